This design comes from an exercise in tuning for small area, a short achievable clock period and few clock cycles on the open sky130 flow, not from production work. RTL that was checked went through simulation tests only; none was proved equivalent to the original. The runs stand in the order in which they began. Some may have run side by side, so a run need not build on the results above it, and the first need not be the original design. Not every run is shown, and edits may drop behaviour that the tests do not exercise. Function not checked in run 1: the RTL went through the layout flow alone.

**flow/design.v**
```verilog
module cprq_nl (
    input  wire [22:0] n,      
    input  wire        odd,    
    output reg  [5:0]  nl      
);
    function [22:0] lim_of;
        input [5:0] row;
        input       par;
        reg   [22:0] lim;
        begin
            case (row)
            6'd0 : lim = par ? 23'd224918  : 23'd228730 ;  
            6'd1 : lim = par ? 23'd318527  : 23'd323926 ;  
            6'd2 : lim = par ? 23'd390663  : 23'd397284 ;  
            6'd3 : lim = par ? 23'd451737  : 23'd459394 ;  
            6'd4 : lim = par ? 23'd505776  : 23'd514349 ;  
            6'd5 : lim = par ? 23'd554844  : 23'd564248 ;  
            6'd6 : lim = par ? 23'd600164  : 23'd610336 ;  
            6'd7 : lim = par ? 23'd642533  : 23'd653423 ;  
            6'd8 : lim = par ? 23'd682504  : 23'd694072 ;  
            6'd9 : lim = par ? 23'd720479  : 23'd732691 ;  
            6'd10: lim = par ? 23'd756762  : 23'd769589 ;  
            6'd11: lim = par ? 23'd791589  : 23'd805006 ;  
            6'd12: lim = par ? 23'd825146  : 23'd839132 ;  
            6'd13: lim = par ? 23'd857586  : 23'd872121 ;  
            6'd14: lim = par ? 23'd889033  : 23'd904102 ;  
            6'd15: lim = par ? 23'd919593  : 23'd935179 ;  
            6'd16: lim = par ? 23'd949353  : 23'd965444 ;  
            6'd17: lim = par ? 23'd978390  : 23'd994973 ;  
            6'd18: lim = par ? 23'd1006768 : 23'd1023832;  
            6'd19: lim = par ? 23'd1034545 : 23'd1052079;  
            6'd20: lim = par ? 23'd1061769 : 23'd1079765;  
            6'd21: lim = par ? 23'd1088486 : 23'd1106935;  
            6'd22: lim = par ? 23'd1114735 : 23'd1133629;  
            6'd23: lim = par ? 23'd1140550 : 23'd1159881;  
            6'd24: lim = par ? 23'd1165962 : 23'd1185724;  
            6'd25: lim = par ? 23'd1191001 : 23'd1211187;  
            6'd26: lim = par ? 23'd1215692 : 23'd1236297;  
            6'd27: lim = par ? 23'd1240057 : 23'd1261075;  
            6'd28: lim = par ? 23'd1264120 : 23'd1285546;  
            6'd29: lim = par ? 23'd1287899 : 23'd1309728;  
            6'd30: lim = par ? 23'd1311412 : 23'd1333639;  
            6'd31: lim = par ? 23'd1334676 : 23'd1357297;  
            6'd32: lim = par ? 23'd1357706 : 23'd1380718;  
            6'd33: lim = par ? 23'd1380517 : 23'd1403915;  
            6'd34: lim = par ? 23'd1403121 : 23'd1426903;  
            6'd35: lim = par ? 23'd1425532 : 23'd1449693;  
            6'd36: lim = par ? 23'd1447759 : 23'd1472298;  
            6'd37: lim = par ? 23'd1469815 : 23'd1494728;  
            6'd38: lim = par ? 23'd1491709 : 23'd1516992;  
            6'd39: lim = par ? 23'd1513450 : 23'd1539102;  
            6'd40: lim = par ? 23'd1535046 : 23'd1561064;  
            6'd41: lim = par ? 23'd1556506 : 23'd1582887;  
            6'd42: lim = par ? 23'd1577835 : 23'd1604578;  
            6'd43: lim = par ? 23'd1599040 : 23'd1626143;  
            6'd44: lim = par ? 23'd1620127 : 23'd1647587;  
            6'd45: lim = par ? 23'd1641099 : 23'd1668914;  
            6'd46: lim = par ? 23'd1661958 : 23'd1690127;  
            6'd47: lim = par ? 23'd1682706 : 23'd1711226;  
            6'd48: lim = par ? 23'd1703339 : 23'd1732210;  
            6'd49: lim = par ? 23'd1723853 : 23'd1753071;  
            6'd50: lim = par ? 23'd1744234 : 23'd1773797;  
            6'd51: lim = par ? 23'd1764460 : 23'd1794366;  
            6'd52: lim = par ? 23'd1784489 : 23'd1814735;  
            6'd53: lim = par ? 23'd1804247 : 23'd1834827;  
            6'd54: lim = par ? 23'd1823578 : 23'd1854486;  
            6'd55: lim = par ? 23'd1842133 : 23'd1873355;  
            6'd56: lim = par ? 23'd1858887 : 23'd1890394;  
            6'd57: lim = par ? 23'd1868868 : 23'd1900544;  
            6'd58: lim = par ? 23'd1933312 : 23'd1966080;  
            default: lim = 23'd0;
            endcase
            lim_of = lim;
        end
    endfunction
    integer k;
    reg found;
    always @(*) begin
        nl    = 6'd1;    
        found = 1'b0;
        for (k = 0; k < 59; k = k + 1) begin
            if (!found && n <= lim_of(k[5:0], odd)) begin
                nl    = 6'd59 - k[5:0];
                found = 1'b1;
            end
        end
    end
endmodule
module cprq_zone_quant (
    input  wire [31:0]       w,       
    input  wire [5:0]        nz,      
    output wire signed [7:0] zone,    
    output wire [17:0]       code     
);
    localparam [38:0] M      = 39'd3019898880;    
    localparam [38:0] OFFSET = 39'd193273528320;  
    wire signed [38:0] prod   = $signed(w) * $signed({1'b0, nz});
    wire        [38:0] biased = prod + OFFSET;
    wire        [38:0] quot   = biased / M;
    wire        [38:0] rem    = biased % M;
    wire        [38:0] scaled = (rem << 1) + 39'd23040;
    wire        [38:0] q18    = scaled / 39'd46080;
    assign zone = quot[7:0] - 8'sd64;
    assign code = q18[17:0];
endmodule
module cprq_alt_enc (
    input  wire        present,
    input  wire [31:0] w,
    output wire [11:0] ac
);
    wire signed [32:0] biased = $signed({w[31], w}) + 33'sd259200;
    wire signed [24:0] steps  = biased[32:8];             
    wire        [24:0] q      = steps / 25'd25;           
    wire        [10:0] idx    = steps[24]      ? 11'd0 :
                                (q > 25'd2047) ? 11'd2047 : q[10:0];
    assign ac = present ? {idx[10:4], 1'b1, idx[3:0]} : 12'h000;
endmodule
module cprq_abs32 (
    input  wire [31:0] w,
    output wire [31:0] m
);
    assign m = w[31] ? (~w + 32'd1) : w;
endmodule
module cprq_vel_enc (
    input  wire        present,
    input  wire [31:0] w,
    input  wire        ss,
    output wire [10:0] code
);
    wire [31:0] m;
    cprq_abs32 u_abs (.w(w), .m(m));
    wire [32:0] sub_q = ({1'b0, m} + 33'd384)  >> 8;
    wire [32:0] sup_q = ({1'b0, m} + 33'd1536) >> 10;
    wire [32:0] q     = ss ? sup_q : sub_q;
    wire [9:0]  mag   = (q > 33'd1023) ? 10'd1023 : q[9:0];
    assign code = present ? {w[31], mag} : 11'h000;
endmodule
module cprq_vr_enc (
    input  wire        present,
    input  wire [31:0] w,
    output wire [9:0]  code
);
    wire [31:0] m;
    cprq_abs32 u_abs (.w(w), .m(m));
    wire [32:0] q   = ({1'b0, m} + 33'd24576) >> 14;
    wire [8:0]  mag = (q > 33'd511) ? 9'd511 : q[8:0];
    assign code = present ? {w[31], mag} : 10'h000;
endmodule
module cprq_ss_dec (
    input  wire        ns_present,
    input  wire [31:0] ns_w,
    input  wire        ew_present,
    input  wire [31:0] ew_w,
    output wire        ss
);
    wire [31:0] ns_m, ew_m;
    cprq_abs32 u_ns (.w(ns_w), .m(ns_m));
    cprq_abs32 u_ew (.w(ew_w), .m(ew_m));
    assign ss = (ns_present && ns_m > 32'd256000) ||
                (ew_present && ew_m > 32'd256000);
endmodule
module cprq_core (
    input  wire         clk,
    input  wire         rst,             
    input  wire         cmd_valid,
    output wire         cmd_ready,
    input  wire [31:0]  cmd_hdr,
    input  wire [31:0]  cmd_addr,
    input  wire [31:0]  cmd_a,
    input  wire [31:0]  cmd_b,
    input  wire [31:0]  cmd_c,
    output wire         rsp_valid,
    input  wire         rsp_ready,
    output reg  [1:0]   rsp_status,
    output reg          rsp_f0v,
    output reg          rsp_f1v,
    output reg  [111:0] rsp_frame0,
    output reg  [111:0] rsp_frame1,
    output wire         crc_req_valid,
    input  wire         crc_req_ready,
    output reg  [87:0]  crc_req_msg,
    input  wire         crc_rsp_valid,
    output wire         crc_rsp_ready,
    input  wire [23:0]  crc_rsp_val
);
    localparam [2:0] S_IDLE    = 3'd0,
                     S_DECODE  = 3'd1,
                     S_LAT     = 3'd2,
                     S_LON     = 3'd3,
                     S_CRC_REQ = 3'd4,
                     S_CRC_RSP = 3'd5,
                     S_RESP    = 3'd6;
    localparam [1:0] OP_MKPOS = 2'b01,
                     OP_MKALT = 2'b10,
                     OP_MKVEL = 2'b11;
    localparam [1:0] ST_OK          = 2'b00,
                     ST_ERR_VARIANT = 2'b01,
                     ST_ERR_OP      = 2'b10;
    localparam [4:0] TYPE_ALT = 5'd0,
                     TYPE_POS = 5'd17,
                     TYPE_VEL = 5'd19;
    reg [2:0] state;
    reg [31:0] x_hdr, x_addr, x_a, x_b, x_c;
    reg        odd;
    reg [17:0]       yz18;
    reg signed [7:0] lat_zone;
    wire [1:0]  op  = x_hdr[1:0];
    wire [1:0]  variant = x_hdr[3:2];
    wire        pa  = x_hdr[4];
    wire        pb  = x_hdr[5];
    wire        pc  = x_hdr[6];
    wire [23:0] address = x_addr[23:0];
    reg [7:0] fb;
    reg       imf;
    always @(*) begin
        case (variant)
            2'b00:   begin fb = 8'h92; imf = 1'b0; end    
            2'b01:   begin fb = 8'h95; imf = 1'b0; end    
            default: begin fb = 8'h92; imf = 1'b1; end    
        endcase
    end
    wire [11:0] ac;
    wire        ss;
    wire [10:0] ens, eew;
    wire [9:0]  evr;
    cprq_alt_enc u_alt (.present(pc), .w(x_c), .ac(ac));
    cprq_ss_dec  u_ss  (.ns_present(pa), .ns_w(x_a), .ew_present(pb), .ew_w(x_b), .ss(ss));
    cprq_vel_enc u_ns  (.present(pa), .w(x_a), .ss(ss), .code(ens));
    cprq_vel_enc u_ew  (.present(pb), .w(x_b), .ss(ss), .code(eew));
    cprq_vr_enc  u_vr  (.present(pc), .w(x_c), .code(evr));
    wire signed [7:0] lat_zone_w;
    wire [17:0]       yz18_w;
    cprq_zone_quant u_lat (
        .w(x_a), .nz(odd ? 6'd59 : 6'd60), .zone(lat_zone_w), .code(yz18_w)
    );
    wire signed [24:0] s_lat = $signed({7'd0, yz18}) + ($signed(lat_zone) <<< 17);
    wire        [24:0] n_lat = s_lat[24] ? -s_lat : s_lat;
    wire [5:0] nl;
    cprq_nl u_nl (.n(n_lat[22:0]), .odd(odd), .nl(nl));
    wire [5:0] nz_lon = (nl > {5'd0, odd}) ? nl - {5'd0, odd} : 6'd1;
    wire signed [7:0] lon_zone_unused;
    wire [17:0]       xz18_w;
    cprq_zone_quant u_lon (
        .w(x_b), .nz(nz_lon), .zone(lon_zone_unused), .code(xz18_w)
    );
    wire [16:0] yz = yz18[16:0];
    wire [16:0] xz = xz18_w[16:0];
    wire [31:0] head = {fb, address};
    wire [55:0] me_pos = {TYPE_POS, 2'b00, imf, ac, 1'b0, odd, yz, xz};
    wire [55:0] me_alt = {TYPE_ALT, 2'b00, imf, ac, 1'b0, 1'b0, 17'd0, 17'd0};
    wire [2:0]  st     = ss ? 3'd2 : 3'd1;
    wire [55:0] me_vel = {TYPE_VEL, st, imf, 4'b0000, eew, ens, 1'b1, evr, 2'b00, 8'h00};
    assign cmd_ready     = (state == S_IDLE) && !rst;
    assign rsp_valid     = (state == S_RESP);
    assign crc_req_valid = (state == S_CRC_REQ);
    assign crc_rsp_ready = (state == S_CRC_RSP);
    always @(posedge clk) begin
        if (rst) begin
            state <= S_IDLE;
        end else begin
            case (state)
                S_IDLE: begin
                    if (cmd_valid) begin
                        x_hdr  <= cmd_hdr;
                        x_addr <= cmd_addr;
                        x_a    <= cmd_a;
                        x_b    <= cmd_b;
                        x_c    <= cmd_c;
                        state  <= S_DECODE;
                    end
                end
                S_DECODE: begin
                    rsp_f0v    <= 1'b0;
                    rsp_f1v    <= 1'b0;
                    rsp_frame0 <= 112'd0;
                    rsp_frame1 <= 112'd0;
                    odd        <= 1'b0;
                    if (op == 2'b00) begin
                        rsp_status <= ST_ERR_OP;
                        state      <= S_RESP;
                    end else if (variant == 2'b11) begin
                        rsp_status <= ST_ERR_VARIANT;
                        state      <= S_RESP;
                    end else begin
                        rsp_status <= ST_OK;
                        case (op)
                            OP_MKPOS: state <= S_LAT;
                            OP_MKALT: begin
                                crc_req_msg <= {head, me_alt};
                                state       <= S_CRC_REQ;
                            end
                            OP_MKVEL: begin
                                crc_req_msg <= {head, me_vel};
                                state       <= S_CRC_REQ;
                            end
                            default: state <= S_RESP;    
                        endcase
                    end
                end
                S_LAT: begin
                    yz18     <= yz18_w;
                    lat_zone <= lat_zone_w;
                    state    <= S_LON;
                end
                S_LON: begin
                    crc_req_msg <= {head, me_pos};
                    state       <= S_CRC_REQ;
                end
                S_CRC_REQ: begin
                    if (crc_req_ready)
                        state <= S_CRC_RSP;
                end
                S_CRC_RSP: begin
                    if (crc_rsp_valid) begin
                        if (op == OP_MKPOS && odd) begin
                            rsp_frame1 <= {crc_req_msg, crc_rsp_val};
                            rsp_f1v    <= 1'b1;
                            state      <= S_RESP;
                        end else begin
                            rsp_frame0 <= {crc_req_msg, crc_rsp_val};
                            rsp_f0v    <= 1'b1;
                            if (op == OP_MKPOS) begin
                                odd   <= 1'b1;
                                state <= S_LAT;
                            end else begin
                                state <= S_RESP;
                            end
                        end
                    end
                end
                S_RESP: begin
                    if (rsp_ready)
                        state <= S_IDLE;
                end
                default: state <= S_IDLE;
            endcase
        end
    end
endmodule
```
**flow/run.sh**
```bash
#!/bin/bash
# synth_recipe.tcl (not shown) runs the flow's synth.tcl, then flattens the netlist and writes it again
# the make line also repeats each setting of config.mk as NAME=value (left out here)
make -C /OpenROAD-flow-scripts/flow DESIGN_CONFIG=/design/flow/config.mk WORK_HOME=/design/flow/orfs CLKGATE_MAP_FILE= SYNTH_SCRIPT=/design/flow/synth_recipe.tcl finish
```
**flow/config.mk**
```make
export PLATFORM = sky130hd
export DESIGN_NAME = cprq_core
export DESIGN_NICKNAME = cprq_core
export VERILOG_FILES = /design/flow/design.v
export SDC_FILE = /design/flow/constraint.sdc
export NUM_CORES = 4
export LEC_CHECK = 0
export CAP_MARGIN = 20
export CORE_MARGIN = 2
export CORE_UTILIZATION = 40
export SLEW_MARGIN = 20
```
**flow/constraint.sdc**
```tcl
create_clock -name core_clock -period 34.0 [get_ports {clk}]
set_input_delay 6.8000 -clock core_clock [delete_from_list [all_inputs] [get_ports {clk}]]
set_output_delay 6.8000 -clock core_clock [all_outputs]
set_load 0.01 [all_outputs]
```
==> results.json, run 1 <==
{
  "cts_tree": "built",
  "fmax_mhz": 30.5,
  "grt_pass1_vias": 75400,
  "first_iter_violations": 7786,
  "synth-simple-area-share": 0.250,
  "track_usage": 0.359,
  "fin_cells": 13400,
  "start_util": 0.402,
  "fin_skew_ns": 0.0668,
  "seq_area_frac_synth": 0.188,
  "ys.flop_type": "edfxtp_1",
  "fin_crit_ns": 32.77,
  "hold_viol": 0,
  "synthMuxAreaShare": 0.0237,
  "finalCritPeriodShare": 0.964,
  "synth-edff-count": 440,
  "root_buffer": "clkbuf_16",
  "status": "complete, no violations",
  "core-area_um2": 176000,
  "cp_common_cell": "buf_4",
  "worstMarginPinSlew_ns": 1.29,
  "setup_viol": 0,
  "finalSetupTns_ns": 0,
  "synth_warnings": 2,
  "cp-startpoint": "yz18[17]",
  "synth_compound_area_frac": 0.254,
  "synth_area_um2": 70500,
  "worstSetupPathType": "flip-flop to flip-flop",
  "crit_arrival_ns": 33.17,
  "start_kind": "flip-flop",
  "syn_area_per_cell_um2": 8.10,
  "required_ns": 34.40,
  "worstPathMaxFanout": 19,
  "post_drt_wl_per_cell_um": 25.2,
  "cts_sinks": 443,
  "cp-end-kind": "flip-flop",
  "drive_above_1_share": 0.279,
  "maxSlewViolCount": 0,
  "antenna_found_initial": 12,
  "reg2reg_from": "yz18[17]",
  "critPathSlowestCell": "or4_4",
  "drv_cap": 0,
  "synth_comb_area_leader": "compound AO/OA/AOI/OAI gates",
  "dpl.hpwl_um": 278000,
  "syn2layout_area_growth_pct": 36.0,
  "die_area_um2": 180000,
  "vias_per_cell": 5.96,
  "rows": 154,
  "grt_max_degree": 86,
  "synth_seq_cells": 443,
  "final_common_cell": "buf_4",
  "grt-ovfl-total": 0,
  "vias": 79800,
  "place_inst": 13200,
  "portBuffers": 456,
  "slew_headroom": 0.134,
  "cts.clk_slew.worst_paths_ns": 0.07,
  "syn_inst": 8704,
  "min-delay-start": "x_addr[3]",
  "final_cell_mix": "buf_4 (2,148), nand2_1 (830), nor2_1 (802)",
  "cts_buffers": 48,
  "num_io_pins": 510,
  "synthAdderAreaFrac": 0.134,
  "gp_congestion": 1.05,
  "die_w_um": 424,
  "dr.pass1.iters": 7,
  "htreeDepth": 2,
  "hold_path.class": "flip-flop to flip-flop",
  "fillCellCount": 16500,
  "place_ws_ns": -0.572,
  "clockBufferDepth": 3,
  "nNetsFinal": 11800,
  "routed_wl_um": 337000,
  "drt.antenna.violating_nets": 0,
  "synthDistinctLibCells": 201,
  "cts_hold_buf": 0,
  "synthArstFlopShare": 0,
  "drc": 0,
  "die-height_um": 424,
  "worstSkewPairLatency_ns": 0.71,
  "grt_pass1_wl_um": 491000,
  "setup_slack_ns": 1.23,
  "yosys.area_share.xor_xnor": 0.0903,
  "max_stage_delay_ns": 0.59
}
-- Yosys cell counts (31+ instances only) --
cell type  number  share of area
a211o_1        36         0.0045
a211oi_1      103          0.011
a21boi_0       34         0.0036
a21o_1        102          0.011
a21oi_1       577          0.041
a311oi_1       31         0.0039
a31oi_1       125          0.011
and2_1        287          0.025
and3_1         79         0.0070
buf_4          46         0.0049
buf_6          35         0.0056
clkbuf_1      242          0.013
edfxtp_1      440           0.19
fa_1          262          0.074
ha_1          314          0.056
inv_1         419          0.022
mux2i_1        97          0.014
nand2_1       833          0.044
nand2b_1       70         0.0062
nand3_1       343          0.024
nand4_1       148          0.013
nor2_1        821          0.044
nor2b_1        36         0.0032
nor3_1        279          0.020
nor3b_1        32         0.0034
nor4_1        131          0.012
o2111ai_1      33         0.0041
o211ai_1       76         0.0081
o21a_1         56         0.0060
o21ai_0       429          0.030
o21ai_1        49         0.0035
o21bai_1       37         0.0039
o22ai_1        40         0.0036
o31ai_1        77         0.0082
or2_2          53         0.0047
or3_1          87         0.0077
or4_1          44         0.0047
xnor2_1       431          0.054
xor2_1        230          0.029
-- path summary, 6_finish.rpt --
path	to	slack (ns)	cells after the start
worst max-delay path	crc_req_msg[0]	1.23	157
worst min-delay path	crc_req_msg[59]	0.39	0
worst max register to register	crc_req_msg[0]	1.23	157
worst min register to register	crc_req_msg[59]	0.39	0
-- layout make-up --
cell class,instances,area [µm²],share of cell area
Multi-Input combinational cell,7422,55100,0.575
Timing Repair Buffer,2633,21200,0.221
Sequential cell,443,13300,0.138
Tap cell,2340,2930,0.0305
Inverter,449,1740,0.0181
Clock buffer,53,1220,0.0127
Clock inverter,36,423,0.00441
Antenna cell,8,20.0,0.000209
-- metal layers --
layer,share of wire,global-route usage,vias to the layer above,wire [µm]
li1,-,-,36800,-
met1,0.44,0.503,39000,149000
met2,0.43,0.546,3461,145000
met3,0.082,0.0619,525,27500
met4,0.047,0.141,0,15700
met5,0,0,-,0
-- sequential cells by signal, summed over array words and instances (netlist names), 8 cells and up --
register / count
yz18: 18
x_a: 32
lat_zone: 8
crc_req_msg: 78
x_addr: 24
rsp_frame0: 103
rsp_frame1: 103
x_b: 32
x_c: 32
-- cell families (layout without fill, tap and decap cells) --
kind of cell / count (synthesis) / after routing
flops: 443 / 443
other cells: 2 / 29
mux: 153 / 153
fa+ha+maj: 602 / 602
buf+inv: 860 / 3171
simple gates: 3482 / 3482
xor+xnor: 691 / 692
compound gates: 2471 / 2472
-- critical path, delay by kind of cell, from the launching register on --
kind	cells	cell delay, ns
xor gates and xnor gates	5	0.69
adders and majority gates	8	2.93
and+or+nand+nor	31	6.32
DFF	1	0.34
AOI/OAI and AO/OA	71	15.66
buffers and inverters	40	5.81
muxes	2	0.66
-- metrics by stage --
step	utilization	cell area [µm²]	hold slack [ns]
2_1_floorplan	-	70600	0.400
3_3_place_gp	0.522	91700	0.401
3_5_place_dp	0.522	91700	0.405
4_1_cts	0.532	93400	0.391
5_1_grt	0.546	95900	0.407
6_report	0.546	95900	0.393
-- timing repair --
action                     CTS  global route
cloned                       0             4
resized for setup           21           361
pin swaps                    0           109
setup endpoints to repair    1             5
setup buffers                0            76
Power of run 1 is left out: the tool's default activity adds up to more than one toggle a clock period on the data nets, which glitch-free logic cannot reach.
==> run 2, diff against run 1 <==
==> flow/design.v (replaced) <==
module cprq_nl (
    input  wire [22:0] n,
    input  wire        odd,
    output wire [5:0]  nz
);
    wire [63:0] t;
    assign t[0] = n > (odd ? 23'd224918 : 23'd228730);
    assign t[1] = n > (odd ? 23'd318527 : 23'd323926);
    assign t[2] = n > (odd ? 23'd390663 : 23'd397284);
    assign t[3] = n > (odd ? 23'd451737 : 23'd459394);
    assign t[4] = n > (odd ? 23'd505776 : 23'd514349);
    assign t[5] = n > (odd ? 23'd554844 : 23'd564248);
    assign t[6] = n > (odd ? 23'd600164 : 23'd610336);
    assign t[7] = n > (odd ? 23'd642533 : 23'd653423);
    assign t[8] = n > (odd ? 23'd682504 : 23'd694072);
    assign t[9] = n > (odd ? 23'd720479 : 23'd732691);
    assign t[10] = n > (odd ? 23'd756762 : 23'd769589);
    assign t[11] = n > (odd ? 23'd791589 : 23'd805006);
    assign t[12] = n > (odd ? 23'd825146 : 23'd839132);
    assign t[13] = n > (odd ? 23'd857586 : 23'd872121);
    assign t[14] = n > (odd ? 23'd889033 : 23'd904102);
    assign t[15] = n > (odd ? 23'd919593 : 23'd935179);
    assign t[16] = n > (odd ? 23'd949353 : 23'd965444);
    assign t[17] = n > (odd ? 23'd978390 : 23'd994973);
    assign t[18] = n > (odd ? 23'd1006768 : 23'd1023832);
    assign t[19] = n > (odd ? 23'd1034545 : 23'd1052079);
    assign t[20] = n > (odd ? 23'd1061769 : 23'd1079765);
    assign t[21] = n > (odd ? 23'd1088486 : 23'd1106935);
    assign t[22] = n > (odd ? 23'd1114735 : 23'd1133629);
    assign t[23] = n > (odd ? 23'd1140550 : 23'd1159881);
    assign t[24] = n > (odd ? 23'd1165962 : 23'd1185724);
    assign t[25] = n > (odd ? 23'd1191001 : 23'd1211187);
    assign t[26] = n > (odd ? 23'd1215692 : 23'd1236297);
    assign t[27] = n > (odd ? 23'd1240057 : 23'd1261075);
    assign t[28] = n > (odd ? 23'd1264120 : 23'd1285546);
    assign t[29] = n > (odd ? 23'd1287899 : 23'd1309728);
    assign t[30] = n > (odd ? 23'd1311412 : 23'd1333639);
    assign t[31] = n > (odd ? 23'd1334676 : 23'd1357297);
    assign t[32] = n > (odd ? 23'd1357706 : 23'd1380718);
    assign t[33] = n > (odd ? 23'd1380517 : 23'd1403915);
    assign t[34] = n > (odd ? 23'd1403121 : 23'd1426903);
    assign t[35] = n > (odd ? 23'd1425532 : 23'd1449693);
    assign t[36] = n > (odd ? 23'd1447759 : 23'd1472298);
    assign t[37] = n > (odd ? 23'd1469815 : 23'd1494728);
    assign t[38] = n > (odd ? 23'd1491709 : 23'd1516992);
    assign t[39] = n > (odd ? 23'd1513450 : 23'd1539102);
    assign t[40] = n > (odd ? 23'd1535046 : 23'd1561064);
    assign t[41] = n > (odd ? 23'd1556506 : 23'd1582887);
    assign t[42] = n > (odd ? 23'd1577835 : 23'd1604578);
    assign t[43] = n > (odd ? 23'd1599040 : 23'd1626143);
    assign t[44] = n > (odd ? 23'd1620127 : 23'd1647587);
    assign t[45] = n > (odd ? 23'd1641099 : 23'd1668914);
    assign t[46] = n > (odd ? 23'd1661958 : 23'd1690127);
    assign t[47] = n > (odd ? 23'd1682706 : 23'd1711226);
    assign t[48] = n > (odd ? 23'd1703339 : 23'd1732210);
    assign t[49] = n > (odd ? 23'd1723853 : 23'd1753071);
    assign t[50] = n > (odd ? 23'd1744234 : 23'd1773797);
    assign t[51] = n > (odd ? 23'd1764460 : 23'd1794366);
    assign t[52] = n > (odd ? 23'd1784489 : 23'd1814735);
    assign t[53] = n > (odd ? 23'd1804247 : 23'd1834827);
    assign t[54] = n > (odd ? 23'd1823578 : 23'd1854486);
    assign t[55] = n > (odd ? 23'd1842133 : 23'd1873355);
    assign t[56] = n > (odd ? 23'd1858887 : 23'd1890394);
    assign t[57] = n > (odd ? 23'd1868868 : 23'd1900544);
    assign t[58] = n > (odd ? 23'd1933312 : 23'd1966080);
    assign t[59] = 1'b0;    
    assign t[60] = 1'b0;    
    assign t[61] = 1'b0;    
    assign t[62] = 1'b0;    
    assign t[63] = 1'b0;    
    wire [5:0] f;
    assign f[5] = t[31];
    reg b4;
    always @(*) begin
        case (f[5:5])
            1'd0: b4 = t[15];
            1'd1: b4 = t[47];
            default: b4 = 1'b0;
        endcase
    end
    assign f[4] = b4;
    reg b3;
    always @(*) begin
        case (f[5:4])
            2'd0: b3 = t[7];
            2'd1: b3 = t[23];
            2'd2: b3 = t[39];
            2'd3: b3 = t[55];
            default: b3 = 1'b0;
        endcase
    end
    assign f[3] = b3;
    reg b2;
    always @(*) begin
        case (f[5:3])
            3'd0: b2 = t[3];
            3'd1: b2 = t[11];
            3'd2: b2 = t[19];
            3'd3: b2 = t[27];
            3'd4: b2 = t[35];
            3'd5: b2 = t[43];
            3'd6: b2 = t[51];
            3'd7: b2 = t[59];
            default: b2 = 1'b0;
        endcase
    end
    assign f[2] = b2;
    reg b1;
    always @(*) begin
        case (f[5:2])
            4'd0: b1 = t[1];
            4'd1: b1 = t[5];
            4'd2: b1 = t[9];
            4'd3: b1 = t[13];
            4'd4: b1 = t[17];
            4'd5: b1 = t[21];
            4'd6: b1 = t[25];
            4'd7: b1 = t[29];
            4'd8: b1 = t[33];
            4'd9: b1 = t[37];
            4'd10: b1 = t[41];
            4'd11: b1 = t[45];
            4'd12: b1 = t[49];
            4'd13: b1 = t[53];
            4'd14: b1 = t[57];
            4'd15: b1 = t[61];
            default: b1 = 1'b0;
        endcase
    end
    assign f[1] = b1;
    reg b0;
    always @(*) begin
        case (f[5:1])
            5'd0: b0 = t[0];
            5'd1: b0 = t[2];
            5'd2: b0 = t[4];
            5'd3: b0 = t[6];
            5'd4: b0 = t[8];
            5'd5: b0 = t[10];
            5'd6: b0 = t[12];
            5'd7: b0 = t[14];
            5'd8: b0 = t[16];
            5'd9: b0 = t[18];
            5'd10: b0 = t[20];
            5'd11: b0 = t[22];
            5'd12: b0 = t[24];
            5'd13: b0 = t[26];
            5'd14: b0 = t[28];
            5'd15: b0 = t[30];
            5'd16: b0 = t[32];
            5'd17: b0 = t[34];
            5'd18: b0 = t[36];
            5'd19: b0 = t[38];
            5'd20: b0 = t[40];
            5'd21: b0 = t[42];
            5'd22: b0 = t[44];
            5'd23: b0 = t[46];
            5'd24: b0 = t[48];
            5'd25: b0 = t[50];
            5'd26: b0 = t[52];
            5'd27: b0 = t[54];
            5'd28: b0 = t[56];
            5'd29: b0 = t[58];
            5'd30: b0 = t[60];
            5'd31: b0 = t[62];
            default: b0 = 1'b0;
        endcase
    end
    assign f[0] = b0;
    wire [5:0] lim = odd ? 6'd57 : 6'd58;
    assign nz = (f > lim) ? 6'd1 : (odd ? 6'd58 - f : 6'd59 - f);
endmodule
module cprq_div3_26 (
    input  wire [25:0] x,
    output wire [25:0] q,
    output wire [1:0] r
);
    function [2:0] step;    
        input [1:0] ri;
        input        b;
        begin
            case ({ri, b})
                3'd0: step = {1'b0, 2'd0};
                3'd1: step = {1'b0, 2'd1};
                3'd2: step = {1'b0, 2'd2};
                3'd3: step = {1'b1, 2'd0};
                3'd4: step = {1'b1, 2'd1};
                3'd5: step = {1'b1, 2'd2};
                default: step = {1'b0, 2'd0};
            endcase
        end
    endfunction
    wire [1:0] rr [0:26];
    assign rr[26] = 2'd0;
    genvar i;
    generate
        for (i = 25; i >= 0; i = i - 1) begin : g_step
            wire [2:0] o = step(rr[i+1], x[i]);
            assign q[i]  = o[2];
            assign rr[i] = o[1:0];
        end
    endgenerate
    assign r = rr[0];
endmodule
module cprq_div15_23 (
    input  wire [22:0] x,
    output wire [22:0] q,
    output wire [3:0] r
);
    function [4:0] step;    
        input [3:0] ri;
        input        b;
        begin
            case ({ri, b})
                5'd0: step = {1'b0, 4'd0};
                5'd1: step = {1'b0, 4'd1};
                5'd2: step = {1'b0, 4'd2};
                5'd3: step = {1'b0, 4'd3};
                5'd4: step = {1'b0, 4'd4};
                5'd5: step = {1'b0, 4'd5};
                5'd6: step = {1'b0, 4'd6};
                5'd7: step = {1'b0, 4'd7};
                5'd8: step = {1'b0, 4'd8};
                5'd9: step = {1'b0, 4'd9};
                5'd10: step = {1'b0, 4'd10};
                5'd11: step = {1'b0, 4'd11};
                5'd12: step = {1'b0, 4'd12};
                5'd13: step = {1'b0, 4'd13};
                5'd14: step = {1'b0, 4'd14};
                5'd15: step = {1'b1, 4'd0};
                5'd16: step = {1'b1, 4'd1};
                5'd17: step = {1'b1, 4'd2};
                5'd18: step = {1'b1, 4'd3};
                5'd19: step = {1'b1, 4'd4};
                5'd20: step = {1'b1, 4'd5};
                5'd21: step = {1'b1, 4'd6};
                5'd22: step = {1'b1, 4'd7};
                5'd23: step = {1'b1, 4'd8};
                5'd24: step = {1'b1, 4'd9};
                5'd25: step = {1'b1, 4'd10};
                5'd26: step = {1'b1, 4'd11};
                5'd27: step = {1'b1, 4'd12};
                5'd28: step = {1'b1, 4'd13};
                5'd29: step = {1'b1, 4'd14};
                default: step = {1'b0, 4'd0};
            endcase
        end
    endfunction
    wire [3:0] rr [0:23];
    assign rr[23] = 4'd0;
    genvar i;
    generate
        for (i = 22; i >= 0; i = i - 1) begin : g_step
            wire [4:0] o = step(rr[i+1], x[i]);
            assign q[i]  = o[4];
            assign rr[i] = o[3:0];
        end
    endgenerate
    assign r = rr[0];
endmodule
module cprq_div45_24 (
    input  wire [23:0] x,
    output wire [23:0] q,
    output wire [5:0] r
);
    function [6:0] step;    
        input [5:0] ri;
        input        b;
        begin
            case ({ri, b})
                7'd0: step = {1'b0, 6'd0};
                7'd1: step = {1'b0, 6'd1};
                7'd2: step = {1'b0, 6'd2};
                7'd3: step = {1'b0, 6'd3};
                7'd4: step = {1'b0, 6'd4};
                7'd5: step = {1'b0, 6'd5};
                7'd6: step = {1'b0, 6'd6};
                7'd7: step = {1'b0, 6'd7};
                7'd8: step = {1'b0, 6'd8};
                7'd9: step = {1'b0, 6'd9};
                7'd10: step = {1'b0, 6'd10};
                7'd11: step = {1'b0, 6'd11};
                7'd12: step = {1'b0, 6'd12};
                7'd13: step = {1'b0, 6'd13};
                7'd14: step = {1'b0, 6'd14};
                7'd15: step = {1'b0, 6'd15};
                7'd16: step = {1'b0, 6'd16};
                7'd17: step = {1'b0, 6'd17};
                7'd18: step = {1'b0, 6'd18};
                7'd19: step = {1'b0, 6'd19};
                7'd20: step = {1'b0, 6'd20};
                7'd21: step = {1'b0, 6'd21};
                7'd22: step = {1'b0, 6'd22};
                7'd23: step = {1'b0, 6'd23};
                7'd24: step = {1'b0, 6'd24};
                7'd25: step = {1'b0, 6'd25};
                7'd26: step = {1'b0, 6'd26};
                7'd27: step = {1'b0, 6'd27};
                7'd28: step = {1'b0, 6'd28};
                7'd29: step = {1'b0, 6'd29};
                7'd30: step = {1'b0, 6'd30};
                7'd31: step = {1'b0, 6'd31};
                7'd32: step = {1'b0, 6'd32};
                7'd33: step = {1'b0, 6'd33};
                7'd34: step = {1'b0, 6'd34};
                7'd35: step = {1'b0, 6'd35};
                7'd36: step = {1'b0, 6'd36};
                7'd37: step = {1'b0, 6'd37};
                7'd38: step = {1'b0, 6'd38};
                7'd39: step = {1'b0, 6'd39};
                7'd40: step = {1'b0, 6'd40};
                7'd41: step = {1'b0, 6'd41};
                7'd42: step = {1'b0, 6'd42};
                7'd43: step = {1'b0, 6'd43};
                7'd44: step = {1'b0, 6'd44};
                7'd45: step = {1'b1, 6'd0};
                7'd46: step = {1'b1, 6'd1};
                7'd47: step = {1'b1, 6'd2};
                7'd48: step = {1'b1, 6'd3};
                7'd49: step = {1'b1, 6'd4};
                7'd50: step = {1'b1, 6'd5};
                7'd51: step = {1'b1, 6'd6};
                7'd52: step = {1'b1, 6'd7};
                7'd53: step = {1'b1, 6'd8};
                7'd54: step = {1'b1, 6'd9};
                7'd55: step = {1'b1, 6'd10};
                7'd56: step = {1'b1, 6'd11};
                7'd57: step = {1'b1, 6'd12};
                7'd58: step = {1'b1, 6'd13};
                7'd59: step = {1'b1, 6'd14};
                7'd60: step = {1'b1, 6'd15};
                7'd61: step = {1'b1, 6'd16};
                7'd62: step = {1'b1, 6'd17};
                7'd63: step = {1'b1, 6'd18};
                7'd64: step = {1'b1, 6'd19};
                7'd65: step = {1'b1, 6'd20};
                7'd66: step = {1'b1, 6'd21};
                7'd67: step = {1'b1, 6'd22};
                7'd68: step = {1'b1, 6'd23};
                7'd69: step = {1'b1, 6'd24};
                7'd70: step = {1'b1, 6'd25};
                7'd71: step = {1'b1, 6'd26};
                7'd72: step = {1'b1, 6'd27};
                7'd73: step = {1'b1, 6'd28};
                7'd74: step = {1'b1, 6'd29};
                7'd75: step = {1'b1, 6'd30};
                7'd76: step = {1'b1, 6'd31};
                7'd77: step = {1'b1, 6'd32};
                7'd78: step = {1'b1, 6'd33};
                7'd79: step = {1'b1, 6'd34};
                7'd80: step = {1'b1, 6'd35};
                7'd81: step = {1'b1, 6'd36};
                7'd82: step = {1'b1, 6'd37};
                7'd83: step = {1'b1, 6'd38};
                7'd84: step = {1'b1, 6'd39};
                7'd85: step = {1'b1, 6'd40};
                7'd86: step = {1'b1, 6'd41};
                7'd87: step = {1'b1, 6'd42};
                7'd88: step = {1'b1, 6'd43};
                7'd89: step = {1'b1, 6'd44};
                default: step = {1'b0, 6'd0};
            endcase
        end
    endfunction
    wire [5:0] rr [0:24];
    assign rr[24] = 6'd0;
    genvar i;
    generate
        for (i = 23; i >= 0; i = i - 1) begin : g_step
            wire [6:0] o = step(rr[i+1], x[i]);
            assign q[i]  = o[6];
            assign rr[i] = o[5:0];
        end
    endgenerate
    assign r = rr[0];
endmodule
module cprq_div45_12 (
    input  wire [11:0] x,
    output wire [11:0] q,
    output wire [5:0] r
);
    function [6:0] step;    
        input [5:0] ri;
        input        b;
        begin
            case ({ri, b})
                7'd0: step = {1'b0, 6'd0};
                7'd1: step = {1'b0, 6'd1};
                7'd2: step = {1'b0, 6'd2};
                7'd3: step = {1'b0, 6'd3};
                7'd4: step = {1'b0, 6'd4};
                7'd5: step = {1'b0, 6'd5};
                7'd6: step = {1'b0, 6'd6};
                7'd7: step = {1'b0, 6'd7};
                7'd8: step = {1'b0, 6'd8};
                7'd9: step = {1'b0, 6'd9};
                7'd10: step = {1'b0, 6'd10};
                7'd11: step = {1'b0, 6'd11};
                7'd12: step = {1'b0, 6'd12};
                7'd13: step = {1'b0, 6'd13};
                7'd14: step = {1'b0, 6'd14};
                7'd15: step = {1'b0, 6'd15};
                7'd16: step = {1'b0, 6'd16};
                7'd17: step = {1'b0, 6'd17};
                7'd18: step = {1'b0, 6'd18};
                7'd19: step = {1'b0, 6'd19};
                7'd20: step = {1'b0, 6'd20};
                7'd21: step = {1'b0, 6'd21};
                7'd22: step = {1'b0, 6'd22};
                7'd23: step = {1'b0, 6'd23};
                7'd24: step = {1'b0, 6'd24};
                7'd25: step = {1'b0, 6'd25};
                7'd26: step = {1'b0, 6'd26};
                7'd27: step = {1'b0, 6'd27};
                7'd28: step = {1'b0, 6'd28};
                7'd29: step = {1'b0, 6'd29};
                7'd30: step = {1'b0, 6'd30};
                7'd31: step = {1'b0, 6'd31};
                7'd32: step = {1'b0, 6'd32};
                7'd33: step = {1'b0, 6'd33};
                7'd34: step = {1'b0, 6'd34};
                7'd35: step = {1'b0, 6'd35};
                7'd36: step = {1'b0, 6'd36};
                7'd37: step = {1'b0, 6'd37};
                7'd38: step = {1'b0, 6'd38};
                7'd39: step = {1'b0, 6'd39};
                7'd40: step = {1'b0, 6'd40};
                7'd41: step = {1'b0, 6'd41};
                7'd42: step = {1'b0, 6'd42};
                7'd43: step = {1'b0, 6'd43};
                7'd44: step = {1'b0, 6'd44};
                7'd45: step = {1'b1, 6'd0};
                7'd46: step = {1'b1, 6'd1};
                7'd47: step = {1'b1, 6'd2};
                7'd48: step = {1'b1, 6'd3};
                7'd49: step = {1'b1, 6'd4};
                7'd50: step = {1'b1, 6'd5};
                7'd51: step = {1'b1, 6'd6};
                7'd52: step = {1'b1, 6'd7};
                7'd53: step = {1'b1, 6'd8};
                7'd54: step = {1'b1, 6'd9};
                7'd55: step = {1'b1, 6'd10};
                7'd56: step = {1'b1, 6'd11};
                7'd57: step = {1'b1, 6'd12};
                7'd58: step = {1'b1, 6'd13};
                7'd59: step = {1'b1, 6'd14};
                7'd60: step = {1'b1, 6'd15};
                7'd61: step = {1'b1, 6'd16};
                7'd62: step = {1'b1, 6'd17};
                7'd63: step = {1'b1, 6'd18};
                7'd64: step = {1'b1, 6'd19};
                7'd65: step = {1'b1, 6'd20};
                7'd66: step = {1'b1, 6'd21};
                7'd67: step = {1'b1, 6'd22};
                7'd68: step = {1'b1, 6'd23};
                7'd69: step = {1'b1, 6'd24};
                7'd70: step = {1'b1, 6'd25};
                7'd71: step = {1'b1, 6'd26};
                7'd72: step = {1'b1, 6'd27};
                7'd73: step = {1'b1, 6'd28};
                7'd74: step = {1'b1, 6'd29};
                7'd75: step = {1'b1, 6'd30};
                7'd76: step = {1'b1, 6'd31};
                7'd77: step = {1'b1, 6'd32};
                7'd78: step = {1'b1, 6'd33};
                7'd79: step = {1'b1, 6'd34};
                7'd80: step = {1'b1, 6'd35};
                7'd81: step = {1'b1, 6'd36};
                7'd82: step = {1'b1, 6'd37};
                7'd83: step = {1'b1, 6'd38};
                7'd84: step = {1'b1, 6'd39};
                7'd85: step = {1'b1, 6'd40};
                7'd86: step = {1'b1, 6'd41};
                7'd87: step = {1'b1, 6'd42};
                7'd88: step = {1'b1, 6'd43};
                7'd89: step = {1'b1, 6'd44};
                default: step = {1'b0, 6'd0};
            endcase
        end
    endfunction
    wire [5:0] rr [0:12];
    assign rr[12] = 6'd0;
    genvar i;
    generate
        for (i = 11; i >= 0; i = i - 1) begin : g_step
            wire [6:0] o = step(rr[i+1], x[i]);
            assign q[i]  = o[6];
            assign rr[i] = o[5:0];
        end
    endgenerate
    assign r = rr[0];
endmodule
module cprq_div25_16 (
    input  wire [15:0] x,
    output wire [15:0] q,
    output wire [4:0] r
);
    function [5:0] step;    
        input [4:0] ri;
        input        b;
        begin
            case ({ri, b})
                6'd0: step = {1'b0, 5'd0};
                6'd1: step = {1'b0, 5'd1};
                6'd2: step = {1'b0, 5'd2};
                6'd3: step = {1'b0, 5'd3};
                6'd4: step = {1'b0, 5'd4};
                6'd5: step = {1'b0, 5'd5};
                6'd6: step = {1'b0, 5'd6};
                6'd7: step = {1'b0, 5'd7};
                6'd8: step = {1'b0, 5'd8};
                6'd9: step = {1'b0, 5'd9};
                6'd10: step = {1'b0, 5'd10};
                6'd11: step = {1'b0, 5'd11};
                6'd12: step = {1'b0, 5'd12};
                6'd13: step = {1'b0, 5'd13};
                6'd14: step = {1'b0, 5'd14};
                6'd15: step = {1'b0, 5'd15};
                6'd16: step = {1'b0, 5'd16};
                6'd17: step = {1'b0, 5'd17};
                6'd18: step = {1'b0, 5'd18};
                6'd19: step = {1'b0, 5'd19};
                6'd20: step = {1'b0, 5'd20};
                6'd21: step = {1'b0, 5'd21};
                6'd22: step = {1'b0, 5'd22};
                6'd23: step = {1'b0, 5'd23};
                6'd24: step = {1'b0, 5'd24};
                6'd25: step = {1'b1, 5'd0};
                6'd26: step = {1'b1, 5'd1};
                6'd27: step = {1'b1, 5'd2};
                6'd28: step = {1'b1, 5'd3};
                6'd29: step = {1'b1, 5'd4};
                6'd30: step = {1'b1, 5'd5};
                6'd31: step = {1'b1, 5'd6};
                6'd32: step = {1'b1, 5'd7};
                6'd33: step = {1'b1, 5'd8};
                6'd34: step = {1'b1, 5'd9};
                6'd35: step = {1'b1, 5'd10};
                6'd36: step = {1'b1, 5'd11};
                6'd37: step = {1'b1, 5'd12};
                6'd38: step = {1'b1, 5'd13};
                6'd39: step = {1'b1, 5'd14};
                6'd40: step = {1'b1, 5'd15};
                6'd41: step = {1'b1, 5'd16};
                6'd42: step = {1'b1, 5'd17};
                6'd43: step = {1'b1, 5'd18};
                6'd44: step = {1'b1, 5'd19};
                6'd45: step = {1'b1, 5'd20};
                6'd46: step = {1'b1, 5'd21};
                6'd47: step = {1'b1, 5'd22};
                6'd48: step = {1'b1, 5'd23};
                6'd49: step = {1'b1, 5'd24};
                default: step = {1'b0, 5'd0};
            endcase
        end
    endfunction
    wire [4:0] rr [0:16];
    assign rr[16] = 5'd0;
    genvar i;
    generate
        for (i = 15; i >= 0; i = i - 1) begin : g_step
            wire [5:0] o = step(rr[i+1], x[i]);
            assign q[i]  = o[5];
            assign rr[i] = o[4:0];
        end
    endgenerate
    assign r = rr[0];
endmodule
module cprq_alt_enc (
    input  wire        present,
    input  wire [31:0] w,
    output wire [11:0] ac
);
    wire signed [24:0] k   = $signed({w[31], w[31:8]}) + 25'sd1012 + $signed({24'd0, w[7]});
    wire               neg = k[24];
    wire               big = (k >= 25'sd51200);
    wire [15:0]        q;
    wire [4:0]         r_unused;
    cprq_div25_16 u_div (.x(k[15:0]), .q(q), .r(r_unused));
    wire [10:0] idx = neg ? 11'd0 : big ? 11'd2047 : q[10:0];
    assign ac = present ? {idx[10:4], 1'b1, idx[3:0]} : 12'h000;
endmodule
module cprq_ss_cmp (
    input  wire [31:0] w,
    output wire        gt
);
    wire [30:0] x = w[30:0] ^ {31{w[31]}};    
    assign gt = (x > 31'd256000) | (w[31] & (x == 31'd256000));
endmodule
module cprq_vel_enc (
    input  wire        present,
    input  wire [31:0] w,
    input  wire        ss,
    output wire [10:0] code
);
    wire [30:0] x   = w[30:0] ^ {31{w[31]}};    
    wire        big = |x[30:20];
    wire [20:0] t   = {1'b0, x[19:0]} + (ss ? 21'd1536 : 21'd384) + {20'd0, w[31]};
    wire        sat = big | (ss ? t[20] : |t[20:18]);
    wire [9:0]  mag = sat ? 10'd1023 : (ss ? t[19:10] : t[17:8]);
    assign code = present ? {w[31], mag} : 11'h000;
endmodule
module cprq_vr_enc (
    input  wire        present,
    input  wire [31:0] w,
    output wire [9:0]  code
);
    wire [30:0] x   = w[30:0] ^ {31{w[31]}};
    wire [24:0] t   = {1'b0, x[23:0]} + 25'd24576 + {24'd0, w[31]};
    wire        sat = (|x[30:24]) | t[24] | t[23];
    wire [8:0]  mag = sat ? 9'd511 : t[22:14];
    assign code = present ? {w[31], mag} : 10'h000;
endmodule
module cprq_lat_even (
    input  wire [31:0] a,
    output wire [23:0] s,
    output wire [8:0]  er
);
    wire [26:0] w  = {a[31], a[31:6]} + 27'd3;         
    wire [25:0] y  = w[26:1];                           
    wire [25:0] yb = y + 26'h1800000;                   
    wire [25:0] q;
    wire [1:0]  r;
    cprq_div3_26 u_div (.x(yb), .q(q), .r(r));
    assign s  = {~q[23], q[22:0]};                      
    assign er = {r, w[0], a[5:0]};                      
endmodule
module cprq_lat_odd (
    input  wire [23:0] se,
    input  wire [8:0]  er,
    output wire [23:0] so
);
    wire [22:0] zb = {se[23], se[23:2]} + 23'h3C0000;   
    wire [22:0] q;
    wire [3:0]  r;
    cprq_div15_23 u_div (.x(zb), .q(q), .r(r));
    wire [5:0]  h   = {r, se[1:0]};
    wire [14:0] lhs = {h, 9'd0} - {2'd0, h, 7'd0};      
    wire [14:0] rhs = {er, 6'd0} - {4'd0, er, 2'd0} - {6'd0, er} + 15'd192;
    wire        t   = lhs > rhs;
    assign so = se - {1'b0, q} + 24'h040000 - {23'd0, t};
endmodule
module cprq_lon (
    input  wire [5:0]  nz,
    input  wire [16:0] bh,       
    input  wire [5:0]  r45,
    input  wire [8:0]  b9,
    output wire [16:0] xz
);
    wire [16:0] p1 = nz * bh;
    wire [14:0] p2 = nz * b9 + 15'd256;
    wire [11:0] sm = nz * r45 + 12'd22 + {9'd0, p2[14:9]};
    wire [11:0] c;
    wire [5:0]  r_unused;
    cprq_div45_12 u_div (.x(sm), .q(c), .r(r_unused));
    assign xz = p1 + {11'd0, c[5:0]};
endmodule
module cprq_bsplit (
    input  wire [31:0] b,
    output wire [16:0] bh,
    output wire [5:0]  r45
);
    wire [5:0]  top = {b[31], b[31:27]} + 6'd45;        
    wire [23:0] xbu = {top, b[26:9]};
    wire [23:0] q;
    cprq_div45_24 u_div (.x(xbu), .q(q), .r(r45));
    assign bh = q[16:0];
endmodule
module cprq_core (
    input  wire         clk,
    input  wire         rst,             
    input  wire         cmd_valid,
    output reg          cmd_ready,
    input  wire [31:0]  cmd_hdr,
    input  wire [31:0]  cmd_addr,
    input  wire [31:0]  cmd_a,
    input  wire [31:0]  cmd_b,
    input  wire [31:0]  cmd_c,
    output reg          rsp_valid,
    input  wire         rsp_ready,
    output reg  [1:0]   rsp_status,
    output reg          rsp_f0v,
    output reg          rsp_f1v,
    output reg  [111:0] rsp_frame0,
    output reg  [111:0] rsp_frame1,
    output reg          crc_req_valid,
    input  wire         crc_req_ready,
    output reg  [87:0]  crc_req_msg,
    input  wire         crc_rsp_valid,
    output reg          crc_rsp_ready,
    input  wire [23:0]  crc_rsp_val
);
    localparam [1:0] OP_MKPOS = 2'b01,
                     OP_MKALT = 2'b10,
                     OP_MKVEL = 2'b11;
    localparam [4:0] TYPE_ALT = 5'd0,
                     TYPE_POS = 5'd17,
                     TYPE_VEL = 5'd19;
    localparam [2:0] P0 = 3'd0, P1 = 3'd1, P2 = 3'd2, P3 = 3'd3, P4 = 3'd4;
    reg [2:0]  ph;
    reg [6:0]  c_hdr;
    reg [23:0] c_addr;
    reg [31:0] c_a, c_b, c_c;
    reg [23:0] s_lat;       
    reg [5:0]  nz;
    reg        m_wait;      
    reg        m_slot;      
    reg        m_last;      
    reg [33:0] pend;        
    reg        pend_v;
    wire [1:0] op      = c_hdr[1:0];
    wire [1:0] variant = c_hdr[3:2];
    wire       pa      = c_hdr[4];
    wire       pb      = c_hdr[5];
    wire       pc      = c_hdr[6];
    wire       is_err  = (op == 2'b00) || (variant == 2'b11);
    wire       is_pos  = (op == OP_MKPOS) && (variant != 2'b11);
    wire [7:0] fb      = (variant == 2'b01) ? 8'h95 : 8'h92;
    wire       imf     = (variant == 2'b10);
    wire [11:0] ac;
    wire        ss, ss_a, ss_b;
    wire [10:0] ens, eew;
    wire [9:0]  evr;
    cprq_alt_enc u_alt (.present(pc), .w(c_c), .ac(ac));
    cprq_ss_cmp  u_ssa (.w(c_a), .gt(ss_a));
    cprq_ss_cmp  u_ssb (.w(c_b), .gt(ss_b));
    assign ss = (pa & ss_a) | (pb & ss_b);
    cprq_vel_enc u_ns  (.present(pa), .w(c_a), .ss(ss), .code(ens));
    cprq_vel_enc u_ew  (.present(pb), .w(c_b), .ss(ss), .code(eew));
    cprq_vr_enc  u_vr  (.present(pc), .w(c_c), .code(evr));
    wire [23:0] se_w;
    wire [8:0]  er_w;
    cprq_lat_even u_late (.a(c_a), .s(se_w), .er(er_w));
    wire [23:0] so_w;
    cprq_lat_odd u_lato (.se(s_lat), .er(c_a[8:0]), .so(so_w));
    wire [16:0] bh_w;
    wire [5:0]  r45_w;
    cprq_bsplit u_bs (.b(c_b), .bh(bh_w), .r45(r45_w));
    wire        nl_odd = (ph == P3);
    wire [23:0] nl_s   = nl_odd ? c_a[23:0] : s_lat;
    wire [22:0] nl_n   = nl_s[23] ? (~nl_s[22:0] + 23'd1) : nl_s[22:0];
    wire [5:0]  nz_w;
    cprq_nl u_nl (.n(nl_n), .odd(nl_odd), .nz(nz_w));
    wire [16:0] xz_w;
    cprq_lon u_lon (.nz(nz), .bh(c_b[31:15]), .r45(c_b[14:9]), .b9(c_b[8:0]), .xz(xz_w));
    wire [31:0] head   = {fb, c_addr};
    wire [55:0] me_pos = {TYPE_POS, 2'b00, imf, ac, 1'b0, 1'b0, s_lat[16:0], xz_w};
    wire [55:0] me_alt = {TYPE_ALT, 2'b00, imf, ac, 1'b0, 1'b0, 34'd0};
    wire [2:0]  st     = ss ? 3'd2 : 3'd1;
    wire [55:0] me_vel = {TYPE_VEL, st, imf, 4'b0000, eew, ens, 1'b1, evr, 2'b00, 8'h00};
    wire [87:0] first_msg = {head, is_pos ? me_pos : (op == OP_MKALT) ? me_alt : me_vel};
    wire ans       = m_wait && crc_rsp_valid && crc_rsp_ready;
    wire msg_free  = !(crc_req_valid || m_wait) || ans;
    wire odd_load  = ans && !m_slot && !m_last;
    wire first_rdy = ((ph == P3) && is_pos) || ((ph == P1) && !is_pos && !is_err);
    wire first_load = first_rdy && msg_free && !pend_v;
    wire err_done  = (ph == P1) && is_err && !crc_req_valid && !m_wait && !pend_v && !rsp_valid;
    wire rsp_take  = rsp_valid && rsp_ready;
    reg [2:0] ph_n;
    always @(*) begin
        ph_n = ph;
        case (ph)
            P0: ph_n = P0;
            P1: if (is_pos) ph_n = P2;
                else if (first_load || err_done) ph_n = P0;
            P2: ph_n = P3;
            P3: if (first_load) ph_n = P4;
            P4: ph_n = P0;
            default: ph_n = P0;
        endcase
        if ((ph_n == P0) && cmd_valid && cmd_ready)
            ph_n = P1;
    end
    always @(posedge clk) begin
        if (rst) begin
            ph            <= P0;
            cmd_ready     <= 1'b0;
            crc_req_valid <= 1'b0;
            m_wait        <= 1'b0;
            pend_v        <= 1'b0;
            rsp_valid     <= 1'b0;
            crc_rsp_ready <= 1'b0;
        end else begin
            ph        <= ph_n;
            cmd_ready <= (ph_n == P0) || (ph_n == P4);
            if (crc_req_valid && crc_req_ready) begin
                crc_req_valid <= 1'b0;
                m_wait        <= 1'b1;
            end
            if (ans)
                m_wait <= 1'b0;
            if (odd_load || first_load)
                crc_req_valid <= 1'b1;
            if (odd_load)
                pend_v <= 1'b0;
            if (ph == P4)
                pend_v <= 1'b1;
            if (rsp_take)
                rsp_valid <= 1'b0;
            if ((ans && m_last) || err_done)
                rsp_valid <= 1'b1;
            crc_rsp_ready <= !(((ans && m_last) || err_done) || (rsp_valid && !rsp_take));
        end
        if (cmd_valid && cmd_ready && (ph_n == P1)) begin
            c_hdr  <= cmd_hdr[6:0];
            c_addr <= cmd_addr[23:0];
            c_a    <= cmd_a;
            c_b    <= cmd_b;
            c_c    <= cmd_c;
        end else begin
            if (ph == P1 && is_pos) begin
                s_lat    <= se_w;
                c_a[8:0] <= er_w;
                c_b      <= {bh_w, r45_w, c_b[8:0]};
            end
            if (ph == P2) begin
                nz        <= nz_w;
                c_a[23:0] <= so_w;
            end
            if (ph == P3 && first_load)
                nz <= nz_w;
        end
        if (ph == P4)
            pend <= {c_a[16:0], xz_w};
        if (first_load) begin
            crc_req_msg <= first_msg;
            m_slot      <= 1'b0;
            m_last      <= !is_pos;
        end else if (odd_load) begin
            crc_req_msg[34:0] <= {1'b1, pend};
            m_slot            <= 1'b1;
            m_last            <= 1'b1;
        end
        if (ans) begin
            if (m_slot) begin
                rsp_frame1 <= {crc_req_msg, crc_rsp_val};
                rsp_f1v    <= 1'b1;
            end else begin
                rsp_frame0 <= {crc_req_msg, crc_rsp_val};
                rsp_f0v    <= 1'b1;
                rsp_frame1 <= 112'd0;
                rsp_f1v    <= 1'b0;
            end
            rsp_status <= 2'b00;
        end
        if (err_done) begin
            rsp_frame0 <= 112'd0;
            rsp_frame1 <= 112'd0;
            rsp_f0v    <= 1'b0;
            rsp_f1v    <= 1'b0;
            rsp_status <= (op == 2'b00) ? 2'b10 : 2'b01;
        end
    end
endmodule
==> results.json, run 2 <==
{
  "status": "complete, no violations",
  "yosys.cell_count.top_type": "nand2_1",
  "die-height_um": 381,
  "start_util": 0.403,
  "nNetsFinal": 8502,
  "fin_cells": 9599,
  "synth.top_cell.area_share": 0.143,
  "met3WireLength_um": 16300,
  "start_kind": "flip-flop",
  "drt.antenna.violating_nets": 0,
  "setup_viol": 0,
  "fillCellCount": 14100,
  "finalSetupTns_ns": 0,
  "synthArstFlopShare": 0,
  "cts_buffers": 57,
  "cts.clk_slew.worst_paths_ns": 0.06,
  "cp-end-kind": "flip-flop",
  "ys.flop_type": "edfxtp_1",
  "postCtsSetupRepairBufs": 0,
  "die_w_um": 381,
  "vias": 58800,
  "die_area_um2": 145000,
  "first_iter_violations": 5726,
  "synthDistinctLibCells": 145,
  "drc": 0,
  "met2RoutedLength_um": 105000,
  "synth_warnings": 7,
  "synth_top_area_cell": "edfxtp_1",
  "required_ns": 34.37,
  "cp_common_cell": "ha_1",
  "drive_above_1_share": 0.0613,
  "critPathSlowestCell": "a2111oi_0",
  "clockBufferDepth": 3,
  "final_cell_mix": "nand2_1 (984), a21oi_1 (721), nor2_1 (593)",
  "worstPathMaxFanout": 11,
  "rows": 138,
  "largest_registers": "rsp_frame0: 103 flops, rsp_frame1: 103 flops, crc_req_msg: 78 flops",
  "place_inst": 9483,
  "post_drt_wl_per_cell_um": 24.0,
  "fmax_mhz": 36.2,
  "fin_crit_ns": 27.61,
  "drv_cap": 0,
  "final_common_cell": "nand2_1",
  "synth_area_um2": 56900,
  "grt_pass1_vias": 54500,
  "gp_congestion": 1.05,
  "finalCritPeriodShare": 0.812,
  "htreeDepth": 2,
  "portBuffers": 456,
  "grt-ovfl-total": 0,
  "ctsResizeCount": 0,
  "dpl.hpwl_um": 177000,
  "crit_arrival_ns": 27.98,
  "syn_inst": 7444,
  "grt_max_degree": 90,
  "grt_pass1_wl_um": 345000,
  "max_stage_delay_ns": 0.99,
  "synth_common_cells": "nand2_1 (986), a21oi_1 (724), nor2_1 (594)",
  "syn_area_per_cell_um2": 7.65,
  "routed_wl_um": 230000,
  "dr.pass1.iters": 6,
  "maxSlewViolCount": 0,
  "cts_hold_buf": 0,
  "worstSetupPathType": "flip-flop to flip-flop",
  "antenna_found_initial": 12,
  "root_buffer": "clkbuf_16",
  "synth-edff-count": 272,
  "num_io_pins": 510,
  "vias_per_cell": 6.13,
  "core-area_um2": 141000,
  "netlist_top_cells_area": "edfxtp_1 (14%), ha_1 (12%), dfxtp_1 (7.6%), nand2_1 (6.5%), a21oi_1 (6.4%)",
  "track_usage": 0.302,
  "worstSkewPairLatency_ns": 0.70,
  "routed.top_layer": "met5",
  "wl_met1_um": 98700,
  "cts_sinks": 488,
  "slew_headroom": 0.121,
  "hold_path.class": "flip-flop to flip-flop",
  "rsz0062_at_grt": "false",
  "fin_skew_ns": 0.0616,
  "hold_viol": 0,
  "synth_seq_cells": 488,
  "syn2layout_area_growth_pct": 14.2,
  "worstMarginPinSlew_ns": 1.31,
  "cts_tree": "built",
  "seq_area_frac_synth": 0.219
}
run 2: changes by cell type after synthesis, sizes merged, moves of 98 or more:
cell / delta
edfxtp: -168
a21oi: +124
fa: -150
dfxtp: +213
and2: -184
xor2: -168
nand2: +146
nor2: -235
nor3: -98
xnor2: -294
ha: +230
run 2: layout make-up:
class | count | area (µm²) | share of cell area
tap | 1890 | 2360 | 0.0364
inverter | 490 | 1850 | 0.0284
multi-input combinational | 6037 | 40900 | 0.629
sequential | 488 | 12500 | 0.192
timing repair buffer | 582 | 5530 | 0.0851
clock buffer | 77 | 1600 | 0.0247
antenna | 5 | 12.5 | 0.000192
clock inverter | 30 | 279 | 0.00429
run 2: per-stage QoR:
| step | setup slack (ns) | util | instance area [µm²] | hold WS [ns] |
|---|---|---|---|---|
| after CTS | 6.55 | 0.459 | 65000 | 0.420 |
| final | 6.39 | 0.460 | 65000 | 0.420 |
| after floorplan | 10.91 | - | 57000 | 0.400 |
| after detailed placement | 6.62 | 0.446 | 63100 | 0.405 |
| after global routing | 3.66 | 0.460 | 65000 | 0.424 |
| after global placement | 7.36 | 0.446 | 63100 | 0.401 |
run 2: path summary, 6_finish.rpt:
path | depth (start not counted) | start | slack (ns) | to
hold / removal | 0 | c_addr[2] | 0.42 | crc_req_msg[58]
setup / recovery | 112 | s_lat[21] | 6.39 | c_a[22]
hold reg to reg | 0 | c_addr[2] | 0.42 | crc_req_msg[58]
setup reg to reg | 112 | s_lat[21] | 6.39 | c_a[22]
run 2: critical path, delay by kind of cell, from the launching register on:
family	cells	cell delay (ns)
DFF	1	0.45
xor gates and xnor gates	3	0.90
adders and majority gates	16	3.49
muxes	10	3.98
and+or+nand+nor	33	5.44
buffers and inverters	12	1.47
AOI/OAI and AO/OA	38	11.54
run 2: cell families after synthesis:
family / Yosys count / synth area share
other: 2 / 0.000132
adders and majority gates: 656 / 0.159
xor gates and xnor gates: 226 / 0.0350
and+or+nand+nor: 2704 / 0.222
AOI/OAI and AO/OA: 2299 / 0.271
buffers and inverters: 937 / 0.0667
DFF: 488 / 0.219
muxes: 132 / 0.0262
run 2: per-layer routing:
metal  global-route usage  vias to the layer above
li1                     -                    27400
met1                0.404                    28600
met2                0.494                     2388
met3               0.0387                      489
met4                0.119                        4
met5                    0                        -
Testbench counts for the RTL of run 2, summed over its fixed seeds: cycles 5,582.
Power of run 2 is left out for the same reason.
==> run 3, diff against run 2 <==
--- a/flow/design.v
+++ b/flow/design.v
@@ -682,7 +682,7 @@
     output reg          rsp_f0v,
     output reg          rsp_f1v,
     output reg  [111:0] rsp_frame0,
-    output reg  [111:0] rsp_frame1,
+    output wire [111:0] rsp_frame1,
     output reg          crc_req_valid,
     input  wire         crc_req_ready,
     output reg  [87:0]  crc_req_msg,
@@ -706,8 +706,12 @@
     reg        m_wait;      
     reg        m_slot;      
     reg        m_last;      
-    reg [33:0] pend;        
-    reg        pend_v;
+    reg [87:0] nmsg;        
+    reg        n_v;
+    reg        n_slot;
+    reg        n_last;
+    reg [58:0] f1_lo;       
+    assign rsp_frame1 = {rsp_frame0[111:59] & {53{rsp_f1v}}, f1_lo};
     wire [1:0] op      = c_hdr[1:0];
     wire [1:0] variant = c_hdr[3:2];
     wire       pa      = c_hdr[4];
@@ -751,21 +755,27 @@
     wire [87:0] first_msg = {head, is_pos ? me_pos : (op == OP_MKALT) ? me_alt : me_vel};
     wire ans       = m_wait && crc_rsp_valid && crc_rsp_ready;
     wire msg_free  = !(crc_req_valid || m_wait) || ans;
-    wire odd_load  = ans && !m_slot && !m_last;
-    wire first_rdy = ((ph == P3) && is_pos) || ((ph == P1) && !is_pos && !is_err);
-    wire first_load = first_rdy && msg_free && !pend_v;
-    wire err_done  = (ph == P1) && is_err && !crc_req_valid && !m_wait && !pend_v && !rsp_valid;
+    wire n_to_m    = n_v && msg_free;                        
+    wire n_free    = !n_v || n_to_m;
+    wire short_rdy = (ph == P1) && !is_pos && !is_err;       
+    wire pos_rdy   = (ph == P3);                             
+    wire c_to_m    = (short_rdy || pos_rdy) && msg_free && !n_v;
+    wire c_to_n    = short_rdy && !c_to_m && n_free;
+    wire odd_to_n  = (ph == P4) && n_free;
+    wire err_done  = (ph == P1) && is_err && !crc_req_valid && !m_wait && !n_v && !rsp_valid;
     wire rsp_take  = rsp_valid && rsp_ready;
+    wire last_ans  = ans && m_last;
+    wire n_v_n     = (c_to_n || odd_to_n) || (n_v && !n_to_m);
     reg [2:0] ph_n;
     always @(*) begin
         ph_n = ph;
         case (ph)
             P0: ph_n = P0;
             P1: if (is_pos) ph_n = P2;
-                else if (first_load || err_done) ph_n = P0;
+                else if (c_to_m || c_to_n || err_done) ph_n = P0;
             P2: ph_n = P3;
-            P3: if (first_load) ph_n = P4;
-            P4: ph_n = P0;
+            P3: if (c_to_m) ph_n = P4;
+            P4: if (odd_to_n) ph_n = P0;
             default: ph_n = P0;
         endcase
         if ((ph_n == P0) && cmd_valid && cmd_ready)
@@ -777,29 +787,26 @@
             cmd_ready     <= 1'b0;
             crc_req_valid <= 1'b0;
             m_wait        <= 1'b0;
-            pend_v        <= 1'b0;
+            n_v           <= 1'b0;
             rsp_valid     <= 1'b0;
             crc_rsp_ready <= 1'b0;
         end else begin
             ph        <= ph_n;
-            cmd_ready <= (ph_n == P0) || (ph_n == P4);
+            cmd_ready <= (ph_n == P0) || ((ph_n == P4) && !n_v_n);
             if (crc_req_valid && crc_req_ready) begin
                 crc_req_valid <= 1'b0;
                 m_wait        <= 1'b1;
             end
             if (ans)
                 m_wait <= 1'b0;
-            if (odd_load || first_load)
+            if (n_to_m || c_to_m)
                 crc_req_valid <= 1'b1;
-            if (odd_load)
-                pend_v <= 1'b0;
-            if (ph == P4)
-                pend_v <= 1'b1;
+            n_v <= n_v_n;
             if (rsp_take)
                 rsp_valid <= 1'b0;
-            if ((ans && m_last) || err_done)
+            if (last_ans || err_done)
                 rsp_valid <= 1'b1;
-            crc_rsp_ready <= !(((ans && m_last) || err_done) || (rsp_valid && !rsp_take));
+            crc_rsp_ready <= !((last_ans || err_done) || (rsp_valid && !rsp_take));
         end
         if (cmd_valid && cmd_ready && (ph_n == P1)) begin
             c_hdr  <= cmd_hdr[6:0];
@@ -817,35 +824,42 @@
                 nz        <= nz_w;
                 c_a[23:0] <= so_w;
             end
-            if (ph == P3 && first_load)
+            if (ph == P3 && c_to_m)
                 nz <= nz_w;
         end
-        if (ph == P4)
-            pend <= {c_a[16:0], xz_w};
-        if (first_load) begin
+        if (odd_to_n) begin
+            nmsg   <= {crc_req_msg[87:35], 1'b1, c_a[16:0], xz_w};
+            n_slot <= 1'b1;
+            n_last <= 1'b1;
+        end else if (c_to_n) begin
+            nmsg   <= first_msg;
+            n_slot <= 1'b0;
+            n_last <= 1'b1;
+        end
+        if (n_to_m) begin
+            crc_req_msg <= nmsg;
+            m_slot      <= n_slot;
+            m_last      <= n_last;
+        end else if (c_to_m) begin
             crc_req_msg <= first_msg;
             m_slot      <= 1'b0;
             m_last      <= !is_pos;
-        end else if (odd_load) begin
-            crc_req_msg[34:0] <= {1'b1, pend};
-            m_slot            <= 1'b1;
-            m_last            <= 1'b1;
         end
         if (ans) begin
             if (m_slot) begin
-                rsp_frame1 <= {crc_req_msg, crc_rsp_val};
-                rsp_f1v    <= 1'b1;
+                f1_lo   <= {crc_req_msg[34:0], crc_rsp_val};
+                rsp_f1v <= 1'b1;
             end else begin
                 rsp_frame0 <= {crc_req_msg, crc_rsp_val};
                 rsp_f0v    <= 1'b1;
-                rsp_frame1 <= 112'd0;
+                f1_lo      <= 59'd0;
                 rsp_f1v    <= 1'b0;
             end
             rsp_status <= 2'b00;
         end
         if (err_done) begin
             rsp_frame0 <= 112'd0;
-            rsp_frame1 <= 112'd0;
+            f1_lo      <= 59'd0;
             rsp_f0v    <= 1'b0;
             rsp_f1v    <= 1'b0;
             rsp_status <= (op == 2'b00) ? 2'b10 : 2'b01;
==> flow/flow/run.sh (new file) <==
#!/bin/bash
# Own layout flow: the standard flow (standard.sh) with
#  - synthesis through flow/synth.tcl: the standard flow's script, but ABC maps with an
#    area-recovering script at a realistic delay target; no full-adder
#    extraction and yosys's own carry-lookahead mapping (registers unchanged);
#  - timing repair aiming below the 34 ns constraint (SETUP_SLACK_MARGIN),
#    so that the achieved period is short. The SDC is the standard flow's, unchanged.
# Every tool's output goes to the ORFS logs under orfs/logs; make's own
# output goes to flow_make.log in this folder.
set -euo pipefail
W=$PWD
export FLOW_ABC_DELAY_PS=6000
bash standard.sh \
  SYNTH_SCRIPT=$W/flow/synth.tcl \
  ADDER_MAP_FILE= \
  SYNTH_OPERATIONS_ARGS=-nofsm \
  SETUP_SLACK_MARGIN=21 \
  finish > $W/flow_make.log 2>&1
==> flow/flow/synth.tcl (new file) <==
# The standard flow's synthesis script (synth_recipe.tcl) with one change: ABC maps with
# yosys's own area-recovering script at a realistic delay target instead of
# ORFS's fixed minimum-delay script. Registers are mapped before ABC, exactly
# as in the standard synthesis.
proc synth {args} { yosys synth -nofsm -noshare {*}$args }
proc abc {args} {
  set out {}
  set skip 0
  foreach a $args {
    if {$skip} { set skip 0; continue }
    if {$a eq "-script" || $a eq "-D"} { set skip 1; continue }
    lappend out $a
  }
  yosys abc {*}$out -D $::env(FLOW_ABC_DELAY_PS)
}
source $::env(SCRIPTS_DIR)/synth.tcl
# left out here: clear keep_hierarchy, flatten, clean up, hide names made inside functions, write 1_2_yosys.v
==> flow/standard.sh (new file) <==
#!/bin/bash
# synth_recipe.tcl (not shown) runs the flow's synth.tcl, then flattens the netlist and writes it again
# the make line also repeats each setting of config.mk as NAME=value (left out here)
make -C /OpenROAD-flow-scripts/flow DESIGN_CONFIG=/design/flow/config.mk WORK_HOME=/design/flow/orfs CLKGATE_MAP_FILE= SYNTH_SCRIPT=/design/flow/synth_recipe.tcl "${@:-finish}"
removed: flow/run.sh
==> results.json, run 3 <==
{
  "status": "complete, no violations",
  "root_buffer": "clkbuf_16",
  "start_kind": "flip-flop",
  "cts.clk_slew.worst_paths_ns": 0.06,
  "htreeDepth": 2,
  "synth_seq_cells": 520,
  "start_util": 0.403,
  "maxSlewViolCount": 0,
  "vias": 53100,
  "syn2layout_area_growth_pct": 37.9,
  "rsz0062_at_grt": "true",
  "r2r_end": "c_a[23]",
  "reg2reg_from": "s_lat[21]",
  "nNetsFinal": 7197,
  "yosys.cell_count.top_type": "nor2_1",
  "wl_met1_um": 91000,
  "vias_per_cell": 6.19,
  "netlist_top_cells_area": "edfxtp_1 (22%), dfxtp_1 (8.0%), nor2_1 (7.4%), nand2_1 (7.2%), xnor2_1 (6.2%)",
  "synth-edff-count": 336,
  "worstMarginPinSlew_ns": 1.25,
  "cts_sinks": 520,
  "drt.antenna.violating_nets": 0,
  "min-delay-start": "n_slot",
  "cts_buffers": 60,
  "cp_common_cell": "maj3_2",
  "final_cell_mix": "nand2_1 (857), nor2_1 (843), buf_4 (535)",
  "fillCellCount": 10500,
  "portBuffers": 476,
  "die-height_um": 343,
  "track_usage": 0.360,
  "largest_reg_flops": 112,
  "drc": 0,
  "syn_area_per_cell_um2": 7.48,
  "core-area_um2": 114000,
  "cp-end-kind": "flip-flop",
  "dpl.hpwl_um": 166000,
  "synth_area_um2": 46000,
  "ys.flop_type": "edfxtp_1",
  "finalSetupTns_ns": 0,
  "setup_viol": 0,
  "largest_registers": "rsp_frame0: 112 flops, crc_req_msg: 88 flops, nmsg: 88 flops",
  "whs_endpoint": "n_slot",
  "die_area_um2": 118000,
  "routed.top_layer": "met5",
  "clockBufferDepth": 3,
  "met3WireLength_um": 19200,
  "fin_skew_ns": 0.0430,
  "whs_path_depth": 2,
  "dr.pass1.iters": 7,
  "max_stage_delay_ns": 0.57,
  "grt_pass1_wl_um": 319000,
  "rows": 124,
  "met2RoutedLength_um": 104000,
  "first_iter_violations": 5457,
  "synth.top_cell.area_share": 0.219,
  "hold_viol": 0,
  "required_ns": 34.42,
  "gp_congestion": 1.11,
  "syn_inst": 6153,
  "critPathSlowestCell": "or4_4",
  "slew_headroom": 0.160,
  "synth_warnings": 7,
  "die_w_um": 343,
  "worstPathMaxFanout": 7,
  "cts_tree": "built",
  "crit_arrival_ns": 16.35,
  "worstSkewPairLatency_ns": 0.69,
  "final_common_cell": "nand2_1",
  "grt-ovfl-total": 0,
  "num_io_pins": 510,
  "finalCritPeriodShare": 0.468,
  "drive_above_1_share": 0.208,
  "synthDistinctLibCells": 131,
  "seq_area_frac_synth": 0.299,
  "grt_pass1_vias": 48200,
  "fin_crit_ns": 15.93,
  "post_drt_wl_per_cell_um": 26.5,
  "fmax_mhz": 62.8,
  "r2r_setup_slack_ns": 18.07,
  "drv_cap": 0,
  "regMostFlops": "rsp_frame0",
  "synth_common_cells": "nor2_1 (902), nand2_1 (888), o21ai_0 (405)",
  "worstSetupPathType": "flip-flop to flip-flop",
  "reg2reg_depth": 61,
  "synthArstFlopShare": 0,
  "antenna_found_initial": 17,
  "synth_top_area_cell": "edfxtp_1",
  "grt_max_degree": 83,
  "routed_wl_um": 227000,
  "hold_path.class": "flip-flop to flip-flop"
}
-- run 3: changes by cell type after synthesis, sizes merged, moves of 98 or more --
cell and change:
inv -385, nor2 +301, xor2 +117, a21oi -349, nand2 -98, xnor2 +168, ha -544, fa -112
nand3 -122
-- run 3: metal layers --
metal	vias up	track usage
met5	-	0.000401
met4	6	0.174
met3	595	0.0569
met2	2737	0.585
met1	25600	0.466
li1	24200	-
-- run 3: worst max-delay path, delay by kind of cell (launching register included) --
| family | cells | cell delay (ns) |
|---|---|---|
| adder cells (fa/ha/maj) | 8 | 2.63 |
| multiplexers | 2 | 0.59 |
| AND/OR/NAND/NOR | 16 | 4.35 |
| flip-flops | 1 | 0.46 |
| buffers and inverters | 2 | 0.36 |
| XOR/XNOR | 1 | 0.16 |
| AO/OA/AOI/OAI | 32 | 7.10 |
-- run 3: metrics by stage --
step | cells | setup slack (ns) | util | cell area, µm² | hold slack, ns
2_1_floorplan | 6153 | 18.60 | - | 47000 | 0.432
5_1_grt | 8576 | 17.63 | 0.556 | 63500 | 0.489
6_report | 8577 | 18.07 | 0.556 | 63500 | 0.464
4_1_cts | 8411 | 18.37 | 0.529 | 60400 | 0.466
3_5_place_dp | 7974 | 16.86 | 0.470 | 53600 | 0.453
3_3_place_gp | 7972 | 17.09 | 0.469 | 53600 | 0.441
-- run 3: layout make-up --
cell class | count | area, µm² | area share
multi-input combinational | 5243 | 35600 | 0.560
sequential | 520 | 13800 | 0.217
timing repair buffer | 1088 | 9910 | 0.156
tap | 1512 | 1890 | 0.0298
clock buffer | 90 | 1710 | 0.0269
inverter | 94 | 360 | 0.00568
clock inverter | 21 | 243 | 0.00382
antenna | 9 | 22.5 | 0.000355
-- run 3: worst max-delay path by stage --
stage	start	to	slack (ns)	depth (start not counted)
after floorplan	s_lat[20]	c_a[23]	18.60	62
after global placement	c_b[31]	c_b[10]	17.09	60
after detailed placement	c_b[31]	c_b[10]	16.86	60
after CTS	s_lat[21]	c_a[23]	18.37	62
after global routing	s_lat[21]	c_a[23]	17.63	61
final	s_lat[21]	c_a[23]	18.07	61
-- run 3: what timing repair did --
item	CTS	global route
setup endpoints to repair	70	60
gates resized for setup	445	371
hold buffers	0	0
gates cloned	7	2
pin swaps	272	273
setup buffers	319	154
-- run 3: cells by family after synthesis --
| group | count (synthesis) | synth area share |
|---|---|---|
| flip-flops | 520 | 0.299 |
| adder cells (fa/ha/maj) | 67 | 0.0148 |
| AO/OA/AOI/OAI | 1712 | 0.247 |
| buffers and inverters | 391 | 0.0337 |
| multiplexers | 48 | 0.0107 |
| XOR/XNOR | 529 | 0.106 |
| AND/OR/NAND/NOR | 2886 | 0.288 |
Testbench counts for the RTL of run 3, summed over its fixed seeds: cycles 4,802.
Power of run 3 is left out for the same reason.
==> run 4, diff against run 3 <==
--- a/flow/design.v
+++ b/flow/design.v
@@ -175,92 +175,159 @@
     output wire [25:0] q,
     output wire [1:0] r
 );
-    function [2:0] step;    
+    function [3:0] step;    
         input [1:0] ri;
-        input        b;
+        input [1:0] d;
         begin
-            case ({ri, b})
-                3'd0: step = {1'b0, 2'd0};
-                3'd1: step = {1'b0, 2'd1};
-                3'd2: step = {1'b0, 2'd2};
-                3'd3: step = {1'b1, 2'd0};
-                3'd4: step = {1'b1, 2'd1};
-                3'd5: step = {1'b1, 2'd2};
-                default: step = {1'b0, 2'd0};
+            case ({ri, d})
+                4'd0: step = {2'd0, 2'd0};
+                4'd1: step = {2'd0, 2'd1};
+                4'd2: step = {2'd0, 2'd2};
+                4'd3: step = {2'd1, 2'd0};
+                4'd4: step = {2'd1, 2'd1};
+                4'd5: step = {2'd1, 2'd2};
+                4'd6: step = {2'd2, 2'd0};
+                4'd7: step = {2'd2, 2'd1};
+                4'd8: step = {2'd2, 2'd2};
+                4'd9: step = {2'd3, 2'd0};
+                4'd10: step = {2'd3, 2'd1};
+                4'd11: step = {2'd3, 2'd2};
+                default: step = 4'd0;
             endcase
         end
     endfunction
-    wire [1:0] rr [0:26];
-    assign rr[26] = 2'd0;
+    wire [1:0] rr [0:13];
+    assign rr[13] = 2'd0;
     genvar i;
     generate
-        for (i = 25; i >= 0; i = i - 1) begin : g_step
-            wire [2:0] o = step(rr[i+1], x[i]);
-            assign q[i]  = o[2];
+        for (i = 12; i >= 0; i = i - 1) begin : g_step
+            wire [3:0] o = step(rr[i+1], x[2*i+1:2*i]);
+            assign q[2*i+1:2*i] = o[3:2];
             assign rr[i] = o[1:0];
         end
     endgenerate
     assign r = rr[0];
 endmodule
-module cprq_div15_23 (
-    input  wire [22:0] x,
-    output wire [22:0] q,
-    output wire [3:0] r
+module cprq_div45_12a (
+    input  wire [11:0] x,
+    output wire [11:0] q,
+    output wire [5:0] r
 );
-    function [4:0] step;    
-        input [3:0] ri;
+    function [6:0] step;    
+        input [5:0] ri;
         input        b;
         begin
             case ({ri, b})
-                5'd0: step = {1'b0, 4'd0};
-                5'd1: step = {1'b0, 4'd1};
-                5'd2: step = {1'b0, 4'd2};
-                5'd3: step = {1'b0, 4'd3};
-                5'd4: step = {1'b0, 4'd4};
-                5'd5: step = {1'b0, 4'd5};
-                5'd6: step = {1'b0, 4'd6};
-                5'd7: step = {1'b0, 4'd7};
-                5'd8: step = {1'b0, 4'd8};
-                5'd9: step = {1'b0, 4'd9};
-                5'd10: step = {1'b0, 4'd10};
-                5'd11: step = {1'b0, 4'd11};
-                5'd12: step = {1'b0, 4'd12};
-                5'd13: step = {1'b0, 4'd13};
-                5'd14: step = {1'b0, 4'd14};
-                5'd15: step = {1'b1, 4'd0};
-                5'd16: step = {1'b1, 4'd1};
-                5'd17: step = {1'b1, 4'd2};
-                5'd18: step = {1'b1, 4'd3};
-                5'd19: step = {1'b1, 4'd4};
-                5'd20: step = {1'b1, 4'd5};
-                5'd21: step = {1'b1, 4'd6};
-                5'd22: step = {1'b1, 4'd7};
-                5'd23: step = {1'b1, 4'd8};
-                5'd24: step = {1'b1, 4'd9};
-                5'd25: step = {1'b1, 4'd10};
-                5'd26: step = {1'b1, 4'd11};
-                5'd27: step = {1'b1, 4'd12};
-                5'd28: step = {1'b1, 4'd13};
-                5'd29: step = {1'b1, 4'd14};
-                default: step = {1'b0, 4'd0};
+                7'd0: step = {1'b0, 6'd0};
+                7'd1: step = {1'b0, 6'd1};
+                7'd2: step = {1'b0, 6'd2};
+                7'd3: step = {1'b0, 6'd3};
+                7'd4: step = {1'b0, 6'd4};
+                7'd5: step = {1'b0, 6'd5};
+                7'd6: step = {1'b0, 6'd6};
+                7'd7: step = {1'b0, 6'd7};
+                7'd8: step = {1'b0, 6'd8};
+                7'd9: step = {1'b0, 6'd9};
+                7'd10: step = {1'b0, 6'd10};
+                7'd11: step = {1'b0, 6'd11};
+                7'd12: step = {1'b0, 6'd12};
+                7'd13: step = {1'b0, 6'd13};
+                7'd14: step = {1'b0, 6'd14};
+                7'd15: step = {1'b0, 6'd15};
+                7'd16: step = {1'b0, 6'd16};
+                7'd17: step = {1'b0, 6'd17};
+                7'd18: step = {1'b0, 6'd18};
+                7'd19: step = {1'b0, 6'd19};
+                7'd20: step = {1'b0, 6'd20};
+                7'd21: step = {1'b0, 6'd21};
+                7'd22: step = {1'b0, 6'd22};
+                7'd23: step = {1'b0, 6'd23};
+                7'd24: step = {1'b0, 6'd24};
+                7'd25: step = {1'b0, 6'd25};
+                7'd26: step = {1'b0, 6'd26};
+                7'd27: step = {1'b0, 6'd27};
+                7'd28: step = {1'b0, 6'd28};
+                7'd29: step = {1'b0, 6'd29};
+                7'd30: step = {1'b0, 6'd30};
+                7'd31: step = {1'b0, 6'd31};
+                7'd32: step = {1'b0, 6'd32};
+                7'd33: step = {1'b0, 6'd33};
+                7'd34: step = {1'b0, 6'd34};
+                7'd35: step = {1'b0, 6'd35};
+                7'd36: step = {1'b0, 6'd36};
+                7'd37: step = {1'b0, 6'd37};
+                7'd38: step = {1'b0, 6'd38};
+                7'd39: step = {1'b0, 6'd39};
+                7'd40: step = {1'b0, 6'd40};
+                7'd41: step = {1'b0, 6'd41};
+                7'd42: step = {1'b0, 6'd42};
+                7'd43: step = {1'b0, 6'd43};
+                7'd44: step = {1'b0, 6'd44};
+                7'd45: step = {1'b1, 6'd0};
+                7'd46: step = {1'b1, 6'd1};
+                7'd47: step = {1'b1, 6'd2};
+                7'd48: step = {1'b1, 6'd3};
+                7'd49: step = {1'b1, 6'd4};
+                7'd50: step = {1'b1, 6'd5};
+                7'd51: step = {1'b1, 6'd6};
+                7'd52: step = {1'b1, 6'd7};
+                7'd53: step = {1'b1, 6'd8};
+                7'd54: step = {1'b1, 6'd9};
+                7'd55: step = {1'b1, 6'd10};
+                7'd56: step = {1'b1, 6'd11};
+                7'd57: step = {1'b1, 6'd12};
+                7'd58: step = {1'b1, 6'd13};
+                7'd59: step = {1'b1, 6'd14};
+                7'd60: step = {1'b1, 6'd15};
+                7'd61: step = {1'b1, 6'd16};
+                7'd62: step = {1'b1, 6'd17};
+                7'd63: step = {1'b1, 6'd18};
+                7'd64: step = {1'b1, 6'd19};
+                7'd65: step = {1'b1, 6'd20};
+                7'd66: step = {1'b1, 6'd21};
+                7'd67: step = {1'b1, 6'd22};
+                7'd68: step = {1'b1, 6'd23};
+                7'd69: step = {1'b1, 6'd24};
+                7'd70: step = {1'b1, 6'd25};
+                7'd71: step = {1'b1, 6'd26};
+                7'd72: step = {1'b1, 6'd27};
+                7'd73: step = {1'b1, 6'd28};
+                7'd74: step = {1'b1, 6'd29};
+                7'd75: step = {1'b1, 6'd30};
+                7'd76: step = {1'b1, 6'd31};
+                7'd77: step = {1'b1, 6'd32};
+                7'd78: step = {1'b1, 6'd33};
+                7'd79: step = {1'b1, 6'd34};
+                7'd80: step = {1'b1, 6'd35};
+                7'd81: step = {1'b1, 6'd36};
+                7'd82: step = {1'b1, 6'd37};
+                7'd83: step = {1'b1, 6'd38};
+                7'd84: step = {1'b1, 6'd39};
+                7'd85: step = {1'b1, 6'd40};
+                7'd86: step = {1'b1, 6'd41};
+                7'd87: step = {1'b1, 6'd42};
+                7'd88: step = {1'b1, 6'd43};
+                7'd89: step = {1'b1, 6'd44};
+                default: step = {1'b0, 6'd0};
             endcase
         end
     endfunction
-    wire [3:0] rr [0:23];
-    assign rr[23] = 4'd0;
+    wire [5:0] rr [0:12];
+    assign rr[12] = 6'd0;
     genvar i;
     generate
-        for (i = 22; i >= 0; i = i - 1) begin : g_step
-            wire [4:0] o = step(rr[i+1], x[i]);
-            assign q[i]  = o[4];
-            assign rr[i] = o[3:0];
+        for (i = 11; i >= 0; i = i - 1) begin : g_step
+            wire [6:0] o = step(rr[i+1], x[i]);
+            assign q[i]  = o[6];
+            assign rr[i] = o[5:0];
         end
     endgenerate
     assign r = rr[0];
 endmodule
-module cprq_div45_24 (
-    input  wire [23:0] x,
-    output wire [23:0] q,
+module cprq_div45_12b (
+    input  wire [5:0] ri,
+    input  wire [11:0] x,
+    output wire [11:0] q,
     output wire [5:0] r
 );
     function [6:0] step;    
@@ -362,11 +429,11 @@
             endcase
         end
     endfunction
-    wire [5:0] rr [0:24];
-    assign rr[24] = 6'd0;
+    wire [5:0] rr [0:12];
+    assign rr[12] = ri;
     genvar i;
     generate
-        for (i = 23; i >= 0; i = i - 1) begin : g_step
+        for (i = 11; i >= 0; i = i - 1) begin : g_step
             wire [6:0] o = step(rr[i+1], x[i]);
             assign q[i]  = o[6];
             assign rr[i] = o[5:0];
@@ -374,9 +441,10 @@
     endgenerate
     assign r = rr[0];
 endmodule
-module cprq_div45_12 (
-    input  wire [11:0] x,
-    output wire [11:0] q,
+module cprq_div45_6 (
+    input  wire [5:0] ri,
+    input  wire [5:0] x,
+    output wire [5:0] q,
     output wire [5:0] r
 );
     function [6:0] step;    
@@ -478,11 +546,11 @@
             endcase
         end
     endfunction
-    wire [5:0] rr [0:12];
-    assign rr[12] = 6'd0;
+    wire [5:0] rr [0:6];
+    assign rr[6] = ri;
     genvar i;
     generate
-        for (i = 11; i >= 0; i = i - 1) begin : g_step
+        for (i = 5; i >= 0; i = i - 1) begin : g_step
             wire [6:0] o = step(rr[i+1], x[i]);
             assign q[i]  = o[6];
             assign rr[i] = o[5:0];
@@ -490,9 +558,10 @@
     endgenerate
     assign r = rr[0];
 endmodule
-module cprq_div25_16 (
-    input  wire [15:0] x,
-    output wire [15:0] q,
+module cprq_div25_11 (
+    input  wire [4:0] ri,
+    input  wire [10:0] x,
+    output wire [10:0] q,
     output wire [4:0] r
 );
     function [5:0] step;    
@@ -554,11 +623,11 @@
             endcase
         end
     endfunction
-    wire [4:0] rr [0:16];
-    assign rr[16] = 5'd0;
+    wire [4:0] rr [0:11];
+    assign rr[11] = ri;
     genvar i;
     generate
-        for (i = 15; i >= 0; i = i - 1) begin : g_step
+        for (i = 10; i >= 0; i = i - 1) begin : g_step
             wire [5:0] o = step(rr[i+1], x[i]);
             assign q[i]  = o[5];
             assign rr[i] = o[4:0];
@@ -571,13 +640,13 @@
     input  wire [31:0] w,
     output wire [11:0] ac
 );
-    wire signed [24:0] k   = $signed({w[31], w[31:8]}) + 25'sd1012 + $signed({24'd0, w[7]});
-    wire               neg = k[24];
-    wire               big = (k >= 25'sd51200);
-    wire [15:0]        q;
-    wire [4:0]         r_unused;
-    cprq_div25_16 u_div (.x(k[15:0]), .q(q), .r(r_unused));
-    wire [10:0] idx = neg ? 11'd0 : big ? 11'd2047 : q[10:0];
+    wire [24:0] k   = {w[31], w[31:8]} + 25'd1012 + {24'd0, w[7]};
+    wire        neg = k[24];
+    wire        big = !neg && (k[23:0] >= 24'd51200);
+    wire [10:0] q;
+    wire [4:0]  r_unused;
+    cprq_div25_11 u_div (.ri(k[15:11]), .x(k[10:0]), .q(q), .r(r_unused));
+    wire [10:0] idx = neg ? 11'd0 : big ? 11'd2047 : q;
     assign ac = present ? {idx[10:4], 1'b1, idx[3:0]} : 12'h000;
 endmodule
 module cprq_ss_cmp (
@@ -616,29 +685,31 @@
     output wire [23:0] s,
     output wire [8:0]  er
 );
-    wire [26:0] w  = {a[31], a[31:6]} + 27'd3;         
-    wire [25:0] y  = w[26:1];                           
+    wire [25:0] y  = {a[31], a[31:7]} + 26'd1 + {25'd0, a[6]};
     wire [25:0] yb = y + 26'h1800000;                   
     wire [25:0] q;
     wire [1:0]  r;
     cprq_div3_26 u_div (.x(yb), .q(q), .r(r));
     assign s  = {~q[23], q[22:0]};                      
-    assign er = {r, w[0], a[5:0]};                      
+    assign er = {r, ~a[6], a[5:0]};                     
 endmodule
 module cprq_lat_odd (
     input  wire [23:0] se,
     input  wire [8:0]  er,
     output wire [23:0] so
 );
-    wire [22:0] zb = {se[23], se[23:2]} + 23'h3C0000;   
-    wire [22:0] q;
-    wire [3:0]  r;
-    cprq_div15_23 u_div (.x(zb), .q(q), .r(r));
-    wire [5:0]  h   = {r, se[1:0]};
+    wire [21:0] z  = se[23:2];
+    wire [6:0]  s1 = {3'd0, z[3:0]} + {3'd0, z[7:4]} + {3'd0, z[11:8]} + {3'd0, z[15:12]}
+                   + {3'd0, z[19:16]} + {5'd0, z[21:20]} + (z[21] ? 7'd11 : 7'd0);
+    wire [3:0]  m  = s1 % 7'd15;
+    wire [5:0]  h  = {m, se[1:0]};
     wire [14:0] lhs = {h, 9'd0} - {2'd0, h, 7'd0};      
     wire [14:0] rhs = {er, 6'd0} - {4'd0, er, 2'd0} - {6'd0, er} + 15'd192;
     wire        t   = lhs > rhs;
-    assign so = se - {1'b0, q} + 24'h040000 - {23'd0, t};
+    wire [23:0] zs  = {{2{z[21]}}, z};
+    wire [23:0] mr  = {m, m, m, m, m, m};
+    assign so = se + zs + (zs << 4) + (zs << 8) + (zs << 12) + (zs << 16) + (zs << 20)
+              - mr - {23'd0, t};
 endmodule
 module cprq_lon (
     input  wire [5:0]  nz,
@@ -649,22 +720,30 @@
 );
     wire [16:0] p1 = nz * bh;
     wire [14:0] p2 = nz * b9 + 15'd256;
-    wire [11:0] sm = nz * r45 + 12'd22 + {9'd0, p2[14:9]};
-    wire [11:0] c;
+    wire [11:0] sm = nz * r45 + 12'd22 + {6'd0, p2[14:9]};
+    wire [5:0]  c;
     wire [5:0]  r_unused;
-    cprq_div45_12 u_div (.x(sm), .q(c), .r(r_unused));
-    assign xz = p1 + {11'd0, c[5:0]};
+    cprq_div45_6 u_div (.ri(sm[11:6]), .x(sm[5:0]), .q(c), .r(r_unused));
+    assign xz = p1 + {11'd0, c};
 endmodule
-module cprq_bsplit (
+module cprq_bsplit_a (
     input  wire [31:0] b,
-    output wire [16:0] bh,
-    output wire [5:0]  r45
+    output wire [31:0] o
 );
-    wire [5:0]  top = {b[31], b[31:27]} + 6'd45;        
-    wire [23:0] xbu = {top, b[26:9]};
-    wire [23:0] q;
-    cprq_div45_24 u_div (.x(xbu), .q(q), .r(r45));
-    assign bh = q[16:0];
+    wire [5:0]  top = {b[31], b[31:27]} + 6'd45;
+    wire [11:0] q;
+    wire [5:0]  r;
+    cprq_div45_12a u_div (.x({top, b[26:21]}), .q(q), .r(r));
+    assign o = {q[4:0], r, b[20:9], b[8:0]};
+endmodule
+module cprq_bsplit_b (
+    input  wire [31:0] i,
+    output wire [31:0] o
+);
+    wire [11:0] q;
+    wire [5:0]  r;
+    cprq_div45_12b u_div (.ri(i[26:21]), .x(i[20:9]), .q(q), .r(r));
+    assign o = {i[31:27], q, r, i[8:0]};
 endmodule
 module cprq_core (
     input  wire         clk,
@@ -737,9 +816,9 @@
     cprq_lat_even u_late (.a(c_a), .s(se_w), .er(er_w));
     wire [23:0] so_w;
     cprq_lat_odd u_lato (.se(s_lat), .er(c_a[8:0]), .so(so_w));
-    wire [16:0] bh_w;
-    wire [5:0]  r45_w;
-    cprq_bsplit u_bs (.b(c_b), .bh(bh_w), .r45(r45_w));
+    wire [31:0] bsa_w, bsb_w;
+    cprq_bsplit_a u_bsa (.b(c_b), .o(bsa_w));
+    cprq_bsplit_b u_bsb (.i(c_b), .o(bsb_w));
     wire        nl_odd = (ph == P3);
     wire [23:0] nl_s   = nl_odd ? c_a[23:0] : s_lat;
     wire [22:0] nl_n   = nl_s[23] ? (~nl_s[22:0] + 23'd1) : nl_s[22:0];
@@ -818,11 +897,12 @@
             if (ph == P1 && is_pos) begin
                 s_lat    <= se_w;
                 c_a[8:0] <= er_w;
-                c_b      <= {bh_w, r45_w, c_b[8:0]};
+                c_b      <= bsa_w;
             end
             if (ph == P2) begin
                 nz        <= nz_w;
                 c_a[23:0] <= so_w;
+                c_b       <= bsb_w;
             end
             if (ph == P3 && c_to_m)
                 nz <= nz_w;
==> results.json, run 4 <==
{
  "status": "complete, no violations",
  "wl_met1_um": 88800,
  "routed.top_layer": "met5",
  "cp-end-kind": "flip-flop",
  "required_ns": 34.44,
  "worstPathMaxFanout": 8,
  "fin_skew_ns": 0.0738,
  "die_area_um2": 119000,
  "yosys.cell_count.top_type": "nand2_1",
  "seq_area_frac_synth": 0.297,
  "grt_max_degree": 89,
  "met3WireLength_um": 18700,
  "dpl.hpwl_um": 167000,
  "synthDistinctLibCells": 106,
  "fillCellCount": 11200,
  "critPathSlowestCell": "edfxtp_1",
  "vias": 49900,
  "synth_area_um2": 46400,
  "fmax_mhz": 79.1,
  "core-area_um2": 115000,
  "synth.top_cell.area_share": 0.218,
  "post_drt_wl_per_cell_um": 26.4,
  "routed_wl_um": 218000,
  "fin_crit_ns": 12.64,
  "drt.antenna.violating_nets": 0,
  "syn_inst": 6192,
  "synthArstFlopShare": 0,
  "cp_common_cell": "maj3_2",
  "max_stage_delay_ns": 0.55,
  "grt-ovfl-total": 0,
  "setup_viol": 0,
  "synth_warnings": 7,
  "netlist_top_cells_area": "edfxtp_1 (22%), nand2_1 (9.8%), dfxtp_1 (7.9%), xnor2_1 (6.9%), nor2_1 (5.6%)",
  "portBuffers": 476,
  "largest_reg_flops": 112,
  "grt_pass1_vias": 45600,
  "nNetsFinal": 6864,
  "die_w_um": 344,
  "synth_top_area_cell": "edfxtp_1",
  "regMostFlops": "rsp_frame0",
  "synth_common_cells": "nand2_1 (1,210), nor2_1 (697), a21oi_1 (446)",
  "rsz0062_at_grt": "false",
  "syn_area_per_cell_um2": 7.49,
  "htreeDepth": 2,
  "die-height_um": 344,
  "crit_arrival_ns": 13.08,
  "hold_path.class": "flip-flop to flip-flop",
  "cts_sinks": 520,
  "syn2layout_area_growth_pct": 23.3,
  "grt_pass1_wl_um": 308000,
  "gp_congestion": 1.06,
  "clockBufferDepth": 3,
  "drv_cap": 0,
  "drive_above_1_share": 0.0917,
  "dr.pass1.iters": 6,
  "synth_seq_cells": 520,
  "cts.clk_slew.worst_paths_ns": 0.06,
  "slew_headroom": 0.138,
  "final_cell_mix": "nand2_1 (1,203), nor2_1 (684), clkdlybuf4s50_1 (476)",
  "worstMarginPinSlew_ns": 1.28,
  "first_iter_violations": 5037,
  "worstSkewPairLatency_ns": 0.70,
  "cts_tree": "built",
  "antenna_found_initial": 10,
  "finalSetupTns_ns": 0,
  "start_kind": "flip-flop",
  "root_buffer": "clkbuf_16",
  "maxSlewViolCount": 0,
  "hold_viol": 0,
  "rows": 124,
  "largest_registers": "rsp_frame0: 112 flops, crc_req_msg: 88 flops, nmsg: 88 flops",
  "final_common_cell": "nand2_1",
  "start_util": 0.404,
  "vias_per_cell": 6.05,
  "drc": 0,
  "finalCritPeriodShare": 0.372,
  "track_usage": 0.349,
  "synth-edff-count": 336,
  "worstSetupPathType": "flip-flop to flip-flop",
  "num_io_pins": 510,
  "ys.flop_type": "edfxtp_1",
  "cts_buffers": 60,
  "met2RoutedLength_um": 98200
}
## run 4: path summary, 6_finish.rpt
check / endpoint / startpoint / cells past startpoint / slack [ns]
worst min-delay path: crc_req_msg[39] / nmsg[39] / 2 / 0.45
worst max-delay path: crc_req_msg[16] / c_b[6] / 50 / 21.36
worst max register to register: crc_req_msg[16] / c_b[6] / 50 / 21.36
worst min register to register: crc_req_msg[39] / nmsg[39] / 2 / 0.45
## run 4: routing by layer
metal | track usage | vias up
li1 | - | 23200
met1 | 0.450 | 23900
met2 | 0.561 | 2331
met3 | 0.0685 | 470
met4 | 0.163 | 6
met5 | 0 | -
## run 4: final cells by class
class	count	area [µm²]	area share
inverters	122	463	0.00810
multi-input cells	5260	32200	0.564
flip-flops and latches	520	13800	0.241
clock inverters	29	330	0.00578
diodes	4	10.0	0.000175
well taps	1512	1890	0.0331
repair buffers	710	6770	0.118
clock buffers	85	1720	0.0300
## run 4: cell families after synthesis
| kind of cell | share of synthesized area |
|---|---|
| flip-flops | 0.297 |
| XOR/XNOR | 0.130 |
| multiplexers | 0.0106 |
| buffers and inverters | 0.0335 |
| AND/OR/NAND/NOR | 0.278 |
| adder cells (fa/ha/maj) | 0.0224 |
| AO/OA/AOI/OAI | 0.228 |
## run 4: worst max-delay path: cells and delay by family (launching register included)
family	cells	cell delay [ns]
fa+ha+maj	5	1.73
buf+inv	1	0.18
xor+xnor	7	2.09
flops	1	0.55
mux	1	0.27
compound gates	30	5.99
simple gates	6	1.57
## run 4: metrics by stage
step | area (µm²) | util | worst slack, ns | hold WS (ns) | instances
after floorplan | 46400 | - | 21.94 | 0.432 | 6192
after global placement | 53200 | 0.464 | 19.47 | 0.441 | 8029
after detailed placement | 53200 | 0.464 | 19.23 | 0.446 | 8029
after CTS | 55700 | 0.486 | 21.01 | 0.439 | 8166
after global routing | 57200 | 0.499 | 20.85 | 0.469 | 8239
final | 57200 | 0.499 | 21.36 | 0.448 | 8242
## run 4: repair_timing
action | 4_1_cts | 5_1_grt
endpoints found under the setup margin | 31 | 40
cloned | 0 | 6
pin swaps | 15 | 78
hold buffers | 0 | 0
setup buffers | 23 | 66
resized for setup | 48 | 153
Testbench counts for the RTL of run 4, summed over its fixed seeds: cycles 4,802.
Power of run 4 is left out for the same reason.
==> run 5, diff against run 4 <==
--- a/flow/design.v
+++ b/flow/design.v
@@ -3,66 +3,67 @@
     input  wire        odd,
     output wire [5:0]  nz
 );
+    wire [28:0] m = {n, 6'd0} - {4'd0, n, 2'd0} - (odd ? 29'd0 : {6'd0, n});
     wire [63:0] t;
-    assign t[0] = n > (odd ? 23'd224918 : 23'd228730);
-    assign t[1] = n > (odd ? 23'd318527 : 23'd323926);
-    assign t[2] = n > (odd ? 23'd390663 : 23'd397284);
-    assign t[3] = n > (odd ? 23'd451737 : 23'd459394);
-    assign t[4] = n > (odd ? 23'd505776 : 23'd514349);
-    assign t[5] = n > (odd ? 23'd554844 : 23'd564248);
-    assign t[6] = n > (odd ? 23'd600164 : 23'd610336);
-    assign t[7] = n > (odd ? 23'd642533 : 23'd653423);
-    assign t[8] = n > (odd ? 23'd682504 : 23'd694072);
-    assign t[9] = n > (odd ? 23'd720479 : 23'd732691);
-    assign t[10] = n > (odd ? 23'd756762 : 23'd769589);
-    assign t[11] = n > (odd ? 23'd791589 : 23'd805006);
-    assign t[12] = n > (odd ? 23'd825146 : 23'd839132);
-    assign t[13] = n > (odd ? 23'd857586 : 23'd872121);
-    assign t[14] = n > (odd ? 23'd889033 : 23'd904102);
-    assign t[15] = n > (odd ? 23'd919593 : 23'd935179);
-    assign t[16] = n > (odd ? 23'd949353 : 23'd965444);
-    assign t[17] = n > (odd ? 23'd978390 : 23'd994973);
-    assign t[18] = n > (odd ? 23'd1006768 : 23'd1023832);
-    assign t[19] = n > (odd ? 23'd1034545 : 23'd1052079);
-    assign t[20] = n > (odd ? 23'd1061769 : 23'd1079765);
-    assign t[21] = n > (odd ? 23'd1088486 : 23'd1106935);
-    assign t[22] = n > (odd ? 23'd1114735 : 23'd1133629);
-    assign t[23] = n > (odd ? 23'd1140550 : 23'd1159881);
-    assign t[24] = n > (odd ? 23'd1165962 : 23'd1185724);
-    assign t[25] = n > (odd ? 23'd1191001 : 23'd1211187);
-    assign t[26] = n > (odd ? 23'd1215692 : 23'd1236297);
-    assign t[27] = n > (odd ? 23'd1240057 : 23'd1261075);
-    assign t[28] = n > (odd ? 23'd1264120 : 23'd1285546);
-    assign t[29] = n > (odd ? 23'd1287899 : 23'd1309728);
-    assign t[30] = n > (odd ? 23'd1311412 : 23'd1333639);
-    assign t[31] = n > (odd ? 23'd1334676 : 23'd1357297);
-    assign t[32] = n > (odd ? 23'd1357706 : 23'd1380718);
-    assign t[33] = n > (odd ? 23'd1380517 : 23'd1403915);
-    assign t[34] = n > (odd ? 23'd1403121 : 23'd1426903);
-    assign t[35] = n > (odd ? 23'd1425532 : 23'd1449693);
-    assign t[36] = n > (odd ? 23'd1447759 : 23'd1472298);
-    assign t[37] = n > (odd ? 23'd1469815 : 23'd1494728);
-    assign t[38] = n > (odd ? 23'd1491709 : 23'd1516992);
-    assign t[39] = n > (odd ? 23'd1513450 : 23'd1539102);
-    assign t[40] = n > (odd ? 23'd1535046 : 23'd1561064);
-    assign t[41] = n > (odd ? 23'd1556506 : 23'd1582887);
-    assign t[42] = n > (odd ? 23'd1577835 : 23'd1604578);
-    assign t[43] = n > (odd ? 23'd1599040 : 23'd1626143);
-    assign t[44] = n > (odd ? 23'd1620127 : 23'd1647587);
-    assign t[45] = n > (odd ? 23'd1641099 : 23'd1668914);
-    assign t[46] = n > (odd ? 23'd1661958 : 23'd1690127);
-    assign t[47] = n > (odd ? 23'd1682706 : 23'd1711226);
-    assign t[48] = n > (odd ? 23'd1703339 : 23'd1732210);
-    assign t[49] = n > (odd ? 23'd1723853 : 23'd1753071);
-    assign t[50] = n > (odd ? 23'd1744234 : 23'd1773797);
-    assign t[51] = n > (odd ? 23'd1764460 : 23'd1794366);
-    assign t[52] = n > (odd ? 23'd1784489 : 23'd1814735);
-    assign t[53] = n > (odd ? 23'd1804247 : 23'd1834827);
-    assign t[54] = n > (odd ? 23'd1823578 : 23'd1854486);
-    assign t[55] = n > (odd ? 23'd1842133 : 23'd1873355);
-    assign t[56] = n > (odd ? 23'd1858887 : 23'd1890394);
-    assign t[57] = n > (odd ? 23'd1868868 : 23'd1900544);
-    assign t[58] = n > (odd ? 23'd1933312 : 23'd1966080);
+    assign t[0] = m > 29'd13495125;
+    assign t[1] = m > 29'd19111658;
+    assign t[2] = m > 29'd23439814;
+    assign t[3] = m > 29'd27104254;
+    assign t[4] = m > 29'd30346611;
+    assign t[5] = m > 29'd33290662;
+    assign t[6] = m > 29'd36009852;
+    assign t[7] = m > 29'd38551990;
+    assign t[8] = m > 29'd40950251;
+    assign t[9] = m > 29'd43228771;
+    assign t[10] = m > 29'd45405760;
+    assign t[11] = m > 29'd47495355;
+    assign t[12] = m > 29'd49508793;
+    assign t[13] = m > 29'd51455185;
+    assign t[14] = m > 29'd53342035;
+    assign t[15] = m > 29'd55175616;
+    assign t[16] = m > 29'd56961235;
+    assign t[17] = m > 29'd58703429;
+    assign t[18] = m > 29'd60406117;
+    assign t[19] = m > 29'd62072708;
+    assign t[20] = m > 29'd63706193;
+    assign t[21] = m > 29'd65309214;
+    assign t[22] = m > 29'd66884120;
+    assign t[23] = m > 29'd68433008;
+    assign t[24] = m > 29'd69957764;
+    assign t[25] = m > 29'd71460089;
+    assign t[26] = m > 29'd72941525;
+    assign t[27] = m > 29'd74403478;
+    assign t[28] = m > 29'd75847229;
+    assign t[29] = m > 29'd77273955;
+    assign t[30] = m > 29'd78684738;
+    assign t[31] = m > 29'd80080575;
+    assign t[32] = m > 29'd81462388;
+    assign t[33] = m > 29'd82831032;
+    assign t[34] = m > 29'd84187299;
+    assign t[35] = m > 29'd85531926;
+    assign t[36] = m > 29'd86865599;
+    assign t[37] = m > 29'd88188955;
+    assign t[38] = m > 29'd89502584;
+    assign t[39] = m > 29'd90807034;
+    assign t[40] = m > 29'd92102809;
+    assign t[41] = m > 29'd93390370;
+    assign t[42] = m > 29'd94670131;
+    assign t[43] = m > 29'd95942456;
+    assign t[44] = m > 29'd97207652;
+    assign t[45] = m > 29'd98465956;
+    assign t[46] = m > 29'd99717519;
+    assign t[47] = m > 29'd100962374;
+    assign t[48] = m > 29'd102200391;
+    assign t[49] = m > 29'd103431202;
+    assign t[50] = m > 29'd104654062;
+    assign t[51] = m > 29'd105867610;
+    assign t[52] = m > 29'd107069389;
+    assign t[53] = m > 29'd108254820;
+    assign t[54] = m > 29'd109414712;
+    assign t[55] = m > 29'd110527983;
+    assign t[56] = m > 29'd111533246;
+    assign t[57] = m > 29'd112132096;
+    assign t[58] = m > 29'd115998720;
     assign t[59] = 1'b0;    
     assign t[60] = 1'b0;    
     assign t[61] = 1'b0;    
@@ -708,8 +709,10 @@
     wire        t   = lhs > rhs;
     wire [23:0] zs  = {{2{z[21]}}, z};
     wire [23:0] mr  = {m, m, m, m, m, m};
-    assign so = se + zs + (zs << 4) + (zs << 8) + (zs << 12) + (zs << 16) + (zs << 20)
-              - mr - {23'd0, t};
+    wire [23:0] p1  = zs + (zs << 4);                    
+    wire [23:0] p2  = p1 + (p1 << 8);                    
+    wire [23:0] p3  = p2 + (p2 << 16);                   
+    assign so = se + p3 - mr - {23'd0, t};
 endmodule
 module cprq_lon (
     input  wire [5:0]  nz,
@@ -908,7 +911,7 @@
                 nz <= nz_w;
         end
         if (odd_to_n) begin
-            nmsg   <= {crc_req_msg[87:35], 1'b1, c_a[16:0], xz_w};
+            nmsg[34:0] <= {1'b1, c_a[16:0], xz_w};
             n_slot <= 1'b1;
             n_last <= 1'b1;
         end else if (c_to_n) begin
@@ -917,7 +920,9 @@
             n_last <= 1'b1;
         end
         if (n_to_m) begin
-            crc_req_msg <= nmsg;
+            if (!n_slot)
+                crc_req_msg[87:35] <= nmsg[87:35];
+            crc_req_msg[34:0] <= nmsg[34:0];
             m_slot      <= n_slot;
             m_last      <= n_last;
         end else if (c_to_m) begin
--- a/flow/flow/run.sh
+++ b/flow/flow/run.sh
@@ -14,5 +14,5 @@
   SYNTH_SCRIPT=$W/flow/synth.tcl \
   ADDER_MAP_FILE= \
   SYNTH_OPERATIONS_ARGS=-nofsm \
-  SETUP_SLACK_MARGIN=21 \
+  SETUP_SLACK_MARGIN=24 \
   finish > $W/flow_make.log 2>&1
==> results.json, run 5 <==
{
  "largest_registers": "rsp_frame0: 103 flops, crc_req_msg: 78 flops, nmsg: 78 flops",
  "finalSetupTns_ns": 0,
  "slew_headroom": 0.245,
  "fin_crit_ns": 12.56,
  "regMostFlops": "rsp_frame0",
  "gp_congestion": 1.02,
  "drive_above_1_share": 0.201,
  "clockBufferDepth": 3,
  "synth_common_cells": "nor2_1 (878), nand2_1 (792), xnor2_1 (467)",
  "vias": 46100,
  "dr.pass1.iters": 6,
  "cts_buffers": 57,
  "routed_wl_um": 170000,
  "die_area_um2": 112000,
  "portBuffers": 456,
  "antenna_found_initial": 9,
  "setup_viol": 0,
  "num_io_pins": 510,
  "grt_util_met2": 0.474,
  "netlist_top_cells_area": "edfxtp_1 (22%), xnor2_1 (9.3%), dfxtp_1 (7.9%), nor2_1 (7.5%), nand2_1 (6.8%)",
  "drv_cap": 0,
  "fin_skew_ns": 0.0536,
  "status": "complete, no violations",
  "worstMarginPinSlew_ns": 1.12,
  "grt_pass1_vias": 42700,
  "die-height_um": 335,
  "grt_pass1_wl_um": 253000,
  "rsz0062_at_grt": "true",
  "crit_arrival_ns": 13.04,
  "cts_sinks": 490,
  "fmax_mhz": 79.6,
  "cts.clk_slew.worst_paths_ns": 0.06,
  "die_w_um": 335,
  "synth_top_area_cell": "edfxtp_1",
  "ys.flop_type": "edfxtp_1",
  "start_util": 0.403,
  "root_buffer": "clkbuf_16",
  "htreeDepth": 2,
  "start_kind": "flip-flop",
  "syn_area_per_cell_um2": 7.55,
  "finalCritPeriodShare": 0.369,
  "final_cell_mix": "nor2_1 (825), nand2_1 (751), buf_4 (477)",
  "vias_per_cell": 5.72,
  "drc": 0,
  "dpl.hpwl_um": 121000,
  "worstPathMaxFanout": 6,
  "fillCellCount": 10000,
  "synth_warnings": 7,
  "grt_max_degree": 89,
  "nNetsFinal": 6789,
  "busiest_layer": "met2",
  "hold_path.class": "flip-flop to flip-flop",
  "core-area_um2": 109000,
  "synth_area_um2": 43800,
  "critPathSlowestCell": "edfxtp_1",
  "seq_area_frac_synth": 0.296,
  "track_usage": 0.284,
  "final_util": 0.550,
  "worstSetupPathType": "flip-flop to flip-flop",
  "post_drt_wl_per_cell_um": 21.1,
  "use_met1": 0.382,
  "max_stage_delay_ns": 0.45,
  "syn_inst": 5807,
  "worstSkewPairLatency_ns": 0.69,
  "cp-end-kind": "flip-flop",
  "synth_seq_cells": 490,
  "hold_viol": 0,
  "yosys.cell_count.top_type": "nor2_1",
  "final_common_cell": "nor2_1",
  "first_iter_violations": 3963,
  "required_ns": 34.48,
  "syn2layout_area_growth_pct": 36.5,
  "grt-ovfl-total": 0,
  "cp_common_cell": "buf_4",
  "synthDistinctLibCells": 104,
  "rows": 121,
  "synth-edff-count": 316,
  "synthArstFlopShare": 0,
  "largest_reg_flops": 103,
  "cts_tree": "built",
  "synth.top_cell.area_share": 0.217,
  "grt_use_met3": 0.0354,
  "drt.antenna.violating_nets": 0,
  "maxSlewViolCount": 0
}
run 5: changes by cell type in the layout (fill, tap and decap cells not counted), sizes merged, moves of 30 or more:
cell,before,now
xor2,215,249
and2,163,123
nand2,1210,792
nor2,698,883
a22o,138,21
nor3,144,265
nor4,65,35
nand3,150,117
buf,227,548
maj3,103,141
nand4,88,41
xnor2,368,471
a21oi,452,367
run 5: metal layers:
metal  vias to the layer above  part of all wire
met3                       281             0.065
met2                      1654              0.47
met1                     22200              0.43
met5                         -           0.00013
met4                         4             0.034
li1                      22000                 -
run 5: repair_timing:
item                                    CTS  global route
setup buffers                           340           124
gates resized for setup                 506           247
pin swaps                               254           199
endpoints found under the setup margin  126            92
hold buffers                              0             0
cloned                                    6             5
run 5: final timing paths:
kind	cells after the start	from	slack, ns	endpoint
hold / removal	0	c_addr[22]	0.43	nmsg[78]
hold reg to reg	0	c_addr[22]	0.43	nmsg[78]
setup / recovery	67	nz[1]	21.44	crc_req_msg[6]
setup reg to reg	67	nz[1]	21.44	crc_req_msg[6]
run 5: cell type report:
| class | instances | area, µm² | area share |
|---|---|---|---|
| Sequential cell | 490 | 13000 | 0.217 |
| Timing Repair Buffer | 1014 | 9340 | 0.156 |
| Inverter | 144 | 551 | 0.00920 |
| Multi-Input combinational cell | 4892 | 33300 | 0.557 |
| Tap cell | 1414 | 1770 | 0.0296 |
| Clock buffer | 82 | 1590 | 0.0266 |
| Clock inverter | 25 | 292 | 0.00487 |
| Antenna cell | 3 | 7.51 | 0.000125 |
run 5: per-stage QoR:
stage / hold WS, ns / setup slack [ns] / cells / cell area (µm²)
after detailed placement: 0.434 / 19.46 / 7479 / 50600
after floorplan: 0.426 / 21.78 / 5825 / 44900
final: 0.431 / 21.44 / 8064 / 59800
after global placement: 0.430 / 19.53 / 7479 / 50600
after CTS: 0.432 / 21.70 / 7932 / 57600
after global routing: 0.432 / 20.79 / 8064 / 59800
run 5: logic make-up after synthesis:
| family | synth area share |
|---|---|
| and+or+nand+nor | 0.264 |
| adders and majority gates | 0.0329 |
| DFF | 0.296 |
| buffers and inverters | 0.0411 |
| muxes | 0.0110 |
| other | 0.000171 |
| AOI/OAI and AO/OA | 0.195 |
| xor gates and xnor gates | 0.160 |
run 5: critical path: cells and delay by family (launching register included):
kind	cells	cell delay (ns)
AOI/OAI and AO/OA	23	4.29
buffers and inverters	22	2.84
xor gates and xnor gates	10	2.18
adders and majority gates	4	1.32
and+or+nand+nor	8	1.23
DFF	1	0.45
Testbench counts for the RTL of run 5, summed over its fixed seeds: cycles 4,802.
Power of run 5 is left out for the same reason.
==> run 6, diff against run 5 <==
==> flow/design.v (replaced) <==
module cprq_nl (
    input  wire [31:0] a,
    input  wire        odd,
    output wire [5:0]  nz
);
    wire [30:0] x = a[30:0] ^ {31{a[31]}};
    wire [31:0] v = {1'b0, x} + {31'd0, odd & a[31]};
    wire [63:0] t;
    assign t[0] = v > (odd ? 32'd87832580 : 32'd87832511);
    assign t[1] = v > (odd ? 32'd124387688 : 32'd124387775);
    assign t[2] = v > (odd ? 32'd152557407 : 32'd152557247);
    assign t[3] = v > (odd ? 32'd176407322 : 32'd176407487);
    assign t[4] = v > (odd ? 32'd197510009 : 32'd197510207);
    assign t[5] = v > (odd ? 32'd216671479 : 32'd216671423);
    assign t[6] = v > (odd ? 32'd234369323 : 32'd234369215);
    assign t[7] = v > (odd ? 32'd250914776 : 32'd250914623);
    assign t[8] = v > (odd ? 32'd266523791 : 32'd266523839);
    assign t[9] = v > (odd ? 32'd281353350 : 32'd281353535);
    assign t[10] = v > (odd ? 32'd295522169 : 32'd295522367);
    assign t[11] = v > (odd ? 32'd309122408 : 32'd309122495);
    assign t[12] = v > (odd ? 32'd322226701 : 32'd322226879);
    assign t[13] = v > (odd ? 32'd334894795 : 32'd334894655);
    assign t[14] = v > (odd ? 32'd347175115 : 32'd347175359);
    assign t[15] = v > (odd ? 32'd359109054 : 32'd359108927);
    assign t[16] = v > (odd ? 32'd370730587 : 32'd370730687);
    assign t[17] = v > (odd ? 32'd382069781 : 32'd382069823);
    assign t[18] = v > (odd ? 32'd393151631 : 32'd393151679);
    assign t[19] = v > (odd ? 32'd403998785 : 32'd403998527);
    assign t[20] = v > (odd ? 32'd414629987 : 32'd414629951);
    assign t[21] = v > (odd ? 32'd425063202 : 32'd425063231);
    assign t[22] = v > (odd ? 32'd435313659 : 32'd435313727);
    assign t[23] = v > (odd ? 32'd445394635 : 32'd445394495);
    assign t[24] = v > (odd ? 32'd455318237 : 32'd455318207);
    assign t[25] = v > (odd ? 32'd465096178 : 32'd465095999);
    assign t[26] = v > (odd ? 32'd474738223 : 32'd474738239);
    assign t[27] = v > (odd ? 32'd484252962 : 32'd484252991);
    assign t[28] = v > (odd ? 32'd493649768 : 32'd493649855);
    assign t[29] = v > (odd ? 32'd502935669 : 32'd502935743);
    assign t[30] = v > (odd ? 32'd512117694 : 32'd512117567);
    assign t[31] = v > (odd ? 32'd521202484 : 32'd521202239);
    assign t[32] = v > (odd ? 32'd530195894 : 32'd530195903);
    assign t[33] = v > (odd ? 32'd539103783 : 32'd539103551);
    assign t[34] = v > (odd ? 32'd547930836 : 32'd547930943);
    assign t[35] = v > (odd ? 32'd556682522 : 32'd556682303);
    assign t[36] = v > (odd ? 32'd565362353 : 32'd565362623);
    assign t[37] = v > (odd ? 32'd573975408 : 32'd573975743);
    assign t[38] = v > (odd ? 32'd582525201 : 32'd582525119);
    assign t[39] = v > (odd ? 32'd591015246 : 32'd591015359);
    assign t[40] = v > (odd ? 32'd599448667 : 32'd599448767);
    assign t[41] = v > (odd ? 32'd607828978 : 32'd607828799);
    assign t[42] = v > (odd ? 32'd616158134 : 32'd616158143);
    assign t[43] = v > (odd ? 32'd624438866 : 32'd624439103);
    assign t[44] = v > (odd ? 32'd632673518 : 32'd632673599);
    assign t[45] = v > (odd ? 32'd640863262 : 32'd640863167);
    assign t[46] = v > (odd ? 32'd649008878 : 32'd649008959);
    assign t[47] = v > (odd ? 32'd657111148 : 32'd657110975);
    assign t[48] = v > (odd ? 32'd665168509 : 32'd665168831);
    assign t[49] = v > (odd ? 32'd673179400 : 32'd673179455);
    assign t[50] = v > (odd ? 32'd681138353 : 32'd681138239);
    assign t[51] = v > (odd ? 32'd689036778 : 32'd689036735);
    assign t[52] = v > (odd ? 32'd696858272 : 32'd696858431);
    assign t[53] = v > (odd ? 32'd704573938 : 32'd704573759);
    assign t[54] = v > (odd ? 32'd712122858 : 32'd712122815);
    assign t[55] = v > (odd ? 32'd719368743 : 32'd719368511);
    assign t[56] = v > (odd ? 32'd725911322 : 32'd725911487);
    assign t[57] = v > (odd ? 32'd729808987 : 32'd729809087);
    assign t[58] = v > (odd ? 32'd754974915 : 32'd754974911);
    assign t[59] = 1'b0;    
    assign t[60] = 1'b0;    
    assign t[61] = 1'b0;    
    assign t[62] = 1'b0;    
    assign t[63] = 1'b0;    
    wire [5:0] f;
    assign f[5] = t[31];
    reg b4;
    always @(*) begin
        case (f[5:5])
            1'd0: b4 = t[15];
            1'd1: b4 = t[47];
            default: b4 = 1'b0;
        endcase
    end
    assign f[4] = b4;
    reg b3;
    always @(*) begin
        case (f[5:4])
            2'd0: b3 = t[7];
            2'd1: b3 = t[23];
            2'd2: b3 = t[39];
            2'd3: b3 = t[55];
            default: b3 = 1'b0;
        endcase
    end
    assign f[3] = b3;
    reg b2;
    always @(*) begin
        case (f[5:3])
            3'd0: b2 = t[3];
            3'd1: b2 = t[11];
            3'd2: b2 = t[19];
            3'd3: b2 = t[27];
            3'd4: b2 = t[35];
            3'd5: b2 = t[43];
            3'd6: b2 = t[51];
            3'd7: b2 = t[59];
            default: b2 = 1'b0;
        endcase
    end
    assign f[2] = b2;
    reg b1;
    always @(*) begin
        case (f[5:2])
            4'd0: b1 = t[1];
            4'd1: b1 = t[5];
            4'd2: b1 = t[9];
            4'd3: b1 = t[13];
            4'd4: b1 = t[17];
            4'd5: b1 = t[21];
            4'd6: b1 = t[25];
            4'd7: b1 = t[29];
            4'd8: b1 = t[33];
            4'd9: b1 = t[37];
            4'd10: b1 = t[41];
            4'd11: b1 = t[45];
            4'd12: b1 = t[49];
            4'd13: b1 = t[53];
            4'd14: b1 = t[57];
            4'd15: b1 = t[61];
            default: b1 = 1'b0;
        endcase
    end
    assign f[1] = b1;
    reg b0;
    always @(*) begin
        case (f[5:1])
            5'd0: b0 = t[0];
            5'd1: b0 = t[2];
            5'd2: b0 = t[4];
            5'd3: b0 = t[6];
            5'd4: b0 = t[8];
            5'd5: b0 = t[10];
            5'd6: b0 = t[12];
            5'd7: b0 = t[14];
            5'd8: b0 = t[16];
            5'd9: b0 = t[18];
            5'd10: b0 = t[20];
            5'd11: b0 = t[22];
            5'd12: b0 = t[24];
            5'd13: b0 = t[26];
            5'd14: b0 = t[28];
            5'd15: b0 = t[30];
            5'd16: b0 = t[32];
            5'd17: b0 = t[34];
            5'd18: b0 = t[36];
            5'd19: b0 = t[38];
            5'd20: b0 = t[40];
            5'd21: b0 = t[42];
            5'd22: b0 = t[44];
            5'd23: b0 = t[46];
            5'd24: b0 = t[48];
            5'd25: b0 = t[50];
            5'd26: b0 = t[52];
            5'd27: b0 = t[54];
            5'd28: b0 = t[56];
            5'd29: b0 = t[58];
            5'd30: b0 = t[60];
            5'd31: b0 = t[62];
            default: b0 = 1'b0;
        endcase
    end
    assign f[0] = b0;
    wire [5:0] lim = odd ? 6'd57 : 6'd58;
    assign nz = (f > lim) ? 6'd1 : (odd ? 6'd58 - f : 6'd59 - f);
endmodule
module cprq_div3_26 (
    input  wire [25:0] x,
    output wire [25:0] q,
    output wire [1:0] r
);
    function [3:0] step;    
        input [1:0] ri;
        input [1:0] d;
        begin
            case ({ri, d})
                4'd0: step = {2'd0, 2'd0};
                4'd1: step = {2'd0, 2'd1};
                4'd2: step = {2'd0, 2'd2};
                4'd3: step = {2'd1, 2'd0};
                4'd4: step = {2'd1, 2'd1};
                4'd5: step = {2'd1, 2'd2};
                4'd6: step = {2'd2, 2'd0};
                4'd7: step = {2'd2, 2'd1};
                4'd8: step = {2'd2, 2'd2};
                4'd9: step = {2'd3, 2'd0};
                4'd10: step = {2'd3, 2'd1};
                4'd11: step = {2'd3, 2'd2};
                default: step = 4'd0;
            endcase
        end
    endfunction
    wire [1:0] rr [0:13];
    assign rr[13] = 2'd0;
    genvar i;
    generate
        for (i = 12; i >= 0; i = i - 1) begin : g_step
            wire [3:0] o = step(rr[i+1], x[2*i+1:2*i]);
            assign q[2*i+1:2*i] = o[3:2];
            assign rr[i] = o[1:0];
        end
    endgenerate
    assign r = rr[0];
endmodule
module cprq_div25_11 (
    input  wire [4:0] ri,
    input  wire [10:0] x,
    output wire [10:0] q,
    output wire [4:0] r
);
    function [5:0] step;    
        input [4:0] ri;
        input        b;
        begin
            case ({ri, b})
                6'd0: step = {1'b0, 5'd0};
                6'd1: step = {1'b0, 5'd1};
                6'd2: step = {1'b0, 5'd2};
                6'd3: step = {1'b0, 5'd3};
                6'd4: step = {1'b0, 5'd4};
                6'd5: step = {1'b0, 5'd5};
                6'd6: step = {1'b0, 5'd6};
                6'd7: step = {1'b0, 5'd7};
                6'd8: step = {1'b0, 5'd8};
                6'd9: step = {1'b0, 5'd9};
                6'd10: step = {1'b0, 5'd10};
                6'd11: step = {1'b0, 5'd11};
                6'd12: step = {1'b0, 5'd12};
                6'd13: step = {1'b0, 5'd13};
                6'd14: step = {1'b0, 5'd14};
                6'd15: step = {1'b0, 5'd15};
                6'd16: step = {1'b0, 5'd16};
                6'd17: step = {1'b0, 5'd17};
                6'd18: step = {1'b0, 5'd18};
                6'd19: step = {1'b0, 5'd19};
                6'd20: step = {1'b0, 5'd20};
                6'd21: step = {1'b0, 5'd21};
                6'd22: step = {1'b0, 5'd22};
                6'd23: step = {1'b0, 5'd23};
                6'd24: step = {1'b0, 5'd24};
                6'd25: step = {1'b1, 5'd0};
                6'd26: step = {1'b1, 5'd1};
                6'd27: step = {1'b1, 5'd2};
                6'd28: step = {1'b1, 5'd3};
                6'd29: step = {1'b1, 5'd4};
                6'd30: step = {1'b1, 5'd5};
                6'd31: step = {1'b1, 5'd6};
                6'd32: step = {1'b1, 5'd7};
                6'd33: step = {1'b1, 5'd8};
                6'd34: step = {1'b1, 5'd9};
                6'd35: step = {1'b1, 5'd10};
                6'd36: step = {1'b1, 5'd11};
                6'd37: step = {1'b1, 5'd12};
                6'd38: step = {1'b1, 5'd13};
                6'd39: step = {1'b1, 5'd14};
                6'd40: step = {1'b1, 5'd15};
                6'd41: step = {1'b1, 5'd16};
                6'd42: step = {1'b1, 5'd17};
                6'd43: step = {1'b1, 5'd18};
                6'd44: step = {1'b1, 5'd19};
                6'd45: step = {1'b1, 5'd20};
                6'd46: step = {1'b1, 5'd21};
                6'd47: step = {1'b1, 5'd22};
                6'd48: step = {1'b1, 5'd23};
                6'd49: step = {1'b1, 5'd24};
                default: step = {1'b0, 5'd0};
            endcase
        end
    endfunction
    wire [4:0] rr [0:11];
    assign rr[11] = ri;
    genvar i;
    generate
        for (i = 10; i >= 0; i = i - 1) begin : g_step
            wire [5:0] o = step(rr[i+1], x[i]);
            assign q[i]  = o[5];
            assign rr[i] = o[4:0];
        end
    endgenerate
    assign r = rr[0];
endmodule
module cprq_alt_enc (
    input  wire        present,
    input  wire [31:0] w,
    output wire [11:0] ac
);
    wire [24:0] k   = {w[31], w[31:8]} + 25'd1012 + {24'd0, w[7]};
    wire        neg = k[24];
    wire        big = !neg && (k[23:0] >= 24'd51200);
    wire [10:0] q;
    wire [4:0]  r_unused;
    cprq_div25_11 u_div (.ri(k[15:11]), .x(k[10:0]), .q(q), .r(r_unused));
    wire [10:0] idx = neg ? 11'd0 : big ? 11'd2047 : q;
    assign ac = present ? {idx[10:4], 1'b1, idx[3:0]} : 12'h000;
endmodule
module cprq_ss_cmp (
    input  wire [31:0] w,
    output wire        gt
);
    wire [30:0] x = w[30:0] ^ {31{w[31]}};    
    assign gt = (x > 31'd256000) | (w[31] & (x == 31'd256000));
endmodule
module cprq_vel_enc (
    input  wire        present,
    input  wire [31:0] w,
    input  wire        ss,
    output wire [10:0] code
);
    wire [30:0] x   = w[30:0] ^ {31{w[31]}};    
    wire        big = |x[30:20];
    wire [20:0] t   = {1'b0, x[19:0]} + (ss ? 21'd1536 : 21'd384) + {20'd0, w[31]};
    wire        sat = big | (ss ? t[20] : |t[20:18]);
    wire [9:0]  mag = sat ? 10'd1023 : (ss ? t[19:10] : t[17:8]);
    assign code = present ? {w[31], mag} : 11'h000;
endmodule
module cprq_vr_enc (
    input  wire        present,
    input  wire [31:0] w,
    output wire [9:0]  code
);
    wire [30:0] x   = w[30:0] ^ {31{w[31]}};
    wire [24:0] t   = {1'b0, x[23:0]} + 25'd24576 + {24'd0, w[31]};
    wire        sat = (|x[30:24]) | t[24] | t[23];
    wire [8:0]  mag = sat ? 9'd511 : t[22:14];
    assign code = present ? {w[31], mag} : 10'h000;
endmodule
module cprq_lat_even (
    input  wire [31:0] a,
    output wire [23:0] s,
    output wire [8:0]  er
);
    wire [25:0] y  = {a[31], a[31:7]} + 26'd1 + {25'd0, a[6]};
    wire [25:0] yb = y + 26'h1800000;                   
    wire [25:0] q;
    wire [1:0]  r;
    cprq_div3_26 u_div (.x(yb), .q(q), .r(r));
    assign s  = {~q[23], q[22:0]};                      
    assign er = {r, ~a[6], a[5:0]};                     
endmodule
module cprq_zq_mul (
    input  wire [5:0]  n,
    input  wire [31:0] w,
    output wire [28:0] u
);
    wire signed [37:0] p = $signed(w) * $signed({1'b0, n}) + 38'sd11520;
    assign u = p[37:9];
endmodule
module cprq_zq_div (
    input  wire [28:0] u,
    output wire [16:0] code
);
    wire [6:0] s5 = {3'd0, u[3:0]} + {3'd0, u[7:4]} + {3'd0, u[11:8]} + {3'd0, u[15:12]}
                  + {3'd0, u[19:16]} + {3'd0, u[23:20]} + {3'd0, u[27:24]} + {4'd0, u[28], 2'd0};
    wire [8:0] s9 = {3'd0, u[5:0]} + {3'd0, u[11:6]} + {3'd0, u[17:12]} + {3'd0, u[23:18]}
                  + {5'd0, u[27:24]} + {7'd0, u[28], 1'b0};
    wire [2:0] r5 = s5 % 7'd5;
    wire [3:0] r9 = s9 % 9'd9;
    reg  [5:0] r;
    always @(*) begin
        r = 6'd0;
        case ({r5, r9})
            {3'd0, 4'd0}: r = 6'd0;
            {3'd0, 4'd1}: r = 6'd10;
            {3'd0, 4'd2}: r = 6'd20;
            {3'd0, 4'd3}: r = 6'd30;
            {3'd0, 4'd4}: r = 6'd40;
            {3'd0, 4'd5}: r = 6'd5;
            {3'd0, 4'd6}: r = 6'd15;
            {3'd0, 4'd7}: r = 6'd25;
            {3'd0, 4'd8}: r = 6'd35;
            {3'd1, 4'd0}: r = 6'd36;
            {3'd1, 4'd1}: r = 6'd1;
            {3'd1, 4'd2}: r = 6'd11;
            {3'd1, 4'd3}: r = 6'd21;
            {3'd1, 4'd4}: r = 6'd31;
            {3'd1, 4'd5}: r = 6'd41;
            {3'd1, 4'd6}: r = 6'd6;
            {3'd1, 4'd7}: r = 6'd16;
            {3'd1, 4'd8}: r = 6'd26;
            {3'd2, 4'd0}: r = 6'd27;
            {3'd2, 4'd1}: r = 6'd37;
            {3'd2, 4'd2}: r = 6'd2;
            {3'd2, 4'd3}: r = 6'd12;
            {3'd2, 4'd4}: r = 6'd22;
            {3'd2, 4'd5}: r = 6'd32;
            {3'd2, 4'd6}: r = 6'd42;
            {3'd2, 4'd7}: r = 6'd7;
            {3'd2, 4'd8}: r = 6'd17;
            {3'd3, 4'd0}: r = 6'd18;
            {3'd3, 4'd1}: r = 6'd28;
            {3'd3, 4'd2}: r = 6'd38;
            {3'd3, 4'd3}: r = 6'd3;
            {3'd3, 4'd4}: r = 6'd13;
            {3'd3, 4'd5}: r = 6'd23;
            {3'd3, 4'd6}: r = 6'd33;
            {3'd3, 4'd7}: r = 6'd43;
            {3'd3, 4'd8}: r = 6'd8;
            {3'd4, 4'd0}: r = 6'd9;
            {3'd4, 4'd1}: r = 6'd19;
            {3'd4, 4'd2}: r = 6'd29;
            {3'd4, 4'd3}: r = 6'd39;
            {3'd4, 4'd4}: r = 6'd4;
            {3'd4, 4'd5}: r = 6'd14;
            {3'd4, 4'd6}: r = 6'd24;
            {3'd4, 4'd7}: r = 6'd34;
            {3'd4, 4'd8}: r = 6'd44;
            default: r = 6'd0;
        endcase
    end
    wire [16:0] v = u[16:0] - {11'd0, r};
    assign code = (v << 14) + (v << 12) - (v << 7) + (v << 5) + (v << 2) + v;
endmodule
module cprq_core (
    input  wire         clk,
    input  wire         rst,             
    input  wire         cmd_valid,
    output reg          cmd_ready,
    input  wire [31:0]  cmd_hdr,
    input  wire [31:0]  cmd_addr,
    input  wire [31:0]  cmd_a,
    input  wire [31:0]  cmd_b,
    input  wire [31:0]  cmd_c,
    output reg          rsp_valid,
    input  wire         rsp_ready,
    output reg  [1:0]   rsp_status,
    output reg          rsp_f0v,
    output reg          rsp_f1v,
    output reg  [111:0] rsp_frame0,
    output wire [111:0] rsp_frame1,
    output reg          crc_req_valid,
    input  wire         crc_req_ready,
    output reg  [87:0]  crc_req_msg,
    input  wire         crc_rsp_valid,
    output reg          crc_rsp_ready,
    input  wire [23:0]  crc_rsp_val
);
    localparam [1:0] OP_MKPOS = 2'b01,
                     OP_MKALT = 2'b10,
                     OP_MKVEL = 2'b11;
    localparam [4:0] TYPE_ALT = 5'd0,
                     TYPE_POS = 5'd17,
                     TYPE_VEL = 5'd19;
    localparam [2:0] P0 = 3'd0, P1 = 3'd1, P2 = 3'd2, P3 = 3'd3, P4 = 3'd4;
    reg [2:0]  ph;
    reg [6:0]  c_hdr;
    reg [23:0] c_addr;
    reg [31:0] c_a, c_b, c_c;
    reg [16:0] s_lat;       
    reg [16:0] yz_o;        
    reg [28:0] zq_r;        
    reg [5:0]  nz;
    reg        m_wait;      
    reg        m_slot;      
    reg        m_last;      
    reg [87:0] nmsg;        
    reg        n_v;
    reg        n_slot;
    reg        n_last;
    reg [58:0] f1_lo;       
    assign rsp_frame1 = {rsp_frame0[111:59] & {53{rsp_f1v}}, f1_lo};
    wire [1:0] op      = c_hdr[1:0];
    wire [1:0] variant = c_hdr[3:2];
    wire       pa      = c_hdr[4];
    wire       pb      = c_hdr[5];
    wire       pc      = c_hdr[6];
    wire       is_err  = (op == 2'b00) || (variant == 2'b11);
    wire       is_pos  = (op == OP_MKPOS) && (variant != 2'b11);
    wire [7:0] fb      = (variant == 2'b01) ? 8'h95 : 8'h92;
    wire       imf     = (variant == 2'b10);
    wire [11:0] ac;
    wire        ss, ss_a, ss_b;
    wire [10:0] ens, eew;
    wire [9:0]  evr;
    cprq_alt_enc u_alt (.present(pc), .w(c_c), .ac(ac));
    cprq_ss_cmp  u_ssa (.w(c_a), .gt(ss_a));
    cprq_ss_cmp  u_ssb (.w(c_b), .gt(ss_b));
    assign ss = (pa & ss_a) | (pb & ss_b);
    cprq_vel_enc u_ns  (.present(pa), .w(c_a), .ss(ss), .code(ens));
    cprq_vel_enc u_ew  (.present(pb), .w(c_b), .ss(ss), .code(eew));
    cprq_vr_enc  u_vr  (.present(pc), .w(c_c), .code(evr));
    wire [23:0] se_w;
    wire [8:0]  er_unused;
    cprq_lat_even u_late (.a(c_a), .s(se_w), .er(er_unused));
    wire        nl_odd = (ph == P2);
    wire [5:0]  nz_w;
    cprq_nl u_nl (.a(c_a), .odd(nl_odd), .nz(nz_w));
    wire        zq_lat = (ph == P1);
    wire [28:0] zq_u;
    cprq_zq_mul u_zq1 (.n(zq_lat ? 6'd59 : nz), .w(zq_lat ? c_a : c_b), .u(zq_u));
    wire [16:0] xz_w;
    cprq_zq_div u_zq2 (.u(zq_r), .code(xz_w));
    wire [31:0] head   = {fb, c_addr};
    wire [55:0] me_pos = {TYPE_POS, 2'b00, imf, ac, 1'b0, 1'b0, s_lat, xz_w};
    wire [55:0] me_alt = {TYPE_ALT, 2'b00, imf, ac, 1'b0, 1'b0, 34'd0};
    wire [2:0]  st     = ss ? 3'd2 : 3'd1;
    wire [55:0] me_vel = {TYPE_VEL, st, imf, 4'b0000, eew, ens, 1'b1, evr, 2'b00, 8'h00};
    wire [87:0] first_msg = {head, is_pos ? me_pos : (op == OP_MKALT) ? me_alt : me_vel};
    wire ans       = m_wait && crc_rsp_valid && crc_rsp_ready;
    wire msg_free  = !(crc_req_valid || m_wait) || ans;
    wire n_to_m    = n_v && msg_free;                        
    wire n_free    = !n_v || n_to_m;
    wire short_rdy = (ph == P1) && !is_pos && !is_err;       
    wire pos_rdy   = (ph == P3);                             
    wire c_to_m    = (short_rdy || pos_rdy) && msg_free && !n_v;
    wire c_to_n    = short_rdy && !c_to_m && n_free;
    wire odd_to_n  = (ph == P4) && n_free;
    wire err_done  = (ph == P1) && is_err && !crc_req_valid && !m_wait && !n_v && !rsp_valid;
    wire rsp_take  = rsp_valid && rsp_ready;
    wire last_ans  = ans && m_last;
    wire n_v_n     = (c_to_n || odd_to_n) || (n_v && !n_to_m);
    reg [2:0] ph_n;
    always @(*) begin
        ph_n = ph;
        case (ph)
            P0: ph_n = P0;
            P1: if (is_pos) ph_n = P2;
                else if (c_to_m || c_to_n || err_done) ph_n = P0;
            P2: ph_n = P3;
            P3: if (c_to_m) ph_n = P4;
            P4: if (odd_to_n) ph_n = P0;
            default: ph_n = P0;
        endcase
        if (cmd_valid && cmd_ready)
            ph_n = P1;
    end
    always @(posedge clk) begin
        if (rst) begin
            ph            <= P0;
            cmd_ready     <= 1'b0;
            crc_req_valid <= 1'b0;
            m_wait        <= 1'b0;
            n_v           <= 1'b0;
            rsp_valid     <= 1'b0;
            crc_rsp_ready <= 1'b0;
        end else begin
            ph        <= ph_n;
            cmd_ready <= (ph_n == P0) || ((ph_n == P4) && !n_v_n);
            if (crc_req_valid && crc_req_ready) begin
                crc_req_valid <= 1'b0;
                m_wait        <= 1'b1;
            end
            if (ans)
                m_wait <= 1'b0;
            if (n_to_m || c_to_m)
                crc_req_valid <= 1'b1;
            n_v <= n_v_n;
            if (rsp_take)
                rsp_valid <= 1'b0;
            if (last_ans || err_done)
                rsp_valid <= 1'b1;
            crc_rsp_ready <= !((last_ans || err_done) || (rsp_valid && !rsp_take));
        end
        if (cmd_valid && cmd_ready) begin
            c_hdr  <= cmd_hdr[6:0];
            c_addr <= cmd_addr[23:0];
            c_a    <= cmd_a;
            c_b    <= cmd_b;
            c_c    <= cmd_c;
        end else begin
            if (ph == P1 && is_pos) begin
                s_lat <= se_w[16:0];
                nz    <= nz_w;
                zq_r  <= zq_u;
            end
            if (ph == P2) begin
                nz    <= nz_w;
                yz_o  <= xz_w;
                zq_r  <= zq_u;
            end
            if (ph == P3 && c_to_m)
                zq_r  <= zq_u;
        end
        if (odd_to_n) begin
            nmsg[34:0] <= {1'b1, yz_o, xz_w};
            n_slot <= 1'b1;
            n_last <= 1'b1;
        end else if (c_to_n) begin
            nmsg   <= first_msg;
            n_slot <= 1'b0;
            n_last <= 1'b1;
        end
        if (n_to_m) begin
            if (!n_slot)
                crc_req_msg[87:35] <= nmsg[87:35];
            crc_req_msg[34:0] <= nmsg[34:0];
            m_slot      <= n_slot;
            m_last      <= n_last;
        end else if (c_to_m) begin
            crc_req_msg <= first_msg;
            m_slot      <= 1'b0;
            m_last      <= !is_pos;
        end
        if (ans) begin
            if (m_slot) begin
                f1_lo   <= {crc_req_msg[34:0], crc_rsp_val};
                rsp_f1v <= 1'b1;
            end else begin
                rsp_frame0 <= {crc_req_msg, crc_rsp_val};
                rsp_f0v    <= 1'b1;
                f1_lo      <= 59'd0;
                rsp_f1v    <= 1'b0;
            end
            rsp_status <= 2'b00;
        end
        if (err_done) begin
            rsp_frame0 <= 112'd0;
            f1_lo      <= 59'd0;
            rsp_f0v    <= 1'b0;
            rsp_f1v    <= 1'b0;
            rsp_status <= (op == 2'b00) ? 2'b10 : 2'b01;
        end
    end
endmodule
--- a/flow/flow/run.sh
+++ b/flow/flow/run.sh
@@ -14,5 +14,5 @@
   SYNTH_SCRIPT=$W/flow/synth.tcl \
   ADDER_MAP_FILE= \
   SYNTH_OPERATIONS_ARGS=-nofsm \
-  SETUP_SLACK_MARGIN=24 \
+  SETUP_SLACK_MARGIN=24.5 \
   finish > $W/flow_make.log 2>&1
==> results.json, run 6 <==
{
  "max_stage_delay_ns": 0.54,
  "met3WireLength_um": 18900,
  "synth_area_um2": 41200,
  "dpl.hpwl_um": 143000,
  "largest_registers": "rsp_frame0: 103 flops, crc_req_msg: 78 flops, nmsg: 78 flops",
  "finalCritPeriodShare": 0.364,
  "grt-ovfl-total": 0,
  "routed_wl_um": 189000,
  "synth_common_cells": "nor2_1 (835), nand2_1 (646), xnor2_1 (411)",
  "critPathSlowestCell": "or4_4",
  "cp.buffers_inverters": 1,
  "rows": 117,
  "num_io_pins": 510,
  "root_buffer": "clkbuf_16",
  "drv_cap": 0,
  "seq_area_frac_synth": 0.343,
  "cts_hold_buf": 0,
  "regArea_um2": 14200,
  "r2r_end": "crc_req_msg[16]",
  "fin_crit_ns": 12.38,
  "synth_seq_cells": 529,
  "critical_path.endpoint": "crc_req_msg[16]",
  "cts_buffers": 59,
  "syn2layout_area_growth_pct": 34.8,
  "fillCellCount": 9381,
  "cp-startpoint": "zq_r[6]",
  "ys.flop_type": "edfxtp_1",
  "vias": 43200,
  "critPathTopFamily": "adder cells",
  "syn_inst": 5180,
  "synth-edff-count": 355,
  "synthArstFlopShare": 0,
  "drc": 0,
  "synth_warnings": 5,
  "reg2reg_from": "zq_r[6]",
  "slew_headroom": 0.171,
  "final_common_cell": "nor2_1",
  "synthDistinctLibCells": 109,
  "synthAdderAreaFrac": 0.0286,
  "status": "complete, no violations",
  "grt_pass1_wl_um": 266000,
  "gp_congestion": 1.08,
  "multi_input_area_um2": 28900,
  "hold_viol": 0,
  "die_w_um": 325,
  "worstMarginPinSlew_ns": 1.23,
  "yosys.cell_count.top_type": "nor2_1",
  "syn_area_per_cell_um2": 7.95,
  "drive_above_1_share": 0.178,
  "cts_tree": "built",
  "clockBufferDepth": 3,
  "cp-end-kind": "flip-flop",
  "first_iter_violations": 4087,
  "yosys.area_share.xor_xnor": 0.156,
  "worstSetupPathType": "flip-flop to flip-flop",
  "hold_path.class": "flip-flop to flip-flop",
  "fin_skew_ns": 0.0140,
  "final_cell_mix": "nor2_1 (782), nand2_1 (611), clkdlybuf4s50_1 (456)",
  "synth_top_area_cell": "edfxtp_1",
  "portBuffers": 456,
  "reg2reg_depth": 45,
  "synthMuxAreaShare": 0.0133,
  "cts.clk_slew.worst_paths_ns": 0.06,
  "dr.pass1.iters": 6,
  "htreeDepth": 2,
  "nNetsFinal": 6117,
  "maxSlewViolCount": 0,
  "crit_arrival_ns": 12.75,
  "grt_max_degree": 93,
  "start_kind": "flip-flop",
  "vias_per_cell": 5.88,
  "required_ns": 34.37,
  "synth-simple-area-share": 0.262,
  "die_area_um2": 106000,
  "worstPathMaxFanout": 5,
  "track_usage": 0.336,
  "start_util": 0.404,
  "path_depth": 45,
  "drt.antenna.violating_nets": 0,
  "core-area_um2": 102000,
  "fmax_mhz": 80.7,
  "grt_pass1_vias": 39300,
  "largest_reg_flops": 103,
  "die-height_um": 325,
  "netlist_top_cells_area": "edfxtp_1 (26%), xnor2_1 (8.7%), dfxtp_1 (8.5%), nor2_1 (7.6%), nand2_1 (5.9%)",
  "regMostFlops": "rsp_frame0",
  "setup_viol": 0,
  "cts_sinks": 529,
  "synth_compound_area_frac": 0.161,
  "met2RoutedLength_um": 81600,
  "worstSkewPairLatency_ns": 0.66,
  "cp_common_cell": "maj3_2",
  "synth_comb_area_leader": "simple AND/OR/NAND/NOR gates",
  "synth.top_cell.area_share": 0.259,
  "routed.top_layer": "met5",
  "wl_met1_um": 80600,
  "post_drt_wl_per_cell_um": 25.7,
  "finalSetupTns_ns": 0,
  "rsz0062_at_grt": "true",
  "antenna_found_initial": 4,
  "r2r_setup_slack_ns": 21.62
}
run 6: cell types whose count changed after synthesis, moves of 42 or more:
cell,before,now
xnor2_1,467,411
xor2_1,247,191
nor2_1,878,835
o21ai_0,353,280
clkbuf_1,229,168
a31oi_1,97,55
nand2_1,792,646
nor3_1,264,329
run 6: layout make-up:
cell class                      count  area share
Inverter                          134     0.00917
Timing Repair inverter              1   0.0000901
Clock buffer                       81      0.0299
Clock inverter                     30     0.00669
Tap cell                         1368      0.0308
Sequential cell                   529       0.255
Antenna cell                        1   0.0000450
Timing Repair Buffer              884       0.148
Multi-Input combinational cell   4318       0.521
run 6: worst reg2reg max path, delay by kind of cell (launching register included):
kind                     cells  cell delay (ns)
adder cells (fa/ha/maj)     14             4.58
AO/OA/AOI/OAI               15             3.05
XOR/XNOR                     7             1.97
AND/OR/NAND/NOR              8             1.82
flip-flops                   1             0.50
buffers and inverters        1             0.17
run 6: kinds of logic after synthesis:
logic type / Yosys count
DFF: 529
AOI/OAI and AO/OA: 1070
muxes: 53
adders and majority gates: 116
buffers and inverters: 352
and+or+nand+nor: 2402
other: 2
xor gates and xnor gates: 656
run 6: metrics by stage:
stage	cell area, µm²	cells	hold WS (ns)	setup WS [ns]	utilization
global route	55600	7345	0.458	21.16	0.544
detailed placement	47800	6900	0.434	19.72	0.469
global placement	47800	6900	0.430	19.66	0.468
CTS	52800	7174	0.449	21.78	0.518
finish	55600	7346	0.446	21.62	0.544
floorplan	41600	5198	0.426	22.26	-
run 6: per-layer routing:
layer,global-route usage,vias up
li1,-,19800
met1,0.467,20800
met2,0.514,2158
met3,0.0752,405
met4,0.112,4
met5,0,-
run 6: repair_timing:
item	4_1_cts	5_1_grt
hold endpoints to repair	0	0
setup buffers	157	168
gates cloned	6	3
setup endpoints to repair	103	115
resized for setup	332	290
pin swaps	104	177
run 6: worst min path at each step:
stage                          start  endpoint  cells after the start
after global routing       c_addr[4]  nmsg[60]                      0
after CTS                  c_addr[4]  nmsg[60]                      0
after global placement     c_addr[3]  nmsg[59]                      0
after detailed placement   c_addr[4]  nmsg[60]                      0
after floorplan            c_addr[0]  nmsg[56]                      0
final                     c_addr[21]  nmsg[77]                      0
Testbench counts for the RTL of run 6, summed over its fixed seeds: cycles 4,802.
Power of run 6 is left out for the same reason.
==> run 7, diff against run 6 <==
--- a/flow/design.v
+++ b/flow/design.v
@@ -3,68 +3,67 @@
     input  wire        odd,
     output wire [5:0]  nz
 );
-    wire [30:0] x = a[30:0] ^ {31{a[31]}};
-    wire [31:0] v = {1'b0, x} + {31'd0, odd & a[31]};
+    wire [31:0] y = {a[30:0] ^ {31{a[31]}}, a[31]};
     wire [63:0] t;
-    assign t[0] = v > (odd ? 32'd87832580 : 32'd87832511);
-    assign t[1] = v > (odd ? 32'd124387688 : 32'd124387775);
-    assign t[2] = v > (odd ? 32'd152557407 : 32'd152557247);
-    assign t[3] = v > (odd ? 32'd176407322 : 32'd176407487);
-    assign t[4] = v > (odd ? 32'd197510009 : 32'd197510207);
-    assign t[5] = v > (odd ? 32'd216671479 : 32'd216671423);
-    assign t[6] = v > (odd ? 32'd234369323 : 32'd234369215);
-    assign t[7] = v > (odd ? 32'd250914776 : 32'd250914623);
-    assign t[8] = v > (odd ? 32'd266523791 : 32'd266523839);
-    assign t[9] = v > (odd ? 32'd281353350 : 32'd281353535);
-    assign t[10] = v > (odd ? 32'd295522169 : 32'd295522367);
-    assign t[11] = v > (odd ? 32'd309122408 : 32'd309122495);
-    assign t[12] = v > (odd ? 32'd322226701 : 32'd322226879);
-    assign t[13] = v > (odd ? 32'd334894795 : 32'd334894655);
-    assign t[14] = v > (odd ? 32'd347175115 : 32'd347175359);
-    assign t[15] = v > (odd ? 32'd359109054 : 32'd359108927);
-    assign t[16] = v > (odd ? 32'd370730587 : 32'd370730687);
-    assign t[17] = v > (odd ? 32'd382069781 : 32'd382069823);
-    assign t[18] = v > (odd ? 32'd393151631 : 32'd393151679);
-    assign t[19] = v > (odd ? 32'd403998785 : 32'd403998527);
-    assign t[20] = v > (odd ? 32'd414629987 : 32'd414629951);
-    assign t[21] = v > (odd ? 32'd425063202 : 32'd425063231);
-    assign t[22] = v > (odd ? 32'd435313659 : 32'd435313727);
-    assign t[23] = v > (odd ? 32'd445394635 : 32'd445394495);
-    assign t[24] = v > (odd ? 32'd455318237 : 32'd455318207);
-    assign t[25] = v > (odd ? 32'd465096178 : 32'd465095999);
-    assign t[26] = v > (odd ? 32'd474738223 : 32'd474738239);
-    assign t[27] = v > (odd ? 32'd484252962 : 32'd484252991);
-    assign t[28] = v > (odd ? 32'd493649768 : 32'd493649855);
-    assign t[29] = v > (odd ? 32'd502935669 : 32'd502935743);
-    assign t[30] = v > (odd ? 32'd512117694 : 32'd512117567);
-    assign t[31] = v > (odd ? 32'd521202484 : 32'd521202239);
-    assign t[32] = v > (odd ? 32'd530195894 : 32'd530195903);
-    assign t[33] = v > (odd ? 32'd539103783 : 32'd539103551);
-    assign t[34] = v > (odd ? 32'd547930836 : 32'd547930943);
-    assign t[35] = v > (odd ? 32'd556682522 : 32'd556682303);
-    assign t[36] = v > (odd ? 32'd565362353 : 32'd565362623);
-    assign t[37] = v > (odd ? 32'd573975408 : 32'd573975743);
-    assign t[38] = v > (odd ? 32'd582525201 : 32'd582525119);
-    assign t[39] = v > (odd ? 32'd591015246 : 32'd591015359);
-    assign t[40] = v > (odd ? 32'd599448667 : 32'd599448767);
-    assign t[41] = v > (odd ? 32'd607828978 : 32'd607828799);
-    assign t[42] = v > (odd ? 32'd616158134 : 32'd616158143);
-    assign t[43] = v > (odd ? 32'd624438866 : 32'd624439103);
-    assign t[44] = v > (odd ? 32'd632673518 : 32'd632673599);
-    assign t[45] = v > (odd ? 32'd640863262 : 32'd640863167);
-    assign t[46] = v > (odd ? 32'd649008878 : 32'd649008959);
-    assign t[47] = v > (odd ? 32'd657111148 : 32'd657110975);
-    assign t[48] = v > (odd ? 32'd665168509 : 32'd665168831);
-    assign t[49] = v > (odd ? 32'd673179400 : 32'd673179455);
-    assign t[50] = v > (odd ? 32'd681138353 : 32'd681138239);
-    assign t[51] = v > (odd ? 32'd689036778 : 32'd689036735);
-    assign t[52] = v > (odd ? 32'd696858272 : 32'd696858431);
-    assign t[53] = v > (odd ? 32'd704573938 : 32'd704573759);
-    assign t[54] = v > (odd ? 32'd712122858 : 32'd712122815);
-    assign t[55] = v > (odd ? 32'd719368743 : 32'd719368511);
-    assign t[56] = v > (odd ? 32'd725911322 : 32'd725911487);
-    assign t[57] = v > (odd ? 32'd729808987 : 32'd729809087);
-    assign t[58] = v > (odd ? 32'd754974915 : 32'd754974911);
+    assign t[0] = y > (odd ? 32'd175665160 : 32'd175665023);
+    assign t[1] = y > (odd ? 32'd248775376 : 32'd248775551);
+    assign t[2] = y > (odd ? 32'd305114814 : 32'd305114495);
+    assign t[3] = y > (odd ? 32'd352814644 : 32'd352814975);
+    assign t[4] = y > (odd ? 32'd395020018 : 32'd395020415);
+    assign t[5] = y > (odd ? 32'd433342958 : 32'd433342847);
+    assign t[6] = y > (odd ? 32'd468738646 : 32'd468738431);
+    assign t[7] = y > (odd ? 32'd501829552 : 32'd501829247);
+    assign t[8] = y > (odd ? 32'd533047582 : 32'd533047679);
+    assign t[9] = y > (odd ? 32'd562706700 : 32'd562707071);
+    assign t[10] = y > (odd ? 32'd591044338 : 32'd591044735);
+    assign t[11] = y > (odd ? 32'd618244816 : 32'd618244991);
+    assign t[12] = y > (odd ? 32'd644453402 : 32'd644453759);
+    assign t[13] = y > (odd ? 32'd669789590 : 32'd669789311);
+    assign t[14] = y > (odd ? 32'd694350230 : 32'd694350719);
+    assign t[15] = y > (odd ? 32'd718218108 : 32'd718217855);
+    assign t[16] = y > (odd ? 32'd741461174 : 32'd741461375);
+    assign t[17] = y > (odd ? 32'd764139562 : 32'd764139647);
+    assign t[18] = y > (odd ? 32'd786303262 : 32'd786303359);
+    assign t[19] = y > (odd ? 32'd807997570 : 32'd807997055);
+    assign t[20] = y > (odd ? 32'd829259974 : 32'd829259903);
+    assign t[21] = y > (odd ? 32'd850126404 : 32'd850126463);
+    assign t[22] = y > (odd ? 32'd870627318 : 32'd870627455);
+    assign t[23] = y > (odd ? 32'd890789270 : 32'd890788991);
+    assign t[24] = y > (odd ? 32'd910636474 : 32'd910636415);
+    assign t[25] = y > (odd ? 32'd930192356 : 32'd930191999);
+    assign t[26] = y > (odd ? 32'd949476446 : 32'd949476479);
+    assign t[27] = y > (odd ? 32'd968505924 : 32'd968505983);
+    assign t[28] = y > (odd ? 32'd987299536 : 32'd987299711);
+    assign t[29] = y > (odd ? 32'd1005871338 : 32'd1005871487);
+    assign t[30] = y > (odd ? 32'd1024235388 : 32'd1024235135);
+    assign t[31] = y > (odd ? 32'd1042404968 : 32'd1042404479);
+    assign t[32] = y > (odd ? 32'd1060391788 : 32'd1060391807);
+    assign t[33] = y > (odd ? 32'd1078207566 : 32'd1078207103);
+    assign t[34] = y > (odd ? 32'd1095861672 : 32'd1095861887);
+    assign t[35] = y > (odd ? 32'd1113365044 : 32'd1113364607);
+    assign t[36] = y > (odd ? 32'd1130724706 : 32'd1130725247);
+    assign t[37] = y > (odd ? 32'd1147950816 : 32'd1147951487);
+    assign t[38] = y > (odd ? 32'd1165050402 : 32'd1165050239);
+    assign t[39] = y > (odd ? 32'd1182030492 : 32'd1182030719);
+    assign t[40] = y > (odd ? 32'd1198897334 : 32'd1198897535);
+    assign t[41] = y > (odd ? 32'd1215657956 : 32'd1215657599);
+    assign t[42] = y > (odd ? 32'd1232316268 : 32'd1232316287);
+    assign t[43] = y > (odd ? 32'd1248877732 : 32'd1248878207);
+    assign t[44] = y > (odd ? 32'd1265347036 : 32'd1265347199);
+    assign t[45] = y > (odd ? 32'd1281726524 : 32'd1281726335);
+    assign t[46] = y > (odd ? 32'd1298017756 : 32'd1298017919);
+    assign t[47] = y > (odd ? 32'd1314222296 : 32'd1314221951);
+    assign t[48] = y > (odd ? 32'd1330337018 : 32'd1330337663);
+    assign t[49] = y > (odd ? 32'd1346358800 : 32'd1346358911);
+    assign t[50] = y > (odd ? 32'd1362276706 : 32'd1362276479);
+    assign t[51] = y > (odd ? 32'd1378073556 : 32'd1378073471);
+    assign t[52] = y > (odd ? 32'd1393716544 : 32'd1393716863);
+    assign t[53] = y > (odd ? 32'd1409147876 : 32'd1409147519);
+    assign t[54] = y > (odd ? 32'd1424245716 : 32'd1424245631);
+    assign t[55] = y > (odd ? 32'd1438737486 : 32'd1438737023);
+    assign t[56] = y > (odd ? 32'd1451822644 : 32'd1451822975);
+    assign t[57] = y > (odd ? 32'd1459617974 : 32'd1459618175);
+    assign t[58] = y > (odd ? 32'd1509949830 : 32'd1509949823);
     assign t[59] = 1'b0;    
     assign t[60] = 1'b0;    
     assign t[61] = 1'b0;    
@@ -210,78 +209,128 @@
     endgenerate
     assign r = rr[0];
 endmodule
-module cprq_div25_11 (
+module cprq_div25_12 (
     input  wire [4:0] ri,
-    input  wire [10:0] x,
-    output wire [10:0] q,
+    input  wire [11:0] x,
+    output wire [11:0] q,
     output wire [4:0] r
 );
-    function [5:0] step;    
+    function [6:0] step;    
         input [4:0] ri;
-        input        b;
+        input [1:0]  dg;
         begin
-            case ({ri, b})
-                6'd0: step = {1'b0, 5'd0};
-                6'd1: step = {1'b0, 5'd1};
-                6'd2: step = {1'b0, 5'd2};
-                6'd3: step = {1'b0, 5'd3};
-                6'd4: step = {1'b0, 5'd4};
-                6'd5: step = {1'b0, 5'd5};
-                6'd6: step = {1'b0, 5'd6};
-                6'd7: step = {1'b0, 5'd7};
-                6'd8: step = {1'b0, 5'd8};
-                6'd9: step = {1'b0, 5'd9};
-                6'd10: step = {1'b0, 5'd10};
-                6'd11: step = {1'b0, 5'd11};
-                6'd12: step = {1'b0, 5'd12};
-                6'd13: step = {1'b0, 5'd13};
-                6'd14: step = {1'b0, 5'd14};
-                6'd15: step = {1'b0, 5'd15};
-                6'd16: step = {1'b0, 5'd16};
-                6'd17: step = {1'b0, 5'd17};
-                6'd18: step = {1'b0, 5'd18};
-                6'd19: step = {1'b0, 5'd19};
-                6'd20: step = {1'b0, 5'd20};
-                6'd21: step = {1'b0, 5'd21};
-                6'd22: step = {1'b0, 5'd22};
-                6'd23: step = {1'b0, 5'd23};
-                6'd24: step = {1'b0, 5'd24};
-                6'd25: step = {1'b1, 5'd0};
-                6'd26: step = {1'b1, 5'd1};
-                6'd27: step = {1'b1, 5'd2};
-                6'd28: step = {1'b1, 5'd3};
-                6'd29: step = {1'b1, 5'd4};
-                6'd30: step = {1'b1, 5'd5};
-                6'd31: step = {1'b1, 5'd6};
-                6'd32: step = {1'b1, 5'd7};
-                6'd33: step = {1'b1, 5'd8};
-                6'd34: step = {1'b1, 5'd9};
-                6'd35: step = {1'b1, 5'd10};
-                6'd36: step = {1'b1, 5'd11};
-                6'd37: step = {1'b1, 5'd12};
-                6'd38: step = {1'b1, 5'd13};
-                6'd39: step = {1'b1, 5'd14};
-                6'd40: step = {1'b1, 5'd15};
-                6'd41: step = {1'b1, 5'd16};
-                6'd42: step = {1'b1, 5'd17};
-                6'd43: step = {1'b1, 5'd18};
-                6'd44: step = {1'b1, 5'd19};
-                6'd45: step = {1'b1, 5'd20};
-                6'd46: step = {1'b1, 5'd21};
-                6'd47: step = {1'b1, 5'd22};
-                6'd48: step = {1'b1, 5'd23};
-                6'd49: step = {1'b1, 5'd24};
-                default: step = {1'b0, 5'd0};
+            case ({ri, dg})
+                7'd0: step = {2'd0, 5'd0};
+                7'd1: step = {2'd0, 5'd1};
+                7'd2: step = {2'd0, 5'd2};
+                7'd3: step = {2'd0, 5'd3};
+                7'd4: step = {2'd0, 5'd4};
+                7'd5: step = {2'd0, 5'd5};
+                7'd6: step = {2'd0, 5'd6};
+                7'd7: step = {2'd0, 5'd7};
+                7'd8: step = {2'd0, 5'd8};
+                7'd9: step = {2'd0, 5'd9};
+                7'd10: step = {2'd0, 5'd10};
+                7'd11: step = {2'd0, 5'd11};
+                7'd12: step = {2'd0, 5'd12};
+                7'd13: step = {2'd0, 5'd13};
+                7'd14: step = {2'd0, 5'd14};
+                7'd15: step = {2'd0, 5'd15};
+                7'd16: step = {2'd0, 5'd16};
+                7'd17: step = {2'd0, 5'd17};
+                7'd18: step = {2'd0, 5'd18};
+                7'd19: step = {2'd0, 5'd19};
+                7'd20: step = {2'd0, 5'd20};
+                7'd21: step = {2'd0, 5'd21};
+                7'd22: step = {2'd0, 5'd22};
+                7'd23: step = {2'd0, 5'd23};
+                7'd24: step = {2'd0, 5'd24};
+                7'd25: step = {2'd1, 5'd0};
+                7'd26: step = {2'd1, 5'd1};
+                7'd27: step = {2'd1, 5'd2};
+                7'd28: step = {2'd1, 5'd3};
+                7'd29: step = {2'd1, 5'd4};
+                7'd30: step = {2'd1, 5'd5};
+                7'd31: step = {2'd1, 5'd6};
+                7'd32: step = {2'd1, 5'd7};
+                7'd33: step = {2'd1, 5'd8};
+                7'd34: step = {2'd1, 5'd9};
+                7'd35: step = {2'd1, 5'd10};
+                7'd36: step = {2'd1, 5'd11};
+                7'd37: step = {2'd1, 5'd12};
+                7'd38: step = {2'd1, 5'd13};
+                7'd39: step = {2'd1, 5'd14};
+                7'd40: step = {2'd1, 5'd15};
+                7'd41: step = {2'd1, 5'd16};
+                7'd42: step = {2'd1, 5'd17};
+                7'd43: step = {2'd1, 5'd18};
+                7'd44: step = {2'd1, 5'd19};
+                7'd45: step = {2'd1, 5'd20};
+                7'd46: step = {2'd1, 5'd21};
+                7'd47: step = {2'd1, 5'd22};
+                7'd48: step = {2'd1, 5'd23};
+                7'd49: step = {2'd1, 5'd24};
+                7'd50: step = {2'd2, 5'd0};
+                7'd51: step = {2'd2, 5'd1};
+                7'd52: step = {2'd2, 5'd2};
+                7'd53: step = {2'd2, 5'd3};
+                7'd54: step = {2'd2, 5'd4};
+                7'd55: step = {2'd2, 5'd5};
+                7'd56: step = {2'd2, 5'd6};
+                7'd57: step = {2'd2, 5'd7};
+                7'd58: step = {2'd2, 5'd8};
+                7'd59: step = {2'd2, 5'd9};
+                7'd60: step = {2'd2, 5'd10};
+                7'd61: step = {2'd2, 5'd11};
+                7'd62: step = {2'd2, 5'd12};
+                7'd63: step = {2'd2, 5'd13};
+                7'd64: step = {2'd2, 5'd14};
+                7'd65: step = {2'd2, 5'd15};
+                7'd66: step = {2'd2, 5'd16};
+                7'd67: step = {2'd2, 5'd17};
+                7'd68: step = {2'd2, 5'd18};
+                7'd69: step = {2'd2, 5'd19};
+                7'd70: step = {2'd2, 5'd20};
+                7'd71: step = {2'd2, 5'd21};
+                7'd72: step = {2'd2, 5'd22};
+                7'd73: step = {2'd2, 5'd23};
+                7'd74: step = {2'd2, 5'd24};
+                7'd75: step = {2'd3, 5'd0};
+                7'd76: step = {2'd3, 5'd1};
+                7'd77: step = {2'd3, 5'd2};
+                7'd78: step = {2'd3, 5'd3};
+                7'd79: step = {2'd3, 5'd4};
+                7'd80: step = {2'd3, 5'd5};
+                7'd81: step = {2'd3, 5'd6};
+                7'd82: step = {2'd3, 5'd7};
+                7'd83: step = {2'd3, 5'd8};
+                7'd84: step = {2'd3, 5'd9};
+                7'd85: step = {2'd3, 5'd10};
+                7'd86: step = {2'd3, 5'd11};
+                7'd87: step = {2'd3, 5'd12};
+                7'd88: step = {2'd3, 5'd13};
+                7'd89: step = {2'd3, 5'd14};
+                7'd90: step = {2'd3, 5'd15};
+                7'd91: step = {2'd3, 5'd16};
+                7'd92: step = {2'd3, 5'd17};
+                7'd93: step = {2'd3, 5'd18};
+                7'd94: step = {2'd3, 5'd19};
+                7'd95: step = {2'd3, 5'd20};
+                7'd96: step = {2'd3, 5'd21};
+                7'd97: step = {2'd3, 5'd22};
+                7'd98: step = {2'd3, 5'd23};
+                7'd99: step = {2'd3, 5'd24};
+                default: step = {2'd0, 5'd0};
             endcase
         end
     endfunction
-    wire [4:0] rr [0:11];
-    assign rr[11] = ri;
+    wire [4:0] rr [0:6];
+    assign rr[6] = ri;
     genvar i;
     generate
-        for (i = 10; i >= 0; i = i - 1) begin : g_step
-            wire [5:0] o = step(rr[i+1], x[i]);
-            assign q[i]  = o[5];
+        for (i = 5; i >= 0; i = i - 1) begin : g_step
+            wire [6:0] o = step(rr[i+1], x[2*i+1:2*i]);
+            assign q[2*i+1:2*i] = o[6:5];
             assign rr[i] = o[4:0];
         end
     endgenerate
@@ -292,13 +341,15 @@
     input  wire [31:0] w,
     output wire [11:0] ac
 );
-    wire [24:0] k   = {w[31], w[31:8]} + 25'd1012 + {24'd0, w[7]};
-    wire        neg = k[24];
-    wire        big = !neg && (k[23:0] >= 24'd51200);
-    wire [10:0] q;
+    wire signed [23:0] x = w[31:8];
+    wire        neg = w[7] ? (x < -24'sd1013) : (x < -24'sd1012);
+    wire        big = w[7] ? (x > 24'sd50186) : (x > 24'sd50187);
+    wire [15:0] k;
+    cprq_add #(.W(16)) u_add (.a(w[23:8]), .b(16'd1012), .ci(w[7]), .s(k));
+    wire [11:0] q;
     wire [4:0]  r_unused;
-    cprq_div25_11 u_div (.ri(k[15:11]), .x(k[10:0]), .q(q), .r(r_unused));
-    wire [10:0] idx = neg ? 11'd0 : big ? 11'd2047 : q;
+    cprq_div25_12 u_div (.ri({1'b0, k[15:12]}), .x(k[11:0]), .q(q), .r(r_unused));
+    wire [10:0] idx = neg ? 11'd0 : big ? 11'd2047 : q[10:0];
     assign ac = present ? {idx[10:4], 1'b1, idx[3:0]} : 12'h000;
 endmodule
 module cprq_ss_cmp (
@@ -357,66 +408,348 @@
     input  wire [28:0] u,
     output wire [16:0] code
 );
-    wire [6:0] s5 = {3'd0, u[3:0]} + {3'd0, u[7:4]} + {3'd0, u[11:8]} + {3'd0, u[15:12]}
-                  + {3'd0, u[19:16]} + {3'd0, u[23:20]} + {3'd0, u[27:24]} + {4'd0, u[28], 2'd0};
-    wire [8:0] s9 = {3'd0, u[5:0]} + {3'd0, u[11:6]} + {3'd0, u[17:12]} + {3'd0, u[23:18]}
-                  + {5'd0, u[27:24]} + {7'd0, u[28], 1'b0};
-    wire [2:0] r5 = s5 % 7'd5;
-    wire [3:0] r9 = s9 % 9'd9;
-    reg  [5:0] r;
+    function [2:0] m5;           
+        input [3:0] x;
+        begin
+            case (x)
+                4'd0: m5 = 3'd0;
+                4'd1: m5 = 3'd1;
+                4'd2: m5 = 3'd2;
+                4'd3: m5 = 3'd3;
+                4'd4: m5 = 3'd4;
+                4'd5: m5 = 3'd0;
+                4'd6: m5 = 3'd1;
+                4'd7: m5 = 3'd2;
+                4'd8: m5 = 3'd3;
+                4'd9: m5 = 3'd4;
+                4'd10: m5 = 3'd0;
+                4'd11: m5 = 3'd1;
+                4'd12: m5 = 3'd2;
+                4'd13: m5 = 3'd3;
+                4'd14: m5 = 3'd4;
+                4'd15: m5 = 3'd0;
+                default: m5 = 3'd0;
+            endcase
+        end
+    endfunction
+    function [2:0] a5;           
+        input [2:0] a, b;
+        begin
+            case ({a, b})
+                6'd0: a5 = 3'd0;
+                6'd1: a5 = 3'd1;
+                6'd2: a5 = 3'd2;
+                6'd3: a5 = 3'd3;
+                6'd4: a5 = 3'd4;
+                6'd8: a5 = 3'd1;
+                6'd9: a5 = 3'd2;
+                6'd10: a5 = 3'd3;
+                6'd11: a5 = 3'd4;
+                6'd12: a5 = 3'd0;
+                6'd16: a5 = 3'd2;
+                6'd17: a5 = 3'd3;
+                6'd18: a5 = 3'd4;
+                6'd19: a5 = 3'd0;
+                6'd20: a5 = 3'd1;
+                6'd24: a5 = 3'd3;
+                6'd25: a5 = 3'd4;
+                6'd26: a5 = 3'd0;
+                6'd27: a5 = 3'd1;
+                6'd28: a5 = 3'd2;
+                6'd32: a5 = 3'd4;
+                6'd33: a5 = 3'd0;
+                6'd34: a5 = 3'd1;
+                6'd35: a5 = 3'd2;
+                6'd36: a5 = 3'd3;
+                default: a5 = 3'd0;
+            endcase
+        end
+    endfunction
+    function [3:0] m9;           
+        input [5:0] x;
+        begin
+            case (x)
+                6'd0: m9 = 4'd0;
+                6'd1: m9 = 4'd1;
+                6'd2: m9 = 4'd2;
+                6'd3: m9 = 4'd3;
+                6'd4: m9 = 4'd4;
+                6'd5: m9 = 4'd5;
+                6'd6: m9 = 4'd6;
+                6'd7: m9 = 4'd7;
+                6'd8: m9 = 4'd8;
+                6'd9: m9 = 4'd0;
+                6'd10: m9 = 4'd1;
+                6'd11: m9 = 4'd2;
+                6'd12: m9 = 4'd3;
+                6'd13: m9 = 4'd4;
+                6'd14: m9 = 4'd5;
+                6'd15: m9 = 4'd6;
+                6'd16: m9 = 4'd7;
+                6'd17: m9 = 4'd8;
+                6'd18: m9 = 4'd0;
+                6'd19: m9 = 4'd1;
+                6'd20: m9 = 4'd2;
+                6'd21: m9 = 4'd3;
+                6'd22: m9 = 4'd4;
+                6'd23: m9 = 4'd5;
+                6'd24: m9 = 4'd6;
+                6'd25: m9 = 4'd7;
+                6'd26: m9 = 4'd8;
+                6'd27: m9 = 4'd0;
+                6'd28: m9 = 4'd1;
+                6'd29: m9 = 4'd2;
+                6'd30: m9 = 4'd3;
+                6'd31: m9 = 4'd4;
+                6'd32: m9 = 4'd5;
+                6'd33: m9 = 4'd6;
+                6'd34: m9 = 4'd7;
+                6'd35: m9 = 4'd8;
+                6'd36: m9 = 4'd0;
+                6'd37: m9 = 4'd1;
+                6'd38: m9 = 4'd2;
+                6'd39: m9 = 4'd3;
+                6'd40: m9 = 4'd4;
+                6'd41: m9 = 4'd5;
+                6'd42: m9 = 4'd6;
+                6'd43: m9 = 4'd7;
+                6'd44: m9 = 4'd8;
+                6'd45: m9 = 4'd0;
+                6'd46: m9 = 4'd1;
+                6'd47: m9 = 4'd2;
+                6'd48: m9 = 4'd3;
+                6'd49: m9 = 4'd4;
+                6'd50: m9 = 4'd5;
+                6'd51: m9 = 4'd6;
+                6'd52: m9 = 4'd7;
+                6'd53: m9 = 4'd8;
+                6'd54: m9 = 4'd0;
+                6'd55: m9 = 4'd1;
+                6'd56: m9 = 4'd2;
+                6'd57: m9 = 4'd3;
+                6'd58: m9 = 4'd4;
+                6'd59: m9 = 4'd5;
+                6'd60: m9 = 4'd6;
+                6'd61: m9 = 4'd7;
+                6'd62: m9 = 4'd8;
+                6'd63: m9 = 4'd0;
+                default: m9 = 4'd0;
+            endcase
+        end
+    endfunction
+    function [3:0] a9;           
+        input [3:0] a, b;
+        begin
+            case ({a, b})
+                8'd0: a9 = 4'd0;
+                8'd1: a9 = 4'd1;
+                8'd2: a9 = 4'd2;
+                8'd3: a9 = 4'd3;
+                8'd4: a9 = 4'd4;
+                8'd5: a9 = 4'd5;
+                8'd6: a9 = 4'd6;
+                8'd7: a9 = 4'd7;
+                8'd8: a9 = 4'd8;
+                8'd16: a9 = 4'd1;
+                8'd17: a9 = 4'd2;
+                8'd18: a9 = 4'd3;
+                8'd19: a9 = 4'd4;
+                8'd20: a9 = 4'd5;
+                8'd21: a9 = 4'd6;
+                8'd22: a9 = 4'd7;
+                8'd23: a9 = 4'd8;
+                8'd24: a9 = 4'd0;
+                8'd32: a9 = 4'd2;
+                8'd33: a9 = 4'd3;
+                8'd34: a9 = 4'd4;
+                8'd35: a9 = 4'd5;
+                8'd36: a9 = 4'd6;
+                8'd37: a9 = 4'd7;
+                8'd38: a9 = 4'd8;
+                8'd39: a9 = 4'd0;
+                8'd40: a9 = 4'd1;
+                8'd48: a9 = 4'd3;
+                8'd49: a9 = 4'd4;
+                8'd50: a9 = 4'd5;
+                8'd51: a9 = 4'd6;
+                8'd52: a9 = 4'd7;
+                8'd53: a9 = 4'd8;
+                8'd54: a9 = 4'd0;
+                8'd55: a9 = 4'd1;
+                8'd56: a9 = 4'd2;
+                8'd64: a9 = 4'd4;
+                8'd65: a9 = 4'd5;
+                8'd66: a9 = 4'd6;
+                8'd67: a9 = 4'd7;
+                8'd68: a9 = 4'd8;
+                8'd69: a9 = 4'd0;
+                8'd70: a9 = 4'd1;
+                8'd71: a9 = 4'd2;
+                8'd72: a9 = 4'd3;
+                8'd80: a9 = 4'd5;
+                8'd81: a9 = 4'd6;
+                8'd82: a9 = 4'd7;
+                8'd83: a9 = 4'd8;
+                8'd84: a9 = 4'd0;
+                8'd85: a9 = 4'd1;
+                8'd86: a9 = 4'd2;
+                8'd87: a9 = 4'd3;
+                8'd88: a9 = 4'd4;
+                8'd96: a9 = 4'd6;
+                8'd97: a9 = 4'd7;
+                8'd98: a9 = 4'd8;
+                8'd99: a9 = 4'd0;
+                8'd100: a9 = 4'd1;
+                8'd101: a9 = 4'd2;
+                8'd102: a9 = 4'd3;
+                8'd103: a9 = 4'd4;
+                8'd104: a9 = 4'd5;
+                8'd112: a9 = 4'd7;
+                8'd113: a9 = 4'd8;
+                8'd114: a9 = 4'd0;
+                8'd115: a9 = 4'd1;
+                8'd116: a9 = 4'd2;
+                8'd117: a9 = 4'd3;
+                8'd118: a9 = 4'd4;
+                8'd119: a9 = 4'd5;
+                8'd120: a9 = 4'd6;
+                8'd128: a9 = 4'd8;
+                8'd129: a9 = 4'd0;
+                8'd130: a9 = 4'd1;
+                8'd131: a9 = 4'd2;
+                8'd132: a9 = 4'd3;
+                8'd133: a9 = 4'd4;
+                8'd134: a9 = 4'd5;
+                8'd135: a9 = 4'd6;
+                8'd136: a9 = 4'd7;
+                default: a9 = 4'd0;
+            endcase
+        end
+    endfunction
+    function [33:0] csa;         
+        input [16:0] a, b, c;
+        begin
+            csa = {((a & b) | (a & c) | (b & c)), a ^ b ^ c};
+        end
+    endfunction
+    wire [2:0] n0 = m5(u[3:0]);
+    wire [2:0] n1 = m5(u[7:4]);
+    wire [2:0] n2 = m5(u[11:8]);
+    wire [2:0] n3 = m5(u[15:12]);
+    wire [2:0] n4 = m5(u[19:16]);
+    wire [2:0] n5 = m5(u[23:20]);
+    wire [2:0] n6 = m5(u[27:24]);
+    wire [2:0] n01 = a5(n0, n1);
+    wire [2:0] n23 = a5(n2, n3);
+    wire [2:0] n45 = a5(n4, n5);
+    wire [2:0] n6s = a5(n6, {u[28], 2'b00});
+    wire [2:0] n03 = a5(n01, n23);
+    wire [2:0] n47 = a5(n45, n6s);
+    wire [2:0] r5  = a5(n03, n47);
+    wire [3:0] k0 = m9(u[5:0]);
+    wire [3:0] k1 = m9(u[11:6]);
+    wire [3:0] k2 = m9(u[17:12]);
+    wire [3:0] k3 = m9(u[23:18]);
+    wire [3:0] k4 = m9({2'b00, u[27:24]});
+    wire [3:0] k01 = a9(k0, k1);
+    wire [3:0] k23 = a9(k2, k3);
+    wire [3:0] k4s = a9(k4, {2'b00, u[28], 1'b0});
+    wire [3:0] k03 = a9(k01, k23);
+    wire [3:0] r9  = a9(k03, k4s);
+    reg [16:0] rinv;             
     always @(*) begin
-        r = 6'd0;
+        rinv = 17'd0;
         case ({r5, r9})
-            {3'd0, 4'd0}: r = 6'd0;
-            {3'd0, 4'd1}: r = 6'd10;
-            {3'd0, 4'd2}: r = 6'd20;
-            {3'd0, 4'd3}: r = 6'd30;
-            {3'd0, 4'd4}: r = 6'd40;
-            {3'd0, 4'd5}: r = 6'd5;
-            {3'd0, 4'd6}: r = 6'd15;
-            {3'd0, 4'd7}: r = 6'd25;
-            {3'd0, 4'd8}: r = 6'd35;
-            {3'd1, 4'd0}: r = 6'd36;
-            {3'd1, 4'd1}: r = 6'd1;
-            {3'd1, 4'd2}: r = 6'd11;
-            {3'd1, 4'd3}: r = 6'd21;
-            {3'd1, 4'd4}: r = 6'd31;
-            {3'd1, 4'd5}: r = 6'd41;
-            {3'd1, 4'd6}: r = 6'd6;
-            {3'd1, 4'd7}: r = 6'd16;
-            {3'd1, 4'd8}: r = 6'd26;
-            {3'd2, 4'd0}: r = 6'd27;
-            {3'd2, 4'd1}: r = 6'd37;
-            {3'd2, 4'd2}: r = 6'd2;
-            {3'd2, 4'd3}: r = 6'd12;
-            {3'd2, 4'd4}: r = 6'd22;
-            {3'd2, 4'd5}: r = 6'd32;
-            {3'd2, 4'd6}: r = 6'd42;
-            {3'd2, 4'd7}: r = 6'd7;
-            {3'd2, 4'd8}: r = 6'd17;
-            {3'd3, 4'd0}: r = 6'd18;
-            {3'd3, 4'd1}: r = 6'd28;
-            {3'd3, 4'd2}: r = 6'd38;
-            {3'd3, 4'd3}: r = 6'd3;
-            {3'd3, 4'd4}: r = 6'd13;
-            {3'd3, 4'd5}: r = 6'd23;
-            {3'd3, 4'd6}: r = 6'd33;
-            {3'd3, 4'd7}: r = 6'd43;
-            {3'd3, 4'd8}: r = 6'd8;
-            {3'd4, 4'd0}: r = 6'd9;
-            {3'd4, 4'd1}: r = 6'd19;
-            {3'd4, 4'd2}: r = 6'd29;
-            {3'd4, 4'd3}: r = 6'd39;
-            {3'd4, 4'd4}: r = 6'd4;
-            {3'd4, 4'd5}: r = 6'd14;
-            {3'd4, 4'd6}: r = 6'd24;
-            {3'd4, 4'd7}: r = 6'd34;
-            {3'd4, 4'd8}: r = 6'd44;
-            default: r = 6'd0;
+            {3'd0, 4'd0}: rinv = 17'd0;
+            {3'd0, 4'd1}: rinv = 17'd58254;
+            {3'd0, 4'd2}: rinv = 17'd116508;
+            {3'd0, 4'd3}: rinv = 17'd43690;
+            {3'd0, 4'd4}: rinv = 17'd101944;
+            {3'd0, 4'd5}: rinv = 17'd29127;
+            {3'd0, 4'd6}: rinv = 17'd87381;
+            {3'd0, 4'd7}: rinv = 17'd14563;
+            {3'd0, 4'd8}: rinv = 17'd72817;
+            {3'd1, 4'd0}: rinv = 17'd52428;
+            {3'd1, 4'd1}: rinv = 17'd110683;
+            {3'd1, 4'd2}: rinv = 17'd37865;
+            {3'd1, 4'd3}: rinv = 17'd96119;
+            {3'd1, 4'd4}: rinv = 17'd23301;
+            {3'd1, 4'd5}: rinv = 17'd81555;
+            {3'd1, 4'd6}: rinv = 17'd8738;
+            {3'd1, 4'd7}: rinv = 17'd66992;
+            {3'd1, 4'd8}: rinv = 17'd125246;
+            {3'd2, 4'd0}: rinv = 17'd104857;
+            {3'd2, 4'd1}: rinv = 17'd32039;
+            {3'd2, 4'd2}: rinv = 17'd90294;
+            {3'd2, 4'd3}: rinv = 17'd17476;
+            {3'd2, 4'd4}: rinv = 17'd75730;
+            {3'd2, 4'd5}: rinv = 17'd2912;
+            {3'd2, 4'd6}: rinv = 17'd61166;
+            {3'd2, 4'd7}: rinv = 17'd119421;
+            {3'd2, 4'd8}: rinv = 17'd46603;
+            {3'd3, 4'd0}: rinv = 17'd26214;
+            {3'd3, 4'd1}: rinv = 17'd84468;
+            {3'd3, 4'd2}: rinv = 17'd11650;
+            {3'd3, 4'd3}: rinv = 17'd69905;
+            {3'd3, 4'd4}: rinv = 17'd128159;
+            {3'd3, 4'd5}: rinv = 17'd55341;
+            {3'd3, 4'd6}: rinv = 17'd113595;
+            {3'd3, 4'd7}: rinv = 17'd40777;
+            {3'd3, 4'd8}: rinv = 17'd99032;
+            {3'd4, 4'd0}: rinv = 17'd78643;
+            {3'd4, 4'd1}: rinv = 17'd5825;
+            {3'd4, 4'd2}: rinv = 17'd64079;
+            {3'd4, 4'd3}: rinv = 17'd122333;
+            {3'd4, 4'd4}: rinv = 17'd49516;
+            {3'd4, 4'd5}: rinv = 17'd107770;
+            {3'd4, 4'd6}: rinv = 17'd34952;
+            {3'd4, 4'd7}: rinv = 17'd93206;
+            {3'd4, 4'd8}: rinv = 17'd20388;
+            default: rinv = 17'd0;
         endcase
     end
-    wire [16:0] v = u[16:0] - {11'd0, r};
-    assign code = (v << 14) + (v << 12) - (v << 7) + (v << 5) + (v << 2) + v;
+    wire [16:0] x  = u[16:0];
+    wire [16:0] t0 = x;
+    wire [16:0] t1 = x << 2;
+    wire [16:0] t2 = x << 5;
+    wire [16:0] t3 = ~(x << 7);       
+    wire [16:0] t4 = x << 12;
+    wire [16:0] t5 = x << 14;
+    wire [33:0] c1 = csa(t0, t1, t2);
+    wire [33:0] c2 = csa(t3, t4, t5);
+    wire [33:0] c3 = csa(c1[16:0], {c1[32:17], 1'b1}, c2[16:0]);    
+    wire [33:0] c4 = csa(c3[16:0], {c3[32:17], 1'b0}, {c2[32:17], 1'b0});
+    wire [33:0] c5 = csa(c4[16:0], {c4[32:17], 1'b0}, rinv);
+    cprq_add #(.W(17)) u_add (.a(c5[16:0]), .b({c5[32:17], 1'b0}), .ci(1'b0), .s(code));
+endmodule
+module cprq_add #(parameter W = 16, parameter L = 5) (    
+    input  wire [W-1:0] a,
+    input  wire [W-1:0] b,
+    input  wire         ci,
+    output wire [W-1:0] s
+);
+    wire [W:0] g0 = {a & b, ci};
+    wire [W:0] p0 = {a ^ b, 1'b0};
+    wire [W:0] g [0:L];
+    wire [W:0] p [0:L];
+    assign g[0] = g0;
+    assign p[0] = p0;
+    genvar k, i;
+    generate
+        for (k = 0; k < L; k = k + 1) begin : g_lvl
+            for (i = 0; i <= W; i = i + 1) begin : g_bit
+                if (((i >> k) & 1) == 1) begin : g_comb
+                    localparam integer J = ((i >> k) << k) - 1;    
+                    assign g[k+1][i] = g[k][i] | (p[k][i] & g[k][J]);
+                    assign p[k+1][i] = p[k][i] & p[k][J];
+                end else begin : g_pass
+                    assign g[k+1][i] = g[k][i];
+                    assign p[k+1][i] = p[k][i];
+                end
+            end
+        end
+    endgenerate
+    assign s = (a ^ b) ^ g[L][W-1:0];
 endmodule
 module cprq_core (
     input  wire         clk,
@@ -453,8 +786,6 @@
     reg [6:0]  c_hdr;
     reg [23:0] c_addr;
     reg [31:0] c_a, c_b, c_c;
-    reg [16:0] s_lat;       
-    reg [16:0] yz_o;        
     reg [28:0] zq_r;        
     reg [5:0]  nz;
     reg        m_wait;      
@@ -498,7 +829,7 @@
     wire [16:0] xz_w;
     cprq_zq_div u_zq2 (.u(zq_r), .code(xz_w));
     wire [31:0] head   = {fb, c_addr};
-    wire [55:0] me_pos = {TYPE_POS, 2'b00, imf, ac, 1'b0, 1'b0, s_lat, xz_w};
+    wire [55:0] me_pos = {TYPE_POS, 2'b00, imf, c_c[11:0], 1'b0, 1'b0, c_c[28:12], xz_w};
     wire [55:0] me_alt = {TYPE_ALT, 2'b00, imf, ac, 1'b0, 1'b0, 34'd0};
     wire [2:0]  st     = ss ? 3'd2 : 3'd1;
     wire [55:0] me_vel = {TYPE_VEL, st, imf, 4'b0000, eew, ens, 1'b1, evr, 2'b00, 8'h00};
@@ -566,20 +897,20 @@
             c_c    <= cmd_c;
         end else begin
             if (ph == P1 && is_pos) begin
-                s_lat <= se_w[16:0];
+                c_c[28:0] <= {se_w[16:0], ac};
                 nz    <= nz_w;
                 zq_r  <= zq_u;
             end
             if (ph == P2) begin
                 nz    <= nz_w;
-                yz_o  <= xz_w;
+                c_a[16:0] <= xz_w;
                 zq_r  <= zq_u;
             end
             if (ph == P3 && c_to_m)
                 zq_r  <= zq_u;
         end
         if (odd_to_n) begin
-            nmsg[34:0] <= {1'b1, yz_o, xz_w};
+            nmsg[34:0] <= {1'b1, c_a[16:0], xz_w};
             n_slot <= 1'b1;
             n_last <= 1'b1;
         end else if (c_to_n) begin
==> results.json, run 7 <==
{
  "clockBufferDepth": 3,
  "whs_path_depth": 0,
  "first_iter_violations": 5274,
  "start_util": 0.402,
  "root_buffer": "clkbuf_16",
  "busiest_layer": "met2",
  "synth_area_um2": 45200,
  "hold_path.class": "flip-flop to flip-flop",
  "worstSkewPairLatency_ns": 0.69,
  "worstMarginPinSlew_ns": 1.18,
  "whs_endpoint": "nmsg[59]",
  "drc": 0,
  "worstPathMaxFanout": 47,
  "core-area_um2": 112000,
  "largest_registers": "rsp_frame0: 103 flops, crc_req_msg: 78 flops, nmsg: 78 flops",
  "syn_area_per_cell_um2": 7.45,
  "rsz0062_at_grt": "true",
  "synth_top_area_cell": "edfxtp_1",
  "grt-ovfl-total": 0,
  "hold_viol": 0,
  "largest_reg_flops": 103,
  "synthArstFlopShare": 0,
  "cp-end-kind": "flip-flop",
  "synth-edff-count": 321,
  "start_kind": "primary input",
  "synth_common_cells": "nand2_1 (1,043), nor2_1 (749), a21oi_1 (475)",
  "vias_per_cell": 6.10,
  "die_area_um2": 116000,
  "antenna_found_initial": 13,
  "cts_buffers": 61,
  "required_ns": 34.59,
  "post_drt_wl_per_cell_um": 27.2,
  "reg2reg_depth": 34,
  "gp_congestion": 1.06,
  "fin_skew_ns": 0.0320,
  "status": "complete, no violations",
  "maxSlewViolCount": 0,
  "synthDistinctLibCells": 111,
  "grt_util_met2": 0.566,
  "die-height_um": 340,
  "fin_crit_ns": 9.35,
  "hold_ws_ns": 0.446,
  "synth.top_cell.area_share": 0.213,
  "worstSetupPathType": "primary input to flip-flop",
  "syn2layout_area_growth_pct": 21.4,
  "synth_warnings": 7,
  "nNetsFinal": 6626,
  "seq_area_frac_synth": 0.308,
  "rows": 123,
  "finalSetupTns_ns": 0,
  "grt_max_degree": 103,
  "drt.antenna.violating_nets": 0,
  "num_io_pins": 510,
  "track_usage": 0.360,
  "synth_seq_cells": 536,
  "min-delay-start": "c_addr[3]",
  "routed_wl_um": 218000,
  "cts_tree": "built",
  "grt_pass1_wl_um": 309000,
  "crit_arrival_ns": 9.94,
  "grt_use_met3": 0.0767,
  "grt_pass1_vias": 44700,
  "setup_viol": 0,
  "dpl.hpwl_um": 172000,
  "yosys.cell_count.top_type": "nand2_1",
  "drv_cap": 0,
  "final_common_cell": "nand2_1",
  "drive_above_1_share": 0.0794,
  "portBuffers": 456,
  "reg2reg_from": "c_a[31]",
  "dr.pass1.iters": 6,
  "r2r_setup_slack_ns": 24.78,
  "final_cell_mix": "nand2_1 (1,037), nor2_1 (731), a21oi_1 (467)",
  "syn_inst": 6069,
  "cts_sinks": 536,
  "regMostFlops": "rsp_frame0",
  "r2r_end": "nz[4]",
  "cp-startpoint": "cmd_valid",
  "finalCritPeriodShare": 0.275,
  "fmax_mhz": 107,
  "slew_headroom": 0.208,
  "ys.flop_type": "edfxtp_1",
  "htreeDepth": 2,
  "die_w_um": 340,
  "vias": 48800,
  "cts.clk_slew.worst_paths_ns": 0.06,
  "netlist_top_cells_area": "edfxtp_1 (21%), dfxtp_1 (9.5%), nand2_1 (8.7%), xnor2_1 (7.1%), nor2_1 (6.2%)",
  "use_met1": 0.465
}
## run 7: changes by cell type after synthesis, sizes merged, moves of 34 or more
cell	delta
edfxtp	-34
clkbuf	+85
nor2	-87
a31oi	+36
o21ai	+122
maj3	-43
xnor2	-53
nor2b	+35
a22o	+57
dfxtp	+41
nand2	+397
nor3	-104
a21oi	+141
## run 7: what timing repair did
item	in CTS	in global routing
setup buffers	7	19
setup endpoints to repair	108	75
resized for setup	76	104
pin swaps	1	18
hold buffers	0	0
cloned	2	3
## run 7: how the worst max path moves through the flow
stage | cells after the start | endpoint
CTS | 33 | u_zq2.n6[2]
floorplan | 14 | u_zq2.k0[0]
detailed placement | 18 | u_zq2.k2[1]
global placement | 17 | u_zq2.k0[0]
finish | 16 | u_zq2.k3[1]
global route | 32 | c_c[12]
## run 7: cell type report
class	count	area (µm²)
repair buffers	603	5800
inverters	116	455
diodes	4	10.0
multi-input cells	5117	30600
clock inverters	34	492
repair inverters	1	8.76
clock buffers	82	1730
flip-flops and latches	536	13900
fillers	11100	57500
well taps	1500	1880
## run 7: kinds of logic (layout without fill, tap and decap cells)
| family | Yosys count | in the layout | synth area share |
|---|---|---|---|
| AND/OR/NAND/NOR | 2733 | 2735 | 0.271 |
| other | 2 | 24 | 0.000166 |
| adder cells (fa/ha/maj) | 73 | 73 | 0.0162 |
| multiplexers | 74 | 74 | 0.0173 |
| AO/OA/AOI/OAI | 1669 | 1669 | 0.237 |
| buffers and inverters | 436 | 836 | 0.0399 |
| flip-flops | 536 | 536 | 0.308 |
| XOR/XNOR | 546 | 546 | 0.111 |
## run 7: critical path: stages
cell	delay, ns
clkdlybuf4s50_1	0.48
nand2_2	0.07
buf_12	0.21
inv_16	0.20
nor2_4	0.07
a31oi_2	0.17
buf_6	0.24
inv_4	0.10
buf_16	0.18
mux2_4	0.38
inv_2	0.16
nand2_1	0.12
nor2_1	0.15
nor2_1	0.06
o32a_1	0.32
a21oi_1	0.17
## run 7: metrics by stage
step	setup slack (ns)	utilization	instance area (µm²)	std cells
floorplan	24.54	-	45300	6087
global placement	21.86	0.458	51400	7842
detailed placement	21.78	0.458	51400	7842
CTS	24.50	0.482	54100	7967
global route	24.44	0.488	54900	7990
finish	24.65	0.489	54900	7993
## run 7: per-layer routing
layer / wire, µm / vias to the layer above
li1: - / 22600
met5: 56 / -
met4: 13400 / 6
met1: 89000 / 23400
met2: 95800 / 2303
met3: 19600 / 479
Testbench counts for the RTL of run 7, summed over its fixed seeds: cycles 4,802.
Power of run 7 is left out for the same reason.
==> run 8, diff against run 7 <==
--- a/flow/design.v
+++ b/flow/design.v
@@ -889,7 +889,7 @@
                 rsp_valid <= 1'b1;
             crc_rsp_ready <= !((last_ans || err_done) || (rsp_valid && !rsp_take));
         end
-        if (cmd_valid && cmd_ready) begin
+        if (cmd_ready) begin
             c_hdr  <= cmd_hdr[6:0];
             c_addr <= cmd_addr[23:0];
             c_a    <= cmd_a;
--- a/flow/flow/run.sh
+++ b/flow/flow/run.sh
@@ -14,5 +14,5 @@
   SYNTH_SCRIPT=$W/flow/synth.tcl \
   ADDER_MAP_FILE= \
   SYNTH_OPERATIONS_ARGS=-nofsm \
-  SETUP_SLACK_MARGIN=24.5 \
+  SETUP_SLACK_MARGIN=25.2 \
   finish > $W/flow_make.log 2>&1
==> results.json, run 8 <==
{
  "status": "complete, no violations",
  "syn2layout_area_growth_pct": 26.1,
  "synth_area_um2": 45800,
  "antenna_found_initial": 16,
  "maxSlewViolCount": 0,
  "crit_chain": "buf_6, and3_4, nor2_4, a211o_4, nor2_4, nor2_4, nor2_4, buf_12, buf_16, nor2_4, a21oi_4, nor2_4, or3_4, o2bb2ai_2, a21oi_2, a21o_1, a21oi_2, a221o_1",
  "routed_wl_um": 218000,
  "critPathTopFamily": "compound AO/OA/AOI/OAI gates",
  "regMostFlops": "rsp_frame0",
  "drv_cap": 0,
  "cp-end-kind": "flip-flop",
  "cts_hold_buf": 0,
  "largest_registers": "rsp_frame0: 103 flops, crc_req_msg: 78 flops, nmsg: 78 flops",
  "grt_pass1_vias": 45500,
  "worstSetupPathType": "primary input to flip-flop",
  "synth_top_area_cell": "edfxtp_1",
  "netlist_top_cells_area": "edfxtp_1 (21%), dfxtp_1 (9.4%), nand2_1 (8.2%), xnor2_1 (6.9%), nor2_1 (5.8%)",
  "fillCellCount": 11200,
  "cts_buffers": 66,
  "fmax_mhz": 112,
  "die_w_um": 342,
  "synth-edff-count": 321,
  "required_ns": 34.53,
  "cts.clk_slew.worst_paths_ns": 0.06,
  "crit_arrival_ns": 9.43,
  "synthDistinctLibCells": 138,
  "start_kind": "primary input",
  "drc": 0,
  "synthArstFlopShare": 0,
  "clockBufferDepth": 3,
  "gp_congestion": 1.11,
  "cts_tree": "built",
  "drt.antenna.violating_nets": 0,
  "htreeDepth": 3,
  "grt_max_degree": 103,
  "nNetsFinal": 6743,
  "synth_seq_cells": 536,
  "dr.pass1.iters": 6,
  "final_cell_mix": "nand2_1 (988), nor2_1 (657), a21oi_1 (478)",
  "worstPathMaxFanout": 5,
  "grt-ovfl-total": 0,
  "dpl.hpwl_um": 168000,
  "fin_crit_ns": 8.90,
  "yosys.cell_count.top_type": "nand2_1",
  "cts_sinks": 536,
  "die_area_um2": 117000,
  "max_stage_delay_ns": 0.35,
  "cp_common_cell": "nor2_4",
  "multi_input_area_um2": 32000,
  "core-area_um2": 114000,
  "drive_above_1_share": 0.127,
  "track_usage": 0.356,
  "critPathSlowestCell": "or3_4",
  "fin_skew_ns": 0.0562,
  "synth_common_cells": "nand2_1 (1,000), nor2_1 (704), a21oi_1 (496)",
  "syn_inst": 6050,
  "worstSkewPairLatency_ns": 0.67,
  "vias": 49800,
  "finalCritPeriodShare": 0.262,
  "final_common_cell": "nand2_1",
  "num_io_pins": 510,
  "cp.buffers_inverters": 3,
  "regArea_um2": 14000,
  "root_buffer": "clkbuf_16",
  "synth.top_cell.area_share": 0.211,
  "post_drt_wl_per_cell_um": 26.8,
  "hold_path.class": "flip-flop to flip-flop",
  "seq_area_frac_synth": 0.305,
  "start_util": 0.402,
  "largest_reg_flops": 103,
  "first_iter_violations": 5578,
  "finalSetupTns_ns": 0,
  "final_util": 0.507,
  "grt_pass1_wl_um": 310000,
  "portBuffers": 456,
  "vias_per_cell": 6.12,
  "die-height_um": 342,
  "hold_viol": 0,
  "synth_warnings": 7,
  "syn_area_per_cell_um2": 7.56,
  "rsz0062_at_grt": "true",
  "slew_headroom": 0.103,
  "setup_viol": 0,
  "worstMarginPinSlew_ns": 1.33,
  "rows": 124,
  "ys.flop_type": "edfxtp_1"
}
==> run 8: layer usage <==
layer / part of all wire / global-route usage / vias to the layer above / routed length (µm)
li1: - / - / 22900 / -
met1: 0.40 / 0.460 / 23800 / 87500
met2: 0.44 / 0.555 / 2557 / 96400
met3: 0.097 / 0.0804 / 491 / 21100
met4: 0.059 / 0.184 / 10 / 12900
met5: 0.00032 / 0 / - / 70
==> run 8: worst paths after layout <==
path         cells after the start           from  slack, ns     endpoint
max reg2reg                     32        c_a[31]      25.15        nz[4]
max                             18  crc_rsp_valid      25.10  u_zq2.k2[1]
min reg2reg                      0      c_addr[3]       0.43     nmsg[59]
min                              0      c_addr[3]       0.43     nmsg[59]
==> run 8: kinds of logic (layout without fill, tap and decap cells) <==
family / Yosys count / in the layout / share of synthesized area
AOI/OAI and AO/OA: 1704 / 1705 / 0.242
xor gates and xnor gates: 545 / 545 / 0.110
adders and majority gates: 70 / 70 / 0.0154
buffers and inverters: 449 / 985 / 0.0428
DFF: 536 / 536 / 0.305
muxes: 91 / 92 / 0.0217
other: 2 / 29 / 0.000164
and+or+nand+nor: 2653 / 2653 / 0.263
==> run 8: metrics by stage <==
step / hold WS, ns / cell area, µm² / setup slack (ns) / std cells
floorplan: 0.426 / 46100 / 24.36 / 6068
global placement: 0.432 / 52100 / 22.18 / 7849
detailed placement: 0.433 / 52100 / 22.17 / 7849
CTS: 0.442 / 55900 / 25.08 / 8039
global route: 0.446 / 57700 / 25.03 / 8120
finish: 0.435 / 57700 / 25.10 / 8127
==> run 8: area by class of cell <==
type,count,share of cell area
well taps,1512,0.0328
clock buffers,91,0.0328
flip-flops and latches,536,0.242
repair buffers,734,0.123
clock inverters,30,0.00534
diodes,9,0.000390
multi-input cells,5085,0.555
inverters,130,0.00857
==> run 8: timing repair <==
| item | in CTS | in global routing |
|---|---|---|
| pin swaps | 22 | 67 |
| hold endpoints to repair | 0 | 0 |
| gates resized for setup | 187 | 243 |
| setup endpoints to repair | 260 | 69 |
| setup buffers | 60 | 77 |
| cloned | 9 | 2 |
Testbench counts for the RTL of run 8, summed over its fixed seeds: cycles 4,802.
Power of run 8 is left out for the same reason.
==> run 9, diff against run 8 <==
--- a/flow/design.v
+++ b/flow/design.v
@@ -4,85 +4,86 @@
     output wire [5:0]  nz
 );
     wire [31:0] y = {a[30:0] ^ {31{a[31]}}, a[31]};
+    wire [8:0] b = y[31:23];
     wire [63:0] t;
-    assign t[0] = y > (odd ? 32'd175665160 : 32'd175665023);
-    assign t[1] = y > (odd ? 32'd248775376 : 32'd248775551);
-    assign t[2] = y > (odd ? 32'd305114814 : 32'd305114495);
-    assign t[3] = y > (odd ? 32'd352814644 : 32'd352814975);
-    assign t[4] = y > (odd ? 32'd395020018 : 32'd395020415);
-    assign t[5] = y > (odd ? 32'd433342958 : 32'd433342847);
-    assign t[6] = y > (odd ? 32'd468738646 : 32'd468738431);
-    assign t[7] = y > (odd ? 32'd501829552 : 32'd501829247);
-    assign t[8] = y > (odd ? 32'd533047582 : 32'd533047679);
-    assign t[9] = y > (odd ? 32'd562706700 : 32'd562707071);
-    assign t[10] = y > (odd ? 32'd591044338 : 32'd591044735);
-    assign t[11] = y > (odd ? 32'd618244816 : 32'd618244991);
-    assign t[12] = y > (odd ? 32'd644453402 : 32'd644453759);
-    assign t[13] = y > (odd ? 32'd669789590 : 32'd669789311);
-    assign t[14] = y > (odd ? 32'd694350230 : 32'd694350719);
-    assign t[15] = y > (odd ? 32'd718218108 : 32'd718217855);
-    assign t[16] = y > (odd ? 32'd741461174 : 32'd741461375);
-    assign t[17] = y > (odd ? 32'd764139562 : 32'd764139647);
-    assign t[18] = y > (odd ? 32'd786303262 : 32'd786303359);
-    assign t[19] = y > (odd ? 32'd807997570 : 32'd807997055);
-    assign t[20] = y > (odd ? 32'd829259974 : 32'd829259903);
-    assign t[21] = y > (odd ? 32'd850126404 : 32'd850126463);
-    assign t[22] = y > (odd ? 32'd870627318 : 32'd870627455);
-    assign t[23] = y > (odd ? 32'd890789270 : 32'd890788991);
-    assign t[24] = y > (odd ? 32'd910636474 : 32'd910636415);
-    assign t[25] = y > (odd ? 32'd930192356 : 32'd930191999);
-    assign t[26] = y > (odd ? 32'd949476446 : 32'd949476479);
-    assign t[27] = y > (odd ? 32'd968505924 : 32'd968505983);
-    assign t[28] = y > (odd ? 32'd987299536 : 32'd987299711);
-    assign t[29] = y > (odd ? 32'd1005871338 : 32'd1005871487);
-    assign t[30] = y > (odd ? 32'd1024235388 : 32'd1024235135);
-    assign t[31] = y > (odd ? 32'd1042404968 : 32'd1042404479);
-    assign t[32] = y > (odd ? 32'd1060391788 : 32'd1060391807);
-    assign t[33] = y > (odd ? 32'd1078207566 : 32'd1078207103);
-    assign t[34] = y > (odd ? 32'd1095861672 : 32'd1095861887);
-    assign t[35] = y > (odd ? 32'd1113365044 : 32'd1113364607);
-    assign t[36] = y > (odd ? 32'd1130724706 : 32'd1130725247);
-    assign t[37] = y > (odd ? 32'd1147950816 : 32'd1147951487);
-    assign t[38] = y > (odd ? 32'd1165050402 : 32'd1165050239);
-    assign t[39] = y > (odd ? 32'd1182030492 : 32'd1182030719);
-    assign t[40] = y > (odd ? 32'd1198897334 : 32'd1198897535);
-    assign t[41] = y > (odd ? 32'd1215657956 : 32'd1215657599);
-    assign t[42] = y > (odd ? 32'd1232316268 : 32'd1232316287);
-    assign t[43] = y > (odd ? 32'd1248877732 : 32'd1248878207);
-    assign t[44] = y > (odd ? 32'd1265347036 : 32'd1265347199);
-    assign t[45] = y > (odd ? 32'd1281726524 : 32'd1281726335);
-    assign t[46] = y > (odd ? 32'd1298017756 : 32'd1298017919);
-    assign t[47] = y > (odd ? 32'd1314222296 : 32'd1314221951);
-    assign t[48] = y > (odd ? 32'd1330337018 : 32'd1330337663);
-    assign t[49] = y > (odd ? 32'd1346358800 : 32'd1346358911);
-    assign t[50] = y > (odd ? 32'd1362276706 : 32'd1362276479);
-    assign t[51] = y > (odd ? 32'd1378073556 : 32'd1378073471);
-    assign t[52] = y > (odd ? 32'd1393716544 : 32'd1393716863);
-    assign t[53] = y > (odd ? 32'd1409147876 : 32'd1409147519);
-    assign t[54] = y > (odd ? 32'd1424245716 : 32'd1424245631);
-    assign t[55] = y > (odd ? 32'd1438737486 : 32'd1438737023);
-    assign t[56] = y > (odd ? 32'd1451822644 : 32'd1451822975);
-    assign t[57] = y > (odd ? 32'd1459617974 : 32'd1459618175);
-    assign t[58] = y > (odd ? 32'd1509949830 : 32'd1509949823);
+    assign t[0] = b > (odd ? 9'd20 : 9'd20);
+    assign t[1] = b > (odd ? 9'd29 : 9'd29);
+    assign t[2] = b > (odd ? 9'd36 : 9'd36);
+    assign t[3] = b > (odd ? 9'd42 : 9'd42);
+    assign t[4] = b > (odd ? 9'd47 : 9'd47);
+    assign t[5] = b > (odd ? 9'd51 : 9'd51);
+    assign t[6] = b > (odd ? 9'd55 : 9'd55);
+    assign t[7] = b > (odd ? 9'd59 : 9'd59);
+    assign t[8] = b > (odd ? 9'd63 : 9'd63);
+    assign t[9] = b > (odd ? 9'd67 : 9'd67);
+    assign t[10] = b > (odd ? 9'd70 : 9'd70);
+    assign t[11] = b > (odd ? 9'd73 : 9'd73);
+    assign t[12] = b > (odd ? 9'd76 : 9'd76);
+    assign t[13] = b > (odd ? 9'd79 : 9'd79);
+    assign t[14] = b > (odd ? 9'd82 : 9'd82);
+    assign t[15] = b > (odd ? 9'd85 : 9'd85);
+    assign t[16] = b > (odd ? 9'd88 : 9'd88);
+    assign t[17] = b > (odd ? 9'd91 : 9'd91);
+    assign t[18] = b > (odd ? 9'd93 : 9'd93);
+    assign t[19] = b > (odd ? 9'd96 : 9'd96);
+    assign t[20] = b > (odd ? 9'd98 : 9'd98);
+    assign t[21] = b > (odd ? 9'd101 : 9'd101);
+    assign t[22] = b > (odd ? 9'd103 : 9'd103);
+    assign t[23] = b > (odd ? 9'd106 : 9'd106);
+    assign t[24] = b > (odd ? 9'd108 : 9'd108);
+    assign t[25] = b > (odd ? 9'd110 : 9'd110);
+    assign t[26] = b > (odd ? 9'd113 : 9'd113);
+    assign t[27] = b > (odd ? 9'd115 : 9'd115);
+    assign t[28] = b > (odd ? 9'd117 : 9'd117);
+    assign t[29] = b > (odd ? 9'd119 : 9'd119);
+    assign t[30] = b > (odd ? 9'd122 : 9'd122);
+    assign t[31] = b > (odd ? 9'd124 : 9'd124);
+    assign t[32] = b > (odd ? 9'd126 : 9'd126);
+    assign t[33] = b > (odd ? 9'd128 : 9'd128);
+    assign t[34] = b > (odd ? 9'd130 : 9'd130);
+    assign t[35] = b > (odd ? 9'd132 : 9'd132);
+    assign t[36] = b > (odd ? 9'd134 : 9'd134);
+    assign t[37] = b > (odd ? 9'd136 : 9'd136);
+    assign t[38] = b > (odd ? 9'd138 : 9'd138);
+    assign t[39] = b > (odd ? 9'd140 : 9'd140);
+    assign t[40] = b > (odd ? 9'd142 : 9'd142);
+    assign t[41] = b > (odd ? 9'd144 : 9'd144);
+    assign t[42] = b > (odd ? 9'd146 : 9'd146);
+    assign t[43] = b > (odd ? 9'd148 : 9'd148);
+    assign t[44] = b > (odd ? 9'd150 : 9'd150);
+    assign t[45] = b > (odd ? 9'd152 : 9'd152);
+    assign t[46] = b > (odd ? 9'd154 : 9'd154);
+    assign t[47] = b > (odd ? 9'd156 : 9'd156);
+    assign t[48] = b > (odd ? 9'd158 : 9'd158);
+    assign t[49] = b > (odd ? 9'd160 : 9'd160);
+    assign t[50] = b > (odd ? 9'd162 : 9'd162);
+    assign t[51] = b > (odd ? 9'd164 : 9'd164);
+    assign t[52] = b > (odd ? 9'd166 : 9'd166);
+    assign t[53] = b > (odd ? 9'd167 : 9'd167);
+    assign t[54] = b > (odd ? 9'd169 : 9'd169);
+    assign t[55] = b > (odd ? 9'd171 : 9'd171);
+    assign t[56] = b > (odd ? 9'd173 : 9'd173);
+    assign t[57] = b > (odd ? 9'd174 : 9'd174);
+    assign t[58] = b > (odd ? 9'd180 : 9'd180);
     assign t[59] = 1'b0;    
     assign t[60] = 1'b0;    
     assign t[61] = 1'b0;    
     assign t[62] = 1'b0;    
     assign t[63] = 1'b0;    
-    wire [5:0] f;
-    assign f[5] = t[31];
+    wire [5:0] c;    
+    assign c[5] = t[31];
     reg b4;
     always @(*) begin
-        case (f[5:5])
+        case (c[5:5])
             1'd0: b4 = t[15];
             1'd1: b4 = t[47];
             default: b4 = 1'b0;
         endcase
     end
-    assign f[4] = b4;
+    assign c[4] = b4;
     reg b3;
     always @(*) begin
-        case (f[5:4])
+        case (c[5:4])
             2'd0: b3 = t[7];
             2'd1: b3 = t[23];
             2'd2: b3 = t[39];
@@ -90,10 +91,10 @@
             default: b3 = 1'b0;
         endcase
     end
-    assign f[3] = b3;
+    assign c[3] = b3;
     reg b2;
     always @(*) begin
-        case (f[5:3])
+        case (c[5:3])
             3'd0: b2 = t[3];
             3'd1: b2 = t[11];
             3'd2: b2 = t[19];
@@ -105,10 +106,10 @@
             default: b2 = 1'b0;
         endcase
     end
-    assign f[2] = b2;
+    assign c[2] = b2;
     reg b1;
     always @(*) begin
-        case (f[5:2])
+        case (c[5:2])
             4'd0: b1 = t[1];
             4'd1: b1 = t[5];
             4'd2: b1 = t[9];
@@ -128,10 +129,10 @@
             default: b1 = 1'b0;
         endcase
     end
-    assign f[1] = b1;
+    assign c[1] = b1;
     reg b0;
     always @(*) begin
-        case (f[5:1])
+        case (c[5:1])
             5'd0: b0 = t[0];
             5'd1: b0 = t[2];
             5'd2: b0 = t[4];
@@ -167,7 +168,132 @@
             default: b0 = 1'b0;
         endcase
     end
-    assign f[0] = b0;
+    assign c[0] = b0;
+    reg [31:0] kc;
+    always @(*) begin
+        case ({odd, c})
+            7'd0: kc = 32'd175665023;
+            7'd64: kc = 32'd175665160;
+            7'd1: kc = 32'd248775551;
+            7'd65: kc = 32'd248775376;
+            7'd2: kc = 32'd305114495;
+            7'd66: kc = 32'd305114814;
+            7'd3: kc = 32'd352814975;
+            7'd67: kc = 32'd352814644;
+            7'd4: kc = 32'd395020415;
+            7'd68: kc = 32'd395020018;
+            7'd5: kc = 32'd433342847;
+            7'd69: kc = 32'd433342958;
+            7'd6: kc = 32'd468738431;
+            7'd70: kc = 32'd468738646;
+            7'd7: kc = 32'd501829247;
+            7'd71: kc = 32'd501829552;
+            7'd8: kc = 32'd533047679;
+            7'd72: kc = 32'd533047582;
+            7'd9: kc = 32'd562707071;
+            7'd73: kc = 32'd562706700;
+            7'd10: kc = 32'd591044735;
+            7'd74: kc = 32'd591044338;
+            7'd11: kc = 32'd618244991;
+            7'd75: kc = 32'd618244816;
+            7'd12: kc = 32'd644453759;
+            7'd76: kc = 32'd644453402;
+            7'd13: kc = 32'd669789311;
+            7'd77: kc = 32'd669789590;
+            7'd14: kc = 32'd694350719;
+            7'd78: kc = 32'd694350230;
+            7'd15: kc = 32'd718217855;
+            7'd79: kc = 32'd718218108;
+            7'd16: kc = 32'd741461375;
+            7'd80: kc = 32'd741461174;
+            7'd17: kc = 32'd764139647;
+            7'd81: kc = 32'd764139562;
+            7'd18: kc = 32'd786303359;
+            7'd82: kc = 32'd786303262;
+            7'd19: kc = 32'd807997055;
+            7'd83: kc = 32'd807997570;
+            7'd20: kc = 32'd829259903;
+            7'd84: kc = 32'd829259974;
+            7'd21: kc = 32'd850126463;
+            7'd85: kc = 32'd850126404;
+            7'd22: kc = 32'd870627455;
+            7'd86: kc = 32'd870627318;
+            7'd23: kc = 32'd890788991;
+            7'd87: kc = 32'd890789270;
+            7'd24: kc = 32'd910636415;
+            7'd88: kc = 32'd910636474;
+            7'd25: kc = 32'd930191999;
+            7'd89: kc = 32'd930192356;
+            7'd26: kc = 32'd949476479;
+            7'd90: kc = 32'd949476446;
+            7'd27: kc = 32'd968505983;
+            7'd91: kc = 32'd968505924;
+            7'd28: kc = 32'd987299711;
+            7'd92: kc = 32'd987299536;
+            7'd29: kc = 32'd1005871487;
+            7'd93: kc = 32'd1005871338;
+            7'd30: kc = 32'd1024235135;
+            7'd94: kc = 32'd1024235388;
+            7'd31: kc = 32'd1042404479;
+            7'd95: kc = 32'd1042404968;
+            7'd32: kc = 32'd1060391807;
+            7'd96: kc = 32'd1060391788;
+            7'd33: kc = 32'd1078207103;
+            7'd97: kc = 32'd1078207566;
+            7'd34: kc = 32'd1095861887;
+            7'd98: kc = 32'd1095861672;
+            7'd35: kc = 32'd1113364607;
+            7'd99: kc = 32'd1113365044;
+            7'd36: kc = 32'd1130725247;
+            7'd100: kc = 32'd1130724706;
+            7'd37: kc = 32'd1147951487;
+            7'd101: kc = 32'd1147950816;
+            7'd38: kc = 32'd1165050239;
+            7'd102: kc = 32'd1165050402;
+            7'd39: kc = 32'd1182030719;
+            7'd103: kc = 32'd1182030492;
+            7'd40: kc = 32'd1198897535;
+            7'd104: kc = 32'd1198897334;
+            7'd41: kc = 32'd1215657599;
+            7'd105: kc = 32'd1215657956;
+            7'd42: kc = 32'd1232316287;
+            7'd106: kc = 32'd1232316268;
+            7'd43: kc = 32'd1248878207;
+            7'd107: kc = 32'd1248877732;
+            7'd44: kc = 32'd1265347199;
+            7'd108: kc = 32'd1265347036;
+            7'd45: kc = 32'd1281726335;
+            7'd109: kc = 32'd1281726524;
+            7'd46: kc = 32'd1298017919;
+            7'd110: kc = 32'd1298017756;
+            7'd47: kc = 32'd1314221951;
+            7'd111: kc = 32'd1314222296;
+            7'd48: kc = 32'd1330337663;
+            7'd112: kc = 32'd1330337018;
+            7'd49: kc = 32'd1346358911;
+            7'd113: kc = 32'd1346358800;
+            7'd50: kc = 32'd1362276479;
+            7'd114: kc = 32'd1362276706;
+            7'd51: kc = 32'd1378073471;
+            7'd115: kc = 32'd1378073556;
+            7'd52: kc = 32'd1393716863;
+            7'd116: kc = 32'd1393716544;
+            7'd53: kc = 32'd1409147519;
+            7'd117: kc = 32'd1409147876;
+            7'd54: kc = 32'd1424245631;
+            7'd118: kc = 32'd1424245716;
+            7'd55: kc = 32'd1438737023;
+            7'd119: kc = 32'd1438737486;
+            7'd56: kc = 32'd1451822975;
+            7'd120: kc = 32'd1451822644;
+            7'd57: kc = 32'd1459618175;
+            7'd121: kc = 32'd1459617974;
+            7'd58: kc = 32'd1509949823;
+            7'd122: kc = 32'd1509949830;
+            default: kc = 32'hffffffff;
+        endcase
+    end
+    wire [5:0] f = c + {5'd0, y > kc};
     wire [5:0] lim = odd ? 6'd57 : 6'd58;
     assign nz = (f > lim) ? 6'd1 : (odd ? 6'd58 - f : 6'd59 - f);
 endmodule
==> results.json, run 9 <==
{
  "grt_max_degree": 85,
  "synth.top_cell.area_share": 0.217,
  "stdcell_area_um2": 57500,
  "largest_reg_flops": 103,
  "status": "complete, no violations",
  "synthDistinctLibCells": 125,
  "synth_area_um2": 44300,
  "cts_sinks": 536,
  "gp_congestion": 0.967,
  "fin_crit_ns": 9.24,
  "cp-end-kind": "flip-flop",
  "drive_above_1_share": 0.143,
  "rsz0062_at_grt": "true",
  "grt-ovfl-total": 0,
  "max_stage_delay_ns": 0.51,
  "worstMarginPinSlew_ns": 1.14,
  "final_common_cell": "nand2_1",
  "vias": 47100,
  "track_usage": 0.293,
  "setup_viol": 0,
  "die_area_um2": 114000,
  "crit_arrival_ns": 9.69,
  "met3WireLength_um": 15100,
  "drt.antenna.violating_nets": 0,
  "vias_per_cell": 5.97,
  "critPathSlowestCell": "edfxtp_1",
  "drv_cap": 0,
  "syn_inst": 5832,
  "antenna_found_initial": 15,
  "dpl.hpwl_um": 124000,
  "seq_area_frac_synth": 0.314,
  "routed.top_layer": "met5",
  "worstSetupPathType": "flip-flop to flip-flop",
  "portBuffers": 456,
  "fmax_mhz": 108,
  "die_w_um": 337,
  "synthArstFlopShare": 0,
  "synth_warnings": 7,
  "drc": 0,
  "maxSlewViolCount": 0,
  "hold_ws_ns": 0.447,
  "clockBufferDepth": 3,
  "synth_top_area_cell": "edfxtp_1",
  "grt_pass1_wl_um": 259000,
  "worstSkewPairLatency_ns": 0.73,
  "routed_wl_um": 177000,
  "finalSetupTns_ns": 0,
  "netlist_top_cells_area": "edfxtp_1 (22%), dfxtp_1 (9.7%), nand2_1 (7.6%), xnor2_1 (6.6%), nor2_1 (6.1%)",
  "met2RoutedLength_um": 79100,
  "core-area_um2": 110000,
  "cts_buffers": 60,
  "hold_viol": 0,
  "dr.pass1.iters": 6,
  "largest_registers": "rsp_frame0: 103 flops, crc_req_msg: 78 flops, nmsg: 78 flops",
  "first_iter_violations": 4809,
  "fin_skew_ns": 0.104,
  "cts_tree": "built",
  "final_util": 0.521,
  "synth-edff-count": 321,
  "ys.flop_type": "edfxtp_1",
  "cts_hold_buf": 0,
  "synth_common_cells": "nand2_1 (895), nor2_1 (723), a21oi_1 (494)",
  "syn2layout_area_growth_pct": 29.6,
  "syn_area_per_cell_um2": 7.60,
  "die-height_um": 337,
  "hold_path.class": "flip-flop to flip-flop",
  "nNetsFinal": 6524,
  "start_kind": "flip-flop",
  "num_io_pins": 510,
  "grt_pass1_vias": 42300,
  "rows": 122,
  "worstPathMaxFanout": 13,
  "root_buffer": "clkbuf_16",
  "post_dp_cell_area_um2": 50200,
  "cts.clk_slew.worst_paths_ns": 0.07,
  "synth_seq_cells": 536,
  "htreeDepth": 2,
  "regMostFlops": "rsp_frame0",
  "slew_headroom": 0.234,
  "final_cell_mix": "nand2_1 (872), nor2_1 (678), a21oi_1 (466)",
  "post_drt_wl_per_cell_um": 22.4,
  "required_ns": 34.44,
  "yosys.cell_count.top_type": "nand2_1",
  "wl_met1_um": 72900,
  "start_util": 0.402,
  "finalCritPeriodShare": 0.272
}
-- run 9: changes by cell type in the layout (fill, tap and decap cells not counted), moves of 25 or more --
| cell | previous run | this run |
|---|---|---|
| nand3_1 | 163 | 119 |
| a22o_1 | 65 | 6 |
| nand2_1 | 988 | 872 |
| nor4_1 | 61 | 33 |
| dlygate4sd2_1 | 15 | 40 |
| o21ai_0 | 383 | 344 |
-- run 9: area by class of cell --
cell class / count / area [µm²]
Antenna cell: 5 / 12.5
Clock buffer: 82 / 1650
Clock inverter: 32 / 553
Fill cell: 10400 / 52900
Inverter: 121 / 454
Multi-Input combinational cell: 4847 / 31300
Sequential cell: 536 / 14000
Tap cell: 1488 / 1860
Timing Repair Buffer: 768 / 7690
-- run 9: metrics by stage --
| step | cells | setup WS (ns) |
|---|---|---|
| after detailed placement | 7517 | 21.22 |
| after floorplan | 5850 | 24.60 |
| after global routing | 7877 | 24.51 |
| final | 7879 | 24.76 |
| after global placement | 7517 | 21.12 |
| after CTS | 7782 | 24.92 |
-- run 9: kinds of logic (layout without fill, tap and decap cells) --
| kind of cell | after synthesis | after routing | synth area share |
|---|---|---|---|
| adder cells (fa/ha/maj) | 66 | 66 | 0.0149 |
| multiplexers | 96 | 96 | 0.0224 |
| other | 2 | 25 | 0.000169 |
| AO/OA/AOI/OAI | 1647 | 1651 | 0.238 |
| flip-flops | 536 | 536 | 0.314 |
| buffers and inverters | 473 | 1003 | 0.0443 |
| XOR/XNOR | 523 | 523 | 0.111 |
| AND/OR/NAND/NOR | 2489 | 2491 | 0.255 |
-- run 9: worst paths after layout --
path / start / to / slack [ns] / cells past startpoint
worst min-delay path: c_addr[2] / nmsg[58] / 0.45 / 0
worst max register to register: c_a[31] / nz[5] / 24.76 / 40
worst min register to register: c_addr[2] / nmsg[58] / 0.45 / 0
worst max-delay path: c_a[31] / nz[5] / 24.76 / 40
-- run 9: metal layers --
| metal | global-route usage | vias up |
|---|---|---|
| met4 | 0.134 | 14 |
| met1 | 0.387 | 22400 |
| met2 | 0.467 | 2111 |
| met3 | 0.0507 | 512 |
| met5 | 0 | - |
| li1 | - | 22000 |
-- run 9: timing repair --
action | 4_1_cts | 5_1_grt
cloned | 20 | 5
setup endpoints to repair | 377 | 183
pin swaps | 74 | 89
setup buffers | 131 | 87
gates resized for setup | 337 | 239
-- run 9: worst max-delay path: cells and delay by family, from the launching register on --
kind | cells | cell delay [ns]
AOI/OAI and AO/OA | 17 | 3.47
xor gates and xnor gates | 2 | 0.30
buffers and inverters | 9 | 1.57
DFF | 1 | 0.51
and+or+nand+nor | 12 | 3.12
Testbench counts for the RTL of run 9, summed over its fixed seeds: cycles 4,802.
Power of run 9 is left out for the same reason.
==> run 10, diff against run 9 <==
--- a/flow/design.v
+++ b/flow/design.v
@@ -917,7 +917,7 @@
     reg        m_wait;      
     reg        m_slot;      
     reg        m_last;      
-    reg [87:0] nmsg;        
+    reg [59:0] nmsg;
     reg        n_v;
     reg        n_slot;
     reg        n_last;
@@ -960,6 +960,14 @@
     wire [2:0]  st     = ss ? 3'd2 : 3'd1;
     wire [55:0] me_vel = {TYPE_VEL, st, imf, 4'b0000, eew, ens, 1'b1, evr, 2'b00, 8'h00};
     wire [87:0] first_msg = {head, is_pos ? me_pos : (op == OP_MKALT) ? me_alt : me_vel};
+    wire [32:0] short_pay = (op == OP_MKVEL) ? {ss, eew, ens, evr} : {21'd0, ac};
+    wire [1:0]  n_var  = nmsg[59:58];
+    wire        n_imf  = (n_var == 2'b10);
+    wire [32:0] n_pay  = nmsg[32:0];
+    wire [55:0] n_alt  = {TYPE_ALT, 2'b00, n_imf, n_pay[11:0], 1'b0, 1'b0, 34'd0};
+    wire [55:0] n_vel  = {TYPE_VEL, n_pay[32] ? 3'd2 : 3'd1, n_imf, 4'b0000, n_pay[31:21],
+                          n_pay[20:10], 1'b1, n_pay[9:0], 2'b00, 8'h00};
+    wire [87:0] n_msg  = {(n_var == 2'b01) ? 8'h95 : 8'h92, nmsg[56:33], nmsg[57] ? n_vel : n_alt};
     wire ans       = m_wait && crc_rsp_valid && crc_rsp_ready;
     wire msg_free  = !(crc_req_valid || m_wait) || ans;
     wire n_to_m    = n_v && msg_free;                        
@@ -1040,14 +1048,14 @@
             n_slot <= 1'b1;
             n_last <= 1'b1;
         end else if (c_to_n) begin
-            nmsg   <= first_msg;
+            nmsg   <= {variant, op == OP_MKVEL, c_addr, short_pay};
             n_slot <= 1'b0;
             n_last <= 1'b1;
         end
         if (n_to_m) begin
             if (!n_slot)
-                crc_req_msg[87:35] <= nmsg[87:35];
-            crc_req_msg[34:0] <= nmsg[34:0];
+                crc_req_msg[87:35] <= n_msg[87:35];
+            crc_req_msg[34:0] <= n_slot ? nmsg[34:0] : n_msg[34:0];
             m_slot      <= n_slot;
             m_last      <= n_last;
         end else if (c_to_m) begin
==> results.json, run 10 <==
{
  "cts_hold_buf": 0,
  "grt_pass1_vias": 42700,
  "syn_inst": 5631,
  "netlist_top_cells_area": "edfxtp_1 (21%), dfxtp_1 (9.9%), xnor2_1 (6.8%), nand2_1 (6.8%), a21oi_1 (5.5%)",
  "vias_per_cell": 6.13,
  "dpl.hpwl_um": 128000,
  "worstPathMaxFanout": 8,
  "regMostFlops": "rsp_frame0",
  "synth-edff-count": 303,
  "fin_crit_ns": 9.19,
  "max_stage_delay_ns": 0.45,
  "cts.clk_slew.worst_paths_ns": 0.06,
  "setup_viol": 0,
  "synth.top_cell.area_share": 0.209,
  "synth_area_um2": 43500,
  "largest_reg_flops": 103,
  "rsz0062_at_grt": "true",
  "reg2reg_depth": 41,
  "slew_headroom": 0.226,
  "die_w_um": 334,
  "synth_common_cells": "nand2_1 (790), nor2_1 (615), a21oi_1 (480)",
  "core-area_um2": 108000,
  "syn2layout_area_growth_pct": 33.1,
  "synth_warnings": 7,
  "finalCritPeriodShare": 0.270,
  "finalSetupTns_ns": 0,
  "gp_congestion": 0.995,
  "die_area_um2": 111000,
  "cts_tree": "built",
  "fmax_mhz": 109,
  "ys.flop_type": "edfxtp_1",
  "crit_arrival_ns": 9.62,
  "synth_seq_cells": 518,
  "final_common_cell": "nand2_1",
  "vias": 47400,
  "start_util": 0.405,
  "place_inst": 7249,
  "cp-end-kind": "flip-flop",
  "reg2reg_from": "c_a[31]",
  "nNetsFinal": 6455,
  "status": "complete, no violations",
  "critPathSlowestCell": "edfxtp_1",
  "grt-ovfl-total": 0,
  "num_io_pins": 510,
  "root_buffer": "clkbuf_16",
  "drv_cap": 0,
  "syn_area_per_cell_um2": 7.73,
  "htreeDepth": 2,
  "post_drt_wl_per_cell_um": 23.7,
  "maxSlewViolCount": 0,
  "synthArstFlopShare": 0,
  "grt_max_degree": 78,
  "portBuffers": 456,
  "die-height_um": 334,
  "largest_registers": "rsp_frame0: 103 flops, crc_req_msg: 78 flops, nmsg: 60 flops",
  "routed_wl_um": 183000,
  "seq_area_frac_synth": 0.308,
  "final_cell_mix": "nand2_1 (763), nor2_1 (561), a21oi_1 (440)",
  "cts_sinks": 518,
  "rows": 120,
  "drc": 0,
  "first_iter_violations": 5652,
  "r2r_setup_slack_ns": 24.81,
  "worstMarginPinSlew_ns": 1.16,
  "drt.antenna.violating_nets": 0,
  "cts_buffers": 58,
  "yosys.cell_count.top_type": "nand2_1",
  "worstSetupPathType": "flip-flop to flip-flop",
  "hold_path.class": "flip-flop to flip-flop",
  "cp-startpoint": "c_a[31]",
  "post_dp_cell_area_um2": 49500,
  "drive_above_1_share": 0.174,
  "start_kind": "flip-flop",
  "track_usage": 0.308,
  "antenna_found_initial": 12,
  "clockBufferDepth": 3,
  "worstSkewPairLatency_ns": 0.72,
  "fin_cells": 7721,
  "final_util": 0.539,
  "dr.pass1.iters": 11,
  "stdcell_area_um2": 57900,
  "fin_skew_ns": 0.115,
  "cp_common_cell": "buf_12",
  "r2r_end": "nz[0]",
  "required_ns": 34.43,
  "critical_path.endpoint": "nz[0]",
  "grt_pass1_wl_um": 267000,
  "hold_viol": 0,
  "synthDistinctLibCells": 120,
  "synth_top_area_cell": "edfxtp_1"
}
## run 10: cell types whose count changed after synthesis, sizes merged, moves of 14 or more
cell | previous run | this run
nor3 | 221 | 161
edfxtp | 321 | 303
nor2 | 726 | 618
inv | 120 | 150
a21oi | 497 | 482
a221oi | 20 | 34
clkbuf | 279 | 258
nor2b | 75 | 53
a22o | 8 | 74
a32oi | 28 | 14
nand2 | 897 | 792
## run 10: final cells by class
type	instances	area, µm²
antenna	3	7.51
clock buffer	85	1720
clock inverter	25	422
fill	9977	49600
inverter	151	586
multi-input combinational	4650	31300
sequential	518	13400
tap	1403	1760
timing repair buffer	886	8640
## run 10: worst min-delay path by stage
| stage | start | to | slack [ns] | depth (start not counted) |
|---|---|---|---|---|
| after floorplan | c_addr[2] | nmsg[35] | 0.43 | 0 |
| after global placement | c_addr[21] | nmsg[54] | 0.43 | 0 |
| after detailed placement | c_addr[3] | nmsg[36] | 0.43 | 0 |
| after CTS | c_addr[3] | nmsg[36] | 0.45 | 0 |
| after global routing | c_addr[18] | nmsg[51] | 0.46 | 0 |
| final | c_addr[3] | nmsg[36] | 0.45 | 0 |
## run 10: what timing repair did
| action | CTS | global route |
|---|---|---|
| pin swaps | 102 | 116 |
| hold endpoints to repair | 0 | 0 |
| gates resized for setup | 426 | 270 |
| setup buffers | 195 | 141 |
| cloned | 19 | 3 |
| setup endpoints to repair | 206 | 89 |
## run 10: metrics by stage
step / setup slack, ns / hold slack (ns)
after floorplan: 24.66 / 0.426
after global placement: 20.90 / 0.432
after detailed placement: 21.06 / 0.431
after CTS: 25.02 / 0.447
after global routing: 24.66 / 0.456
final: 24.81 / 0.448
## run 10: critical path, delay by kind of cell (launching register included)
family,cells,cell delay (ns)
and+or+nand+nor,16,3.19
AOI/OAI and AO/OA,15,3.62
buffers and inverters,9,1.50
DFF,1,0.45
xor gates and xnor gates,1,0.15
## run 10: routing by layer
| metal | wire, µm | GRT usage | share of wire | up-vias |
|---|---|---|---|---|
| li1 | - | - | - | 21700 |
| met1 | 73500 | 0.400 | 0.40 | 22300 |
| met2 | 82700 | 0.497 | 0.45 | 2698 |
| met3 | 17100 | 0.0571 | 0.094 | 601 |
| met4 | 9890 | 0.136 | 0.054 | 10 |
| met5 | 74 | 0 | 0.00040 | - |
## run 10: logic make-up (layout without fill, tap and decap cells)
| group | after synthesis | after routing | share of synthesized area |
|---|---|---|---|
| other | 2 | 23 | 0.000173 |
| buffers and inverters | 486 | 1147 | 0.0464 |
| adders and majority gates | 75 | 75 | 0.0173 |
| and+or+nand+nor | 2190 | 2192 | 0.230 |
| AOI/OAI and AO/OA | 1724 | 1726 | 0.260 |
| xor gates and xnor gates | 538 | 538 | 0.115 |
| DFF | 518 | 518 | 0.308 |
| muxes | 98 | 99 | 0.0232 |
Testbench counts for the RTL of run 10, summed over its fixed seeds: cycles 4,802.
Power of run 10 is left out for the same reason.
==> run 11, diff against run 10 <==
--- a/flow/flow/run.sh
+++ b/flow/flow/run.sh
@@ -4,7 +4,9 @@
 #    area-recovering script at a realistic delay target; no full-adder
 #    extraction and yosys's own carry-lookahead mapping (registers unchanged);
 #  - timing repair aiming below the 34 ns constraint (SETUP_SLACK_MARGIN),
-#    so that the achieved period is short. The SDC is the standard flow's, unchanged.
+#    so that the achieved period is short. The SDC is the standard flow's, unchanged;
+#  - every port still gets its buffer, but a plain buf_1 (BUFFER_PORTS_ARGS)
+#    instead of the delay cell buffer_ports picks by default.
 # Every tool's output goes to the ORFS logs under orfs/logs; make's own
 # output goes to flow_make.log in this folder.
 set -euo pipefail
@@ -15,4 +17,5 @@
   ADDER_MAP_FILE= \
   SYNTH_OPERATIONS_ARGS=-nofsm \
   SETUP_SLACK_MARGIN=25.2 \
+  'BUFFER_PORTS_ARGS=-buffer_cell sky130_fd_sc_hd__buf_1' \
   finish > $W/flow_make.log 2>&1
==> results.json, run 11 <==
{
  "status": "complete, no violations",
  "yosys.cell_count.top_type": "nand2_1",
  "ys.flop_type": "edfxtp_1",
  "synth-simple-area-share": 0.230,
  "netlist_top_cells_area": "edfxtp_1 (21%), dfxtp_1 (9.9%), xnor2_1 (6.8%), nand2_1 (6.8%), a21oi_1 (5.5%)",
  "synth_area_um2": 43500,
  "synth_compound_area_frac": 0.260,
  "root_buffer": "clkbuf_16",
  "setup_viol": 0,
  "die_w_um": 334,
  "cts_buffers": 59,
  "final_common_cell": "nand2_1",
  "core-area_um2": 108000,
  "worstPathMaxFanout": 10,
  "final_cell_mix": "nand2_1 (763), nor2_1 (563), buf_1 (454)",
  "die-height_um": 334,
  "post_drt_wl_per_cell_um": 23.3,
  "clockBufferDepth": 3,
  "syn_inst": 5631,
  "synthMuxAreaShare": 0.0232,
  "vias_per_cell": 6.08,
  "synth-edff-count": 303,
  "antenna_found_initial": 9,
  "rsz0062_at_grt": "true",
  "synth_top_area_cell": "edfxtp_1",
  "syn2layout_area_growth_pct": 25.0,
  "synth_common_cells": "nand2_1 (790), nor2_1 (615), a21oi_1 (480)",
  "reg2reg_depth": 45,
  "cp-end-kind": "flip-flop",
  "cts.clk_slew.worst_paths_ns": 0.06,
  "synth_comb_area_leader": "compound AO/OA/AOI/OAI gates",
  "first_iter_violations": 4868,
  "place_inst": 7257,
  "min-delay-start": "c_addr[12]",
  "grt_pass1_wl_um": 261000,
  "grt_pass1_vias": 42000,
  "dr.pass1.iters": 7,
  "finalCritPeriodShare": 0.267,
  "worstSkewPairLatency_ns": 0.72,
  "maxSlewViolCount": 0,
  "yosys.area_share.xor_xnor": 0.115,
  "finalSetupTns_ns": 0,
  "largest_registers": "rsp_frame0: 103 flops, crc_req_msg: 78 flops, nmsg: 60 flops",
  "largest_reg_flops": 103,
  "regMostFlops": "rsp_frame0",
  "htreeDepth": 2,
  "slew_headroom": 0.223,
  "vias": 46600,
  "synth.top_cell.area_share": 0.209,
  "portBuffers": 456,
  "fin_skew_ns": 0.0801,
  "grt_max_degree": 78,
  "syn_area_per_cell_um2": 7.73,
  "synthDistinctLibCells": 120,
  "fin_crit_ns": 9.06,
  "dpl.hpwl_um": 127000,
  "synthAdderAreaFrac": 0.0173,
  "max_stage_delay_ns": 0.49,
  "start_util": 0.405,
  "die_area_um2": 111000,
  "synthArstFlopShare": 0,
  "fin_cells": 7671,
  "synth_warnings": 7,
  "cp_common_cell": "buf_4",
  "rows": 120,
  "seq_area_frac_synth": 0.308,
  "synth_seq_cells": 518,
  "drive_above_1_share": 0.167,
  "start_kind": "flip-flop",
  "routed_wl_um": 178000,
  "drc": 0,
  "grt-ovfl-total": 0,
  "cts_sinks": 518,
  "fillCellCount": 10300,
  "whs_path_depth": 0,
  "reg2reg_from": "c_a[31]",
  "num_io_pins": 510,
  "hold_path.class": "flip-flop to flip-flop",
  "drt.antenna.violating_nets": 0,
  "critPathSlowestCell": "or4_4",
  "hold_viol": 0,
  "crit_arrival_ns": 9.50,
  "worstMarginPinSlew_ns": 1.16,
  "gp_congestion": 1.00,
  "cts_hold_buf": 0,
  "nNetsFinal": 6401,
  "cts_tree": "built",
  "required_ns": 34.44,
  "cp-startpoint": "c_a[31]",
  "track_usage": 0.300,
  "drv_cap": 0,
  "worstSetupPathType": "flip-flop to flip-flop",
  "fmax_mhz": 110
}
run 11: final timing paths:
| kind | endpoint | slack, ns |
|---|---|---|
| max | nz[0] | 24.94 |
| min | nmsg[45] | 0.45 |
| min reg2reg | nmsg[45] | 0.45 |
| max reg2reg | nz[0] | 24.94 |
run 11: worst max-delay path, delay by kind of cell, from the launching register on:
family	cells	cell delay (ns)
compound gates	15	3.00
xor+xnor	1	0.20
buf+inv	13	1.97
flops	1	0.44
simple gates	16	3.21
run 11: kinds of logic after synthesis:
| logic type | count (synthesis) |
|---|---|
| AND/OR/NAND/NOR | 2190 |
| AO/OA/AOI/OAI | 1724 |
| XOR/XNOR | 538 |
| flip-flops | 518 |
| buffers and inverters | 486 |
| multiplexers | 98 |
| adder cells (fa/ha/maj) | 75 |
| other | 2 |
run 11: final cells by class:
class                      count  area (µm²)  share of cell area
multi-input combinational   4648       31300               0.575
sequential                   518       13400               0.247
timing repair buffer         832        5250              0.0965
tap                         1403        1760              0.0323
clock buffer                  78        1640              0.0301
inverter                     151         576              0.0106
clock inverter                34         465             0.00855
antenna                        6        15.0            0.000276
timing repair inverter         1        5.00           0.0000920
run 11: layer usage:
| layer | GRT usage | up-vias | share of wire |
|---|---|---|---|
| li1 | - | 21600 | - |
| met4 | 0.116 | 2 | 0.043 |
| met5 | 0 | - | 0.000062 |
| met3 | 0.0579 | 429 | 0.090 |
| met1 | 0.401 | 22300 | 0.42 |
| met2 | 0.476 | 2313 | 0.45 |
run 11: stage by stage:
stage | instance area (µm²) | hold slack, ns | utilization | setup WS, ns
floorplan | 44000 | 0.426 | - | 24.66
global placement | 46700 | 0.429 | 0.434 | 21.18
detailed placement | 46700 | 0.434 | 0.435 | 21.41
CTS | 52000 | 0.450 | 0.484 | 24.98
global route | 54400 | 0.456 | 0.506 | 24.74
finish | 54400 | 0.451 | 0.506 | 24.94
run 11: timing repair:
action | in CTS | in global routing
setup buffers | 148 | 132
gates cloned | 12 | 4
setup endpoints to repair | 127 | 152
pin swaps | 84 | 120
gates resized for setup | 334 | 299
Power of run 11 is left out for the same reason.
==> run 12, diff against run 11 <==
--- a/flow/flow/run.sh
+++ b/flow/flow/run.sh
@@ -6,7 +6,8 @@
 #  - timing repair aiming below the 34 ns constraint (SETUP_SLACK_MARGIN),
 #    so that the achieved period is short. The SDC is the standard flow's, unchanged;
 #  - every port still gets its buffer, but a plain buf_1 (BUFFER_PORTS_ARGS)
-#    instead of the delay cell buffer_ports picks by default.
+#    instead of the delay cell buffer_ports picks by default;
+#  - larger clock-sink clusters (CTS_CLUSTER_SIZE), fewer clock buffers.
 # Every tool's output goes to the ORFS logs under orfs/logs; make's own
 # output goes to flow_make.log in this folder.
 set -euo pipefail
@@ -16,6 +17,7 @@
   SYNTH_SCRIPT=$W/flow/synth.tcl \
   ADDER_MAP_FILE= \
   SYNTH_OPERATIONS_ARGS=-nofsm \
-  SETUP_SLACK_MARGIN=25.2 \
+  SETUP_SLACK_MARGIN=24.8 \
+  CTS_CLUSTER_SIZE=24 \
   'BUFFER_PORTS_ARGS=-buffer_cell sky130_fd_sc_hd__buf_1' \
   finish > $W/flow_make.log 2>&1
==> results.json, run 12 <==
{
  "syn_inst": 5631,
  "fmax_mhz": 109,
  "first_iter_violations": 4931,
  "grt_pass1_wl_um": 260000,
  "routed.top_layer": "met5",
  "core-area_um2": 108000,
  "fin_skew_ns": 0.0929,
  "synth_seq_cells": 518,
  "rsz0062_at_grt": "true",
  "cts.clk_slew.worst_paths_ns": 0.07,
  "cts_buffers": 61,
  "drc": 0,
  "clockBufferDepth": 3,
  "met2RoutedLength_um": 79100,
  "worstMarginPinSlew_ns": 1.23,
  "status": "complete, no violations",
  "required_ns": 34.38,
  "die-height_um": 334,
  "final_cell_mix": "nand2_1 (773), nor2_1 (575), buf_1 (456)",
  "reg2reg_depth": 40,
  "crit_arrival_ns": 9.54,
  "setup_viol": 0,
  "start_kind": "flip-flop",
  "hold_path.class": "flip-flop to flip-flop",
  "whs_path_depth": 0,
  "min-delay-start": "c_addr[7]",
  "multi_input_area_um2": 30600,
  "largest_reg_flops": 103,
  "synth_area_um2": 43500,
  "cp.buffers_inverters": 11,
  "final_util": 0.496,
  "start_util": 0.405,
  "fin_crit_ns": 9.16,
  "critPathSlowestCell": "a221oi_1",
  "drive_above_1_share": 0.142,
  "stdcell_area_um2": 53300,
  "fillCellCount": 10400,
  "synthDistinctLibCells": 120,
  "post_dp_cell_area_um2": 46600,
  "synth_warnings": 7,
  "whs_endpoint": "nmsg[40]",
  "drt.antenna.violating_nets": 0,
  "slew_headroom": 0.179,
  "vias": 46300,
  "drv_cap": 0,
  "cts_sinks": 518,
  "synth_common_cells": "nand2_1 (790), nor2_1 (615), a21oi_1 (480)",
  "ys.flop_type": "edfxtp_1",
  "cp_common_cell": "buf_4",
  "r2r_end": "nz[2]",
  "track_usage": 0.301,
  "die_area_um2": 111000,
  "dpl.hpwl_um": 128000,
  "reg2reg_from": "c_a[31]",
  "max_stage_delay_ns": 0.75,
  "grt-ovfl-total": 0,
  "synth-edff-count": 303,
  "cts_tree": "built",
  "rows": 120,
  "routed_wl_um": 178000,
  "hold_ws_ns": 0.446,
  "htreeDepth": 2,
  "worstPathMaxFanout": 12,
  "antenna_found_initial": 19,
  "seq_area_frac_synth": 0.308,
  "netlist_top_cells_area": "edfxtp_1 (21%), dfxtp_1 (9.9%), xnor2_1 (6.8%), nand2_1 (6.8%), a21oi_1 (5.5%)",
  "gp_congestion": 0.973,
  "maxSlewViolCount": 0,
  "dr.pass1.iters": 7,
  "met3WireLength_um": 17100,
  "syn_area_per_cell_um2": 7.73,
  "hold_viol": 0,
  "grt_max_degree": 103,
  "die_w_um": 334,
  "regMostFlops": "rsp_frame0",
  "finalSetupTns_ns": 0,
  "path_depth": 40,
  "finalCritPeriodShare": 0.269,
  "post_drt_wl_per_cell_um": 23.4,
  "largest_registers": "rsp_frame0: 103 flops, crc_req_msg: 78 flops, nmsg: 60 flops",
  "num_io_pins": 510,
  "critPathTopFamily": "simple AND/OR/NAND/NOR gates",
  "worstSetupPathType": "flip-flop to flip-flop",
  "r2r_setup_slack_ns": 24.84,
  "portBuffers": 456,
  "synthArstFlopShare": 0,
  "regArea_um2": 13400,
  "cp-end-kind": "flip-flop",
  "synth_top_area_cell": "edfxtp_1",
  "wl_met1_um": 73100,
  "synth.top_cell.area_share": 0.209,
  "final_common_cell": "nand2_1",
  "cts_hold_buf": 0,
  "vias_per_cell": 6.09,
  "grt_pass1_vias": 41100,
  "root_buffer": "clkbuf_16",
  "nNetsFinal": 6331,
  "worstSkewPairLatency_ns": 0.73,
  "yosys.cell_count.top_type": "nand2_1",
  "syn2layout_area_growth_pct": 22.6
}
run 12: worst max path at each step:
stage,startpoint,to,slack [ns]
2_1_floorplan,crc_rsp_valid,u_zq2.k2[2],24.66
3_3_place_gp,c_a[31],nz[1],21.05
3_5_place_dp,c_a[31],nz[1],21.24
4_1_cts,c_a[8],c_c[13],24.81
5_1_grt,c_c[9],crc_req_msg[36],24.66
6_report,c_a[31],nz[2],24.84
run 12: kinds of logic after synthesis:
group	after synthesis	synth area share
mux	98	0.0232
flops	518	0.308
xor+xnor	538	0.115
buf+inv	486	0.0464
compound gates	1724	0.260
other cells	2	0.000173
simple gates	2190	0.230
fa+ha+maj	75	0.0173
run 12: repair_timing:
action,in CTS,in global routing
resized for setup,245,231
hold endpoints to repair,0,0
pin swaps,53,95
gates cloned,14,2
setup buffers,81,128
setup endpoints to repair,85,67
run 12: metal layers:
metal | up-vias | GRT usage
met3 | 442 | 0.0584
met2 | 2459 | 0.476
li1 | 21500 | -
met1 | 21900 | 0.404
met5 | - | 0
met4 | 8 | 0.120
run 12: area by class of cell:
type | instances | share of cell area
multi-input combinational | 4648 | 0.575
clock buffer | 81 | 0.0334
antenna | 10 | 0.000469
tap | 1403 | 0.0329
inverter | 151 | 0.0107
clock inverter | 35 | 0.00896
sequential | 518 | 0.252
timing repair buffer | 761 | 0.0870
run 12: stage by stage:
step / std cells / setup slack (ns)
after floorplan: 5649 / 24.66
after global placement: 7256 / 21.05
after detailed placement: 7256 / 21.24
after CTS: 7467 / 24.81
after global routing: 7604 / 24.66
final: 7607 / 24.84
run 12: worst reg2reg max path: cells and delay by family (launching register included):
kind            cells  cell delay [ns]
flops               1             0.38
simple gates       16             3.38
buf+inv            11             1.72
xor+xnor            3             0.38
compound gates     10             3.02
Power of run 12 is left out for the same reason.
==> run 13, diff against run 12 <==
--- a/flow/flow/run.sh
+++ b/flow/flow/run.sh
@@ -17,7 +17,7 @@
   SYNTH_SCRIPT=$W/flow/synth.tcl \
   ADDER_MAP_FILE= \
   SYNTH_OPERATIONS_ARGS=-nofsm \
-  SETUP_SLACK_MARGIN=24.8 \
+  SETUP_SLACK_MARGIN=25.2 \
   CTS_CLUSTER_SIZE=24 \
   'BUFFER_PORTS_ARGS=-buffer_cell sky130_fd_sc_hd__buf_1' \
   finish > $W/flow_make.log 2>&1
==> results.json, run 13 <==
{
  "status": "complete, no violations",
  "drc": 0,
  "maxSlewViolCount": 0,
  "cp.buffers_inverters": 13,
  "htreeDepth": 2,
  "cp_common_cell": "buf_4",
  "critPathTopFamily": "simple AND/OR/NAND/NOR gates",
  "num_io_pins": 510,
  "max_stage_delay_ns": 0.49,
  "start_util": 0.405,
  "worstMarginPinSlew_ns": 1.16,
  "netlist_top_cells_area": "edfxtp_1 (21%), dfxtp_1 (9.9%), xnor2_1 (6.8%), nand2_1 (6.8%), a21oi_1 (5.5%)",
  "fmax_mhz": 110,
  "slew_headroom": 0.223,
  "largest_reg_flops": 103,
  "drv_cap": 0,
  "finalCritPeriodShare": 0.267,
  "fin_crit_ns": 9.06,
  "worstSkewPairLatency_ns": 0.72,
  "setup_viol": 0,
  "critPathSlowestCell": "or4_4",
  "post_drt_wl_per_cell_um": 23.3,
  "vias_per_cell": 6.08,
  "cts_sinks": 518,
  "die-height_um": 334,
  "yosys.cell_count.top_type": "nand2_1",
  "syn_area_per_cell_um2": 7.73,
  "worstPathMaxFanout": 10,
  "cts.clk_slew.worst_paths_ns": 0.06,
  "antenna_found_initial": 9,
  "synthArstFlopShare": 0,
  "synth_seq_cells": 518,
  "final_common_cell": "nand2_1",
  "synth_warnings": 7,
  "regMostFlops": "rsp_frame0",
  "rsz0062_at_grt": "true",
  "ys.flop_type": "edfxtp_1",
  "dpl.hpwl_um": 127000,
  "synth.top_cell.area_share": 0.209,
  "syn2layout_area_growth_pct": 25.0,
  "cp-end-kind": "flip-flop",
  "cts_tree": "built",
  "seq_area_frac_synth": 0.308,
  "hold_viol": 0,
  "rows": 120,
  "track_usage": 0.300,
  "synth_top_area_cell": "edfxtp_1",
  "gp_congestion": 1.00,
  "core-area_um2": 108000,
  "fin_skew_ns": 0.0801,
  "grt_pass1_wl_um": 261000,
  "synth_area_um2": 43500,
  "crit_arrival_ns": 9.50,
  "grt_pass1_vias": 42000,
  "first_iter_violations": 4868,
  "largest_registers": "rsp_frame0: 103 flops, crc_req_msg: 78 flops, nmsg: 60 flops",
  "portBuffers": 456,
  "final_cell_mix": "nand2_1 (763), nor2_1 (563), buf_1 (454)",
  "synth_common_cells": "nand2_1 (790), nor2_1 (615), a21oi_1 (480)",
  "syn_inst": 5631,
  "synthDistinctLibCells": 120,
  "worstSetupPathType": "flip-flop to flip-flop",
  "synth-edff-count": 303,
  "nNetsFinal": 6401,
  "fillCellCount": 10300,
  "finalSetupTns_ns": 0,
  "clockBufferDepth": 3,
  "die_w_um": 334,
  "start_kind": "flip-flop",
  "dr.pass1.iters": 7,
  "drt.antenna.violating_nets": 0,
  "drive_above_1_share": 0.167,
  "cts_buffers": 59,
  "hold_path.class": "flip-flop to flip-flop",
  "required_ns": 34.44,
  "routed_wl_um": 178000,
  "grt_max_degree": 78,
  "grt-ovfl-total": 0,
  "vias": 46600,
  "root_buffer": "clkbuf_16",
  "die_area_um2": 111000
}
run 13: cell counts after synthesis:
Identical to the previous run, type by type.
run 13: final cells by class:
type                       count  area (µm²)  share of cell area
clock buffer                  78        1640              0.0301
antenna                        6        15.0            0.000276
multi-input combinational   4648       31300               0.575
timing repair inverter         1        5.00           0.0000920
clock inverter                34         465             0.00855
tap                         1403        1760              0.0323
timing repair buffer         832        5250              0.0965
sequential                   518       13400               0.247
inverter                     151         576              0.0106
run 13: path summary, 6_finish.rpt:
check / startpoint / endpoint / slack, ns / cells after the start
min: c_addr[12] / nmsg[45] / 0.45 / 0
max reg2reg: c_a[31] / nz[0] / 24.94 / 45
max: c_a[31] / nz[0] / 24.94 / 45
min reg2reg: c_addr[12] / nmsg[45] / 0.45 / 0
run 13: kinds of logic (layout without fill, tap and decap cells):
| logic type | after synthesis | after routing | synth area share |
|---|---|---|---|
| other | 2 | 26 | 0.000173 |
| DFF | 518 | 518 | 0.308 |
| AOI/OAI and AO/OA | 1724 | 1725 | 0.260 |
| muxes | 98 | 99 | 0.0232 |
| and+or+nand+nor | 2190 | 2191 | 0.230 |
| buffers and inverters | 486 | 1096 | 0.0464 |
| xor gates and xnor gates | 538 | 538 | 0.115 |
| adders and majority gates | 75 | 75 | 0.0173 |
run 13: through the flow:
stage / utilization / hold WS [ns] / instances / instance area, µm² / setup slack, ns
CTS: 0.484 / 0.450 / 7529 / 52000 / 24.98
global placement: 0.434 / 0.429 / 7255 / 46700 / 21.18
floorplan: - / 0.426 / 5649 / 44000 / 24.66
detailed placement: 0.435 / 0.434 / 7257 / 46700 / 21.41
global route: 0.506 / 0.456 / 7670 / 54400 / 24.74
finish: 0.506 / 0.451 / 7671 / 54400 / 24.94
run 13: repair_timing:
item,in CTS,in global routing
cloned,12,4
pin swaps,84,120
endpoints found under the hold margin,0,0
gates resized for setup,334,299
setup buffers,148,132
hold buffers,0,0
endpoints found under the setup margin,127,152
run 13: metal layers:
metal / part of all wire / up-vias / global-route usage
met4: 0.043 / 2 / 0.116
li1: - / 21600 / -
met5: 0.000062 / - / 0
met3: 0.090 / 429 / 0.0579
met2: 0.45 / 2313 / 0.476
met1: 0.42 / 22300 / 0.401
run 13: worst reg2reg max path: cells and delay by family (launching register included):
kind | cells | cell delay, ns
AOI/OAI and AO/OA | 15 | 3.01
xor gates and xnor gates | 1 | 0.21
buffers and inverters | 13 | 1.97
DFF | 1 | 0.44
and+or+nand+nor | 16 | 3.24
Power of run 13 is left out for the same reason.
==> run 14, diff against run 13 <==
--- a/flow/flow/run.sh
+++ b/flow/flow/run.sh
@@ -7,7 +7,7 @@
 #    so that the achieved period is short. The SDC is the standard flow's, unchanged;
 #  - every port still gets its buffer, but a plain buf_1 (BUFFER_PORTS_ARGS)
 #    instead of the delay cell buffer_ports picks by default;
-#  - larger clock-sink clusters (CTS_CLUSTER_SIZE), fewer clock buffers.
+#  - clock tree built from clkbuf_8 (CTS_BUF_LIST) instead of clkbuf_16.
 # Every tool's output goes to the ORFS logs under orfs/logs; make's own
 # output goes to flow_make.log in this folder.
 set -euo pipefail
@@ -18,6 +18,6 @@
   ADDER_MAP_FILE= \
   SYNTH_OPERATIONS_ARGS=-nofsm \
   SETUP_SLACK_MARGIN=25.2 \
-  CTS_CLUSTER_SIZE=24 \
+  CTS_BUF_LIST=sky130_fd_sc_hd__clkbuf_8 \
   'BUFFER_PORTS_ARGS=-buffer_cell sky130_fd_sc_hd__buf_1' \
   finish > $W/flow_make.log 2>&1
==> results.json, run 14 <==
{
  "drt.antenna.violating_nets": 0,
  "syn2layout_area_growth_pct": 23.4,
  "grt_pass1_vias": 42000,
  "syn_area_per_cell_um2": 7.73,
  "synth.top_cell.area_share": 0.209,
  "grt_max_degree": 78,
  "post_dp_cell_area_um2": 46700,
  "cts_hold_buf": 0,
  "setup_viol": 0,
  "vias_per_cell": 6.08,
  "dr.pass1.iters": 8,
  "num_io_pins": 510,
  "reg2reg_from": "c_a[31]",
  "final_util": 0.499,
  "root_buffer": "clkbuf_8",
  "fin_skew_ns": 0.0786,
  "finalSetupTns_ns": 0,
  "die_w_um": 334,
  "whs_path_depth": 0,
  "cts_tree": "built",
  "synth_seq_cells": 518,
  "fmax_mhz": 111,
  "worstMarginPinSlew_ns": 1.21,
  "nNetsFinal": 6390,
  "portBuffers": 456,
  "rsz0062_at_grt": "true",
  "required_ns": 34.56,
  "drive_above_1_share": 0.159,
  "grt-ovfl-total": 0,
  "reg2reg_depth": 40,
  "drv_cap": 0,
  "synthDistinctLibCells": 120,
  "min-delay-start": "c_addr[12]",
  "status": "complete, no violations",
  "cp-end-kind": "flip-flop",
  "slew_headroom": 0.189,
  "netlist_top_cells_area": "edfxtp_1 (21%), dfxtp_1 (9.9%), xnor2_1 (6.8%), nand2_1 (6.8%), a21oi_1 (5.5%)",
  "track_usage": 0.299,
  "regMostFlops": "rsp_frame0",
  "final_common_cell": "nand2_1",
  "maxSlewViolCount": 0,
  "die-height_um": 334,
  "worstSetupPathType": "flip-flop to flip-flop",
  "core-area_um2": 108000,
  "finalCritPeriodShare": 0.264,
  "cp_common_cell": "buf_12",
  "hold_path.class": "flip-flop to flip-flop",
  "grt_pass1_wl_um": 260000,
  "dpl.hpwl_um": 127000,
  "synth_top_area_cell": "edfxtp_1",
  "cp-startpoint": "c_a[31]",
  "synth_common_cells": "nand2_1 (790), nor2_1 (615), a21oi_1 (480)",
  "clockBufferDepth": 3,
  "first_iter_violations": 4709,
  "routed_wl_um": 177000,
  "worstSkewPairLatency_ns": 0.83,
  "worstPathMaxFanout": 10,
  "final_cell_mix": "nand2_1 (768), nor2_1 (572), buf_1 (455)",
  "fin_crit_ns": 8.98,
  "gp_congestion": 1.00,
  "max_stage_delay_ns": 0.52,
  "largest_registers": "rsp_frame0: 103 flops, crc_req_msg: 78 flops, nmsg: 60 flops",
  "vias": 46800,
  "start_kind": "flip-flop",
  "post_drt_wl_per_cell_um": 23.1,
  "crit_arrival_ns": 9.54,
  "cts_buffers": 93,
  "largest_reg_flops": 103,
  "drc": 0,
  "htreeDepth": 3,
  "antenna_found_initial": 11,
  "synthArstFlopShare": 0,
  "stdcell_area_um2": 53700,
  "ys.flop_type": "edfxtp_1",
  "seq_area_frac_synth": 0.308,
  "cts_sinks": 518,
  "rows": 120,
  "yosys.cell_count.top_type": "nand2_1",
  "syn_inst": 5631,
  "cts.clk_slew.worst_paths_ns": 0.07,
  "hold_viol": 0,
  "die_area_um2": 111000,
  "synth-edff-count": 303,
  "critPathSlowestCell": "or4_4",
  "start_util": 0.405,
  "synth_area_um2": 43500,
  "synth_warnings": 7
}
[run 14: cell counts after synthesis]
Identical to the previous run, type by type.
[run 14: worst paths after layout]
check                   to  slack (ns)
setup / recovery     nz[0]       25.02
setup reg to reg     nz[0]       25.02
hold / removal    nmsg[45]        0.45
hold reg to reg   nmsg[45]        0.45
[run 14: kinds of logic after synthesis]
kind of cell | count (synthesis) | share of synthesized area
AND/OR/NAND/NOR | 2190 | 0.230
other | 2 | 0.000173
adder cells (fa/ha/maj) | 75 | 0.0173
multiplexers | 98 | 0.0232
AO/OA/AOI/OAI | 1724 | 0.260
flip-flops | 518 | 0.308
XOR/XNOR | 538 | 0.115
buffers and inverters | 486 | 0.0464
[run 14: repair_timing]
action / CTS / global route
endpoints found under the setup margin: 139 / 75
endpoints found under the hold margin: 0 / 0
resized for setup: 306 / 245
setup buffers: 114 / 125
gates cloned: 11 / 1
pin swaps: 73 / 101
[run 14: layer usage]
| layer | part of all wire | wire length (µm) | track usage |
|---|---|---|---|
| met3 | 0.089 | 15700 | 0.0562 |
| met4 | 0.049 | 8750 | 0.129 |
| met2 | 0.44 | 78500 | 0.470 |
| met1 | 0.42 | 74300 | 0.402 |
| met5 | 0.000073 | 13 | 0 |
[run 14: per-stage QoR]
| stage | setup WS (ns) | hold slack [ns] | instances |
|---|---|---|---|
| CTS | 25.00 | 0.450 | 7557 |
| finish | 25.02 | 0.449 | 7691 |
| global route | 24.78 | 0.457 | 7689 |
| floorplan | 24.66 | 0.426 | 5649 |
| detailed placement | 21.41 | 0.434 | 7257 |
| global placement | 21.18 | 0.429 | 7255 |
[run 14: layout make-up]
class / instances / area, µm²
fill: 10400 / 53800
multi-input combinational: 4647 / 31000
sequential: 518 / 13400
timing repair buffer: 789 / 4770
tap: 1403 / 1760
clock buffer: 110 / 1510
clock inverter: 65 / 626
inverter: 151 / 576
antenna: 8 / 20.0
[run 14: critical path: cells and delay by family (launching register included)]
family	cells	cell delay [ns]
AOI/OAI and AO/OA	15	3.34
and+or+nand+nor	15	3.35
buffers and inverters	8	1.25
DFF	1	0.43
xor gates and xnor gates	2	0.34
Power of run 14 is left out for the same reason.
==> run 15, diff against run 14 <==
--- a/flow/flow/run.sh
+++ b/flow/flow/run.sh
@@ -17,7 +17,7 @@
   SYNTH_SCRIPT=$W/flow/synth.tcl \
   ADDER_MAP_FILE= \
   SYNTH_OPERATIONS_ARGS=-nofsm \
-  SETUP_SLACK_MARGIN=25.2 \
+  SETUP_SLACK_MARGIN=24.8 \
   CTS_BUF_LIST=sky130_fd_sc_hd__clkbuf_8 \
   'BUFFER_PORTS_ARGS=-buffer_cell sky130_fd_sc_hd__buf_1' \
   finish > $W/flow_make.log 2>&1
==> results.json, run 15 <==
{
  "status": "complete, no violations",
  "finalCritPeriodShare": 0.270,
  "start_util": 0.405,
  "r2r_setup_slack_ns": 24.82,
  "start_kind": "flip-flop",
  "regMostFlops": "rsp_frame0",
  "cts_hold_buf": 0,
  "dpl.hpwl_um": 128000,
  "grt-ovfl-total": 0,
  "htreeDepth": 3,
  "synthDistinctLibCells": 120,
  "synth_common_cells": "nand2_1 (790), nor2_1 (615), a21oi_1 (480)",
  "grt_pass1_wl_um": 261000,
  "crit_arrival_ns": 9.66,
  "synthAdderAreaFrac": 0.0173,
  "critPathTopFamily": "simple AND/OR/NAND/NOR gates",
  "dr.pass1.iters": 9,
  "drv_cap": 0,
  "syn_area_per_cell_um2": 7.73,
  "maxSlewViolCount": 0,
  "netlist_top_cells_area": "edfxtp_1 (21%), dfxtp_1 (9.9%), xnor2_1 (6.8%), nand2_1 (6.8%), a21oi_1 (5.5%)",
  "cp.buffers_inverters": 10,
  "busiest_layer": "met2",
  "fin_skew_ns": 0.0703,
  "num_io_pins": 510,
  "worstSetupPathType": "flip-flop to flip-flop",
  "synth_compound_area_frac": 0.260,
  "yosys.area_share.xor_xnor": 0.115,
  "drt.antenna.violating_nets": 0,
  "nNetsFinal": 6331,
  "max_stage_delay_ns": 0.72,
  "synth_seq_cells": 518,
  "grt_use_met3": 0.0666,
  "largest_registers": "rsp_frame0: 103 flops, crc_req_msg: 78 flops, nmsg: 60 flops",
  "synth_area_um2": 43500,
  "critPathSlowestCell": "a221oi_1",
  "grt_pass1_vias": 41400,
  "die_area_um2": 111000,
  "largest_reg_flops": 103,
  "synth_top_area_cell": "edfxtp_1",
  "track_usage": 0.302,
  "worstPathMaxFanout": 7,
  "final_common_cell": "nand2_1",
  "die_w_um": 334,
  "core-area_um2": 108000,
  "synth_comb_area_leader": "compound AO/OA/AOI/OAI gates",
  "rsz0062_at_grt": "true",
  "drive_above_1_share": 0.140,
  "setup_viol": 0,
  "synth_warnings": 7,
  "worstMarginPinSlew_ns": 1.25,
  "synthMuxAreaShare": 0.0232,
  "finalSetupTns_ns": 0,
  "syn_inst": 5631,
  "required_ns": 34.49,
  "cts_tree": "built",
  "vias": 46400,
  "fmax_mhz": 109,
  "synth-simple-area-share": 0.230,
  "hold_viol": 0,
  "post_drt_wl_per_cell_um": 23.3,
  "antenna_found_initial": 16,
  "worstSkewPairLatency_ns": 0.80,
  "drc": 0,
  "yosys.cell_count.top_type": "nand2_1",
  "first_iter_violations": 5042,
  "grt_util_met2": 0.474,
  "gp_congestion": 0.973,
  "rows": 120,
  "ys.flop_type": "edfxtp_1",
  "die-height_um": 334,
  "use_met1": 0.398,
  "final_cell_mix": "nand2_1 (774), nor2_1 (579), buf_1 (456)",
  "portBuffers": 456,
  "syn2layout_area_growth_pct": 21.3,
  "vias_per_cell": 6.08,
  "grt_max_degree": 103,
  "cts_buffers": 94,
  "cp_common_cell": "buf_12",
  "clockBufferDepth": 3,
  "routed_wl_um": 178000,
  "cts_sinks": 518,
  "hold_path.class": "flip-flop to flip-flop",
  "cp-end-kind": "flip-flop",
  "root_buffer": "clkbuf_8",
  "synthArstFlopShare": 0,
  "fin_crit_ns": 9.18,
  "synth-edff-count": 303,
  "seq_area_frac_synth": 0.308,
  "slew_headroom": 0.163,
  "synth.top_cell.area_share": 0.209,
  "cts.clk_slew.worst_paths_ns": 0.07
}
## run 15: path summary, 6_finish.rpt
path	from	endpoint	cells after the start
setup / recovery	c_a[31]	nz[2]	40
hold / removal	c_addr[7]	nmsg[40]	0
setup reg to reg	c_a[31]	nz[2]	40
hold reg to reg	c_addr[7]	nmsg[40]	0
## run 15: what timing repair did
action                     CTS  global route
setup buffers               81            92
cloned                      15             4
resized for setup          245           201
pin swaps                   54            76
setup endpoints to repair   84            72
hold endpoints to repair     0             0
## run 15: layout make-up
cell class              instances  area, µm²
fillers                     10500      54700
clock buffers                 114       1570
diodes                         10       25.0
multi-input cells            4649      30600
inverters                     151        569
flip-flops and latches        518      13400
well taps                    1403       1760
clock inverters                59        537
repair buffers                727       4320
## run 15: through the flow
step | util | setup WS [ns] | cell area, µm² | std cells | hold slack (ns)
6_report | 0.491 | 24.82 | 52800 | 7631 | 0.448
5_1_grt | 0.491 | 24.69 | 52800 | 7627 | 0.454
4_1_cts | 0.475 | 24.80 | 51000 | 7525 | 0.448
3_5_place_dp | 0.434 | 21.24 | 46600 | 7256 | 0.431
3_3_place_gp | 0.434 | 21.05 | 46600 | 7256 | 0.432
2_1_floorplan | - | 24.66 | 43900 | 5649 | 0.426
## run 15: kinds of logic after synthesis
kind of cell | Yosys count
compound gates | 1724
xor+xnor | 538
fa+ha+maj | 75
buf+inv | 486
flops | 518
mux | 98
other cells | 2
simple gates | 2190
## run 15: routing by layer
metal | up-vias | wire, µm
li1 | 21500 | -
met1 | 22000 | 73400
met2 | 2425 | 78400
met3 | 489 | 16900
met4 | 8 | 9020
met5 | - | 42
Power of run 15 is left out for the same reason.
==> run 16, diff against run 15 <==
--- a/flow/flow/run.sh
+++ b/flow/flow/run.sh
@@ -7,7 +7,7 @@
 #    so that the achieved period is short. The SDC is the standard flow's, unchanged;
 #  - every port still gets its buffer, but a plain buf_1 (BUFFER_PORTS_ARGS)
 #    instead of the delay cell buffer_ports picks by default;
-#  - clock tree built from clkbuf_8 (CTS_BUF_LIST) instead of clkbuf_16.
+#  - clock tree built from clkbuf_4 and clkbuf_8 (CTS_BUF_LIST) instead of clkbuf_16.
 # Every tool's output goes to the ORFS logs under orfs/logs; make's own
 # output goes to flow_make.log in this folder.
 set -euo pipefail
@@ -17,7 +17,7 @@
   SYNTH_SCRIPT=$W/flow/synth.tcl \
   ADDER_MAP_FILE= \
   SYNTH_OPERATIONS_ARGS=-nofsm \
-  SETUP_SLACK_MARGIN=24.8 \
-  CTS_BUF_LIST=sky130_fd_sc_hd__clkbuf_8 \
+  SETUP_SLACK_MARGIN=25.0 \
+  'CTS_BUF_LIST=sky130_fd_sc_hd__clkbuf_4 sky130_fd_sc_hd__clkbuf_8' \
   'BUFFER_PORTS_ARGS=-buffer_cell sky130_fd_sc_hd__buf_1' \
   finish > $W/flow_make.log 2>&1
==> results.json, run 16 <==
{
  "status": "complete, no violations",
  "worstMarginPinSlew_ns": 1.12,
  "clockBufferDepth": 3,
  "drv_cap": 0,
  "dpl.hpwl_um": 128000,
  "maxSlewViolCount": 0,
  "drc": 0,
  "final_cell_mix": "nand2_1 (773), nor2_1 (578), buf_1 (456)",
  "finalCritPeriodShare": 0.264,
  "fmax_mhz": 111,
  "finalSetupTns_ns": 0,
  "fillCellCount": 10500,
  "yosys.cell_count.top_type": "nand2_1",
  "die-height_um": 334,
  "largest_registers": "rsp_frame0: 103 flops, crc_req_msg: 78 flops, nmsg: 60 flops",
  "synthArstFlopShare": 0,
  "post_dp_cell_area_um2": 46800,
  "gp_congestion": 0.978,
  "cts_buffers": 91,
  "drt.antenna.violating_nets": 0,
  "grt-ovfl-total": 0,
  "syn2layout_area_growth_pct": 21.6,
  "final_util": 0.492,
  "worstPathMaxFanout": 6,
  "cp.buffers_inverters": 8,
  "cts_hold_buf": 0,
  "max_stage_delay_ns": 0.53,
  "vias_per_cell": 6.10,
  "start_kind": "flip-flop",
  "synth-edff-count": 303,
  "whs_path_depth": 0,
  "path_depth": 40,
  "synth.top_cell.area_share": 0.209,
  "antenna_found_initial": 13,
  "track_usage": 0.299,
  "dr.pass1.iters": 10,
  "worstSkewPairLatency_ns": 0.79,
  "htreeDepth": 3,
  "seq_area_frac_synth": 0.308,
  "regMostFlops": "rsp_frame0",
  "nNetsFinal": 6339,
  "post_drt_wl_per_cell_um": 23.2,
  "rows": 120,
  "portBuffers": 456,
  "grt_pass1_vias": 41900,
  "final_common_cell": "nand2_1",
  "cp-end-kind": "flip-flop",
  "synth_seq_cells": 518,
  "drive_above_1_share": 0.146,
  "start_util": 0.405,
  "grt_max_degree": 131,
  "synth_common_cells": "nand2_1 (790), nor2_1 (615), a21oi_1 (480)",
  "num_io_pins": 510,
  "fin_crit_ns": 8.98,
  "synth_warnings": 7,
  "critPathSlowestCell": "or4_4",
  "hold_viol": 0,
  "root_buffer": "clkbuf_8",
  "fin_skew_ns": 0.0901,
  "hold_path.class": "flip-flop to flip-flop",
  "setup_slack_ns": 25.02,
  "syn_area_per_cell_um2": 7.73,
  "stdcell_area_um2": 52900,
  "cts_tree": "built",
  "setup_viol": 0,
  "place_ws_ns": 21.80,
  "synthDistinctLibCells": 120,
  "reg2reg_depth": 40,
  "core-area_um2": 108000,
  "synth_top_area_cell": "edfxtp_1",
  "ys.flop_type": "edfxtp_1",
  "syn_inst": 5631,
  "grt_pass1_wl_um": 260000,
  "rsz0062_at_grt": "true",
  "die_w_um": 334,
  "required_ns": 34.49,
  "slew_headroom": 0.245,
  "crit_arrival_ns": 9.47,
  "critPathTopFamily": "compound AO/OA/AOI/OAI gates",
  "netlist_top_cells_area": "edfxtp_1 (21%), dfxtp_1 (9.9%), xnor2_1 (6.8%), nand2_1 (6.8%), a21oi_1 (5.5%)",
  "largest_reg_flops": 103,
  "cts_sinks": 518,
  "die_area_um2": 111000,
  "routed_wl_um": 177000,
  "cp_common_cell": "buf_12",
  "cts.clk_slew.worst_paths_ns": 0.07,
  "worstSetupPathType": "flip-flop to flip-flop",
  "first_iter_violations": 4858,
  "r2r_setup_slack_ns": 25.02,
  "vias": 46500,
  "synth_area_um2": 43500
}
## run 16: layout make-up
type | instances | area, µm² | share of cell area
Multi-Input combinational cell | 4649 | 30700 | 0.579
Clock inverter | 35 | 417 | 0.00787
Timing Repair Buffer | 738 | 4400 | 0.0831
Antenna cell | 7 | 17.5 | 0.000331
Inverter | 151 | 572 | 0.0108
Clock buffer | 133 | 1690 | 0.0319
Tap cell | 1403 | 1760 | 0.0332
Sequential cell | 518 | 13400 | 0.254
## run 16: stage by stage
step / cells / hold slack, ns
2_1_floorplan: 5649 / 0.426
3_3_place_gp: 7260 / 0.431
3_5_place_dp: 7262 / 0.433
4_1_cts: 7522 / 0.443
5_1_grt: 7633 / 0.461
6_report: 7634 / 0.447
## run 16: logic make-up after synthesis
logic type      Yosys count  synth area share
other cells               2          0.000173
buf+inv                 486            0.0464
fa+ha+maj                75            0.0173
simple gates           2190             0.230
xor+xnor                538             0.115
flops                   518             0.308
compound gates         1724             0.260
mux                      98            0.0232
## run 16: metal layers
metal | up-vias | share of wire | GRT usage
met5 | - | 0.00019 | 0
met4 | 6 | 0.051 | 0.142
met3 | 470 | 0.098 | 0.0636
met2 | 2446 | 0.44 | 0.462
met1 | 22100 | 0.41 | 0.399
li1 | 21500 | - | -
## run 16: path summary, 6_finish.rpt
path / from / to
worst max-delay path: c_a[31] / nz[1]
worst min-delay path: c_addr[19] / nmsg[52]
worst max register to register: c_a[31] / nz[1]
worst min register to register: c_addr[19] / nmsg[52]
## run 16: what timing repair did
action | in CTS | in global routing
gates resized for setup | 249 | 210
pin swaps | 45 | 90
endpoints found under the setup margin | 95 | 67
cloned | 10 | 4
setup buffers | 82 | 99
## run 16: worst reg2reg max path, delay by kind of cell (launching register included)
family	cells	cell delay, ns
buffers and inverters	8	1.20
AO/OA/AOI/OAI	16	4.07
flip-flops	1	0.38
XOR/XNOR	2	0.29
AND/OR/NAND/NOR	14	2.79
Power of run 16 is left out for the same reason.

separate check: timing with driven ports:
How much do the figures lean on ideal ports? The routed layouts below were timed once more, with nothing changed but the port constraints.
Step 1 (the two cells are an assumption about what drives the block):
set clk [get_ports {clk}]
set_driving_cell -lib_cell sky130_fd_sc_hd__clkbuf_16 $clk
set_driving_cell -lib_cell sky130_fd_sc_hd__buf_2 [delete_from_list [all_inputs] $clk]
Step 2 adds t to the input delays and takes it off the output delays; t is the mean of the earliest and latest rising clock arrival at the registers after step 1. Input paths then give back, and output paths get back, about the clock's delay inside the block.
Three values: ideal ports, drivers, drivers and shift; two values: the first two.
run | shift t [ns] | slack for setup (ns) | worst setup path at the end | latest minus earliest clock arrival (ns) | worst register clock-pin slew, ns
run 1 | 0.745 | 1.234 / 1.234 / 1.234 | register to register | 0.069 / 0.068 | 0.09 / 0.09
run 2 | 0.757 | 6.389 / 6.389 / 6.389 | register to register | 0.064 / 0.064 | 0.08 / 0.08
run 3 | 0.746 | 18.072 / 18.072 / 18.072 | register to register | 0.046 / 0.045 | 0.07 / 0.07
run 4 | 0.732 | 21.356 / 21.356 / 21.356 | register to register | 0.074 / 0.075 | 0.08 / 0.08
run 5 | 0.715 | 21.441 / 21.441 / 21.441 | register to register | 0.054 / 0.054 | 0.08 / 0.08
run 6 | 0.720 | 21.615 / 21.615 / 21.615 | register to register | 0.014 / 0.015 | 0.07 / 0.07
run 7 | 0.758 | 24.650 / 24.664 / 23.906 | input to register | 0.032 / 0.032 | 0.08 / 0.08
run 8 | 0.715 | 25.100 / 25.115 / 24.400 | input to register | 0.056 / 0.057 | 0.08 / 0.08
run 9 | 0.750 | 24.756 / 24.756 / 24.526 | input to register | 0.107 / 0.107 | 0.07 / 0.07
run 10 | 0.740 | 24.811 / 24.811 / 24.445 | input to register | 0.120 / 0.119 | 0.07 / 0.07
run 11 | 0.750 | 24.938 / 24.938 / 24.318 | input to register | 0.081 / 0.080 | 0.07 / 0.07
run 12 | 0.753 | 24.841 / 24.841 / 24.109 | input to register | 0.096 / 0.096 | 0.07 / 0.07
run 13 | 0.750 | 24.938 / 24.938 / 24.318 | input to register | 0.081 / 0.080 | 0.07 / 0.07
run 14 | 0.870 | 25.023 / 25.023 / 24.391 | input to register | 0.082 / 0.082 | 0.07 / 0.07
run 15 | 0.834 | 24.825 / 24.825 / 24.080 | input to register | 0.073 / 0.073 | 0.07 / 0.07
run 16 | 0.814 | 25.023 / 25.023 / 24.276 | input to register | 0.096 / 0.096 | 0.08 / 0.08
After both steps setup and hold are still met in every run listed. The setup slack of run 16, which loses most, moves by 0.000 ns with the drivers and by -0.747 ns with both steps.
